Source: an optimization exercise on an open RTL-to-GDS flow (aim: small area and a short achievable clock period). Production flows keep margins and buffers that such runs may drop. RTL that was checked went through simulation tests only; none was proved equivalent to the original. Runs are listed by start time; runs that overlapped did not see each other's results, and the first one shown may already differ from the original design. Not every run is shown, and edits may drop behaviour that the tests do not exercise. Function not checked in runs 7 and 12: the RTL went through the layout flow alone.

File: flow/design.v
module ppc_block #(
    parameter [31:0] SP_INIT           = 32'd2000000000,
    parameter [31:0] STEP_INIT         = 32'd0,
    parameter integer STEP_MIN         = -11,
    parameter integer STEP_MAX         = 11,
    parameter integer KP_NUM           = 1,
    parameter integer KP_DEN           = 5000,
    parameter integer U_MAX            = 15,
    parameter        LOWER_CLAMP_SYM   = 1'b0,    
    parameter        TRUNC8_SAT        = 1'b0,    
    parameter        DIR_POS_LEVEL     = 1'b1,
    parameter integer PWM_PERIOD_COUNTS = 6000
) (
    input  wire        clk,
    input  wire        rst,
    input  wire        tick,
    input  wire        sel,
    input  wire        we,
    input  wire [3:0]  addr,
    input  wire [31:0] wdata,
    input  wire [31:0] enc_pos,
    input  wire        enc_dir,
    input  wire [31:0] enc_vel,
    output reg  [31:0] rdata,
    output wire        dir_o,
    output wire        pwm_out_en_o,
    output wire        pwm_gen_en_o,
    output wire [7:0]  duty_pct_o,
    output wire [31:0] pulse_o
);
    localparam [3:0] A_STEP     = 4'h0;
    localparam [3:0] A_SETPOINT = 4'h1;
    localparam [3:0] A_POS_TICK = 4'h2;
    localparam [3:0] A_POS_LIVE = 4'h3;
    localparam [3:0] A_ERR      = 4'h4;
    localparam [3:0] A_U        = 4'h5;
    localparam [3:0] A_DUTY     = 4'h6;
    localparam [3:0] A_PULSE    = 4'h7;
    localparam [3:0] A_STATUS   = 4'h8;
    localparam [3:0] A_REJ_VAL  = 4'h9;
    localparam [3:0] A_VEL_S    = 4'hA;
    reg [31:0] sp_q;
    reg [31:0] step_q;
    reg [31:0] err_q;
    reg [7:0]  u8_q;
    reg [31:0] pos_tick_q;
    reg        dir_q;
    reg        pwm_en_q;
    reg [7:0]  duty_q;
    reg [31:0] pulse_q;
    reg [31:0] rej_val_q;
    reg        ticked_q;
    reg        sat_hi_q;
    reg        sat_lo_q;
    reg        wrap8_q;
    reg        step_rej_q;
    reg        acc_err_q;
    wire [31:0] sp1 = sp_q + step_q;
    wire signed [31:0] err = sp1 - enc_pos;
    localparam integer PW = 33 + $clog2(KP_NUM + 1);
    wire signed [PW-1:0] err_x = {{(PW-32){err[31]}}, err};
    wire signed [PW-1:0] p     = -(err_x * KP_NUM);
    wire signed [PW-1:0] kp_den = KP_DEN;
    wire signed [PW-1:0] q      = p / kp_den;
    wire signed [PW-1:0] sat_bound = U_MAX * KP_DEN;
    wire sat_hi = (p > sat_bound);
    wire sat_lo = LOWER_CLAMP_SYM && (p < -sat_bound);
    wire signed [PW-1:0] u_max = U_MAX;
    wire signed [PW-1:0] ui1   = sat_hi ? u_max : q;
    wire signed [PW-1:0] ui    = sat_lo ? -u_max : ui1;
    wire wrap8 = (ui < -128) || (ui > 127);
    wire [7:0] u8 = !wrap8     ? ui[7:0] :
                    TRUNC8_SAT ? (ui[PW-1] ? 8'h80 : 8'h7f) :
                                 ui[7:0];
    wire        u_zero = (u8 == 8'd0);
    wire        u_neg  = u8[7];
    wire [7:0]  mag    = u_neg ? (8'd0 - u8) : u8;   
    wire [31:0] pulse  = (PWM_PERIOD_COUNTS * {24'd0, mag}) / 100;
    wire rd = sel && !we;
    wire addr_reserved = (addr > A_VEL_S);
    wire step_ok = ($signed(wdata) >= STEP_MIN) && ($signed(wdata) <= STEP_MAX);
    wire [31:0] vel_s  = enc_dir ? enc_vel : (32'd0 - enc_vel);
    wire        duty_ovr = (duty_q > 8'd100);
    wire [31:0] status = {23'd0, sat_lo_q, acc_err_q, step_rej_q, wrap8_q,
                          sat_hi_q, duty_ovr, ticked_q, dir_q, pwm_en_q};
    always @(*) begin
        rdata = 32'd0;
        if (!rst && rd) begin
            case (addr)
                A_STEP:     rdata = step_q;
                A_SETPOINT: rdata = sp_q;
                A_POS_TICK: rdata = pos_tick_q;
                A_POS_LIVE: rdata = enc_pos;
                A_ERR:      rdata = err_q;
                A_U:        rdata = {{24{u8_q[7]}}, u8_q};
                A_DUTY:     rdata = {24'd0, duty_q};
                A_PULSE:    rdata = pulse_q;
                A_STATUS:   rdata = status;
                A_REJ_VAL:  rdata = rej_val_q;
                A_VEL_S:    rdata = vel_s;
                default:    rdata = 32'd0;
            endcase
        end
    end
    always @(posedge clk) begin
        if (rst) begin
            sp_q       <= SP_INIT;
            err_q      <= 32'd0;
            u8_q       <= 8'd0;
            pos_tick_q <= 32'd0;
            dir_q      <= 1'b0;
            pwm_en_q   <= 1'b0;
            duty_q     <= 8'd0;
            pulse_q    <= 32'd0;
            ticked_q   <= 1'b0;
            sat_hi_q   <= 1'b0;
            sat_lo_q   <= 1'b0;
            wrap8_q    <= 1'b0;
        end else if (tick) begin
            sp_q       <= sp1;
            err_q      <= err;
            u8_q       <= u8;
            pos_tick_q <= enc_pos;
            ticked_q   <= 1'b1;
            sat_hi_q   <= sat_hi;
            sat_lo_q   <= sat_lo;
            wrap8_q    <= wrap8;
            pwm_en_q   <= !u_zero;
            if (!u_zero) begin
                dir_q   <= u_neg ? ~DIR_POS_LEVEL : DIR_POS_LEVEL;
                duty_q  <= mag;
                pulse_q <= pulse;
            end
        end
    end
    always @(posedge clk) begin
        if (rst) begin
            step_q     <= STEP_INIT;
            rej_val_q  <= 32'd0;
            step_rej_q <= 1'b0;
            acc_err_q  <= 1'b0;
        end else if (sel) begin
            if (we) begin
                if (addr == A_STEP) begin
                    if (step_ok) begin
                        step_q <= wdata;
                    end else begin
                        step_rej_q <= 1'b1;
                        rej_val_q  <= wdata;
                    end
                end else if (addr == A_STATUS) begin
                    if (wdata[6]) step_rej_q <= 1'b0;
                    if (wdata[7]) acc_err_q  <= 1'b0;
                end else begin
                    acc_err_q <= 1'b1;    
                end
            end else if (addr_reserved) begin
                acc_err_q <= 1'b1;        
            end
        end
    end
    assign dir_o        = dir_q;
    assign pwm_out_en_o = pwm_en_q;
    assign pwm_gen_en_o = pwm_en_q;
    assign duty_pct_o   = duty_q;
    assign pulse_o      = pulse_q;
endmodule
File: flow/run.sh
#!/bin/bash
# synth_recipe.tcl (not shown) runs the flow's synth.tcl, then flattens the netlist and writes it again
# the make line also repeats each setting of config.mk as NAME=value (left out here)
make -C /OpenROAD-flow-scripts/flow DESIGN_CONFIG=/design/flow/config.mk WORK_HOME=/design/flow/orfs CLKGATE_MAP_FILE= SYNTH_SCRIPT=/design/flow/synth_recipe.tcl finish
File: flow/config.mk
export PLATFORM = sky130hd
export DESIGN_NAME = ppc_block
export DESIGN_NICKNAME = ppc_block
export VERILOG_FILES = /design/flow/design.v
export SDC_FILE = /design/flow/constraint.sdc
export NUM_CORES = 4
export LEC_CHECK = 0
export CAP_MARGIN = 20
export CORE_MARGIN = 2
export CORE_UTILIZATION = 40
export SLEW_MARGIN = 20
File: flow/constraint.sdc
create_clock -name core_clock -period 55.0 [get_ports {clk}]
set_input_delay 11.0000 -clock core_clock [delete_from_list [all_inputs] [get_ports {clk}]]
set_output_delay 11.0000 -clock core_clock [all_outputs]
set_load 0.01 [all_outputs]
==> run_results.csv, run 1 <==
group,metric,value,unit
status,status,"finished clean",
drt,wl_per_cell,19.0,um
run,maxCapViolCount,0,
floorplan,die_area,75600,sq um
timing,min_period,52010,ps
cells_and_area,instances_no_fill,5143,
placed_design,dp.cells,5091,
global_route,grt_pass1_vias,28239,
worst_setup_path,worstSetupStartpoint,"enc_pos[0]",
placed_design,gp_congestion,0.921,
worst_setup_path,path_class,"in2reg",
worst_setup_path,cp.depth,167,
worst_setup_path,cp.required,55380,ps
cts,cts_tree,"built",
drt,drc,0,
global_route,grt_pass1_wl,155,mm
drt,drt-initial-drc-count,2980,
worst_setup_path,r2r_setup_slack,9820,ps
floorplan,ios,181,
worst_setup_path,endpoint,"pulse_q[0]",
synthesis,synth_cells,4031,
worst_setup_path,slowest_delay,700,ps
drt,ant_nets,0,
timing,finalCritPeriodShare,94.6,%
worst_setup_path,arrival,52400,ps
worst_setup_path,crit_family,"compound AO/OA/AOI/OAI gates",
cells_and_area,fill_cells,7364,
cts,cts_buffers,17,
drt,viasPerCell,6.05,
synthesis,synth-seq-cells,198,
worst_setup_path,r2r_start,"sp_q[0]",
synthesis,synth_edf_count,0,
floorplan,design.core.area,72800,sq um
cts,clockBufferDepth,2,
synthesis,synth.distinct_cells,152,
cts,root_buffer,"clkbuf_16",
cells_and_area,seqCellArea,3960,sq um
global_route,grt_usage,24.9,%
global_route,grt_max_degree,71,
worst_setup_path,cp-start-kind,"input pin",
worst_setup_path,reg2regPathDepth,200,
drt,num_vias,31133,
timing,worst_slew_pin_slew,1040,ps
cells_and_area,diodes,0,
cts,clock_sinks,198,
cells_and_area,nNetsFinal,4417,
global_route,grt_antenna_before_repair,0,
worst_setup_path,cp-end-kind,"flop",
placed_design,port-buffer-count,163,
cells_and_area,drive_gt1_share,10.7,%
floorplan,start_util,40.3,%
drt,drt_wl_total,97.8,mm
synthesis,synth_area_leaders,"dfxtp_1 14%, nor2_1 6.7%, xnor2_1 6.6%",
synthesis,synth_top_area_share,13.5,%
synthesis,synthesis.area,29400,sq um
global_route,grt_overflow,0,
timing,max-slew-margin-rel,29.9,%
floorplan,die-width,275,um
synthesis,yosys.area.top_type,"dfxtp_1",
timing,clock-skew-final,16.5,ps
synthesis,synth-seq-area-share,13.5,%
worst_setup_path,slowest_stage,"nor4b_1",
worst_setup_path,crit_buf_inv,15,
cells_and_area,multi_input_area,24500,sq um
timing,drv_slew,0,
drt,firstDrtPassIters,6,
synthesis,avgSynthCellArea,7.28,sq um
synthesis,synthFlopType,"dfxtp_1",
worst_setup_path,r2r_end,"pulse_q[0]",
synthesis,yosysWarnings,1,
synthesis,async_reset_ff_share,0,%
worst_setup_path,worst-path-max-fanout,11,
cts,clk_pin_slew,90,ps
timing,setup_viol,0,
floorplan,core.rowCount,99,
floorplan,die_h,275,um
timing,timing.fmax,19.2,MHz
cts,clk_latency,480,ps
placed_design,dp.final_hpwl,76.6,mm
worst_setup_path,crit_top_cell,"nand2_1",
worst_hold_path,hold_path_class,"reg2reg",
timing,hold_viol,0,
cells_and_area,syn_to_final_growth,14.5,%
cts,cts_max_level,4,
==> cell type report <==
class / count / area share (%)
inverters: 176 / 1.97
multi-input cells: 3484 / 72.9
flip-flops and latches: 198 / 11.8
repair buffers: 294 / 7.86
well taps: 959 / 3.57
clock buffers: 17 / 1.27
clock inverters: 15 / 0.622
==> worst register-to-register path: cells and delay by family, from the launching register on <==
family / cells / cell delay (ps)
xor+xnor: 13 / 2710
mux: 9 / 2110
simple gates: 49 / 10380
flops: 1 / 360
buf+inv: 16 / 2380
compound gates: 102 / 22930
fa+ha+maj: 11 / 4230
==> kinds of logic after synthesis <==
logic type	count (synthesis)	synth area share [%]
AND/OR/NAND/NOR	1553	26.4
AO/OA/AOI/OAI	1224	30.3
buffers and inverters	366	5.51
XOR/XNOR	335	10.2
multiplexers	201	7.01
flip-flops	198	13.5
adder cells (fa/ha/maj)	153	7.10
other	1	0.0128
==> per-layer routing <==
metal / up-vias / global-route usage [%] / part of all wire [%]
met4: 0 / 4.45 / 1.3
li1: 15264 / - / -
met1: 14693 / 37.0 / 48
met3: 76 / 2.85 / 6.8
met5: - / 0 / 0
met2: 1100 / 38.8 / 44
==> what timing repair did <==
| action | in CTS | in global routing |
|---|---|---|
| gates resized for setup | 0 | 116 |
| setup endpoints to repair | 0 | 5 |
| hold buffers | 0 | 0 |
| setup buffers | 0 | 19 |
==> through the flow <==
stage / instance area [sq um] / hold slack [ps] / TNS (ps) / util [%] / setup slack (ps)
2_1_floorplan: 29400 / 435 / 0 / - / 4670
3_3_place_gp: 32200 / 460 / 0 / 44.2 / 981
3_5_place_dp: 32200 / 464 / 0 / 44.2 / 331
4_1_cts: 32800 / 474 / 0 / 45.0 / 650
5_1_grt: 33600 / 500 / -108 / 46.1 / -108
6_report: 33600 / 474 / 0 / 46.1 / 2990
==> layout by cell type (no fill, tap or decap), drive strengths merged, types with 25 or more instances in the layout <==
cell / count
and3: 51
nand4: 62
o21ai: 212
a41oi: 26
o21a: 40
nor3: 145
xor2: 108
a211oi: 63
nand2b: 39
nor4: 51
xnor2: 227
fa: 27
nand3: 113
a22oi: 51
inv: 186
and2: 58
a221oi: 25
dfxtp: 198
o22ai: 25
or2: 36
ha: 113
nor2b: 43
o31ai: 36
o211ai: 48
or3: 42
a211o: 29
nand2: 306
mux2i: 179
buf: 133
nor2: 525
a31oi: 59
a21o: 55
a21oi: 276
clkdlybuf4s50: 161
==> Yosys cell counts (all sizes together) (24+ instances only) <==
| cell | n |
|---|---|
| inv | 176 |
| a21o | 55 |
| o22ai | 25 |
| a211oi | 63 |
| nor2 | 525 |
| nor3 | 145 |
| dfxtp | 198 |
| and3 | 51 |
| nor4 | 51 |
| and2 | 58 |
| o211ai | 48 |
| a31oi | 59 |
| xor2 | 108 |
| o21a | 40 |
| o21ai | 212 |
| nand4 | 62 |
| a22oi | 51 |
| mux2i | 179 |
| o31ai | 36 |
| nand2b | 39 |
| nor2b | 43 |
| ha | 113 |
| xnor2 | 226 |
| fa | 27 |
| a2111oi | 24 |
| nand3 | 113 |
| a221oi | 25 |
| buf | 90 |
| nand2 | 306 |
| or2 | 36 |
| a21oi | 276 |
| or3 | 42 |
| a211o | 29 |
| a41oi | 26 |
| clkbuf | 98 |
==> sequential cells by signal, indices dropped and copies added, names as in the netlist <==
register    count
acc_err_q       1
dir_q           1
duty_q          8
err_q          32
pos_tick_q     32
pulse_q        15
pwm_en_q        1
rej_val_q      32
sat_hi_q        1
sp_q           32
step_q         32
step_rej_q      1
ticked_q        1
u8_q            8
wrap8_q         1
==> worst min path at each step <==
stage	start	end	slack (ps)	depth (start not counted)
after floorplan	ticked_q	ticked_q	440	2
after global placement	ticked_q	ticked_q	460	2
after detailed placement	err_q[19]	err_q[19]	460	2
after CTS	err_q[19]	err_q[19]	470	2
after global routing	err_q[19]	err_q[19]	500	2
final	err_q[19]	err_q[19]	470	2
Power of run 1 is not shown: default switching activity piles up to over one toggle a cycle in this logic, so the estimate is an artifact.
==> inputs of run 2 (changes only) <==
==> flow/design.v (replaced) <==
module ppc_block (
    input  wire        clk,
    input  wire        rst,
    input  wire        tick,
    input  wire        sel,
    input  wire        we,
    input  wire [3:0]  addr,
    input  wire [31:0] wdata,
    input  wire [31:0] enc_pos,
    input  wire        enc_dir,
    input  wire [31:0] enc_vel,
    output reg  [31:0] rdata,
    output wire        dir_o,
    output wire        pwm_out_en_o,
    output wire        pwm_gen_en_o,
    output wire [7:0]  duty_pct_o,
    output wire [31:0] pulse_o
);
    reg [31:0] sp_q;
    reg [4:0]  step_q;
    reg [31:0] pos_tick_q;
    reg [7:0]  lnz_q;
    reg        pwm_en_q;
    reg [31:0] rej_val_q;
    reg        ticked_q;
    reg        sat_hi_q;
    reg        wrap8_q;
    reg        step_rej_q;
    reg        acc_err_q;
    wire [31:0] sp1 = sp_q + {{27{step_q[4]}}, step_q};
    wire [31:0] e   = sp1 - enc_pos;
    wire sat_hi = $signed(e) < -32'sd75000;
    wire wrap8  = $signed(e) > 32'sd644999;
    wire [28:0] m   = e[31:3];
    wire        s   = e[31];
    wire        nz3 = |e[2:0];
    wire [12:0] wsum =
          (m[10] ? 13'd399 : 13'd0) + (m[11] ? 13'd173 : 13'd0)
        + (m[12] ? 13'd346 : 13'd0) + (m[13] ? 13'd67  : 13'd0)
        + (m[14] ? 13'd134 : 13'd0) + (m[15] ? 13'd268 : 13'd0)
        + (m[16] ? 13'd536 : 13'd0) + (m[17] ? 13'd447 : 13'd0)
        + (m[18] ? 13'd269 : 13'd0) + (m[19] ? 13'd538 : 13'd0)
        + (m[20] ? 13'd451 : 13'd0) + (m[21] ? 13'd277 : 13'd0)
        + (m[22] ? 13'd554 : 13'd0) + (m[23] ? 13'd483 : 13'd0)
        + (m[24] ? 13'd341 : 13'd0) + (m[25] ? 13'd57  : 13'd0)
        + (m[26] ? 13'd114 : 13'd0) + (m[27] ? 13'd228 : 13'd0)
        + (m[28] ? 13'd169 : 13'd0);
    wire [12:0] ssum = {3'd0, m[9:0]} + wsum + (s ? 13'd624 : 13'd0) + {12'd0, s & nz3};
    wire [3:0] kq = (ssum >= 13'd625)  + (ssum >= 13'd1250) + (ssum >= 13'd1875)
                  + (ssum >= 13'd2500) + (ssum >= 13'd3125) + (ssum >= 13'd3750)
                  + (ssum >= 13'd4375) + (ssum >= 13'd5000) + (ssum >= 13'd5625)
                  + (ssum >= 13'd6250) + (ssum >= 13'd6875);
    wire [7:0] wmul = wsum[7:0] + {wsum[3:0], 4'd0} + {wsum[0], 7'd0};
    wire [7:0] uq   = wmul - {4'd0, kq};
    wire [7:0] u8   = sat_hi ? 8'd15 : uq;
    wire       u_nz = |u8;
    wire [7:0]  duty   = lnz_q[7] ? (8'd0 - lnz_q) : lnz_q;
    wire        dir    = ~lnz_q[7] & (|lnz_q);
    wire [12:0] pulse  = {duty, 4'd0} - {5'd0, duty};       
    wire [31:0] err_q  = ticked_q ? (sp_q - pos_tick_q) : 32'd0;
    wire [7:0]  u8_q   = pwm_en_q ? lnz_q : 8'd0;
    wire rd      = sel & ~we;
    wire step_ok = ($signed(wdata) >= -32'sd11) && ($signed(wdata) <= 32'sd11);
    wire [31:0] vel_s  = enc_dir ? enc_vel : (32'd0 - enc_vel);
    wire [31:0] status = {23'd0, 1'b0, acc_err_q, step_rej_q, wrap8_q,
                          sat_hi_q, duty > 8'd100, ticked_q, dir, pwm_en_q};
    always @(*) begin
        rdata = 32'd0;
        if (!rst && rd) begin
            case (addr)
                4'h0: rdata = {{27{step_q[4]}}, step_q};
                4'h1: rdata = sp_q;
                4'h2: rdata = pos_tick_q;
                4'h3: rdata = enc_pos;
                4'h4: rdata = err_q;
                4'h5: rdata = {{24{u8_q[7]}}, u8_q};
                4'h6: rdata = {24'd0, duty};
                4'h7: rdata = {17'd0, pulse, 2'd0};
                4'h8: rdata = status;
                4'h9: rdata = rej_val_q;
                4'hA: rdata = vel_s;
                default: rdata = 32'd0;
            endcase
        end
    end
    always @(posedge clk) begin
        if (rst) begin
            sp_q       <= 32'd2000000000;
            pos_tick_q <= 32'd0;
            lnz_q      <= 8'd0;
            pwm_en_q   <= 1'b0;
            ticked_q   <= 1'b0;
            sat_hi_q   <= 1'b0;
            wrap8_q    <= 1'b0;
        end else if (tick) begin
            sp_q       <= sp1;
            pos_tick_q <= enc_pos;
            ticked_q   <= 1'b1;
            sat_hi_q   <= sat_hi;
            wrap8_q    <= wrap8;
            pwm_en_q   <= u_nz;
            if (u_nz) lnz_q <= u8;
        end
    end
    always @(posedge clk) begin
        if (rst) begin
            step_q     <= 5'd0;
            rej_val_q  <= 32'd0;
            step_rej_q <= 1'b0;
            acc_err_q  <= 1'b0;
        end else if (sel) begin
            if (we) begin
                if (addr == 4'h0) begin
                    if (step_ok) begin
                        step_q <= wdata[4:0];
                    end else begin
                        step_rej_q <= 1'b1;
                        rej_val_q  <= wdata;
                    end
                end else if (addr == 4'h8) begin
                    if (wdata[6]) step_rej_q <= 1'b0;
                    if (wdata[7]) acc_err_q  <= 1'b0;
                end else begin
                    acc_err_q <= 1'b1;
                end
            end else if (addr > 4'hA) begin
                acc_err_q <= 1'b1;
            end
        end
    end
    assign dir_o        = dir;
    assign pwm_out_en_o = pwm_en_q;
    assign pwm_gen_en_o = pwm_en_q;
    assign duty_pct_o   = duty;
    assign pulse_o      = {17'd0, pulse, 2'd0};
endmodule
==> run 2 against run 1 <==
Net effect: register-to-register slack gained 28000 ps; setup slack better by 26000 ps; synthesized area fell by 44%; clock skew is 7.6 ps lower; still clean; first-iteration DRC count shrank 50%; via count is 50% lower; wire length shrank 45%; critical path depth down 153; flip-flop and latch count down 83; sequential share of layout area is 0.30 points higher; synthesized cell count down 49%.
==> run_results.csv, run 2 <==
group,metric,value,unit
status,status,"finished clean",
worst_setup_path,cp.depth,14,
cells_and_area,drive_gt1_share,4.85,%
timing,clock-skew-final,8.94,ps
drt,ant_nets,0,
cts,root_buffer,"clkbuf_16",
timing,worst_slew_pin_slew,1130,ps
timing,hold_viol,0,
global_route,grt_pass1_wl,83.8,mm
synthesis,avgSynthCellArea,7.92,sq um
cells_and_area,instances_no_fill,2740,
synthesis,synth.distinct_cells,101,
drt,drt_wl_total,53.8,mm
worst_setup_path,path_class,"in2out",
cts,post_cts_buffers,0,
cells_and_area,nNetsFinal,2547,
synthesis,synth-seq-area-share,14.0,%
timing,max-slew-margin-rel,24.3,%
synthesis,synth_area_leaders,"dfxtp_1 14%, ha_1 14%, fa_1 8.1%",
floorplan,core.rowCount,74,
cts,clock_sinks,115,
synthesis,yosysWarnings,1,
timing,min_period,25940,ps
timing,drv_slew,0,
worst_setup_path,worstSetupStartpoint,"enc_vel[2]",
timing,finalCritPeriodShare,47.2,%
worst_setup_path,r2r_start,"sp_q[0]",
synthesis,synthFlopType,"dfxtp_1",
placed_design,dp.cells,2707,
floorplan,ios,181,
synthesis,synth-seq-cells,115,
worst_setup_path,slowest_stage,"or4_1",
synthesis,async_reset_ff_share,0,%
cts,cts_buffers,17,
cells_and_area,mostFrequentLayoutCells,"228 x inv_1, 215 x nor2_1, 181 x ha_1",
timing,setup_viol,0,
floorplan,die_area,42700,sq um
cts,cts_resized,0,
worst_setup_path,endpoint,"rdata[29]",
timing,finalSetupTns,0,ps
synthesis,synth_cells,2072,
worst_setup_path,worst-path-max-fanout,5,
global_route,grt_overflow,0,
drt,firstDrtPassIters,5,
cts,cts_tree,"built",
floorplan,design.core.area,40600,sq um
worst_setup_path,arrival,14940,ps
cts,hold_buffers,0,
worst_setup_path,slowest_delay,510,ps
drt,drc,0,
global_route,grt_pass1_vias,15140,
worst_hold_path,hold_path_class,"reg2reg",
cells_and_area,syn_to_final_growth,16.0,%
worst_setup_path,r2r_setup_slack,37990,ps
synthesis,synth_common_cells,"228 x inv_1, 216 x nor2_1, 181 x ha_1",
placed_design,port-buffer-count,161,
synthesis,synth_edf_count,0,
worst_setup_path,crit_family,"simple AND/OR/NAND/NOR gates",
cts,cts_max_level,4,
cts,clk_pin_slew,50,ps
cells_and_area,final_common_cell,"inv_1",
cells_and_area,reg_top3,"pos_tick_q x32, rej_val_q x32, sp_q x32",
synthesis,synth_most_common_cell,"inv_1",
timing,timing.fmax,38.6,MHz
global_route,grt_max_degree,68,
worst_setup_path,crit_top_cell,"nor3_1",
worst_setup_path,reg2regPathDepth,68,
worst_setup_path,cp.required,44000,ps
floorplan,die_h,207,um
global_route,grt_antenna_before_repair,0,
cells_and_area,final_util,46.8,%
global_route,grt_usage,25.1,%
synthesis,yosys.area.top_type,"dfxtp_1",
drt,wl_per_cell,19.6,um
synthesis,synthesis.area,16400,sq um
worst_setup_path,r2r_end,"lnz_q[6]",
synthesis,synth_top_area_share,14.0,%
worst_setup_path,crit_buf_inv,2,
placed_design,dp.final_hpwl,43.4,mm
drt,drt-initial-drc-count,1477,
cts,clockBufferDepth,2,
worst_setup_path,path_cells,"clkdlybuf4s50_1 > nor3_1 > nand2_1 > nor3_1 > and3b_1 > nand2_1 > or4_1 > nor3_1 > a21oi_1 > xnor2_1 > o2111ai_1 > a21oi_1 > nor2_1 > clkdlybuf4s50_1",
worst_setup_path,cp-start-kind,"input pin",
floorplan,start_util,40.4,%
drt,num_vias,15675,
cts,clk_latency,440,ps
drt,viasPerCell,5.72,
placed_design,gp_congestion,0.935,
timing,rsz0062_at_grt,"no",
run,maxCapViolCount,0,
floorplan,die-width,207,um
worst_setup_path,cp-end-kind,"output port",
-- run 2: cell types whose count changed after synthesis, sizes merged, moves of 101 or more --
cell / before / now
a21oi: 276 / 157
nand2: 306 / 75
nor3: 145 / 44
nor2: 525 / 217
o21ai: 212 / 72
xnor2: 226 / 114
-- run 2: routing by layer --
metal / wire (um) / track usage [%] / up-vias
met4: 937 / 5.84 / 0
li1: - / - / 7626
met3: 3810 / 3.58 / 53
met5: 0 / 0 / -
met2: 23800 / 39.7 / 532
met1: 25300 / 35.9 / 7464
-- run 2: final cells by class --
cell class	count	area (sq um)
clock buffers	19	443
repair buffers	179	1740
fillers	4077	21600
well taps	532	666
clock inverters	13	183
flip-flops and latches	115	2300
multi-input cells	1652	12800
inverters	229	860
diodes	1	2.50
-- run 2: cells by family (layout without fill, tap and decap cells) --
group                      after synthesis  count (layout)  share of synthesized area (%)
other                                    1              20                         0.0229
buffers and inverters                  323             440                           8.25
and+or+nand+nor                        556             556                           16.5
muxes                                   99              99                           6.05
xor gates and xnor gates               168             168                           9.10
adders and majority gates              248             248                           21.9
DFF                                    115             115                           14.0
AOI/OAI and AO/OA                      562             562                           24.1
-- run 2: worst min-delay path by stage --
stage | start | to | slack, ps | cells after the start
6_report | step_rej_q | step_rej_q | 480 | 2
5_1_grt | step_rej_q | step_rej_q | 490 | 2
4_1_cts | step_rej_q | step_rej_q | 470 | 2
3_5_place_dp | step_rej_q | step_rej_q | 470 | 2
3_3_place_gp | step_rej_q | step_rej_q | 460 | 2
2_1_floorplan | sat_hi_q | sat_hi_q | 450 | 2
-- run 2: stage by stage --
step	setup WS [ps]	instance area, sq um	hold slack [ps]
after floorplan	30700	16500	452
after global placement	29060	18400	464
after detailed placement	28850	18400	466
after CTS	29080	19000	474
after global routing	28360	19000	493
final	29060	19000	478
-- run 2: worst min-delay path: cells and delay by family (launching register included) --
kind | cells | cell delay [ps]
AOI/OAI and AO/OA | 2 | 120
DFF | 1 | 300
Power of run 2 is left out for the same reason.
==> inputs of run 3 (changes only) <==
==> flow/design.v (replaced) <==
module ppc_block (
    input  wire        clk,
    input  wire        rst,
    input  wire        tick,
    input  wire        sel,
    input  wire        we,
    input  wire [3:0]  addr,
    input  wire [31:0] wdata,
    input  wire [31:0] enc_pos,
    input  wire        enc_dir,
    input  wire [31:0] enc_vel,
    output wire [31:0] rdata,
    output wire        dir_o,
    output wire        pwm_out_en_o,
    output wire        pwm_gen_en_o,
    output wire [7:0]  duty_pct_o,
    output wire [31:0] pulse_o
);
    reg [31:0] sp_q;
    reg [4:0]  step_q;
    reg [31:0] pos_tick_q;
    reg [31:0] err_q;
    reg [7:0]  lnz_q;
    reg        pwm_en_q;
    reg [31:0] rej_val_q;
    reg        rej_vld_q;
    reg        ticked_q;
    reg        sat_hi_q;
    reg        wrap8_q;
    reg        step_rej_q;
    reg        acc_err_q;
    wire sps_1, spc_2, sps_3, spc_4, sps_5, spc_6, sps_7, spc_8, sps_9, spc_10, sps_11, spc_12, sps_13, spc_14, sps_15, spc_16, sps_17, spc_18, sps_19, spc_20, sps_21, spc_22, sps_23, spc_24, sps_25, spc_26, sps_27, spc_28, sps_29, spc_30, sps_31, spc_32, sps_33, spc_34, sps_35, spc_36, sps_37, spc_38, sps_39, spc_40, sps_41, spc_42, sps_43, spc_44, sps_45, spc_46, sps_47, spc_48, sps_49, spc_50, sps_51, spc_52, sps_53, spc_54, sps_55, spc_56, sps_57, spc_58, sps_59, spc_60, sps_61, spc_62, sps_63, spc_64, ep_65, ep_66, ep_67, ep_68, ep_69, ep_70, ep_71, ep_72, ep_73, ep_74, ep_75, ep_76, ep_77, ep_78, ep_79, ep_80, ep_81, ep_82, ep_83, ep_84, ep_85, ep_86, ep_87, ep_88, ep_89, ep_90, ep_91, ep_92, ep_93, ep_94, ep_95, ep_96, eg_97, eg_98, eg_99, eg_100, eg_101, eg_102, eg_103, eg_104, eg_105, eg_106, eg_107, eg_108, eg_109, eg_110, eg_111, eg_112, eg_113, eg_114, eg_115, eg_116, eg_117, eg_118, eg_119, eg_120, eg_121, eg_122, eg_123, eg_124, eg_125, eg_126, eg_127, eg_128, eg_129, eG_130, eP_131, eG_132, eP_133, eG_134, eP_135, eG_136, eP_137, eG_138, eP_139, eG_140, eP_141, eG_142, eP_143, eG_144, eP_145, eG_146, eP_147, eG_148, eP_149, eG_150, eP_151, eG_152, eP_153, eG_154, eP_155, eG_156, eP_157, eG_158, eP_159, eG_160, eP_161, eG_162, eP_163, eG_164, eP_165, eG_166, eP_167, eG_168, eP_169, eG_170, eP_171, eG_172, eP_173, eG_174, eP_175, eG_176, eP_177, eG_178, eP_179, eG_180, eP_181, eG_182, eP_183, eG_184, eP_185, eG_186, eP_187, eG_188, eP_189, eG_190, eP_191, eG_192, eP_193, eG_194, eP_195, eG_196, eP_197, eG_198, eP_199, eG_200, eP_201, eG_202, eP_203, eG_204, eP_205, eG_206, eP_207, eG_208, eP_209, eG_210, eP_211, eG_212, eP_213, eG_214, eP_215, eG_216, eP_217, eG_218, eP_219, eG_220, eP_221, eG_222, eP_223, eG_224, eP_225, eG_226, eP_227, eG_228, eP_229, eG_230, eP_231, eG_232, eP_233, eG_234, eP_235, eG_236, eP_237, eG_238, eP_239, eG_240, eP_241, eG_242, eP_243, es_244, es_245, es_246, es_247, es_248, es_249, es_250, es_251, es_252, es_253, es_254, es_255, es_256, es_257, es_258, es_259, es_260, es_261, es_262, es_263, es_264, es_265, es_266, es_267, es_268, es_269, es_270, es_271, es_272, es_273, es_274, es_275;
    assign sps_1 = sp_q[0] ^ step_q[0] ^ 1'b0;
    assign spc_2 = (sp_q[0] & step_q[0]) | (sp_q[0] & 1'b0) | (step_q[0] & 1'b0);
    assign sps_3 = sp_q[1] ^ step_q[1] ^ spc_2;
    assign spc_4 = (sp_q[1] & step_q[1]) | (sp_q[1] & spc_2) | (step_q[1] & spc_2);
    assign sps_5 = sp_q[2] ^ step_q[2] ^ spc_4;
    assign spc_6 = (sp_q[2] & step_q[2]) | (sp_q[2] & spc_4) | (step_q[2] & spc_4);
    assign sps_7 = sp_q[3] ^ step_q[3] ^ spc_6;
    assign spc_8 = (sp_q[3] & step_q[3]) | (sp_q[3] & spc_6) | (step_q[3] & spc_6);
    assign sps_9 = sp_q[4] ^ step_q[4] ^ spc_8;
    assign spc_10 = (sp_q[4] & step_q[4]) | (sp_q[4] & spc_8) | (step_q[4] & spc_8);
    assign sps_11 = sp_q[5] ^ step_q[4] ^ spc_10;
    assign spc_12 = (sp_q[5] & step_q[4]) | (sp_q[5] & spc_10) | (step_q[4] & spc_10);
    assign sps_13 = sp_q[6] ^ step_q[4] ^ spc_12;
    assign spc_14 = (sp_q[6] & step_q[4]) | (sp_q[6] & spc_12) | (step_q[4] & spc_12);
    assign sps_15 = sp_q[7] ^ step_q[4] ^ spc_14;
    assign spc_16 = (sp_q[7] & step_q[4]) | (sp_q[7] & spc_14) | (step_q[4] & spc_14);
    assign sps_17 = sp_q[8] ^ step_q[4] ^ spc_16;
    assign spc_18 = (sp_q[8] & step_q[4]) | (sp_q[8] & spc_16) | (step_q[4] & spc_16);
    assign sps_19 = sp_q[9] ^ step_q[4] ^ spc_18;
    assign spc_20 = (sp_q[9] & step_q[4]) | (sp_q[9] & spc_18) | (step_q[4] & spc_18);
    assign sps_21 = sp_q[10] ^ step_q[4] ^ spc_20;
    assign spc_22 = (sp_q[10] & step_q[4]) | (sp_q[10] & spc_20) | (step_q[4] & spc_20);
    assign sps_23 = sp_q[11] ^ step_q[4] ^ spc_22;
    assign spc_24 = (sp_q[11] & step_q[4]) | (sp_q[11] & spc_22) | (step_q[4] & spc_22);
    assign sps_25 = sp_q[12] ^ step_q[4] ^ spc_24;
    assign spc_26 = (sp_q[12] & step_q[4]) | (sp_q[12] & spc_24) | (step_q[4] & spc_24);
    assign sps_27 = sp_q[13] ^ step_q[4] ^ spc_26;
    assign spc_28 = (sp_q[13] & step_q[4]) | (sp_q[13] & spc_26) | (step_q[4] & spc_26);
    assign sps_29 = sp_q[14] ^ step_q[4] ^ spc_28;
    assign spc_30 = (sp_q[14] & step_q[4]) | (sp_q[14] & spc_28) | (step_q[4] & spc_28);
    assign sps_31 = sp_q[15] ^ step_q[4] ^ spc_30;
    assign spc_32 = (sp_q[15] & step_q[4]) | (sp_q[15] & spc_30) | (step_q[4] & spc_30);
    assign sps_33 = sp_q[16] ^ step_q[4] ^ spc_32;
    assign spc_34 = (sp_q[16] & step_q[4]) | (sp_q[16] & spc_32) | (step_q[4] & spc_32);
    assign sps_35 = sp_q[17] ^ step_q[4] ^ spc_34;
    assign spc_36 = (sp_q[17] & step_q[4]) | (sp_q[17] & spc_34) | (step_q[4] & spc_34);
    assign sps_37 = sp_q[18] ^ step_q[4] ^ spc_36;
    assign spc_38 = (sp_q[18] & step_q[4]) | (sp_q[18] & spc_36) | (step_q[4] & spc_36);
    assign sps_39 = sp_q[19] ^ step_q[4] ^ spc_38;
    assign spc_40 = (sp_q[19] & step_q[4]) | (sp_q[19] & spc_38) | (step_q[4] & spc_38);
    assign sps_41 = sp_q[20] ^ step_q[4] ^ spc_40;
    assign spc_42 = (sp_q[20] & step_q[4]) | (sp_q[20] & spc_40) | (step_q[4] & spc_40);
    assign sps_43 = sp_q[21] ^ step_q[4] ^ spc_42;
    assign spc_44 = (sp_q[21] & step_q[4]) | (sp_q[21] & spc_42) | (step_q[4] & spc_42);
    assign sps_45 = sp_q[22] ^ step_q[4] ^ spc_44;
    assign spc_46 = (sp_q[22] & step_q[4]) | (sp_q[22] & spc_44) | (step_q[4] & spc_44);
    assign sps_47 = sp_q[23] ^ step_q[4] ^ spc_46;
    assign spc_48 = (sp_q[23] & step_q[4]) | (sp_q[23] & spc_46) | (step_q[4] & spc_46);
    assign sps_49 = sp_q[24] ^ step_q[4] ^ spc_48;
    assign spc_50 = (sp_q[24] & step_q[4]) | (sp_q[24] & spc_48) | (step_q[4] & spc_48);
    assign sps_51 = sp_q[25] ^ step_q[4] ^ spc_50;
    assign spc_52 = (sp_q[25] & step_q[4]) | (sp_q[25] & spc_50) | (step_q[4] & spc_50);
    assign sps_53 = sp_q[26] ^ step_q[4] ^ spc_52;
    assign spc_54 = (sp_q[26] & step_q[4]) | (sp_q[26] & spc_52) | (step_q[4] & spc_52);
    assign sps_55 = sp_q[27] ^ step_q[4] ^ spc_54;
    assign spc_56 = (sp_q[27] & step_q[4]) | (sp_q[27] & spc_54) | (step_q[4] & spc_54);
    assign sps_57 = sp_q[28] ^ step_q[4] ^ spc_56;
    assign spc_58 = (sp_q[28] & step_q[4]) | (sp_q[28] & spc_56) | (step_q[4] & spc_56);
    assign sps_59 = sp_q[29] ^ step_q[4] ^ spc_58;
    assign spc_60 = (sp_q[29] & step_q[4]) | (sp_q[29] & spc_58) | (step_q[4] & spc_58);
    assign sps_61 = sp_q[30] ^ step_q[4] ^ spc_60;
    assign spc_62 = (sp_q[30] & step_q[4]) | (sp_q[30] & spc_60) | (step_q[4] & spc_60);
    assign sps_63 = sp_q[31] ^ step_q[4] ^ spc_62;
    assign spc_64 = (sp_q[31] & step_q[4]) | (sp_q[31] & spc_62) | (step_q[4] & spc_62);
    assign ep_65 = sps_1 ^ ~enc_pos[0];
    assign ep_66 = sps_3 ^ ~enc_pos[1];
    assign ep_67 = sps_5 ^ ~enc_pos[2];
    assign ep_68 = sps_7 ^ ~enc_pos[3];
    assign ep_69 = sps_9 ^ ~enc_pos[4];
    assign ep_70 = sps_11 ^ ~enc_pos[5];
    assign ep_71 = sps_13 ^ ~enc_pos[6];
    assign ep_72 = sps_15 ^ ~enc_pos[7];
    assign ep_73 = sps_17 ^ ~enc_pos[8];
    assign ep_74 = sps_19 ^ ~enc_pos[9];
    assign ep_75 = sps_21 ^ ~enc_pos[10];
    assign ep_76 = sps_23 ^ ~enc_pos[11];
    assign ep_77 = sps_25 ^ ~enc_pos[12];
    assign ep_78 = sps_27 ^ ~enc_pos[13];
    assign ep_79 = sps_29 ^ ~enc_pos[14];
    assign ep_80 = sps_31 ^ ~enc_pos[15];
    assign ep_81 = sps_33 ^ ~enc_pos[16];
    assign ep_82 = sps_35 ^ ~enc_pos[17];
    assign ep_83 = sps_37 ^ ~enc_pos[18];
    assign ep_84 = sps_39 ^ ~enc_pos[19];
    assign ep_85 = sps_41 ^ ~enc_pos[20];
    assign ep_86 = sps_43 ^ ~enc_pos[21];
    assign ep_87 = sps_45 ^ ~enc_pos[22];
    assign ep_88 = sps_47 ^ ~enc_pos[23];
    assign ep_89 = sps_49 ^ ~enc_pos[24];
    assign ep_90 = sps_51 ^ ~enc_pos[25];
    assign ep_91 = sps_53 ^ ~enc_pos[26];
    assign ep_92 = sps_55 ^ ~enc_pos[27];
    assign ep_93 = sps_57 ^ ~enc_pos[28];
    assign ep_94 = sps_59 ^ ~enc_pos[29];
    assign ep_95 = sps_61 ^ ~enc_pos[30];
    assign ep_96 = sps_63 ^ ~enc_pos[31];
    assign eg_97 = sps_1 & ~enc_pos[0];
    assign eg_98 = sps_3 & ~enc_pos[1];
    assign eg_99 = sps_5 & ~enc_pos[2];
    assign eg_100 = sps_7 & ~enc_pos[3];
    assign eg_101 = sps_9 & ~enc_pos[4];
    assign eg_102 = sps_11 & ~enc_pos[5];
    assign eg_103 = sps_13 & ~enc_pos[6];
    assign eg_104 = sps_15 & ~enc_pos[7];
    assign eg_105 = sps_17 & ~enc_pos[8];
    assign eg_106 = sps_19 & ~enc_pos[9];
    assign eg_107 = sps_21 & ~enc_pos[10];
    assign eg_108 = sps_23 & ~enc_pos[11];
    assign eg_109 = sps_25 & ~enc_pos[12];
    assign eg_110 = sps_27 & ~enc_pos[13];
    assign eg_111 = sps_29 & ~enc_pos[14];
    assign eg_112 = sps_31 & ~enc_pos[15];
    assign eg_113 = sps_33 & ~enc_pos[16];
    assign eg_114 = sps_35 & ~enc_pos[17];
    assign eg_115 = sps_37 & ~enc_pos[18];
    assign eg_116 = sps_39 & ~enc_pos[19];
    assign eg_117 = sps_41 & ~enc_pos[20];
    assign eg_118 = sps_43 & ~enc_pos[21];
    assign eg_119 = sps_45 & ~enc_pos[22];
    assign eg_120 = sps_47 & ~enc_pos[23];
    assign eg_121 = sps_49 & ~enc_pos[24];
    assign eg_122 = sps_51 & ~enc_pos[25];
    assign eg_123 = sps_53 & ~enc_pos[26];
    assign eg_124 = sps_55 & ~enc_pos[27];
    assign eg_125 = sps_57 & ~enc_pos[28];
    assign eg_126 = sps_59 & ~enc_pos[29];
    assign eg_127 = sps_61 & ~enc_pos[30];
    assign eg_128 = sps_63 & ~enc_pos[31];
    assign eg_129 = eg_97 | (ep_65 & 1'b1);
    assign eG_130 = eg_98 | (ep_66 & eg_129);
    assign eP_131 = ep_66 & ep_65;
    assign eG_132 = eg_100 | (ep_68 & eg_99);
    assign eP_133 = ep_68 & ep_67;
    assign eG_134 = eg_102 | (ep_70 & eg_101);
    assign eP_135 = ep_70 & ep_69;
    assign eG_136 = eg_104 | (ep_72 & eg_103);
    assign eP_137 = ep_72 & ep_71;
    assign eG_138 = eg_106 | (ep_74 & eg_105);
    assign eP_139 = ep_74 & ep_73;
    assign eG_140 = eg_108 | (ep_76 & eg_107);
    assign eP_141 = ep_76 & ep_75;
    assign eG_142 = eg_110 | (ep_78 & eg_109);
    assign eP_143 = ep_78 & ep_77;
    assign eG_144 = eg_112 | (ep_80 & eg_111);
    assign eP_145 = ep_80 & ep_79;
    assign eG_146 = eg_114 | (ep_82 & eg_113);
    assign eP_147 = ep_82 & ep_81;
    assign eG_148 = eg_116 | (ep_84 & eg_115);
    assign eP_149 = ep_84 & ep_83;
    assign eG_150 = eg_118 | (ep_86 & eg_117);
    assign eP_151 = ep_86 & ep_85;
    assign eG_152 = eg_120 | (ep_88 & eg_119);
    assign eP_153 = ep_88 & ep_87;
    assign eG_154 = eg_122 | (ep_90 & eg_121);
    assign eP_155 = ep_90 & ep_89;
    assign eG_156 = eg_124 | (ep_92 & eg_123);
    assign eP_157 = ep_92 & ep_91;
    assign eG_158 = eg_126 | (ep_94 & eg_125);
    assign eP_159 = ep_94 & ep_93;
    assign eG_160 = eg_128 | (ep_96 & eg_127);
    assign eP_161 = ep_96 & ep_95;
    assign eG_162 = eG_132 | (eP_133 & eG_130);
    assign eP_163 = eP_133 & eP_131;
    assign eG_164 = eG_136 | (eP_137 & eG_134);
    assign eP_165 = eP_137 & eP_135;
    assign eG_166 = eG_140 | (eP_141 & eG_138);
    assign eP_167 = eP_141 & eP_139;
    assign eG_168 = eG_144 | (eP_145 & eG_142);
    assign eP_169 = eP_145 & eP_143;
    assign eG_170 = eG_148 | (eP_149 & eG_146);
    assign eP_171 = eP_149 & eP_147;
    assign eG_172 = eG_152 | (eP_153 & eG_150);
    assign eP_173 = eP_153 & eP_151;
    assign eG_174 = eG_156 | (eP_157 & eG_154);
    assign eP_175 = eP_157 & eP_155;
    assign eG_176 = eG_160 | (eP_161 & eG_158);
    assign eP_177 = eP_161 & eP_159;
    assign eG_178 = eG_164 | (eP_165 & eG_162);
    assign eP_179 = eP_165 & eP_163;
    assign eG_180 = eG_168 | (eP_169 & eG_166);
    assign eP_181 = eP_169 & eP_167;
    assign eG_182 = eG_172 | (eP_173 & eG_170);
    assign eP_183 = eP_173 & eP_171;
    assign eG_184 = eG_176 | (eP_177 & eG_174);
    assign eP_185 = eP_177 & eP_175;
    assign eG_186 = eG_180 | (eP_181 & eG_178);
    assign eP_187 = eP_181 & eP_179;
    assign eG_188 = eG_184 | (eP_185 & eG_182);
    assign eP_189 = eP_185 & eP_183;
    assign eG_190 = eG_188 | (eP_189 & eG_186);
    assign eP_191 = eP_189 & eP_187;
    assign eG_192 = eG_182 | (eP_183 & eG_186);
    assign eP_193 = eP_183 & eP_187;
    assign eG_194 = eG_166 | (eP_167 & eG_178);
    assign eP_195 = eP_167 & eP_179;
    assign eG_196 = eG_170 | (eP_171 & eG_186);
    assign eP_197 = eP_171 & eP_187;
    assign eG_198 = eG_174 | (eP_175 & eG_192);
    assign eP_199 = eP_175 & eP_193;
    assign eG_200 = eG_134 | (eP_135 & eG_162);
    assign eP_201 = eP_135 & eP_163;
    assign eG_202 = eG_138 | (eP_139 & eG_178);
    assign eP_203 = eP_139 & eP_179;
    assign eG_204 = eG_142 | (eP_143 & eG_194);
    assign eP_205 = eP_143 & eP_195;
    assign eG_206 = eG_146 | (eP_147 & eG_186);
    assign eP_207 = eP_147 & eP_187;
    assign eG_208 = eG_150 | (eP_151 & eG_196);
    assign eP_209 = eP_151 & eP_197;
    assign eG_210 = eG_154 | (eP_155 & eG_192);
    assign eP_211 = eP_155 & eP_193;
    assign eG_212 = eG_158 | (eP_159 & eG_198);
    assign eP_213 = eP_159 & eP_199;
    assign eG_214 = eg_99 | (ep_67 & eG_130);
    assign eP_215 = ep_67 & eP_131;
    assign eG_216 = eg_101 | (ep_69 & eG_162);
    assign eP_217 = ep_69 & eP_163;
    assign eG_218 = eg_103 | (ep_71 & eG_200);
    assign eP_219 = ep_71 & eP_201;
    assign eG_220 = eg_105 | (ep_73 & eG_178);
    assign eP_221 = ep_73 & eP_179;
    assign eG_222 = eg_107 | (ep_75 & eG_202);
    assign eP_223 = ep_75 & eP_203;
    assign eG_224 = eg_109 | (ep_77 & eG_194);
    assign eP_225 = ep_77 & eP_195;
    assign eG_226 = eg_111 | (ep_79 & eG_204);
    assign eP_227 = ep_79 & eP_205;
    assign eG_228 = eg_113 | (ep_81 & eG_186);
    assign eP_229 = ep_81 & eP_187;
    assign eG_230 = eg_115 | (ep_83 & eG_206);
    assign eP_231 = ep_83 & eP_207;
    assign eG_232 = eg_117 | (ep_85 & eG_196);
    assign eP_233 = ep_85 & eP_197;
    assign eG_234 = eg_119 | (ep_87 & eG_208);
    assign eP_235 = ep_87 & eP_209;
    assign eG_236 = eg_121 | (ep_89 & eG_192);
    assign eP_237 = ep_89 & eP_193;
    assign eG_238 = eg_123 | (ep_91 & eG_210);
    assign eP_239 = ep_91 & eP_211;
    assign eG_240 = eg_125 | (ep_93 & eG_198);
    assign eP_241 = ep_93 & eP_199;
    assign eG_242 = eg_127 | (ep_95 & eG_212);
    assign eP_243 = ep_95 & eP_213;
    assign es_244 = ep_65 ^ 1'b1;
    assign es_245 = ep_66 ^ eg_129;
    assign es_246 = ep_67 ^ eG_130;
    assign es_247 = ep_68 ^ eG_214;
    assign es_248 = ep_69 ^ eG_162;
    assign es_249 = ep_70 ^ eG_216;
    assign es_250 = ep_71 ^ eG_200;
    assign es_251 = ep_72 ^ eG_218;
    assign es_252 = ep_73 ^ eG_178;
    assign es_253 = ep_74 ^ eG_220;
    assign es_254 = ep_75 ^ eG_202;
    assign es_255 = ep_76 ^ eG_222;
    assign es_256 = ep_77 ^ eG_194;
    assign es_257 = ep_78 ^ eG_224;
    assign es_258 = ep_79 ^ eG_204;
    assign es_259 = ep_80 ^ eG_226;
    assign es_260 = ep_81 ^ eG_186;
    assign es_261 = ep_82 ^ eG_228;
    assign es_262 = ep_83 ^ eG_206;
    assign es_263 = ep_84 ^ eG_230;
    assign es_264 = ep_85 ^ eG_196;
    assign es_265 = ep_86 ^ eG_232;
    assign es_266 = ep_87 ^ eG_208;
    assign es_267 = ep_88 ^ eG_234;
    assign es_268 = ep_89 ^ eG_192;
    assign es_269 = ep_90 ^ eG_236;
    assign es_270 = ep_91 ^ eG_210;
    assign es_271 = ep_92 ^ eG_238;
    assign es_272 = ep_93 ^ eG_198;
    assign es_273 = ep_94 ^ eG_240;
    assign es_274 = ep_95 ^ eG_212;
    assign es_275 = ep_96 ^ eG_242;
    wire [31:0] e = {es_275, es_274, es_273, es_272, es_271, es_270, es_269, es_268, es_267, es_266, es_265, es_264, es_263, es_262, es_261, es_260, es_259, es_258, es_257, es_256, es_255, es_254, es_253, es_252, es_251, es_250, es_249, es_248, es_247, es_246, es_245, es_244};
    wire [31:0] sp1 = {sps_63, sps_61, sps_59, sps_57, sps_55, sps_53, sps_51, sps_49, sps_47, sps_45, sps_43, sps_41, sps_39, sps_37, sps_35, sps_33, sps_31, sps_29, sps_27, sps_25, sps_23, sps_21, sps_19, sps_17, sps_15, sps_13, sps_11, sps_9, sps_7, sps_5, sps_3, sps_1};
    wire [28:0] m   = e[31:3];
    wire        s   = e[31];
    wire        snz = s & (|e[2:0]);
    wire sat_hi = s & ~(e[30] & (e[29] & (e[28] & (e[27] & (e[26] & (e[25] & (e[24] & (e[23] & (e[22] & (e[21] & (e[20] & (e[19] & (e[18] & (e[17] & (e[16] | (e[15] & (e[14] & (e[13] | (e[12] & (e[11] & (e[10] | (e[9] & (e[8] & (e[7] | (e[6] | (e[5] | (e[4] | e[3])))))))))))))))))))))))))));
    wire wrap8  = ~s & (e[30] | (e[29] | (e[28] | (e[27] | (e[26] | (e[25] | (e[24] | (e[23] | (e[22] | (e[21] | (e[20] | (e[19] & (e[18] | (e[17] | (e[16] & (e[15] & (e[14] & (e[13] | (e[12] & (e[11] | (e[10] & (e[9] & (e[8] & (e[7] & (e[6] | (e[5] | (e[4] | e[3])))))))))))))))))))))))))));
    wire cs_1, cc_2, cs_3, cc_4, cs_5, cc_6, cs_7, cc_8, cs_9, cc_10, cs_11, cc_12, cs_13, cc_14, cs_15, cc_16, cs_17, cc_18, cs_19, cc_20, cs_21, cc_22, cs_23, cc_24, cs_25, cc_26, cs_27, cc_28, cs_29, cc_30, cs_31, cc_32, cs_33, cc_34, cs_35, cc_36, cs_37, cc_38, cs_39, cc_40, cs_41, cc_42, cs_43, cc_44, cs_45, cc_46, cs_47, cc_48, cs_49, cc_50, cs_51, cc_52, cs_53, cc_54, cs_55, cc_56, cs_57, cc_58, cs_59, cc_60, cs_61, cc_62, cs_63, cc_64, cs_65, cc_66, cs_67, cc_68, cs_69, cc_70, cs_71, cc_72, cs_73, cc_74, cs_75, cc_76, cs_77, cc_78, cs_79, cc_80, cs_81, cc_82, cs_83, cc_84, cs_85, cc_86, cs_87, cc_88, cs_89, cc_90, cs_91, cc_92, cs_93, cc_94, cs_95, cc_96, cs_97, cc_98, cs_99, cc_100, cs_101, cc_102, cs_103, cc_104, cs_105, cc_106, cs_107, cc_108, cs_109, cc_110, cs_111, cc_112, cs_113, cc_114, cs_115, cc_116, cs_117, cc_118, cs_119, cc_120, cs_121, cc_122, cs_123, cc_124, srp_125, srp_126, srp_127, srp_128, srp_129, srp_130, srp_131, srp_132, srp_133, srp_134, srp_135, srp_136, srp_137, srg_138, srg_139, srg_140, srg_141, srg_142, srg_143, srg_144, srg_145, srg_146, srg_147, srg_148, srg_149, srg_150, srG_151, srP_152, srG_153, srP_154, srG_155, srP_156, srG_157, srP_158, srG_159, srP_160, srG_161, srP_162, srG_163, srP_164, srG_165, srP_166, srG_167, srP_168, srG_169, srP_170, srG_171, srP_172, srG_173, srP_174, srG_175, srP_176, srG_177, srP_178, srG_179, srP_180, srG_181, srP_182, srG_183, srP_184, srG_185, srP_186, srG_187, srP_188, srs_189, srs_190, srs_191, srs_192, srs_193, srs_194, srs_195, srs_196, srs_197, srs_198, srs_199, srs_200, srs_201;
    assign cs_1 = es_247 ^ es_259 ^ ~es_260;
    assign cc_2 = (es_247 & es_259) | (es_247 & ~es_260) | (es_259 & ~es_260);
    assign cs_3 = ~es_263 ^ ~es_264 ^ es_265;
    assign cc_4 = (~es_263 & ~es_264) | (~es_263 & es_265) | (~es_264 & es_265);
    assign cs_5 = es_266 ^ es_268 ^ es_269;
    assign cc_6 = (es_266 & es_268) | (es_266 & es_269) | (es_268 & es_269);
    assign cs_7 = es_272 ^ snz ^ cs_1;
    assign cc_8 = (es_272 & snz) | (es_272 & cs_1) | (snz & cs_1);
    assign cs_9 = cs_3 ^ cs_5 ^ cs_7;
    assign cc_10 = (cs_3 & cs_5) | (cs_3 & cs_7) | (cs_5 & cs_7);
    assign cs_11 = es_248 ^ ~es_257 ^ ~es_261;
    assign cc_12 = (es_248 & ~es_257) | (es_248 & ~es_261) | (~es_257 & ~es_261);
    assign cs_13 = es_267 ^ es_270 ^ es_273;
    assign cc_14 = (es_267 & es_270) | (es_267 & es_273) | (es_270 & es_273);
    assign cs_15 = cc_2 ^ cc_4 ^ cc_6;
    assign cc_16 = (cc_2 & cc_4) | (cc_2 & cc_6) | (cc_4 & cc_6);
    assign cs_17 = cs_11 ^ cs_13 ^ cc_8;
    assign cc_18 = (cs_11 & cs_13) | (cs_11 & cc_8) | (cs_13 & cc_8);
    assign cs_19 = cs_15 ^ cc_10 ^ cs_17;
    assign cc_20 = (cs_15 & cc_10) | (cs_15 & cs_17) | (cc_10 & cs_17);
    assign cs_21 = es_249 ^ ~es_258 ^ es_260;
    assign cc_22 = (es_249 & ~es_258) | (es_249 & es_260) | (~es_258 & es_260);
    assign cs_23 = ~es_262 ^ ~es_265 ^ es_268;
    assign cc_24 = (~es_262 & ~es_265) | (~es_262 & es_268) | (~es_265 & es_268);
    assign cs_25 = es_271 ^ es_274 ^ cc_12;
    assign cc_26 = (es_271 & es_274) | (es_271 & cc_12) | (es_274 & cc_12);
    assign cs_27 = cc_14 ^ cs_21 ^ cs_23;
    assign cc_28 = (cc_14 & cs_21) | (cc_14 & cs_23) | (cs_21 & cs_23);
    assign cs_29 = cc_16 ^ cs_25 ^ cs_27;
    assign cc_30 = (cc_16 & cs_25) | (cc_16 & cs_27) | (cs_25 & cs_27);
    assign cs_31 = cc_18 ^ cs_29 ^ cc_20;
    assign cc_32 = (cc_18 & cs_29) | (cc_18 & cc_20) | (cs_29 & cc_20);
    assign cs_33 = es_250 ^ es_259 ^ es_261;
    assign cc_34 = (es_250 & es_259) | (es_250 & es_261) | (es_259 & es_261);
    assign cs_35 = es_263 ^ es_266 ^ ~es_269;
    assign cc_36 = (es_263 & es_266) | (es_263 & ~es_269) | (es_266 & ~es_269);
    assign cs_37 = ~es_272 ^ es_275 ^ cc_22;
    assign cc_38 = (~es_272 & es_275) | (~es_272 & cc_22) | (es_275 & cc_22);
    assign cs_39 = cc_24 ^ cs_33 ^ cs_35;
    assign cc_40 = (cc_24 & cs_33) | (cc_24 & cs_35) | (cs_33 & cs_35);
    assign cs_41 = cc_26 ^ cc_28 ^ cs_37;
    assign cc_42 = (cc_26 & cc_28) | (cc_26 & cs_37) | (cc_28 & cs_37);
    assign cs_43 = cs_39 ^ cc_30 ^ cs_41;
    assign cc_44 = (cs_39 & cc_30) | (cs_39 & cs_41) | (cc_30 & cs_41);
    assign cs_45 = 1'b1 ^ es_251 ^ es_262;
    assign cc_46 = (1'b1 & es_251) | (1'b1 & es_262) | (es_251 & es_262);
    assign cs_47 = es_265 ^ es_267 ^ es_268;
    assign cc_48 = (es_265 & es_267) | (es_265 & es_268) | (es_267 & es_268);
    assign cs_49 = ~es_270 ^ ~es_273 ^ cc_34;
    assign cc_50 = (~es_270 & ~es_273) | (~es_270 & cc_34) | (~es_273 & cc_34);
    assign cs_51 = cc_36 ^ cs_45 ^ cs_47;
    assign cc_52 = (cc_36 & cs_45) | (cc_36 & cs_47) | (cs_45 & cs_47);
    assign cs_53 = cc_38 ^ cc_40 ^ cs_49;
    assign cc_54 = (cc_38 & cc_40) | (cc_38 & cs_49) | (cc_40 & cs_49);
    assign cs_55 = cs_51 ^ cc_42 ^ cs_53;
    assign cc_56 = (cs_51 & cc_42) | (cs_51 & cs_53) | (cc_42 & cs_53);
    assign cs_57 = 1'b1 ^ es_252 ^ es_257;
    assign cc_58 = (1'b1 & es_252) | (1'b1 & es_257) | (es_252 & es_257);
    assign cs_59 = ~es_259 ^ es_263 ^ es_266;
    assign cc_60 = (~es_259 & es_263) | (~es_259 & es_266) | (es_263 & es_266);
    assign cs_61 = ~es_271 ^ ~es_274 ^ es_275;
    assign cc_62 = (~es_271 & ~es_274) | (~es_271 & es_275) | (~es_274 & es_275);
    assign cs_63 = cc_46 ^ cc_48 ^ cs_57;
    assign cc_64 = (cc_46 & cc_48) | (cc_46 & cs_57) | (cc_48 & cs_57);
    assign cs_65 = cs_59 ^ cs_61 ^ cc_50;
    assign cc_66 = (cs_59 & cs_61) | (cs_59 & cc_50) | (cs_61 & cc_50);
    assign cs_67 = cc_52 ^ cs_63 ^ cc_54;
    assign cc_68 = (cc_52 & cs_63) | (cc_52 & cc_54) | (cs_63 & cc_54);
    assign cs_69 = cs_65 ^ cc_56 ^ cs_67;
    assign cc_70 = (cs_65 & cc_56) | (cs_65 & cs_67) | (cc_56 & cs_67);
    assign cs_71 = es_253 ^ es_258 ^ es_260;
    assign cc_72 = (es_253 & es_258) | (es_253 & es_260) | (es_258 & es_260);
    assign cs_73 = ~es_264 ^ es_267 ^ ~es_269;
    assign cc_74 = (~es_264 & es_267) | (~es_264 & ~es_269) | (es_267 & ~es_269);
    assign cs_75 = es_272 ^ cc_58 ^ cc_60;
    assign cc_76 = (es_272 & cc_58) | (es_272 & cc_60) | (cc_58 & cc_60);
    assign cs_77 = cc_62 ^ cs_71 ^ cs_73;
    assign cc_78 = (cc_62 & cs_71) | (cc_62 & cs_73) | (cs_71 & cs_73);
    assign cs_79 = cc_64 ^ cs_75 ^ cs_77;
    assign cc_80 = (cc_64 & cs_75) | (cc_64 & cs_77) | (cs_75 & cs_77);
    assign cs_81 = cc_66 ^ cs_79 ^ cc_68;
    assign cc_82 = (cc_66 & cs_79) | (cc_66 & cc_68) | (cs_79 & cc_68);
    assign cs_83 = 1'b1 ^ es_254 ^ es_261;
    assign cc_84 = (1'b1 & es_254) | (1'b1 & es_261) | (es_254 & es_261);
    assign cs_85 = ~es_263 ^ ~es_266 ^ ~es_270;
    assign cc_86 = (~es_263 & ~es_266) | (~es_263 & ~es_270) | (~es_266 & ~es_270);
    assign cs_87 = es_273 ^ es_275 ^ cc_72;
    assign cc_88 = (es_273 & es_275) | (es_273 & cc_72) | (es_275 & cc_72);
    assign cs_89 = cc_74 ^ cs_83 ^ cs_85;
    assign cc_90 = (cc_74 & cs_83) | (cc_74 & cs_85) | (cs_83 & cs_85);
    assign cs_91 = cc_76 ^ cc_78 ^ cs_87;
    assign cc_92 = (cc_76 & cc_78) | (cc_76 & cs_87) | (cc_78 & cs_87);
    assign cs_93 = cs_89 ^ cc_80 ^ cs_91;
    assign cc_94 = (cs_89 & cc_80) | (cs_89 & cs_91) | (cc_80 & cs_91);
    assign cs_95 = es_255 ^ ~es_257 ^ ~es_259;
    assign cc_96 = (es_255 & ~es_257) | (es_255 & ~es_259) | (~es_257 & ~es_259);
    assign cs_97 = es_262 ^ es_265 ^ ~es_267;
    assign cc_98 = (es_262 & es_265) | (es_262 & ~es_267) | (es_265 & ~es_267);
    assign cs_99 = es_268 ^ ~es_271 ^ es_274;
    assign cc_100 = (es_268 & ~es_271) | (es_268 & es_274) | (~es_271 & es_274);
    assign cs_101 = cc_84 ^ cc_86 ^ cs_95;
    assign cc_102 = (cc_84 & cc_86) | (cc_84 & cs_95) | (cc_86 & cs_95);
    assign cs_103 = cs_97 ^ cs_99 ^ cc_88;
    assign cc_104 = (cs_97 & cs_99) | (cs_97 & cc_88) | (cs_99 & cc_88);
    assign cs_105 = cc_90 ^ cs_101 ^ cc_92;
    assign cc_106 = (cc_90 & cs_101) | (cc_90 & cc_92) | (cs_101 & cc_92);
    assign cs_107 = cs_103 ^ cc_94 ^ cs_105;
    assign cc_108 = (cs_103 & cc_94) | (cs_103 & cs_105) | (cc_94 & cs_105);
    assign cs_109 = 1'b1 ^ es_256 ^ ~es_258;
    assign cc_110 = (1'b1 & es_256) | (1'b1 & ~es_258) | (es_256 & ~es_258);
    assign cs_111 = es_264 ^ cc_96 ^ cc_98;
    assign cc_112 = (es_264 & cc_96) | (es_264 & cc_98) | (cc_96 & cc_98);
    assign cs_113 = cc_100 ^ cs_109 ^ cc_102;
    assign cc_114 = (cc_100 & cs_109) | (cc_100 & cc_102) | (cs_109 & cc_102);
    assign cs_115 = cs_111 ^ cc_104 ^ cs_113;
    assign cc_116 = (cs_111 & cc_104) | (cs_111 & cs_113) | (cc_104 & cs_113);
    assign cs_117 = cc_106 ^ cs_115 ^ cc_108;
    assign cc_118 = (cc_106 & cs_115) | (cc_106 & cc_108) | (cs_115 & cc_108);
    assign cs_119 = 1'b1 ^ cc_110 ^ cc_112;
    assign cc_120 = (1'b1 & cc_110) | (1'b1 & cc_112) | (cc_110 & cc_112);
    assign cs_121 = cc_114 ^ cs_119 ^ cc_116;
    assign cc_122 = (cc_114 & cs_119) | (cc_114 & cc_116) | (cs_119 & cc_116);
    assign cs_123 = 1'b1 ^ cc_120 ^ cc_122;
    assign cc_124 = (1'b1 & cc_120) | (1'b1 & cc_122) | (cc_120 & cc_122);
    assign srp_125 = cs_9 ^ 1'b0;
    assign srp_126 = cs_19 ^ 1'b0;
    assign srp_127 = cs_31 ^ 1'b0;
    assign srp_128 = cc_32 ^ cs_43;
    assign srp_129 = cc_44 ^ cs_55;
    assign srp_130 = cs_69 ^ 1'b0;
    assign srp_131 = cc_70 ^ cs_81;
    assign srp_132 = cc_82 ^ cs_93;
    assign srp_133 = cs_107 ^ 1'b0;
    assign srp_134 = cs_117 ^ 1'b0;
    assign srp_135 = cc_118 ^ cs_121;
    assign srp_136 = cs_123 ^ 1'b0;
    assign srp_137 = 1'b1 ^ cc_124;
    assign srg_138 = cs_9 & 1'b0;
    assign srg_139 = cs_19 & 1'b0;
    assign srg_140 = cs_31 & 1'b0;
    assign srg_141 = cc_32 & cs_43;
    assign srg_142 = cc_44 & cs_55;
    assign srg_143 = cs_69 & 1'b0;
    assign srg_144 = cc_70 & cs_81;
    assign srg_145 = cc_82 & cs_93;
    assign srg_146 = cs_107 & 1'b0;
    assign srg_147 = cs_117 & 1'b0;
    assign srg_148 = cc_118 & cs_121;
    assign srg_149 = cs_123 & 1'b0;
    assign srg_150 = 1'b1 & cc_124;
    assign srG_151 = srg_139 | (srp_126 & srg_138);
    assign srP_152 = srp_126 & srp_125;
    assign srG_153 = srg_141 | (srp_128 & srg_140);
    assign srP_154 = srp_128 & srp_127;
    assign srG_155 = srg_143 | (srp_130 & srg_142);
    assign srP_156 = srp_130 & srp_129;
    assign srG_157 = srg_145 | (srp_132 & srg_144);
    assign srP_158 = srp_132 & srp_131;
    assign srG_159 = srg_147 | (srp_134 & srg_146);
    assign srP_160 = srp_134 & srp_133;
    assign srG_161 = srg_149 | (srp_136 & srg_148);
    assign srP_162 = srp_136 & srp_135;
    assign srG_163 = srG_153 | (srP_154 & srG_151);
    assign srP_164 = srP_154 & srP_152;
    assign srG_165 = srG_157 | (srP_158 & srG_155);
    assign srP_166 = srP_158 & srP_156;
    assign srG_167 = srG_161 | (srP_162 & srG_159);
    assign srP_168 = srP_162 & srP_160;
    assign srG_169 = srG_165 | (srP_166 & srG_163);
    assign srP_170 = srP_166 & srP_164;
    assign srG_171 = srG_167 | (srP_168 & srG_169);
    assign srP_172 = srP_168 & srP_170;
    assign srG_173 = srG_155 | (srP_156 & srG_163);
    assign srP_174 = srP_156 & srP_164;
    assign srG_175 = srG_159 | (srP_160 & srG_169);
    assign srP_176 = srP_160 & srP_170;
    assign srG_177 = srg_140 | (srp_127 & srG_151);
    assign srP_178 = srp_127 & srP_152;
    assign srG_179 = srg_142 | (srp_129 & srG_163);
    assign srP_180 = srp_129 & srP_164;
    assign srG_181 = srg_144 | (srp_131 & srG_173);
    assign srP_182 = srp_131 & srP_174;
    assign srG_183 = srg_146 | (srp_133 & srG_169);
    assign srP_184 = srp_133 & srP_170;
    assign srG_185 = srg_148 | (srp_135 & srG_175);
    assign srP_186 = srp_135 & srP_176;
    assign srG_187 = srg_150 | (srp_137 & srG_171);
    assign srP_188 = srp_137 & srP_172;
    assign srs_189 = srp_125 ^ 1'b0;
    assign srs_190 = srp_126 ^ srg_138;
    assign srs_191 = srp_127 ^ srG_151;
    assign srs_192 = srp_128 ^ srG_177;
    assign srs_193 = srp_129 ^ srG_163;
    assign srs_194 = srp_130 ^ srG_179;
    assign srs_195 = srp_131 ^ srG_173;
    assign srs_196 = srp_132 ^ srG_181;
    assign srs_197 = srp_133 ^ srG_169;
    assign srs_198 = srp_134 ^ srG_183;
    assign srs_199 = srp_135 ^ srG_175;
    assign srs_200 = srp_136 ^ srG_185;
    assign srs_201 = srp_137 ^ srG_171;
    wire [12:0] sr = {srs_201, srs_200, srs_199, srs_198, srs_197, srs_196, srs_195, srs_194, srs_193, srs_192, srs_191, srs_190, srs_189};
    wire t1 = (sr[12] | (sr[11] | (sr[10] | (sr[9] & (sr[8] | (sr[7] | (sr[6] & (sr[5] & (sr[4] & (sr[3] | (sr[2] | (sr[1] | sr[0]))))))))))));
    wire t2 = (sr[12] | (sr[11] | (sr[10] & (sr[9] | (sr[8] | (sr[7] & (sr[6] & (sr[5] & (sr[4] | (sr[3] | (sr[2] | sr[1])))))))))));
    wire t3 = (sr[12] | (sr[11] | (sr[10] & (sr[9] & (sr[8] & (sr[7] | (sr[6] & (sr[5] | (sr[4] & (sr[3] | (sr[2] | (sr[1] & sr[0]))))))))))));
    wire t4 = (sr[12] | (sr[11] & (sr[10] | (sr[9] | (sr[8] & (sr[7] & (sr[6] & (sr[5] | (sr[4] | (sr[3] | sr[2]))))))))));
    wire t5 = (sr[12] | (sr[11] & (sr[10] & (sr[9] | (sr[8] | (sr[7] | (sr[6] | (sr[5] & (sr[4] & (sr[3] | (sr[2] & (sr[1] | sr[0]))))))))))));
    wire t6 = (sr[12] | (sr[11] & (sr[10] & (sr[9] & (sr[8] | (sr[7] & (sr[6] | (sr[5] & (sr[4] | (sr[3] | (sr[2] & sr[1])))))))))));
    wire t7 = (sr[12] & (sr[11] | (sr[10] | (sr[9] | (sr[8] & (sr[7] | (sr[6] | (sr[5] | (sr[4] & (sr[3] | (sr[2] & (sr[1] & sr[0]))))))))))));
    wire [3:0] kq = {3'd0, t1} + {3'd0, t2} + {3'd0, t3} + {3'd0, t4} + {3'd0, t5} + {3'd0, t6} + {3'd0, t7};
    genvar i;
    wire [7:0] ua  = sr[7:0] - m[7:0] - {7'd0, snz};
    wire [7:0] ub  = ua + {ua[3:0], 4'd0} + {ua[0], 7'd0};
    wire [7:0] uq  = ub - {1'b0, {3{s}}, 4'd0} - {4'd0, kq};
    wire [7:0] u8  = sat_hi ? 8'd15 : uq;
    wire       u_nz = |u8;
    wire [7:0]  duty  = lnz_q[7] ? (8'd0 - lnz_q) : lnz_q;
    wire        dir   = ~lnz_q[7] & (|lnz_q);
    wire [10:0] p15   = {duty, 4'd0} - {4'd0, duty};        
    wire [32:0] vor;
    wire [31:0] vel_s;
    assign vor[0] = 1'b0;
    generate for (i = 0; i < 32; i = i + 1) begin : g_v
        assign vel_s[i] = enc_vel[i] ^ (~enc_dir & vor[i]);
        assign vor[i+1] = vor[i] | enc_vel[i];
    end endgenerate
    wire rd = sel & ~we & ~rst;
    wire a0  = rd & (addr == 4'h0);
    wire a1  = rd & (addr == 4'h1);
    wire a2  = rd & (addr == 4'h2) & ticked_q;
    wire a3  = rd & (addr == 4'h3);
    wire a4  = rd & (addr == 4'h4) & ticked_q;
    wire a5  = rd & (addr == 4'h5) & pwm_en_q;
    wire a6  = rd & (addr == 4'h6);
    wire a7  = rd & (addr == 4'h7);
    wire a8  = rd & (addr == 4'h8);
    wire a9  = rd & (addr == 4'h9) & rej_vld_q;
    wire a10 = rd & (addr == 4'hA);
    wire [31:0] status = {23'd0, 1'b0, acc_err_q, step_rej_q, wrap8_q,
                          sat_hi_q, duty > 8'd100, ticked_q, dir, pwm_en_q};
    assign rdata = ({32{a0}}  & {{27{step_q[4]}}, step_q})
                 | ({32{a1}}  & sp_q)
                 | ({32{a2}}  & pos_tick_q)
                 | ({32{a3}}  & enc_pos)
                 | ({32{a4}}  & err_q)
                 | ({32{a5}}  & {{24{lnz_q[7]}}, lnz_q})
                 | ({32{a6}}  & {24'd0, duty})
                 | ({32{a7}}  & {19'd0, p15, 2'd0})
                 | ({32{a8}}  & status)
                 | ({32{a9}}  & rej_val_q)
                 | ({32{a10}} & vel_s);
    wire step_ok = wdata[31] ? (&wdata[30:4] & (wdata[3:0] >= 4'd5))
                             : (~|wdata[30:4] & (wdata[3:0] <= 4'd11));
    always @(posedge clk) begin
        if (rst) begin
            sp_q     <= 32'd2000000000;
            lnz_q    <= 8'd0;
            pwm_en_q <= 1'b0;
            ticked_q <= 1'b0;
            sat_hi_q <= 1'b0;
            wrap8_q  <= 1'b0;
        end else begin
            if (tick) begin
                sp_q     <= sp1;
                ticked_q <= 1'b1;
                sat_hi_q <= sat_hi;
                wrap8_q  <= wrap8;
                pwm_en_q <= u_nz;
                if (u_nz) lnz_q <= u8;
            end
        end
    end
    always @(posedge clk) begin
        if (!rst && tick) begin
            pos_tick_q <= enc_pos;
            err_q      <= e;
        end
    end
    wire wr_step = ~rst & sel & we & (addr == 4'h0);
    always @(posedge clk) begin
        if (wr_step && !step_ok) rej_val_q <= wdata;
    end
    always @(posedge clk) begin
        if (rst) begin
            step_q     <= 5'd0;
            rej_vld_q  <= 1'b0;
            step_rej_q <= 1'b0;
            acc_err_q  <= 1'b0;
        end else if (sel) begin
            if (we) begin
                if (addr == 4'h0) begin
                    if (step_ok) begin
                        step_q <= wdata[4:0];
                    end else begin
                        step_rej_q <= 1'b1;
                        rej_vld_q  <= 1'b1;
                    end
                end else if (addr == 4'h8) begin
                    if (wdata[6]) step_rej_q <= 1'b0;
                    if (wdata[7]) acc_err_q  <= 1'b0;
                end else begin
                    acc_err_q <= 1'b1;
                end
            end else if (addr > 4'hA) begin
                acc_err_q <= 1'b1;
            end
        end
    end
    assign dir_o        = dir;
    assign pwm_out_en_o = pwm_en_q;
    assign pwm_gen_en_o = pwm_en_q;
    assign duty_pct_o   = duty;
    assign pulse_o      = {19'd0, p15, 2'd0};
endmodule
==> run 3 against run 2 <==
Net effect: synthesized area down 22%; global-route usage decreased by 2.0 points; clock skew increased by 2.3 ps; critical path depth down 4; core utilization grew 1.6 points; synthesized cell count fell by 36%; worst hold slack worse by 1.3 ps; wire length shrank 30%; sequential share of layout area is 14 points higher; die area is 21% lower; setup slack gained 82 ps; critical path type unchanged; critical endpoint is now rdata[17].
==> run_results.csv, run 3 <==
group,metric,value,unit
status,status,"finished clean",
synthesis,synth-seq-area-share,30.6,%
global_route,grt_pass1_wl,59.1,mm
synthesis,synth.distinct_cells,76,
drt,viasPerCell,5.54,
synthesis,synth_common_cells,"224 x inv_1, 113 x fa_1, 96 x edfxtp_1, 96 x nor2_1, 72 x ha_1",
synthesis,synth_top_area_share,22.4,%
worst_hold_path,hold_path_class,"reg2reg",
synthesis,synthFlopType,"edfxtp_1",
worst_setup_path,cp.required,44000,ps
global_route,grt_overflow,0,
cts,cts_max_level,4,
worst_setup_path,cp-end-kind,"output port",
drt,firstDrtPassIters,6,
synthesis,yosys.area.top_type,"edfxtp_1",
timing,worst_slew_pin_slew,1020,ps
cts,clockBufferDepth,2,
synthesis,synth_area_leaders,"edfxtp_1 22%, fa_1 18%, dfxtp_1 8.1%",
floorplan,die_area,33600,sq um
cts,cts_tree,"built",
timing,finalSetupTns,0,ps
cts,clk_latency,430,ps
worst_hold_path,holdPathStages,2,
timing,hold_viol,0,
cells_and_area,mostFrequentLayoutCells,"224 x inv_1, 157 x clkdlybuf4s50_1, 113 x fa_1",
cells_and_area,final_common_cell,"inv_1",
floorplan,die_h,183,um
global_route,grt_max_degree,69,
timing,min_period,25860,ps
worst_setup_path,worst-path-max-fanout,25,
global_route,grt_antenna_before_repair,0,
worst_setup_path,path_class,"in2out",
floorplan,ios,181,
cts,cts_resized,0,
floorplan,design.core.area,31600,sq um
worst_setup_path,slowest_stage,"nand2_1",
floorplan,core.rowCount,65,
drt,wl_per_cell,20.2,um
cells_and_area,nNetsFinal,1749,
synthesis,synthesis.area,12800,sq um
timing,setup_viol,0,
floorplan,die-width,183,um
cells_and_area,syn_to_final_growth,19.0,%
cts,clk_pin_slew,70,ps
drt,drt_wl_total,37.9,mm
timing,clock-skew-final,11.3,ps
drt,drc,0,
cts,root_buffer,"clkbuf_16",
global_route,grt_usage,23.0,%
placed_design,dp.final_hpwl,30.2,mm
placed_design,gp_congestion,0.877,
cts,clock_sinks,148,
timing,rsz0062_at_grt,"no",
cts,hold_buffers,0,
cells_and_area,diodes,0,
drt,ant_nets,0,
global_route,grt_pass1_vias,10311,
timing,max-slew-margin-rel,31.0,%
worst_setup_path,arrival,14860,ps
synthesis,yosysWarnings,1,
cts,cts_buffers,17,
run,maxCapViolCount,0,
cts,post_cts_buffers,0,
timing,finalCritPeriodShare,47.0,%
drt,drt-initial-drc-count,1027,
timing,timing.fmax,38.7,MHz
worst_setup_path,path_cells,"clkdlybuf4s50_1 > or3b_1 > or3_1 > nor3_1 > nand2_1 > nand2_1 > a221oi_1 > and3_1 > o21ai_0 > clkdlybuf4s50_1",
synthesis,avgSynthCellArea,9.72,sq um
placed_design,port-buffer-count,159,
worst_setup_path,cp-start-kind,"input pin",
timing,drv_slew,0,
drt,num_vias,10376,
synthesis,synth-seq-cells,148,
synthesis,synth_most_common_cell,"inv_1",
floorplan,start_util,40.7,%
cells_and_area,drive_gt1_share,5.03,%
synthesis,synth_cells,1321,
worst_setup_path,reg2regPathDepth,73,
synthesis,async_reset_ff_share,0,%
cells_and_area,fill_cells,2949,
cells_and_area,final_util,48.4,%
worst_setup_path,slowest_delay,730,ps
synthesis,synth_edf_count,96,
-- run 3: path summary, 6_finish.rpt --
kind	start	slack, ps	end
hold reg to reg	rej_vld_q	480	rej_vld_q
setup reg to reg	sp_q[0]	32040	lnz_q[5]
hold / removal	rej_vld_q	480	rej_vld_q
setup / recovery	sel	29140	rdata[17]
-- run 3: layout make-up --
| class | count | area, sq um | area share (%) |
|---|---|---|---|
| clock inverter | 13 | 124 | 0.811 |
| sequential | 148 | 3920 | 25.7 |
| tap | 402 | 503 | 3.29 |
| timing repair buffer | 173 | 1690 | 11.0 |
| clock buffer | 19 | 443 | 2.90 |
| multi-input combinational | 893 | 7760 | 50.8 |
| inverter | 225 | 845 | 5.53 |
-- run 3: per-stage QoR --
step	cell area, sq um	hold WS (ps)	instances	setup slack [ps]
after floorplan	12900	439	1341	30850
after global placement	14700	466	1841	29300
after detailed placement	14700	465	1841	29190
after CTS	15300	479	1873	29190
after global routing	15300	500	1873	28910
final	15300	477	1873	29140
-- run 3: per-layer routing --
metal  up-vias  track usage, %  wire length (um)
li1       4850               -                 -
met1      5040            33.6             17000
met2       441            35.3             16900
met3        45            3.55              3160
met4         0            6.69               777
met5         -               0                 0
-- run 3: worst max-delay path: cells and delay by family --
family	cells	cell delay [ps]
AO/OA/AOI/OAI	2	170
AND/OR/NAND/NOR	6	2550
buffers and inverters	2	1110
-- run 3: cell families after synthesis --
group                      count (synthesis)  synth area share (%)
AOI/OAI and AO/OA                        273                  15.6
xor gates and xnor gates                  88                  6.39
adders and majority gates                185                  24.6
buffers and inverters                    300                  9.76
DFF                                      148                  30.6
muxes                                      9                 0.702
other                                      1                0.0292
and+or+nand+nor                          317                  12.3
Power of run 3 is left out for the same reason.
==> inputs of run 4 (changes only) <==
==> flow/design.v (replaced) <==
module ppc_block (
    input  wire        clk,
    input  wire        rst,
    input  wire        tick,
    input  wire        sel,
    input  wire        we,
    input  wire [3:0]  addr,
    input  wire [31:0] wdata,
    input  wire [31:0] enc_pos,
    input  wire        enc_dir,
    input  wire [31:0] enc_vel,
    output wire [31:0] rdata,
    output wire        dir_o,
    output wire        pwm_out_en_o,
    output wire        pwm_gen_en_o,
    output wire [7:0]  duty_pct_o,
    output wire [31:0] pulse_o
);
    reg [31:0] nsp_q;         
    reg [4:0]  nstep_q;       
    reg [31:0] pos_tick_q;
    reg [31:0] err_q;
    reg [7:0]  lnz_q;
    reg        pwm_en_q;
    reg [31:0] rej_val_q;
    reg        rej_vld_q;
    reg        ticked_q;
    reg        sat_hi_q;
    reg        wrap8_q;
    reg        step_rej_q;
    reg        acc_err_q;
    wire spn_1, sps_2, spn_3, sps_4, spn_5, sps_6, spn_7, sps_8, spn_9, sps_10, spn_11, sps_12, spn_13, sps_14, spn_15, sps_16, spn_17, sps_18, spn_19, sps_20, spn_21, sps_22, spn_23, sps_24, spn_25, sps_26, spn_27, sps_28, spn_29, sps_30, spn_31, sps_32, spn_33, sps_34, spn_35, sps_36, spn_37, sps_38, spn_39, sps_40, spn_41, sps_42, spn_43, sps_44, spn_45, sps_46, spn_47, sps_48, spn_49, sps_50, spn_51, sps_52, spn_53, sps_54, spn_55, sps_56, spn_57, sps_58, spn_59, sps_60, spn_61, sps_62, spn_63, sps_64, ep_65, ep_66, ep_67, ep_68, ep_69, ep_70, ep_71, ep_72, ep_73, ep_74, ep_75, ep_76, ep_77, ep_78, ep_79, ep_80, ep_81, ep_82, ep_83, ep_84, ep_85, ep_86, ep_87, ep_88, ep_89, ep_90, ep_91, ep_92, ep_93, ep_94, ep_95, ep_96, eg_97, eg_98, eg_99, eg_100, eg_101, eg_102, eg_103, eg_104, eg_105, eg_106, eg_107, eg_108, eg_109, eg_110, eg_111, eg_112, eg_113, eg_114, eg_115, eg_116, eg_117, eg_118, eg_119, eg_120, eg_121, eg_122, eg_123, eg_124, eg_125, eg_126, eg_127, eg_128, eG_129, eP_130, eG_131, eP_132, eG_133, eP_134, eG_135, eP_136, eG_137, eP_138, eG_139, eP_140, eG_141, eP_142, eG_143, eP_144, eG_145, eP_146, eG_147, eP_148, eG_149, eP_150, eG_151, eP_152, eG_153, eP_154, eG_155, eP_156, eG_157, eP_158, eG_159, eP_160, eG_161, eP_162, eG_163, eP_164, eG_165, eP_166, eG_167, eP_168, eG_169, eP_170, eG_171, eP_172, eG_173, eP_174, eG_175, eP_176, eG_177, eP_178, eG_179, eP_180, eG_181, eP_182, eG_183, eP_184, eG_185, eP_186, eG_187, eP_188, eG_189, eP_190, eG_191, eP_192, eG_193, eP_194, eG_195, eP_196, eG_197, eP_198, eG_199, eP_200, eG_201, eP_202, eG_203, eP_204, eG_205, eP_206, eG_207, eP_208, eG_209, eP_210, eG_211, eP_212, eG_213, eP_214, eG_215, eP_216, eG_217, eP_218, eG_219, eP_220, eG_221, eP_222, eG_223, eP_224, eG_225, eP_226, eG_227, eP_228, eG_229, eP_230, eG_231, eP_232, eG_233, eP_234, eG_235, eP_236, eG_237, eP_238, eG_239, eP_240, eG_241, eP_242, es_243, es_244, es_245, es_246, es_247, es_248, es_249, es_250, es_251, es_252, es_253, es_254, es_255, es_256, es_257, es_258, es_259, es_260, es_261, es_262, es_263, es_264, es_265, es_266, es_267, es_268, es_269, es_270, es_271, es_272, es_273, es_274;
    assign spn_1 = (~nsp_q[0] & ~nstep_q[0]) | (~nsp_q[0] & 1'b0) | (~nstep_q[0] & 1'b0);
    assign sps_2 = ~(nsp_q[0] ^ nstep_q[0] ^ 1'b0);
    assign spn_3 = (~nsp_q[1] & ~nstep_q[1]) | (~nsp_q[1] & spn_1) | (~nstep_q[1] & spn_1);
    assign sps_4 = ~(nsp_q[1] ^ nstep_q[1] ^ spn_1);
    assign spn_5 = (~nsp_q[2] & ~nstep_q[2]) | (~nsp_q[2] & spn_3) | (~nstep_q[2] & spn_3);
    assign sps_6 = ~(nsp_q[2] ^ nstep_q[2] ^ spn_3);
    assign spn_7 = (~nsp_q[3] & ~nstep_q[3]) | (~nsp_q[3] & spn_5) | (~nstep_q[3] & spn_5);
    assign sps_8 = ~(nsp_q[3] ^ nstep_q[3] ^ spn_5);
    assign spn_9 = (~nsp_q[4] & ~nstep_q[4]) | (~nsp_q[4] & spn_7) | (~nstep_q[4] & spn_7);
    assign sps_10 = ~(nsp_q[4] ^ nstep_q[4] ^ spn_7);
    assign spn_11 = (~nsp_q[5] & ~nstep_q[4]) | (~nsp_q[5] & spn_9) | (~nstep_q[4] & spn_9);
    assign sps_12 = ~(nsp_q[5] ^ nstep_q[4] ^ spn_9);
    assign spn_13 = (~nsp_q[6] & ~nstep_q[4]) | (~nsp_q[6] & spn_11) | (~nstep_q[4] & spn_11);
    assign sps_14 = ~(nsp_q[6] ^ nstep_q[4] ^ spn_11);
    assign spn_15 = (~nsp_q[7] & ~nstep_q[4]) | (~nsp_q[7] & spn_13) | (~nstep_q[4] & spn_13);
    assign sps_16 = ~(nsp_q[7] ^ nstep_q[4] ^ spn_13);
    assign spn_17 = (~nsp_q[8] & ~nstep_q[4]) | (~nsp_q[8] & spn_15) | (~nstep_q[4] & spn_15);
    assign sps_18 = ~(nsp_q[8] ^ nstep_q[4] ^ spn_15);
    assign spn_19 = (~nsp_q[9] & ~nstep_q[4]) | (~nsp_q[9] & spn_17) | (~nstep_q[4] & spn_17);
    assign sps_20 = ~(nsp_q[9] ^ nstep_q[4] ^ spn_17);
    assign spn_21 = (~nsp_q[10] & ~nstep_q[4]) | (~nsp_q[10] & spn_19) | (~nstep_q[4] & spn_19);
    assign sps_22 = ~(nsp_q[10] ^ nstep_q[4] ^ spn_19);
    assign spn_23 = (~nsp_q[11] & ~nstep_q[4]) | (~nsp_q[11] & spn_21) | (~nstep_q[4] & spn_21);
    assign sps_24 = ~(nsp_q[11] ^ nstep_q[4] ^ spn_21);
    assign spn_25 = (~nsp_q[12] & ~nstep_q[4]) | (~nsp_q[12] & spn_23) | (~nstep_q[4] & spn_23);
    assign sps_26 = ~(nsp_q[12] ^ nstep_q[4] ^ spn_23);
    assign spn_27 = (~nsp_q[13] & ~nstep_q[4]) | (~nsp_q[13] & spn_25) | (~nstep_q[4] & spn_25);
    assign sps_28 = ~(nsp_q[13] ^ nstep_q[4] ^ spn_25);
    assign spn_29 = (~nsp_q[14] & ~nstep_q[4]) | (~nsp_q[14] & spn_27) | (~nstep_q[4] & spn_27);
    assign sps_30 = ~(nsp_q[14] ^ nstep_q[4] ^ spn_27);
    assign spn_31 = (~nsp_q[15] & ~nstep_q[4]) | (~nsp_q[15] & spn_29) | (~nstep_q[4] & spn_29);
    assign sps_32 = ~(nsp_q[15] ^ nstep_q[4] ^ spn_29);
    assign spn_33 = (~nsp_q[16] & ~nstep_q[4]) | (~nsp_q[16] & spn_31) | (~nstep_q[4] & spn_31);
    assign sps_34 = ~(nsp_q[16] ^ nstep_q[4] ^ spn_31);
    assign spn_35 = (~nsp_q[17] & ~nstep_q[4]) | (~nsp_q[17] & spn_33) | (~nstep_q[4] & spn_33);
    assign sps_36 = ~(nsp_q[17] ^ nstep_q[4] ^ spn_33);
    assign spn_37 = (~nsp_q[18] & ~nstep_q[4]) | (~nsp_q[18] & spn_35) | (~nstep_q[4] & spn_35);
    assign sps_38 = ~(nsp_q[18] ^ nstep_q[4] ^ spn_35);
    assign spn_39 = (~nsp_q[19] & ~nstep_q[4]) | (~nsp_q[19] & spn_37) | (~nstep_q[4] & spn_37);
    assign sps_40 = ~(nsp_q[19] ^ nstep_q[4] ^ spn_37);
    assign spn_41 = (~nsp_q[20] & ~nstep_q[4]) | (~nsp_q[20] & spn_39) | (~nstep_q[4] & spn_39);
    assign sps_42 = ~(nsp_q[20] ^ nstep_q[4] ^ spn_39);
    assign spn_43 = (~nsp_q[21] & ~nstep_q[4]) | (~nsp_q[21] & spn_41) | (~nstep_q[4] & spn_41);
    assign sps_44 = ~(nsp_q[21] ^ nstep_q[4] ^ spn_41);
    assign spn_45 = (~nsp_q[22] & ~nstep_q[4]) | (~nsp_q[22] & spn_43) | (~nstep_q[4] & spn_43);
    assign sps_46 = ~(nsp_q[22] ^ nstep_q[4] ^ spn_43);
    assign spn_47 = (~nsp_q[23] & ~nstep_q[4]) | (~nsp_q[23] & spn_45) | (~nstep_q[4] & spn_45);
    assign sps_48 = ~(nsp_q[23] ^ nstep_q[4] ^ spn_45);
    assign spn_49 = (~nsp_q[24] & ~nstep_q[4]) | (~nsp_q[24] & spn_47) | (~nstep_q[4] & spn_47);
    assign sps_50 = ~(nsp_q[24] ^ nstep_q[4] ^ spn_47);
    assign spn_51 = (~nsp_q[25] & ~nstep_q[4]) | (~nsp_q[25] & spn_49) | (~nstep_q[4] & spn_49);
    assign sps_52 = ~(nsp_q[25] ^ nstep_q[4] ^ spn_49);
    assign spn_53 = (~nsp_q[26] & ~nstep_q[4]) | (~nsp_q[26] & spn_51) | (~nstep_q[4] & spn_51);
    assign sps_54 = ~(nsp_q[26] ^ nstep_q[4] ^ spn_51);
    assign spn_55 = (~nsp_q[27] & ~nstep_q[4]) | (~nsp_q[27] & spn_53) | (~nstep_q[4] & spn_53);
    assign sps_56 = ~(nsp_q[27] ^ nstep_q[4] ^ spn_53);
    assign spn_57 = (~nsp_q[28] & ~nstep_q[4]) | (~nsp_q[28] & spn_55) | (~nstep_q[4] & spn_55);
    assign sps_58 = ~(nsp_q[28] ^ nstep_q[4] ^ spn_55);
    assign spn_59 = (~nsp_q[29] & ~nstep_q[4]) | (~nsp_q[29] & spn_57) | (~nstep_q[4] & spn_57);
    assign sps_60 = ~(nsp_q[29] ^ nstep_q[4] ^ spn_57);
    assign spn_61 = (~nsp_q[30] & ~nstep_q[4]) | (~nsp_q[30] & spn_59) | (~nstep_q[4] & spn_59);
    assign sps_62 = ~(nsp_q[30] ^ nstep_q[4] ^ spn_59);
    assign spn_63 = (~nsp_q[31] & ~nstep_q[4]) | (~nsp_q[31] & spn_61) | (~nstep_q[4] & spn_61);
    assign sps_64 = ~(nsp_q[31] ^ nstep_q[4] ^ spn_61);
    assign ep_65 = sps_2 ^ enc_pos[0];
    assign ep_66 = sps_4 ^ enc_pos[1];
    assign ep_67 = sps_6 ^ enc_pos[2];
    assign ep_68 = sps_8 ^ enc_pos[3];
    assign ep_69 = sps_10 ^ enc_pos[4];
    assign ep_70 = sps_12 ^ enc_pos[5];
    assign ep_71 = sps_14 ^ enc_pos[6];
    assign ep_72 = sps_16 ^ enc_pos[7];
    assign ep_73 = sps_18 ^ enc_pos[8];
    assign ep_74 = sps_20 ^ enc_pos[9];
    assign ep_75 = sps_22 ^ enc_pos[10];
    assign ep_76 = sps_24 ^ enc_pos[11];
    assign ep_77 = sps_26 ^ enc_pos[12];
    assign ep_78 = sps_28 ^ enc_pos[13];
    assign ep_79 = sps_30 ^ enc_pos[14];
    assign ep_80 = sps_32 ^ enc_pos[15];
    assign ep_81 = sps_34 ^ enc_pos[16];
    assign ep_82 = sps_36 ^ enc_pos[17];
    assign ep_83 = sps_38 ^ enc_pos[18];
    assign ep_84 = sps_40 ^ enc_pos[19];
    assign ep_85 = sps_42 ^ enc_pos[20];
    assign ep_86 = sps_44 ^ enc_pos[21];
    assign ep_87 = sps_46 ^ enc_pos[22];
    assign ep_88 = sps_48 ^ enc_pos[23];
    assign ep_89 = sps_50 ^ enc_pos[24];
    assign ep_90 = sps_52 ^ enc_pos[25];
    assign ep_91 = sps_54 ^ enc_pos[26];
    assign ep_92 = sps_56 ^ enc_pos[27];
    assign ep_93 = sps_58 ^ enc_pos[28];
    assign ep_94 = sps_60 ^ enc_pos[29];
    assign ep_95 = sps_62 ^ enc_pos[30];
    assign ep_96 = sps_64 ^ enc_pos[31];
    assign eg_97 = sps_2 & enc_pos[0];
    assign eg_98 = sps_4 & enc_pos[1];
    assign eg_99 = sps_6 & enc_pos[2];
    assign eg_100 = sps_8 & enc_pos[3];
    assign eg_101 = sps_10 & enc_pos[4];
    assign eg_102 = sps_12 & enc_pos[5];
    assign eg_103 = sps_14 & enc_pos[6];
    assign eg_104 = sps_16 & enc_pos[7];
    assign eg_105 = sps_18 & enc_pos[8];
    assign eg_106 = sps_20 & enc_pos[9];
    assign eg_107 = sps_22 & enc_pos[10];
    assign eg_108 = sps_24 & enc_pos[11];
    assign eg_109 = sps_26 & enc_pos[12];
    assign eg_110 = sps_28 & enc_pos[13];
    assign eg_111 = sps_30 & enc_pos[14];
    assign eg_112 = sps_32 & enc_pos[15];
    assign eg_113 = sps_34 & enc_pos[16];
    assign eg_114 = sps_36 & enc_pos[17];
    assign eg_115 = sps_38 & enc_pos[18];
    assign eg_116 = sps_40 & enc_pos[19];
    assign eg_117 = sps_42 & enc_pos[20];
    assign eg_118 = sps_44 & enc_pos[21];
    assign eg_119 = sps_46 & enc_pos[22];
    assign eg_120 = sps_48 & enc_pos[23];
    assign eg_121 = sps_50 & enc_pos[24];
    assign eg_122 = sps_52 & enc_pos[25];
    assign eg_123 = sps_54 & enc_pos[26];
    assign eg_124 = sps_56 & enc_pos[27];
    assign eg_125 = sps_58 & enc_pos[28];
    assign eg_126 = sps_60 & enc_pos[29];
    assign eg_127 = sps_62 & enc_pos[30];
    assign eg_128 = sps_64 & enc_pos[31];
    assign eG_129 = eg_98 | (ep_66 & eg_97);
    assign eP_130 = ep_66 & ep_65;
    assign eG_131 = eg_100 | (ep_68 & eg_99);
    assign eP_132 = ep_68 & ep_67;
    assign eG_133 = eg_102 | (ep_70 & eg_101);
    assign eP_134 = ep_70 & ep_69;
    assign eG_135 = eg_104 | (ep_72 & eg_103);
    assign eP_136 = ep_72 & ep_71;
    assign eG_137 = eg_106 | (ep_74 & eg_105);
    assign eP_138 = ep_74 & ep_73;
    assign eG_139 = eg_108 | (ep_76 & eg_107);
    assign eP_140 = ep_76 & ep_75;
    assign eG_141 = eg_110 | (ep_78 & eg_109);
    assign eP_142 = ep_78 & ep_77;
    assign eG_143 = eg_112 | (ep_80 & eg_111);
    assign eP_144 = ep_80 & ep_79;
    assign eG_145 = eg_114 | (ep_82 & eg_113);
    assign eP_146 = ep_82 & ep_81;
    assign eG_147 = eg_116 | (ep_84 & eg_115);
    assign eP_148 = ep_84 & ep_83;
    assign eG_149 = eg_118 | (ep_86 & eg_117);
    assign eP_150 = ep_86 & ep_85;
    assign eG_151 = eg_120 | (ep_88 & eg_119);
    assign eP_152 = ep_88 & ep_87;
    assign eG_153 = eg_122 | (ep_90 & eg_121);
    assign eP_154 = ep_90 & ep_89;
    assign eG_155 = eg_124 | (ep_92 & eg_123);
    assign eP_156 = ep_92 & ep_91;
    assign eG_157 = eg_126 | (ep_94 & eg_125);
    assign eP_158 = ep_94 & ep_93;
    assign eG_159 = eg_128 | (ep_96 & eg_127);
    assign eP_160 = ep_96 & ep_95;
    assign eG_161 = eG_131 | (eP_132 & eG_129);
    assign eP_162 = eP_132 & eP_130;
    assign eG_163 = eG_135 | (eP_136 & eG_133);
    assign eP_164 = eP_136 & eP_134;
    assign eG_165 = eG_139 | (eP_140 & eG_137);
    assign eP_166 = eP_140 & eP_138;
    assign eG_167 = eG_143 | (eP_144 & eG_141);
    assign eP_168 = eP_144 & eP_142;
    assign eG_169 = eG_147 | (eP_148 & eG_145);
    assign eP_170 = eP_148 & eP_146;
    assign eG_171 = eG_151 | (eP_152 & eG_149);
    assign eP_172 = eP_152 & eP_150;
    assign eG_173 = eG_155 | (eP_156 & eG_153);
    assign eP_174 = eP_156 & eP_154;
    assign eG_175 = eG_159 | (eP_160 & eG_157);
    assign eP_176 = eP_160 & eP_158;
    assign eG_177 = eG_163 | (eP_164 & eG_161);
    assign eP_178 = eP_164 & eP_162;
    assign eG_179 = eG_167 | (eP_168 & eG_165);
    assign eP_180 = eP_168 & eP_166;
    assign eG_181 = eG_171 | (eP_172 & eG_169);
    assign eP_182 = eP_172 & eP_170;
    assign eG_183 = eG_175 | (eP_176 & eG_173);
    assign eP_184 = eP_176 & eP_174;
    assign eG_185 = eG_179 | (eP_180 & eG_177);
    assign eP_186 = eP_180 & eP_178;
    assign eG_187 = eG_183 | (eP_184 & eG_181);
    assign eP_188 = eP_184 & eP_182;
    assign eG_189 = eG_187 | (eP_188 & eG_185);
    assign eP_190 = eP_188 & eP_186;
    assign eG_191 = eG_181 | (eP_182 & eG_185);
    assign eP_192 = eP_182 & eP_186;
    assign eG_193 = eG_165 | (eP_166 & eG_177);
    assign eP_194 = eP_166 & eP_178;
    assign eG_195 = eG_169 | (eP_170 & eG_185);
    assign eP_196 = eP_170 & eP_186;
    assign eG_197 = eG_173 | (eP_174 & eG_191);
    assign eP_198 = eP_174 & eP_192;
    assign eG_199 = eG_133 | (eP_134 & eG_161);
    assign eP_200 = eP_134 & eP_162;
    assign eG_201 = eG_137 | (eP_138 & eG_177);
    assign eP_202 = eP_138 & eP_178;
    assign eG_203 = eG_141 | (eP_142 & eG_193);
    assign eP_204 = eP_142 & eP_194;
    assign eG_205 = eG_145 | (eP_146 & eG_185);
    assign eP_206 = eP_146 & eP_186;
    assign eG_207 = eG_149 | (eP_150 & eG_195);
    assign eP_208 = eP_150 & eP_196;
    assign eG_209 = eG_153 | (eP_154 & eG_191);
    assign eP_210 = eP_154 & eP_192;
    assign eG_211 = eG_157 | (eP_158 & eG_197);
    assign eP_212 = eP_158 & eP_198;
    assign eG_213 = eg_99 | (ep_67 & eG_129);
    assign eP_214 = ep_67 & eP_130;
    assign eG_215 = eg_101 | (ep_69 & eG_161);
    assign eP_216 = ep_69 & eP_162;
    assign eG_217 = eg_103 | (ep_71 & eG_199);
    assign eP_218 = ep_71 & eP_200;
    assign eG_219 = eg_105 | (ep_73 & eG_177);
    assign eP_220 = ep_73 & eP_178;
    assign eG_221 = eg_107 | (ep_75 & eG_201);
    assign eP_222 = ep_75 & eP_202;
    assign eG_223 = eg_109 | (ep_77 & eG_193);
    assign eP_224 = ep_77 & eP_194;
    assign eG_225 = eg_111 | (ep_79 & eG_203);
    assign eP_226 = ep_79 & eP_204;
    assign eG_227 = eg_113 | (ep_81 & eG_185);
    assign eP_228 = ep_81 & eP_186;
    assign eG_229 = eg_115 | (ep_83 & eG_205);
    assign eP_230 = ep_83 & eP_206;
    assign eG_231 = eg_117 | (ep_85 & eG_195);
    assign eP_232 = ep_85 & eP_196;
    assign eG_233 = eg_119 | (ep_87 & eG_207);
    assign eP_234 = ep_87 & eP_208;
    assign eG_235 = eg_121 | (ep_89 & eG_191);
    assign eP_236 = ep_89 & eP_192;
    assign eG_237 = eg_123 | (ep_91 & eG_209);
    assign eP_238 = ep_91 & eP_210;
    assign eG_239 = eg_125 | (ep_93 & eG_197);
    assign eP_240 = ep_93 & eP_198;
    assign eG_241 = eg_127 | (ep_95 & eG_211);
    assign eP_242 = ep_95 & eP_212;
    assign es_243 = ep_65 ^ 1'b0;
    assign es_244 = ep_66 ^ eg_97;
    assign es_245 = ep_67 ^ eG_129;
    assign es_246 = ep_68 ^ eG_213;
    assign es_247 = ep_69 ^ eG_161;
    assign es_248 = ep_70 ^ eG_215;
    assign es_249 = ep_71 ^ eG_199;
    assign es_250 = ep_72 ^ eG_217;
    assign es_251 = ep_73 ^ eG_177;
    assign es_252 = ep_74 ^ eG_219;
    assign es_253 = ep_75 ^ eG_201;
    assign es_254 = ep_76 ^ eG_221;
    assign es_255 = ep_77 ^ eG_193;
    assign es_256 = ep_78 ^ eG_223;
    assign es_257 = ep_79 ^ eG_203;
    assign es_258 = ep_80 ^ eG_225;
    assign es_259 = ep_81 ^ eG_185;
    assign es_260 = ep_82 ^ eG_227;
    assign es_261 = ep_83 ^ eG_205;
    assign es_262 = ep_84 ^ eG_229;
    assign es_263 = ep_85 ^ eG_195;
    assign es_264 = ep_86 ^ eG_231;
    assign es_265 = ep_87 ^ eG_207;
    assign es_266 = ep_88 ^ eG_233;
    assign es_267 = ep_89 ^ eG_191;
    assign es_268 = ep_90 ^ eG_235;
    assign es_269 = ep_91 ^ eG_209;
    assign es_270 = ep_92 ^ eG_237;
    assign es_271 = ep_93 ^ eG_197;
    assign es_272 = ep_94 ^ eG_239;
    assign es_273 = ep_95 ^ eG_211;
    assign es_274 = ep_96 ^ eG_241;
    wire [31:0] nsp1 = {sps_64, sps_62, sps_60, sps_58, sps_56, sps_54, sps_52, sps_50, sps_48, sps_46, sps_44, sps_42, sps_40, sps_38, sps_36, sps_34, sps_32, sps_30, sps_28, sps_26, sps_24, sps_22, sps_20, sps_18, sps_16, sps_14, sps_12, sps_10, sps_8, sps_6, sps_4, sps_2};
    wire [31:0] t    = {es_274, es_273, es_272, es_271, es_270, es_269, es_268, es_267, es_266, es_265, es_264, es_263, es_262, es_261, es_260, es_259, es_258, es_257, es_256, es_255, es_254, es_253, es_252, es_251, es_250, es_249, es_248, es_247, es_246, es_245, es_244, es_243};
    wire [31:0] e    = ~t;
    wire [28:0] m    = e[31:3];
    wire        s    = e[31];
    wire        snz  = s & (|e[2:0]);
    wire sat_hi = s & ~(e[30] & (e[29] & (e[28] & (e[27] & (e[26] & (e[25] & (e[24] & (e[23] & (e[22] & (e[21] & (e[20] & (e[19] & (e[18] & (e[17] & (e[16] | (e[15] & (e[14] & (e[13] | (e[12] & (e[11] & (e[10] | (e[9] & (e[8] & (e[7] | (e[6] | (e[5] | (e[4] | e[3])))))))))))))))))))))))))));
    wire wrap8  = ~s & (e[30] | (e[29] | (e[28] | (e[27] | (e[26] | (e[25] | (e[24] | (e[23] | (e[22] | (e[21] | (e[20] | (e[19] & (e[18] | (e[17] | (e[16] & (e[15] & (e[14] & (e[13] | (e[12] & (e[11] | (e[10] & (e[9] & (e[8] & (e[7] & (e[6] | (e[5] | (e[4] | e[3])))))))))))))))))))))))))));
    wire csn_1, css_2, csn_3, css_4, csn_5, css_6, csn_7, css_8, csn_9, css_10, csn_11, css_12, csn_13, css_14, csn_15, css_16, csn_17, css_18, csn_19, css_20, csn_21, css_22, csn_23, css_24, csn_25, css_26, csn_27, css_28, csn_29, css_30, csn_31, css_32, csn_33, css_34, csn_35, css_36, csn_37, css_38, csn_39, css_40, csn_41, css_42, csn_43, css_44, csn_45, css_46, csn_47, css_48, csn_49, css_50, csn_51, css_52, csn_53, css_54, csn_55, css_56, csn_57, css_58, csn_59, css_60, csn_61, css_62, csn_63, css_64, csn_65, css_66, csn_67, css_68, csn_69, css_70, csn_71, css_72, csn_73, css_74, csn_75, css_76, csn_77, css_78, csn_79, css_80, csn_81, css_82, csn_83, css_84, csn_85, css_86, csn_87, css_88, csn_89, css_90, csn_91, css_92, csn_93, css_94, csn_95, css_96, csn_97, css_98, csn_99, css_100, csn_101, css_102, csn_103, css_104, csn_105, css_106, csn_107, css_108, csn_109, css_110, csn_111, css_112, csn_113, css_114, csn_115, css_116, svp_117, svp_118, svp_119, svp_120, svp_121, svp_122, svp_123, svp_124, svp_125, svp_126, svp_127, svp_128, svp_129, svg_130, svg_131, svg_132, svg_133, svg_134, svg_135, svg_136, svg_137, svg_138, svg_139, svg_140, svg_141, svg_142, svG_143, svP_144, svG_145, svP_146, svG_147, svP_148, svG_149, svP_150, svG_151, svP_152, svG_153, svP_154, svG_155, svP_156, svG_157, svP_158, svG_159, svP_160, svG_161, svP_162, svG_163, svP_164, svG_165, svP_166, svG_167, svP_168, svG_169, svP_170, svG_171, svP_172, svG_173, svP_174, svG_175, svP_176, svG_177, svP_178, svG_179, svP_180, svs_181, svs_182, svs_183, svs_184, svs_185, svs_186, svs_187, svs_188, svs_189, svs_190, svs_191, svs_192, svs_193;
    assign csn_1 = (~e[3] & ~e[15]) | (~e[3] & ~t[16]) | (~e[15] & ~t[16]);
    assign css_2 = ~(e[3] ^ e[15] ^ ~t[16]);
    assign csn_3 = (~t[19] & ~t[20]) | (~t[19] & ~e[21]) | (~t[20] & ~e[21]);
    assign css_4 = ~(t[19] ^ t[20] ^ ~e[21]);
    assign csn_5 = (~e[22] & ~e[24]) | (~e[22] & ~e[25]) | (~e[24] & ~e[25]);
    assign css_6 = ~(e[22] ^ e[24] ^ ~e[25]);
    assign csn_7 = (~e[28] & ~snz) | (~e[28] & ~css_2) | (~snz & ~css_2);
    assign css_8 = ~(e[28] ^ snz ^ ~css_2);
    assign csn_9 = (~css_4 & ~css_6) | (~css_4 & ~css_8) | (~css_6 & ~css_8);
    assign css_10 = ~(css_4 ^ css_6 ^ ~css_8);
    assign csn_11 = (~e[4] & ~t[13]) | (~e[4] & ~t[17]) | (~t[13] & ~t[17]);
    assign css_12 = ~(e[4] ^ t[13] ^ ~t[17]);
    assign csn_13 = (~e[23] & ~e[26]) | (~e[23] & ~e[29]) | (~e[26] & ~e[29]);
    assign css_14 = ~(e[23] ^ e[26] ^ ~e[29]);
    assign csn_15 = (csn_1 & csn_3) | (csn_1 & csn_5) | (csn_3 & csn_5);
    assign css_16 = ~(~csn_1 ^ ~csn_3 ^ csn_5);
    assign csn_17 = (~css_12 & ~css_14) | (~css_12 & csn_7) | (~css_14 & csn_7);
    assign css_18 = ~(css_12 ^ css_14 ^ csn_7);
    assign csn_19 = (~css_16 & csn_9) | (~css_16 & ~css_18) | (csn_9 & ~css_18);
    assign css_20 = ~(css_16 ^ ~csn_9 ^ ~css_18);
    assign csn_21 = (~e[5] & ~t[14]) | (~e[5] & ~e[16]) | (~t[14] & ~e[16]);
    assign css_22 = ~(e[5] ^ t[14] ^ ~e[16]);
    assign csn_23 = (~t[18] & ~t[21]) | (~t[18] & ~e[24]) | (~t[21] & ~e[24]);
    assign css_24 = ~(t[18] ^ t[21] ^ ~e[24]);
    assign csn_25 = (~e[27] & ~e[30]) | (~e[27] & csn_11) | (~e[30] & csn_11);
    assign css_26 = ~(e[27] ^ e[30] ^ csn_11);
    assign csn_27 = (csn_13 & ~css_22) | (csn_13 & ~css_24) | (~css_22 & ~css_24);
    assign css_28 = ~(~csn_13 ^ css_22 ^ ~css_24);
    assign csn_29 = (csn_15 & ~css_26) | (csn_15 & ~css_28) | (~css_26 & ~css_28);
    assign css_30 = ~(~csn_15 ^ css_26 ^ ~css_28);
    assign csn_31 = (csn_17 & ~css_30) | (csn_17 & csn_19) | (~css_30 & csn_19);
    assign css_32 = ~(~csn_17 ^ css_30 ^ csn_19);
    assign csn_33 = (~e[6] & ~e[15]) | (~e[6] & ~e[17]) | (~e[15] & ~e[17]);
    assign css_34 = ~(e[6] ^ e[15] ^ ~e[17]);
    assign csn_35 = (~e[19] & ~e[22]) | (~e[19] & ~t[25]) | (~e[22] & ~t[25]);
    assign css_36 = ~(e[19] ^ e[22] ^ ~t[25]);
    assign csn_37 = (~t[28] & ~e[31]) | (~t[28] & csn_21) | (~e[31] & csn_21);
    assign css_38 = ~(t[28] ^ e[31] ^ csn_21);
    assign csn_39 = (csn_23 & ~css_34) | (csn_23 & ~css_36) | (~css_34 & ~css_36);
    assign css_40 = ~(~csn_23 ^ css_34 ^ ~css_36);
    assign csn_41 = (csn_25 & csn_27) | (csn_25 & ~css_38) | (csn_27 & ~css_38);
    assign css_42 = ~(~csn_25 ^ ~csn_27 ^ ~css_38);
    assign csn_43 = (~css_40 & csn_29) | (~css_40 & ~css_42) | (csn_29 & ~css_42);
    assign css_44 = ~(css_40 ^ ~csn_29 ^ ~css_42);
    assign csn_45 = (~e[7] & ~e[18]) | (~e[7] & ~e[21]) | (~e[18] & ~e[21]);
    assign css_46 = ~(e[7] ^ e[18] ^ ~e[21]);
    assign csn_47 = (~e[23] & ~e[24]) | (~e[23] & ~t[26]) | (~e[24] & ~t[26]);
    assign css_48 = ~(e[23] ^ e[24] ^ ~t[26]);
    assign csn_49 = (~t[29] & csn_33) | (~t[29] & csn_35) | (csn_33 & csn_35);
    assign css_50 = ~(t[29] ^ ~csn_33 ^ csn_35);
    assign csn_51 = (~css_46 & ~css_48) | (~css_46 & csn_37) | (~css_48 & csn_37);
    assign css_52 = ~(css_46 ^ css_48 ^ csn_37);
    assign csn_53 = (csn_39 & ~css_50) | (csn_39 & csn_41) | (~css_50 & csn_41);
    assign css_54 = ~(~csn_39 ^ css_50 ^ csn_41);
    assign csn_55 = (~css_52 & csn_43) | (~css_52 & ~css_54) | (csn_43 & ~css_54);
    assign css_56 = ~(css_52 ^ ~csn_43 ^ ~css_54);
    assign csn_57 = (~e[8] & ~e[13]) | (~e[8] & ~t[15]) | (~e[13] & ~t[15]);
    assign css_58 = ~(e[8] ^ e[13] ^ ~t[15]);
    assign csn_59 = (~e[19] & ~e[22]) | (~e[19] & ~t[27]) | (~e[22] & ~t[27]);
    assign css_60 = ~(e[19] ^ e[22] ^ ~t[27]);
    assign csn_61 = (~t[30] & ~e[31]) | (~t[30] & csn_45) | (~e[31] & csn_45);
    assign css_62 = ~(t[30] ^ e[31] ^ csn_45);
    assign csn_63 = (csn_47 & ~css_58) | (csn_47 & ~css_60) | (~css_58 & ~css_60);
    assign css_64 = ~(~csn_47 ^ css_58 ^ ~css_60);
    assign csn_65 = (csn_49 & ~css_62) | (csn_49 & ~css_64) | (~css_62 & ~css_64);
    assign css_66 = ~(~csn_49 ^ css_62 ^ ~css_64);
    assign csn_67 = (csn_51 & ~css_66) | (csn_51 & csn_53) | (~css_66 & csn_53);
    assign css_68 = ~(~csn_51 ^ css_66 ^ csn_53);
    assign csn_69 = (~e[9] & ~e[14]) | (~e[9] & ~e[16]) | (~e[14] & ~e[16]);
    assign css_70 = ~(e[9] ^ e[14] ^ ~e[16]);
    assign csn_71 = (~t[20] & ~e[23]) | (~t[20] & ~t[25]) | (~e[23] & ~t[25]);
    assign css_72 = ~(t[20] ^ e[23] ^ ~t[25]);
    assign csn_73 = (~e[28] & csn_57) | (~e[28] & csn_59) | (csn_57 & csn_59);
    assign css_74 = ~(e[28] ^ ~csn_57 ^ csn_59);
    assign csn_75 = (~css_70 & ~css_72) | (~css_70 & csn_61) | (~css_72 & csn_61);
    assign css_76 = ~(css_70 ^ css_72 ^ csn_61);
    assign csn_77 = (csn_63 & ~css_74) | (csn_63 & csn_65) | (~css_74 & csn_65);
    assign css_78 = ~(~csn_63 ^ css_74 ^ csn_65);
    assign csn_79 = (~css_76 & ~css_78) | (~css_76 & csn_67) | (~css_78 & csn_67);
    assign css_80 = ~(css_76 ^ css_78 ^ csn_67);
    assign csn_81 = (~e[10] & ~e[17]) | (~e[10] & ~t[19]) | (~e[17] & ~t[19]);
    assign css_82 = ~(e[10] ^ e[17] ^ ~t[19]);
    assign csn_83 = (~t[22] & ~t[26]) | (~t[22] & ~e[29]) | (~t[26] & ~e[29]);
    assign css_84 = ~(t[22] ^ t[26] ^ ~e[29]);
    assign csn_85 = (~e[31] & csn_69) | (~e[31] & csn_71) | (csn_69 & csn_71);
    assign css_86 = ~(e[31] ^ ~csn_69 ^ csn_71);
    assign csn_87 = (~css_82 & ~css_84) | (~css_82 & csn_73) | (~css_84 & csn_73);
    assign css_88 = ~(css_82 ^ css_84 ^ csn_73);
    assign csn_89 = (~css_86 & csn_75) | (~css_86 & ~css_88) | (csn_75 & ~css_88);
    assign css_90 = ~(css_86 ^ ~csn_75 ^ ~css_88);
    assign csn_91 = (csn_77 & ~css_90) | (csn_77 & csn_79) | (~css_90 & csn_79);
    assign css_92 = ~(~csn_77 ^ css_90 ^ csn_79);
    assign csn_93 = (~e[11] & ~t[13]) | (~e[11] & ~t[15]) | (~t[13] & ~t[15]);
    assign css_94 = ~(e[11] ^ t[13] ^ ~t[15]);
    assign csn_95 = (~e[18] & ~e[21]) | (~e[18] & ~t[23]) | (~e[21] & ~t[23]);
    assign css_96 = ~(e[18] ^ e[21] ^ ~t[23]);
    assign csn_97 = (~e[24] & ~t[27]) | (~e[24] & ~e[30]) | (~t[27] & ~e[30]);
    assign css_98 = ~(e[24] ^ t[27] ^ ~e[30]);
    assign csn_99 = (csn_81 & csn_83) | (csn_81 & ~css_94) | (csn_83 & ~css_94);
    assign css_100 = ~(~csn_81 ^ ~csn_83 ^ ~css_94);
    assign csn_101 = (~css_96 & ~css_98) | (~css_96 & csn_85) | (~css_98 & csn_85);
    assign css_102 = ~(css_96 ^ css_98 ^ csn_85);
    assign csn_103 = (~css_100 & csn_87) | (~css_100 & ~css_102) | (csn_87 & ~css_102);
    assign css_104 = ~(css_100 ^ ~csn_87 ^ ~css_102);
    assign csn_105 = (csn_89 & ~css_104) | (csn_89 & csn_91) | (~css_104 & csn_91);
    assign css_106 = ~(~csn_89 ^ css_104 ^ csn_91);
    assign csn_107 = (~e[12] & ~t[14]) | (~e[12] & ~e[20]) | (~t[14] & ~e[20]);
    assign css_108 = ~(e[12] ^ t[14] ^ ~e[20]);
    assign csn_109 = (csn_93 & csn_95) | (csn_93 & csn_97) | (csn_95 & csn_97);
    assign css_110 = ~(~csn_93 ^ ~csn_95 ^ csn_97);
    assign csn_111 = (~css_108 & csn_99) | (~css_108 & ~css_110) | (csn_99 & ~css_110);
    assign css_112 = ~(css_108 ^ ~csn_99 ^ ~css_110);
    assign csn_113 = (csn_101 & ~css_112) | (csn_101 & csn_103) | (~css_112 & csn_103);
    assign css_114 = ~(~csn_101 ^ css_112 ^ csn_103);
    assign csn_115 = (csn_107 & csn_109) | (csn_107 & csn_111) | (csn_109 & csn_111);
    assign css_116 = ~(~csn_107 ^ ~csn_109 ^ csn_111);
    assign svp_117 = css_10 ^ 1'b0;
    assign svp_118 = css_20 ^ 1'b0;
    assign svp_119 = css_32 ^ 1'b0;
    assign svp_120 = ~csn_31 ^ css_44;
    assign svp_121 = css_56 ^ 1'b0;
    assign svp_122 = ~csn_55 ^ css_68;
    assign svp_123 = css_80 ^ 1'b0;
    assign svp_124 = css_92 ^ 1'b0;
    assign svp_125 = css_106 ^ 1'b0;
    assign svp_126 = ~csn_105 ^ css_114;
    assign svp_127 = ~csn_113 ^ css_116;
    assign svp_128 = ~csn_115 ^ 1'b0;
    assign svp_129 = 1'b0 ^ 1'b0;
    assign svg_130 = css_10 & 1'b0;
    assign svg_131 = css_20 & 1'b0;
    assign svg_132 = css_32 & 1'b0;
    assign svg_133 = ~csn_31 & css_44;
    assign svg_134 = css_56 & 1'b0;
    assign svg_135 = ~csn_55 & css_68;
    assign svg_136 = css_80 & 1'b0;
    assign svg_137 = css_92 & 1'b0;
    assign svg_138 = css_106 & 1'b0;
    assign svg_139 = ~csn_105 & css_114;
    assign svg_140 = ~csn_113 & css_116;
    assign svg_141 = ~csn_115 & 1'b0;
    assign svg_142 = 1'b0 & 1'b0;
    assign svG_143 = svg_131 | (svp_118 & svg_130);
    assign svP_144 = svp_118 & svp_117;
    assign svG_145 = svg_133 | (svp_120 & svg_132);
    assign svP_146 = svp_120 & svp_119;
    assign svG_147 = svg_135 | (svp_122 & svg_134);
    assign svP_148 = svp_122 & svp_121;
    assign svG_149 = svg_137 | (svp_124 & svg_136);
    assign svP_150 = svp_124 & svp_123;
    assign svG_151 = svg_139 | (svp_126 & svg_138);
    assign svP_152 = svp_126 & svp_125;
    assign svG_153 = svg_141 | (svp_128 & svg_140);
    assign svP_154 = svp_128 & svp_127;
    assign svG_155 = svG_145 | (svP_146 & svG_143);
    assign svP_156 = svP_146 & svP_144;
    assign svG_157 = svG_149 | (svP_150 & svG_147);
    assign svP_158 = svP_150 & svP_148;
    assign svG_159 = svG_153 | (svP_154 & svG_151);
    assign svP_160 = svP_154 & svP_152;
    assign svG_161 = svG_157 | (svP_158 & svG_155);
    assign svP_162 = svP_158 & svP_156;
    assign svG_163 = svG_159 | (svP_160 & svG_161);
    assign svP_164 = svP_160 & svP_162;
    assign svG_165 = svG_147 | (svP_148 & svG_155);
    assign svP_166 = svP_148 & svP_156;
    assign svG_167 = svG_151 | (svP_152 & svG_161);
    assign svP_168 = svP_152 & svP_162;
    assign svG_169 = svg_132 | (svp_119 & svG_143);
    assign svP_170 = svp_119 & svP_144;
    assign svG_171 = svg_134 | (svp_121 & svG_155);
    assign svP_172 = svp_121 & svP_156;
    assign svG_173 = svg_136 | (svp_123 & svG_165);
    assign svP_174 = svp_123 & svP_166;
    assign svG_175 = svg_138 | (svp_125 & svG_161);
    assign svP_176 = svp_125 & svP_162;
    assign svG_177 = svg_140 | (svp_127 & svG_167);
    assign svP_178 = svp_127 & svP_168;
    assign svG_179 = svg_142 | (svp_129 & svG_163);
    assign svP_180 = svp_129 & svP_164;
    assign svs_181 = svp_117 ^ 1'b0;
    assign svs_182 = svp_118 ^ svg_130;
    assign svs_183 = svp_119 ^ svG_143;
    assign svs_184 = svp_120 ^ svG_169;
    assign svs_185 = svp_121 ^ svG_155;
    assign svs_186 = svp_122 ^ svG_171;
    assign svs_187 = svp_123 ^ svG_165;
    assign svs_188 = svp_124 ^ svG_173;
    assign svs_189 = svp_125 ^ svG_161;
    assign svs_190 = svp_126 ^ svG_175;
    assign svs_191 = svp_127 ^ svG_167;
    assign svs_192 = svp_128 ^ svG_177;
    assign svs_193 = svp_129 ^ svG_163;
    wire [12:0] sv = {svs_193, svs_192, svs_191, svs_190, svs_189, svs_188, svs_187, svs_186, svs_185, svs_184, svs_183, svs_182, svs_181};
    wire t1 = (sv[12] | (sv[11] | (sv[10] | (sv[9] & (sv[8] & (sv[7] & (sv[6] & (sv[5] | (sv[4] | (sv[3] | (sv[2] | (sv[1] | sv[0]))))))))))));
    wire t2 = (sv[12] | (sv[11] | (sv[10] & (sv[9] & (sv[8] | (sv[7] | (sv[6] | (sv[5] & (sv[4] & (sv[3] | (sv[2] | sv[1])))))))))));
    wire t3 = (sv[12] | (sv[11] & (sv[10] | (sv[9] | (sv[8] | (sv[7] & (sv[6] | (sv[5] & (sv[4] | (sv[3] | (sv[2] | (sv[1] & sv[0]))))))))))));
    wire t4 = (sv[12] | (sv[11] & (sv[10] | (sv[9] & (sv[8] & (sv[7] | (sv[6] | (sv[5] | (sv[4] & (sv[3] | sv[2]))))))))));
    wire t5 = (sv[12] | (sv[11] & (sv[10] & (sv[9] | (sv[8] & (sv[7] & (sv[6] | (sv[5] | (sv[4] | (sv[3] | (sv[2] & (sv[1] | sv[0]))))))))))));
    wire t6 = (sv[12] | (sv[11] & (sv[10] & (sv[9] & (sv[8] & (sv[7] & (sv[6] & (sv[5] & (sv[4] & (sv[3] | (sv[2] & sv[1])))))))))));
    wire t7 = (sv[12] & (sv[11] | (sv[10] | (sv[9] & (sv[8] | (sv[7] | (sv[6] & (sv[5] & (sv[4] | (sv[3] | (sv[2] & (sv[1] & sv[0]))))))))))));
    wire [3:0] kq = {3'd0, t1} + {3'd0, t2} + {3'd0, t3} + {3'd0, t4} + {3'd0, t5} + {3'd0, t6} + {3'd0, t7};
    wire [7:0] ua  = sv[7:0] + 8'd176 - m[7:0] - {7'd0, snz};
    wire [7:0] ub  = ua + {ua[3:0], 4'd0} + {ua[0], 7'd0};
    wire [7:0] uq  = ub - {1'b0, {3{s}}, 4'd0} - {4'd0, kq};
    wire [7:0] u8  = sat_hi ? 8'd15 : uq;
    wire       u_nz = |u8;
    wire vo_1, vo_2, vo_3, vo_4, vo_5, vo_6, vo_7, vo_8, vo_9, vo_10, vo_11, vo_12, vo_13, vo_14, vo_15, vo_16, vo_17, vo_18, vo_19, vo_20, vo_21, vo_22, vo_23, vo_24, vo_25, vo_26, vo_27, vo_28, vo_29, vo_30, vo_31, vo_32, vo_33, vo_34, vo_35, vo_36, vo_37, vo_38, vo_39, vo_40, vo_41, vo_42, vo_43, vo_44, vo_45, vo_46, vo_47, vo_48, vo_49, vo_50, vo_51, vo_52, vo_53, vo_54, vo_55, vo_56, vo_57, vo_58, vo_59, vo_60, vo_61, vo_62, vo_63, vo_64, vo_65, vo_66, vo_67, vo_68, vo_69, vo_70, vo_71, vo_72, vo_73, vo_74, vo_75, vo_76, vo_77, vo_78, vo_79, vo_80, vs_81, vs_82, vs_83, vs_84, vs_85, vs_86, vs_87, vs_88, vs_89, vs_90, vs_91, vs_92, vs_93, vs_94, vs_95, vs_96, vs_97, vs_98, vs_99, vs_100, vs_101, vs_102, vs_103, vs_104, vs_105, vs_106, vs_107, vs_108, vs_109, vs_110, vs_111, vs_112;
    assign vo_1 = enc_vel[1] | enc_vel[0];
    assign vo_2 = enc_vel[3] | enc_vel[2];
    assign vo_3 = enc_vel[5] | enc_vel[4];
    assign vo_4 = enc_vel[7] | enc_vel[6];
    assign vo_5 = enc_vel[9] | enc_vel[8];
    assign vo_6 = enc_vel[11] | enc_vel[10];
    assign vo_7 = enc_vel[13] | enc_vel[12];
    assign vo_8 = enc_vel[15] | enc_vel[14];
    assign vo_9 = enc_vel[17] | enc_vel[16];
    assign vo_10 = enc_vel[19] | enc_vel[18];
    assign vo_11 = enc_vel[21] | enc_vel[20];
    assign vo_12 = enc_vel[23] | enc_vel[22];
    assign vo_13 = enc_vel[25] | enc_vel[24];
    assign vo_14 = enc_vel[27] | enc_vel[26];
    assign vo_15 = enc_vel[29] | enc_vel[28];
    assign vo_16 = enc_vel[31] | enc_vel[30];
    assign vo_17 = enc_vel[2] | vo_1;
    assign vo_18 = vo_2 | vo_1;
    assign vo_19 = enc_vel[6] | vo_3;
    assign vo_20 = vo_4 | vo_3;
    assign vo_21 = enc_vel[10] | vo_5;
    assign vo_22 = vo_6 | vo_5;
    assign vo_23 = enc_vel[14] | vo_7;
    assign vo_24 = vo_8 | vo_7;
    assign vo_25 = enc_vel[18] | vo_9;
    assign vo_26 = vo_10 | vo_9;
    assign vo_27 = enc_vel[22] | vo_11;
    assign vo_28 = vo_12 | vo_11;
    assign vo_29 = enc_vel[26] | vo_13;
    assign vo_30 = vo_14 | vo_13;
    assign vo_31 = enc_vel[30] | vo_15;
    assign vo_32 = vo_16 | vo_15;
    assign vo_33 = enc_vel[4] | vo_18;
    assign vo_34 = vo_3 | vo_18;
    assign vo_35 = vo_19 | vo_18;
    assign vo_36 = vo_20 | vo_18;
    assign vo_37 = enc_vel[12] | vo_22;
    assign vo_38 = vo_7 | vo_22;
    assign vo_39 = vo_23 | vo_22;
    assign vo_40 = vo_24 | vo_22;
    assign vo_41 = enc_vel[20] | vo_26;
    assign vo_42 = vo_11 | vo_26;
    assign vo_43 = vo_27 | vo_26;
    assign vo_44 = vo_28 | vo_26;
    assign vo_45 = enc_vel[28] | vo_30;
    assign vo_46 = vo_15 | vo_30;
    assign vo_47 = vo_31 | vo_30;
    assign vo_48 = vo_32 | vo_30;
    assign vo_49 = enc_vel[8] | vo_36;
    assign vo_50 = vo_5 | vo_36;
    assign vo_51 = vo_21 | vo_36;
    assign vo_52 = vo_22 | vo_36;
    assign vo_53 = vo_37 | vo_36;
    assign vo_54 = vo_38 | vo_36;
    assign vo_55 = vo_39 | vo_36;
    assign vo_56 = vo_40 | vo_36;
    assign vo_57 = enc_vel[24] | vo_44;
    assign vo_58 = vo_13 | vo_44;
    assign vo_59 = vo_29 | vo_44;
    assign vo_60 = vo_30 | vo_44;
    assign vo_61 = vo_45 | vo_44;
    assign vo_62 = vo_46 | vo_44;
    assign vo_63 = vo_47 | vo_44;
    assign vo_64 = vo_48 | vo_44;
    assign vo_65 = enc_vel[16] | vo_56;
    assign vo_66 = vo_9 | vo_56;
    assign vo_67 = vo_25 | vo_56;
    assign vo_68 = vo_26 | vo_56;
    assign vo_69 = vo_41 | vo_56;
    assign vo_70 = vo_42 | vo_56;
    assign vo_71 = vo_43 | vo_56;
    assign vo_72 = vo_44 | vo_56;
    assign vo_73 = vo_57 | vo_56;
    assign vo_74 = vo_58 | vo_56;
    assign vo_75 = vo_59 | vo_56;
    assign vo_76 = vo_60 | vo_56;
    assign vo_77 = vo_61 | vo_56;
    assign vo_78 = vo_62 | vo_56;
    assign vo_79 = vo_63 | vo_56;
    assign vo_80 = vo_64 | vo_56;
    assign vs_81 = enc_vel[0] ^ (~enc_dir & 1'b0);
    assign vs_82 = enc_vel[1] ^ (~enc_dir & enc_vel[0]);
    assign vs_83 = enc_vel[2] ^ (~enc_dir & vo_1);
    assign vs_84 = enc_vel[3] ^ (~enc_dir & vo_17);
    assign vs_85 = enc_vel[4] ^ (~enc_dir & vo_18);
    assign vs_86 = enc_vel[5] ^ (~enc_dir & vo_33);
    assign vs_87 = enc_vel[6] ^ (~enc_dir & vo_34);
    assign vs_88 = enc_vel[7] ^ (~enc_dir & vo_35);
    assign vs_89 = enc_vel[8] ^ (~enc_dir & vo_36);
    assign vs_90 = enc_vel[9] ^ (~enc_dir & vo_49);
    assign vs_91 = enc_vel[10] ^ (~enc_dir & vo_50);
    assign vs_92 = enc_vel[11] ^ (~enc_dir & vo_51);
    assign vs_93 = enc_vel[12] ^ (~enc_dir & vo_52);
    assign vs_94 = enc_vel[13] ^ (~enc_dir & vo_53);
    assign vs_95 = enc_vel[14] ^ (~enc_dir & vo_54);
    assign vs_96 = enc_vel[15] ^ (~enc_dir & vo_55);
    assign vs_97 = enc_vel[16] ^ (~enc_dir & vo_56);
    assign vs_98 = enc_vel[17] ^ (~enc_dir & vo_65);
    assign vs_99 = enc_vel[18] ^ (~enc_dir & vo_66);
    assign vs_100 = enc_vel[19] ^ (~enc_dir & vo_67);
    assign vs_101 = enc_vel[20] ^ (~enc_dir & vo_68);
    assign vs_102 = enc_vel[21] ^ (~enc_dir & vo_69);
    assign vs_103 = enc_vel[22] ^ (~enc_dir & vo_70);
    assign vs_104 = enc_vel[23] ^ (~enc_dir & vo_71);
    assign vs_105 = enc_vel[24] ^ (~enc_dir & vo_72);
    assign vs_106 = enc_vel[25] ^ (~enc_dir & vo_73);
    assign vs_107 = enc_vel[26] ^ (~enc_dir & vo_74);
    assign vs_108 = enc_vel[27] ^ (~enc_dir & vo_75);
    assign vs_109 = enc_vel[28] ^ (~enc_dir & vo_76);
    assign vs_110 = enc_vel[29] ^ (~enc_dir & vo_77);
    assign vs_111 = enc_vel[30] ^ (~enc_dir & vo_78);
    assign vs_112 = enc_vel[31] ^ (~enc_dir & vo_79);
    wire [31:0] vel_s = {vs_112, vs_111, vs_110, vs_109, vs_108, vs_107, vs_106, vs_105, vs_104, vs_103, vs_102, vs_101, vs_100, vs_99, vs_98, vs_97, vs_96, vs_95, vs_94, vs_93, vs_92, vs_91, vs_90, vs_89, vs_88, vs_87, vs_86, vs_85, vs_84, vs_83, vs_82, vs_81};
    wire [31:0] sp_v  = ~nsp_q;
    wire [4:0]  stp_v = ~nstep_q;
    wire [7:0]  duty  = lnz_q[7] ? (8'd0 - lnz_q) : lnz_q;
    wire        dir   = ~lnz_q[7] & (|lnz_q);
    wire [10:0] p15   = {duty, 4'd0} - {4'd0, duty};        
    wire rd = sel & ~we & ~rst;
    wire a0  = rd & (addr == 4'h0);
    wire a1  = rd & (addr == 4'h1);
    wire a2  = rd & (addr == 4'h2) & ticked_q;
    wire a3  = rd & (addr == 4'h3);
    wire a4  = rd & (addr == 4'h4) & ticked_q;
    wire a5  = rd & (addr == 4'h5) & pwm_en_q;
    wire a6  = rd & (addr == 4'h6);
    wire a7  = rd & (addr == 4'h7);
    wire a8  = rd & (addr == 4'h8);
    wire a9  = rd & (addr == 4'h9) & rej_vld_q;
    wire a10 = rd & (addr == 4'hA);
    wire [31:0] status = {23'd0, 1'b0, acc_err_q, step_rej_q, wrap8_q,
                          sat_hi_q, duty > 8'd100, ticked_q, dir, pwm_en_q};
    assign rdata = ({32{a0}}  & {{27{stp_v[4]}}, stp_v})
                 | ({32{a1}}  & sp_v)
                 | ({32{a2}}  & pos_tick_q)
                 | ({32{a3}}  & enc_pos)
                 | ({32{a4}}  & err_q)
                 | ({32{a5}}  & {{24{lnz_q[7]}}, lnz_q})
                 | ({32{a6}}  & {24'd0, duty})
                 | ({32{a7}}  & {19'd0, p15, 2'd0})
                 | ({32{a8}}  & status)
                 | ({32{a9}}  & rej_val_q)
                 | ({32{a10}} & vel_s);
    wire step_ok = wdata[31] ? (&wdata[30:4] & (wdata[3:0] >= 4'd5))
                             : (~|wdata[30:4] & (wdata[3:0] <= 4'd11));
    always @(posedge clk) begin
        if (rst) begin
            nsp_q    <= ~32'd2000000000;
            lnz_q    <= 8'd0;
            pwm_en_q <= 1'b0;
            ticked_q <= 1'b0;
            sat_hi_q <= 1'b0;
            wrap8_q  <= 1'b0;
        end else if (tick) begin
            nsp_q    <= nsp1;
            ticked_q <= 1'b1;
            sat_hi_q <= sat_hi;
            wrap8_q  <= wrap8;
            pwm_en_q <= u_nz;
            if (u_nz) lnz_q <= u8;
        end
    end
    always @(posedge clk) begin
        if (!rst && tick) begin
            pos_tick_q <= enc_pos;
            err_q      <= e;
        end
    end
    wire wr_step = ~rst & sel & we & (addr == 4'h0);
    always @(posedge clk) begin
        if (wr_step && !step_ok) rej_val_q <= wdata;
    end
    always @(posedge clk) begin
        if (rst) begin
            nstep_q    <= 5'h1f;
            rej_vld_q  <= 1'b0;
            step_rej_q <= 1'b0;
            acc_err_q  <= 1'b0;
        end else if (sel) begin
            if (we) begin
                if (addr == 4'h0) begin
                    if (step_ok) begin
                        nstep_q <= ~wdata[4:0];
                    end else begin
                        step_rej_q <= 1'b1;
                        rej_vld_q  <= 1'b1;
                    end
                end else if (addr == 4'h8) begin
                    if (wdata[6]) step_rej_q <= 1'b0;
                    if (wdata[7]) acc_err_q  <= 1'b0;
                end else begin
                    acc_err_q <= 1'b1;
                end
            end else if (addr > 4'hA) begin
                acc_err_q <= 1'b1;
            end
        end
    end
    assign dir_o        = dir;
    assign pwm_out_en_o = pwm_en_q;
    assign pwm_gen_en_o = pwm_en_q;
    assign duty_pct_o   = duty;
    assign pulse_o      = {19'd0, p15, 2'd0};
endmodule
==> flow/flow/run.sh (new file) <==
#!/bin/bash
set -e
export BUFFER_PORTS_ARGS="-buffer_cell sky130_fd_sc_hd__buf_1"
cp standard.sh standard_sh_copy.log
bash standard.sh > standard.log 2>&1
==> flow/standard.sh (new file) <==
#!/bin/bash
# synth_recipe.tcl (not shown) runs the flow's synth.tcl, then flattens the netlist and writes it again
# the make line also repeats each setting of config.mk as NAME=value (left out here)
make -C /OpenROAD-flow-scripts/flow DESIGN_CONFIG=/design/flow/config.mk WORK_HOME=/design/flow/orfs CLKGATE_MAP_FILE= SYNTH_SCRIPT=/design/flow/synth_recipe.tcl "${@:-finish}"
removed: flow/run.sh
==> run 4 against run 3 <==
Net effect: final area is 7.4% lower; die area shrank 2.0%; core utilization decreased by 2.4 points; global-route usage is 0.84 points higher; via count up 0.83%; synthesized area decreased by 2.0%; still clean on timing, DRC and antenna; largest cell class unchanged; critical endpoint is now rdata[7]; final cell count down 3.2%; clock skew about the same; first-iteration DRC count is 4.8% higher; critical path depth unchanged.
==> run_results.csv, run 4 <==
group,metric,value,unit
status,status,"finished clean",
cts,cts_resized,0,
cts,clk_latency,430,ps
worst_hold_path,hold_path_class,"reg2reg",
floorplan,start_util,40.9,%
cells_and_area,final_common_cell,"inv_1",
placed_design,dp.cells,1781,
drt,drt_wl_total,38.7,mm
worst_setup_path,cp-end-kind,"output port",
synthesis,synth_cells,1259,
floorplan,design.core.area,30700,sq um
synthesis,yosysWarnings,1,
drt,drc,0,
timing,hold_viol,0,
timing,rsz0062_at_grt,"no",
synthesis,synth-xor-area-share,5.39,%
drt,num_vias,10462,
synthesis,synth_edf_count,96,
timing,setup_viol,0,
timing,worst_slew_pin_slew,1060,ps
synthesis,async_reset_ff_share,0,%
synthesis,synth.distinct_cells,72,
global_route,grt_overflow,0,
cts,clockBufferDepth,2,
cts,clock_sinks,148,
cts,cts_buffers,17,
drt,drt-initial-drc-count,1076,
synthesis,synth_common_cells,"165 x inv_1, 117 x fa_1, 96 x edfxtp_1",
worst_setup_path,arrival,13600,ps
cells_and_area,nNetsFinal,1701,
placed_design,preCtsSetupSlack,30450,ps
global_route,grt_antenna_before_repair,1,
placed_design,dp.final_hpwl,31.0,mm
synthesis,avgSynthCellArea,9.99,sq um
synthesis,synthFlopType,"edfxtp_1",
global_route,grt_pass1_wl,59.9,mm
worst_setup_path,path_class,"in2out",
cts,cts_tree,"built",
synthesis,synth_most_common_cell,"inv_1",
synthesis,synth_comb_area_leader,"adder cells",
synthesis,synth-simple-area-share,12.3,%
global_route,grt_usage,23.9,%
drt,viasPerCell,5.77,
cells_and_area,syn_to_final_growth,12.5,%
cts,hold_buffers,0,
floorplan,core.rowCount,64,
cts,post_cts_buffers,0,
synthesis,synth_area_leaders,"edfxtp_1 23%, fa_1 19%, dfxtp_1 8.3%",
placed_design,gp_congestion,0.903,
timing,finalCritPeriodShare,44.7,%
run,maxCapViolCount,0,
timing,clock-skew-final,11.5,ps
global_route,grt_pass1_vias,10157,
synthesis,synth-seq-area-share,31.2,%
synthesis,synth_compound_area_share,14.7,%
synthesis,synthesis.area,12600,sq um
worst_setup_path,cp.required,44000,ps
drt,wl_per_cell,21.4,um
cts,clk_pin_slew,60,ps
cells_and_area,mostFrequentLayoutCells,"165 x inv_1, 157 x buf_1, 117 x fa_1",
floorplan,die_area,32900,sq um
floorplan,die_h,181,um
timing,drv_slew,0,
worst_setup_path,cp-start-kind,"input pin",
cts,root_buffer,"clkbuf_16",
cells_and_area,fill_cells,2909,
synthesis,synth-seq-cells,148,
timing,timing.fmax,40.7,MHz
synthesis,synthAdderAreaFrac,26.0,%
drt,ant_nets,0,
cells_and_area,drive_gt1_share,5.01,%
drt,firstDrtPassIters,10,
timing,min_period,24600,ps
synthesis,synthMuxAreaShare,2.56,%
timing,max-slew-margin-rel,29.6,%
placed_design,port-buffer-count,159,
worst_setup_path,worst-path-max-fanout,34,
cts,cts_max_level,4,
floorplan,ios,181,
cells_and_area,instances_no_fill,1814,
global_route,grt_max_degree,66,
synthesis,yosys.area.top_type,"edfxtp_1",
floorplan,die-width,181,um
synthesis,synth_top_area_share,22.9,%
timing,setup_ws,30400,ps
timing,finalSetupTns,0,ps
[run 4: worst paths after layout]
check | from | to | slack (ps) | cells past startpoint
worst max register to register | nsp_q[0] | lnz_q[0] | 32070 | 70
worst min register to register | step_rej_q | step_rej_q | 460 | 2
worst max-delay path | rst | rdata[7] | 30400 | 10
worst min-delay path | step_rej_q | step_rej_q | 460 | 2
[run 4: area by class of cell]
| class | instances | area, sq um | area share, % |
|---|---|---|---|
| inverters | 166 | 623 | 4.40 |
| clock buffers | 18 | 429 | 3.03 |
| flip-flops and latches | 148 | 3930 | 27.7 |
| clock inverters | 13 | 159 | 1.12 |
| well taps | 396 | 495 | 3.50 |
| diodes | 1 | 2.50 | 0.0177 |
| multi-input cells | 893 | 7760 | 54.8 |
| repair buffers | 179 | 762 | 5.38 |
[run 4: metrics by stage]
step	util, %	cell area, sq um	hold WS [ps]
floorplan	-	12700	421
global placement	44.0	13500	449
detailed placement	44.0	13500	449
CTS	46.0	14100	457
global route	46.0	14100	494
finish	46.0	14200	460
[run 4: logic make-up after synthesis]
logic type      after synthesis
fa+ha+maj                   191
xor+xnor                     75
buf+inv                     238
other cells                   1
compound gates              262
mux                          32
simple gates                312
flops                       148
[run 4: metal layers]
metal  vias up  part of all wire [%]  track usage (%)
met5         -                     0                0
met4         0                   2.1             6.31
met3        53                   7.3             2.74
met2       516                    46             38.4
met1      5134                    44             34.2
li1       4759                     -                -
[run 4: critical path, stage by stage]
cell	delay (ps)
clkbuf_2	80
buf_4	260
or3b_1	500
nor3b_1	320
and3_1	430
a21o_1	460
a221oi_1	110
nand3_1	150
a221o_1	110
buf_1	150
Power of run 4 is left out for the same reason.
==> inputs of run 5 (changes only) <==
==> flow/flow/run.sh (replaced) <==
#!/bin/bash
set -e
export SETUP_SLACK_MARGIN=31.2
export BUFFER_PORTS_ARGS="-buffer_cell sky130_fd_sc_hd__buf_1"
export CTS_ARGS="-sink_clustering_enable -repair_clock_nets -dont_use_dummy_load -buf_list sky130_fd_sc_hd__clkbuf_8"
cp standard.sh standard_sh_copy.log
bash standard.sh > standard.log 2>&1
==> run 5 against run 4 <==
Net effect: count of clock-buffer cells in the layout down 1; core utilization grew 2.6 points; register-to-register slack better by 350 ps; flip-flop and latch count is the same; setup slack gained 620 ps; non-clock buffer count up 40; first-iteration DRC count increased by 15%; global-route usage is 1.3 points higher; maximum frequency grew 2.6%; clock skew is 13 ps higher.
==> run_results.csv, run 5 <==
group,metric,value,unit
timing,min_period,23980,ps
worst_hold_path,holdCritStartpoint,"rej_vld_q",
timing,finalCritPeriodShare,43.6,%
floorplan,core.rowCount,64,
timing,worst_slew_pin_slew,1100,ps
drt,wl_per_cell,22.6,um
synthesis,synth_top_area_share,22.9,%
global_route,grt_pass1_vias,10421,
synthesis,yosysWarnings,1,
cts,root_buffer,"clkbuf_8",
worst_setup_path,worst-path-max-fanout,16,
floorplan,die_h,181,um
floorplan,die-width,181,um
floorplan,design.core.area,30700,sq um
placed_design,dpl_cell_area,13500,sq um
timing,setup_viol,0,
drt,drt-initial-drc-count,1239,
cts,clockBufferDepth,2,
cts,hold_buffers,0,
worst_hold_path,hold_path_class,"reg2reg",
synthesis,synth_cells,1259,
run,maxCapViolCount,0,
status,status,"finished clean",
cells_and_area,multi_input_area,8250,sq um
global_route,grt_usage,25.1,%
cells_and_area,seqCellArea,3930,sq um
drt,drc,0,
cells_and_area,nNetsFinal,1742,
floorplan,start_util,40.9,%
cts,clk_pin_slew,60,ps
synthesis,synth_common_cells,"165 x inv_1, 117 x fa_1, 96 x edfxtp_1",
cells_and_area,drive_gt1_share,14.6,%
worst_setup_path,cp-start-kind,"input pin",
worst_setup_path,arrival,12980,ps
timing,finalSetupTns,0,ps
worst_setup_path,path_class,"in2out",
synthesis,synth.distinct_cells,72,
synthesis,synthesis.area,12600,sq um
cells_and_area,mostFrequentLayoutCells,"165 x inv_1, 117 x fa_1, 116 x buf_1",
drt,firstDrtPassIters,6,
global_route,grt_overflow,0,
timing,max-slew-margin-rel,26.5,%
synthesis,synth_area_leaders,"edfxtp_1 23%, fa_1 19%, dfxtp_1 8.3%",
drt,ant_nets,0,
cts,clk_latency,470,ps
synthesis,synthFlopType,"edfxtp_1",
worst_setup_path,cp-end-kind,"output port",
cts,cts_max_level,4,
placed_design,gp_congestion,0.881,
placed_design,dp.final_hpwl,30.8,mm
synthesis,synth-seq-area-share,31.2,%
drt,viasPerCell,5.89,
timing,drv_slew,0,
cts,cts_buffers,17,
timing,hold_viol,0,
synthesis,synth_edf_count,96,
cts,clock_sinks,148,
synthesis,async_reset_ff_share,0,%
cells_and_area,final_common_cell,"inv_1",
cells_and_area,syn_to_final_growth,18.9,%
synthesis,avgSynthCellArea,9.99,sq um
drt,drt_wl_total,41.6,mm
cells_and_area,design_area,15000,sq um
synthesis,synth_most_common_cell,"inv_1",
timing,rsz0062_at_grt,"yes",
floorplan,die_area,32900,sq um
worst_setup_path,r2r_setup_slack,32420,ps
worst_setup_path,worstSetupStartpoint,"rst",
worst_setup_path,r2r_start,"nstep_q[0]",
timing,clock-skew-final,24.3,ps
timing,timing.fmax,41.7,MHz
worst_setup_path,cp.required,44000,ps
floorplan,ios,181,
cts,cts_tree,"built",
global_route,grt_max_degree,66,
placed_design,port-buffer-count,159,
cells_and_area,fill_cells,2802,
synthesis,yosys.area.top_type,"edfxtp_1",
global_route,grt_antenna_before_repair,2,
drt,num_vias,10837,
synthesis,synth-seq-cells,148,
global_route,grt_pass1_wl,62.4,mm
run 5: cell counts after synthesis:
No cell type changed its count.
run 5: logic make-up after synthesis:
family,Yosys count,synth area share [%]
AND/OR/NAND/NOR,312,12.3
AO/OA/AOI/OAI,262,14.7
buffers and inverters,238,7.93
adder cells (fa/ha/maj),191,26.0
flip-flops,148,31.2
XOR/XNOR,75,5.39
multiplexers,32,2.56
other,1,0.0298
run 5: through the flow:
stage | instances | hold slack, ps | utilization, % | setup slack (ps)
2_1_floorplan | 1279 | 421 | - | 31180
3_3_place_gp | 1781 | 432 | 44.0 | 30460
3_5_place_dp | 1781 | 445 | 44.0 | 30400
4_1_cts | 1831 | 459 | 47.6 | 31070
5_1_grt | 1840 | 515 | 48.6 | 30930
6_report | 1841 | 464 | 48.7 | 31020
run 5: layer usage:
layer | track usage [%] | vias to the layer above | share of wire, %
li1 | - | 4831 | -
met4 | 8.20 | 2 | 2.8
met1 | 34.3 | 5416 | 43
met5 | 0 | - | 0.019
met2 | 40.7 | 513 | 47
met3 | 4.07 | 75 | 7.5
run 5: final cells by class:
cell class | count | share of cell area (%)
Inverter | 166 | 4.16
Clock buffer | 17 | 1.56
Tap cell | 396 | 3.31
Sequential cell | 148 | 26.2
Timing Repair Buffer | 219 | 9.58
Multi-Input combinational cell | 894 | 55.1
Antenna cell | 1 | 0.0167
run 5: path summary, 6_finish.rpt:
kind,endpoint,cells past startpoint
worst min register to register,rej_vld_q,2
worst max-delay path,rdata[25],12
worst min-delay path,rej_vld_q,2
worst max register to register,lnz_q[2],75
run 5: timing repair:
item / 4_1_cts / 5_1_grt
pin swaps: 41 / 34
gates cloned: 7 / 1
gates resized for setup: 127 / 56
endpoints found under the setup margin: 32 / 41
hold endpoints to repair: 0 / 0
setup buffers: 26 / 8
run 5: critical path, stage by stage:
cell and delay (ps):
clkbuf_16 120, buf_12 130, buf_4 130, nor4b_4 390
and2_4 220, and3_4 240, buf_12 180, a222oi_1 120
o2111ai_4 140, a21oi_2 50, o21ai_1 80, buf_2 150
Power of run 5 is left out for the same reason.
==> inputs of run 6 (changes only) <==
==> flow/flow/run.sh (replaced) <==
#!/bin/bash
set -e
export BUFFER_PORTS_ARGS="-buffer_cell sky130_fd_sc_hd__buf_1"
export CTS_ARGS="-sink_clustering_enable -repair_clock_nets -dont_use_dummy_load -buf_list {sky130_fd_sc_hd__clkbuf_4 sky130_fd_sc_hd__clkbuf_8}"
cp standard.sh standard_sh_copy.log
bash standard.sh > standard.log 2>&1
==> run 6 against run 5 <==
Net effect: still clean on timing, DRC and antenna; setup slack worse by 670 ps; largest cell class unchanged; worst hold slack better by 3.5 ps; via count down 4.4%; register-to-register slack worse by 300 ps; wire length down 7.6%; critical path depth down 1.
==> run_results.csv, run 6 <==
group,metric,value,unit
floorplan,start_util,40.9,%
timing,rsz0062_at_grt,"no",
placed_design,port-buffer-count,159,
synthesis,synth_top_area_share,22.9,%
drt,firstDrtPassIters,9,
worst_setup_path,path_class,"in2out",
worst_hold_path,hold_path_class,"reg2reg",
worst_hold_path,holdCritStartpoint,"step_rej_q",
cells_and_area,nNetsFinal,1701,
synthesis,synth_common_cells,"165 x inv_1, 117 x fa_1, 96 x edfxtp_1",
cells_and_area,final_common_cell,"inv_1",
timing,min_period,24650,ps
worst_setup_path,worst-path-max-fanout,34,
worst_setup_path,path_cells,"clkbuf_2 > buf_4 > or3b_1 > nor3b_1 > and3_1 > buf_4 > nand2_1 > o21ai_0 > a221oi_1 > nand4_1 > buf_1",
timing,setup_viol,0,
cts,clk_latency,440,ps
cts,cts_max_level,4,
synthesis,synth_area_leaders,"edfxtp_1 23%, fa_1 19%, dfxtp_1 8.3%",
floorplan,design.core.area,30700,sq um
placed_design,dp.final_hpwl,31.0,mm
drt,drt_wl_total,38.5,mm
floorplan,die_area,32900,sq um
worst_setup_path,crit_top_cell,"buf_4",
cts,post_cts_buffers,0,
timing,finalSetupTns,0,ps
timing,timing.fmax,40.6,MHz
synthesis,synth_compound_area_share,14.7,%
timing,clock-skew-final,28.6,ps
global_route,grt_max_degree,66,
synthesis,synth.distinct_cells,72,
floorplan,die_h,181,um
worst_setup_path,worstSetupStartpoint,"rst",
global_route,grt_overflow,0,
global_route,grt_antenna_before_repair,1,
cells_and_area,syn_to_final_growth,9.68,%
synthesis,synthMuxAreaShare,2.56,%
timing,worst_slew_pin_slew,1060,ps
global_route,grt_pass1_vias,10073,
cts,cts_resized,0,
worst_setup_path,cp-end-kind,"output port",
synthesis,synth-seq-cells,148,
cts,cts_tree,"built",
cells_and_area,fill_cells,2955,
synthesis,synth-seq-area-share,31.2,%
synthesis,synth-simple-area-share,12.3,%
timing,finalCritPeriodShare,44.8,%
drt,wl_per_cell,21.4,um
worst_setup_path,cp.required,44000,ps
synthesis,yosysWarnings,1,
timing,max-slew-margin-rel,29.1,%
worst_setup_path,slowest_delay,500,ps
timing,hold_viol,0,
worst_setup_path,crit_buf_inv,4,
floorplan,die-width,181,um
global_route,grt_pass1_wl,59.5,mm
cells_and_area,mostFrequentLayoutCells,"165 x inv_1, 157 x buf_1, 117 x fa_1",
synthesis,synth-xor-area-share,5.39,%
worst_hold_path,holdPathStages,2,
synthesis,synthesis.area,12600,sq um
synthesis,synth_edf_count,96,
cts,hold_buffers,0,
worst_setup_path,cp-start-kind,"input pin",
floorplan,core.rowCount,64,
synthesis,yosys.area.top_type,"edfxtp_1",
synthesis,synth_most_common_cell,"inv_1",
timing,drv_slew,0,
synthesis,synthAdderAreaFrac,26.0,%
cts,cts_buffers,17,
drt,num_vias,10364,
cts,clockBufferDepth,2,
synthesis,synth_comb_area_leader,"adder cells",
run,maxCapViolCount,0,
cts,clock_sinks,148,
drt,drc,0,
worst_setup_path,r2r_start,"nsp_q[0]",
synthesis,synth_cells,1259,
synthesis,avgSynthCellArea,9.99,sq um
worst_setup_path,cp.depth,11,
worst_setup_path,arrival,13650,ps
worst_setup_path,slowest_stage,"or3b_1",
cells_and_area,drive_gt1_share,4.21,%
placed_design,gp_congestion,0.903,
worst_setup_path,reg2regPathDepth,70,
synthesis,async_reset_ff_share,0,%
floorplan,ios,181,
worst_setup_path,crit_family,"simple AND/OR/NAND/NOR gates",
cts,root_buffer,"clkbuf_8",
synthesis,synthFlopType,"edfxtp_1",
status,status,"finished clean",
drt,ant_nets,0,
cts,clk_pin_slew,80,ps
global_route,grt_usage,23.6,%
drt,viasPerCell,5.76,
drt,drt-initial-drc-count,1066,
run 6: cell counts after synthesis:
Identical to the previous run, type by type.
run 6: final cells by class:
| cell class | count | area [sq um] | share of cell area, % |
|---|---|---|---|
| Clock buffer | 17 | 234 | 1.70 |
| Antenna cell | 1 | 2.50 | 0.0181 |
| Timing Repair Buffer | 179 | 762 | 5.52 |
| Sequential cell | 148 | 3930 | 28.4 |
| Inverter | 166 | 623 | 4.52 |
| Tap cell | 396 | 495 | 3.59 |
| Multi-Input combinational cell | 893 | 7760 | 56.2 |
run 6: worst paths after layout:
path | end | slack [ps]
max reg2reg | lnz_q[0] | 32120
min | step_rej_q | 470
min reg2reg | step_rej_q | 470
max | rdata[3] | 30350
run 6: kinds of logic after synthesis:
logic type      Yosys count
simple gates            312
other cells               1
xor+xnor                 75
flops                   148
fa+ha+maj               191
mux                      32
compound gates          262
buf+inv                 238
run 6: metal layers:
layer	GRT usage (%)	routed length, um	up-vias
li1	-	-	4741
met1	33.6	16900	5078
met2	37.7	17700	495
met3	3.51	3090	50
met4	6.37	774	0
met5	0	0	-
run 6: stage by stage:
| stage | area [sq um] | instances | util [%] | hold WS (ps) | worst slack [ps] |
|---|---|---|---|---|---|
| 5_1_grt | 13800 | 1799 | 44.9 | 491 | 30080 |
| 3_5_place_dp | 13500 | 1781 | 44.0 | 449 | 30450 |
| 4_1_cts | 13800 | 1798 | 44.8 | 469 | 30450 |
| 6_report | 13800 | 1800 | 44.9 | 467 | 30350 |
| 3_3_place_gp | 13500 | 1781 | 44.0 | 449 | 30480 |
| 2_1_floorplan | 12700 | 1279 | - | 421 | 31180 |
run 6: worst register-to-register path, delay by kind of cell, from the launching register on:
| family | cells | cell delay [ps] |
|---|---|---|
| AO/OA/AOI/OAI | 7 | 1390 |
| adder cells (fa/ha/maj) | 45 | 17120 |
| buffers and inverters | 10 | 940 |
| flip-flops | 1 | 350 |
| XOR/XNOR | 3 | 1050 |
| AND/OR/NAND/NOR | 5 | 1920 |
Power of run 6 is left out for the same reason.
==> inputs of run 7 (changes only) <==
--- a/flow/design.v
+++ b/flow/design.v
@@ -522,2 +522,100 @@
     wire       u_nz = |u8;
+    wire [31:0] sp_v  = ~nsp_q;
+    wire [4:0]  stp_v = ~nstep_q;
+    wire [7:0]  duty  = lnz_q[7] ? (8'd0 - lnz_q) : lnz_q;
+    wire        dir   = ~lnz_q[7] & (|lnz_q);
+    wire [10:0] p15   = {duty, 4'd0} - {4'd0, duty};        
+    wire [31:0] status = {23'd0, 1'b0, acc_err_q, step_rej_q, wrap8_q,
+                          sat_hi_q, duty > 8'd100, ticked_q, dir, pwm_en_q};
+    ppc_block_rd u_rd (
+        .rst(rst), .sel(sel), .we(we), .addr(addr),
+        .enc_pos(enc_pos), .enc_dir(enc_dir), .enc_vel(enc_vel),
+        .stp_v(stp_v), .sp_v(sp_v), .pos_tick_q(pos_tick_q), .err_q(err_q),
+        .lnz_q(lnz_q), .duty(duty), .p15(p15), .status(status[8:0]),
+        .rej_val_q(rej_val_q), .ticked_q(ticked_q), .pwm_en_q(pwm_en_q),
+        .rej_vld_q(rej_vld_q), .rdata(rdata)
+    );
+    wire step_ok = wdata[31] ? (&wdata[30:4] & (wdata[3:0] >= 4'd5))
+                             : (~|wdata[30:4] & (wdata[3:0] <= 4'd11));
+    always @(posedge clk) begin
+        if (rst) begin
+            nsp_q    <= ~32'd2000000000;
+            lnz_q    <= 8'd0;
+            pwm_en_q <= 1'b0;
+            ticked_q <= 1'b0;
+            sat_hi_q <= 1'b0;
+            wrap8_q  <= 1'b0;
+        end else if (tick) begin
+            nsp_q    <= nsp1;
+            ticked_q <= 1'b1;
+            sat_hi_q <= sat_hi;
+            wrap8_q  <= wrap8;
+            pwm_en_q <= u_nz;
+            if (u_nz) lnz_q <= u8;
+        end
+    end
+    always @(posedge clk) begin
+        if (!rst && tick) begin
+            pos_tick_q <= enc_pos;
+            err_q      <= e;
+        end
+    end
+    wire wr_step = ~rst & sel & we & (addr == 4'h0);
+    always @(posedge clk) begin
+        if (wr_step && !step_ok) rej_val_q <= wdata;
+    end
+    always @(posedge clk) begin
+        if (rst) begin
+            nstep_q    <= 5'h1f;
+            rej_vld_q  <= 1'b0;
+            step_rej_q <= 1'b0;
+            acc_err_q  <= 1'b0;
+        end else if (sel) begin
+            if (we) begin
+                if (addr == 4'h0) begin
+                    if (step_ok) begin
+                        nstep_q <= ~wdata[4:0];
+                    end else begin
+                        step_rej_q <= 1'b1;
+                        rej_vld_q  <= 1'b1;
+                    end
+                end else if (addr == 4'h8) begin
+                    if (wdata[6]) step_rej_q <= 1'b0;
+                    if (wdata[7]) acc_err_q  <= 1'b0;
+                end else begin
+                    acc_err_q <= 1'b1;
+                end
+            end else if (addr > 4'hA) begin
+                acc_err_q <= 1'b1;
+            end
+        end
+    end
+    assign dir_o        = dir;
+    assign pwm_out_en_o = pwm_en_q;
+    assign pwm_gen_en_o = pwm_en_q;
+    assign duty_pct_o   = duty;
+    assign pulse_o      = {19'd0, p15, 2'd0};
+endmodule
+module ppc_block_rd (
+    input  wire        rst,
+    input  wire        sel,
+    input  wire        we,
+    input  wire [3:0]  addr,
+    input  wire [31:0] enc_pos,
+    input  wire        enc_dir,
+    input  wire [31:0] enc_vel,
+    input  wire [4:0]  stp_v,
+    input  wire [31:0] sp_v,
+    input  wire [31:0] pos_tick_q,
+    input  wire [31:0] err_q,
+    input  wire [7:0]  lnz_q,
+    input  wire [7:0]  duty,
+    input  wire [10:0] p15,
+    input  wire [8:0]  status,
+    input  wire [31:0] rej_val_q,
+    input  wire        ticked_q,
+    input  wire        pwm_en_q,
+    input  wire        rej_vld_q,
+    output wire [31:0] rdata
+);
     wire vo_1, vo_2, vo_3, vo_4, vo_5, vo_6, vo_7, vo_8, vo_9, vo_10, vo_11, vo_12, vo_13, vo_14, vo_15, vo_16, vo_17, vo_18, vo_19, vo_20, vo_21, vo_22, vo_23, vo_24, vo_25, vo_26, vo_27, vo_28, vo_29, vo_30, vo_31, vo_32, vo_33, vo_34, vo_35, vo_36, vo_37, vo_38, vo_39, vo_40, vo_41, vo_42, vo_43, vo_44, vo_45, vo_46, vo_47, vo_48, vo_49, vo_50, vo_51, vo_52, vo_53, vo_54, vo_55, vo_56, vo_57, vo_58, vo_59, vo_60, vo_61, vo_62, vo_63, vo_64, vo_65, vo_66, vo_67, vo_68, vo_69, vo_70, vo_71, vo_72, vo_73, vo_74, vo_75, vo_76, vo_77, vo_78, vo_79, vo_80, vs_81, vs_82, vs_83, vs_84, vs_85, vs_86, vs_87, vs_88, vs_89, vs_90, vs_91, vs_92, vs_93, vs_94, vs_95, vs_96, vs_97, vs_98, vs_99, vs_100, vs_101, vs_102, vs_103, vs_104, vs_105, vs_106, vs_107, vs_108, vs_109, vs_110, vs_111, vs_112;
@@ -636,7 +734,2 @@
     wire [31:0] vel_s = {vs_112, vs_111, vs_110, vs_109, vs_108, vs_107, vs_106, vs_105, vs_104, vs_103, vs_102, vs_101, vs_100, vs_99, vs_98, vs_97, vs_96, vs_95, vs_94, vs_93, vs_92, vs_91, vs_90, vs_89, vs_88, vs_87, vs_86, vs_85, vs_84, vs_83, vs_82, vs_81};
-    wire [31:0] sp_v  = ~nsp_q;
-    wire [4:0]  stp_v = ~nstep_q;
-    wire [7:0]  duty  = lnz_q[7] ? (8'd0 - lnz_q) : lnz_q;
-    wire        dir   = ~lnz_q[7] & (|lnz_q);
-    wire [10:0] p15   = {duty, 4'd0} - {4'd0, duty};        
     wire rd = sel & ~we & ~rst;
@@ -653,4 +746,2 @@
     wire a10 = rd & (addr == 4'hA);
-    wire [31:0] status = {23'd0, 1'b0, acc_err_q, step_rej_q, wrap8_q,
-                          sat_hi_q, duty > 8'd100, ticked_q, dir, pwm_en_q};
     assign rdata = ({32{a0}}  & {{27{stp_v[4]}}, stp_v})
@@ -663,65 +754,5 @@
                  | ({32{a7}}  & {19'd0, p15, 2'd0})
-                 | ({32{a8}}  & status)
+                 | ({32{a8}}  & {23'd0, status})
                  | ({32{a9}}  & rej_val_q)
                  | ({32{a10}} & vel_s);
-    wire step_ok = wdata[31] ? (&wdata[30:4] & (wdata[3:0] >= 4'd5))
-                             : (~|wdata[30:4] & (wdata[3:0] <= 4'd11));
-    always @(posedge clk) begin
-        if (rst) begin
-            nsp_q    <= ~32'd2000000000;
-            lnz_q    <= 8'd0;
-            pwm_en_q <= 1'b0;
-            ticked_q <= 1'b0;
-            sat_hi_q <= 1'b0;
-            wrap8_q  <= 1'b0;
-        end else if (tick) begin
-            nsp_q    <= nsp1;
-            ticked_q <= 1'b1;
-            sat_hi_q <= sat_hi;
-            wrap8_q  <= wrap8;
-            pwm_en_q <= u_nz;
-            if (u_nz) lnz_q <= u8;
-        end
-    end
-    always @(posedge clk) begin
-        if (!rst && tick) begin
-            pos_tick_q <= enc_pos;
-            err_q      <= e;
-        end
-    end
-    wire wr_step = ~rst & sel & we & (addr == 4'h0);
-    always @(posedge clk) begin
-        if (wr_step && !step_ok) rej_val_q <= wdata;
-    end
-    always @(posedge clk) begin
-        if (rst) begin
-            nstep_q    <= 5'h1f;
-            rej_vld_q  <= 1'b0;
-            step_rej_q <= 1'b0;
-            acc_err_q  <= 1'b0;
-        end else if (sel) begin
-            if (we) begin
-                if (addr == 4'h0) begin
-                    if (step_ok) begin
-                        nstep_q <= ~wdata[4:0];
-                    end else begin
-                        step_rej_q <= 1'b1;
-                        rej_vld_q  <= 1'b1;
-                    end
-                end else if (addr == 4'h8) begin
-                    if (wdata[6]) step_rej_q <= 1'b0;
-                    if (wdata[7]) acc_err_q  <= 1'b0;
-                end else begin
-                    acc_err_q <= 1'b1;
-                end
-            end else if (addr > 4'hA) begin
-                acc_err_q <= 1'b1;
-            end
-        end
-    end
-    assign dir_o        = dir;
-    assign pwm_out_en_o = pwm_en_q;
-    assign pwm_gen_en_o = pwm_en_q;
-    assign duty_pct_o   = duty;
-    assign pulse_o      = {19'd0, p15, 2'd0};
 endmodule
==> flow/flow/run.sh (replaced) <==
#!/bin/bash
set -e
export BUFFER_PORTS_ARGS="-buffer_cell sky130_fd_sc_hd__buf_1"
export CTS_ARGS="-sink_clustering_enable -repair_clock_nets -dont_use_dummy_load -buf_list sky130_fd_sc_hd__clkbuf_8"
cp standard.sh standard_sh_copy.log
bash standard.sh > standard.log 2>&1
--- a/flow/config.mk
+++ b/flow/config.mk
@@ -11 +11,2 @@
 export SLEW_MARGIN = 20
+export SYNTH_HIERARCHICAL = 1
==> run 7 against run 6 <==
Net effect: synthesized cell count grew 4.2%; non-clock buffer count fell by 4; register-to-register slack got worse by 40 ps; setup slack improved by 49 ps; global-route usage is 0.59 points lower; core utilization is 0.74 points lower; wire length is 1.0% higher; flip-flop and latch count is the same; still clean on timing, DRC and antenna.
==> run_results.csv, run 7 <==
group,metric,value,unit
timing,clock-skew-final,19.4,ps
worst_setup_path,slowest_stage,"nand2b_1",
timing,drv_slew,0,
synthesis,yosys.area.top_type,"edfxtp_1",
synthesis,synthFlopType,"edfxtp_1",
cells_and_area,instances_no_fill,1892,
synthesis,synth_area_leaders,"edfxtp_1 22%, fa_1 18%, dfxtp_1 7.9%",
drt,viasPerCell,5.53,
floorplan,ios,181,
placed_design,gp_congestion,0.906,
synthesis,synth.distinct_cells,86,
worst_setup_path,worst-path-max-fanout,25,
cts,cts_buffers,17,
worst_setup_path,crit_top_cell,"buf_1",
synthesis,yosysWarnings,7,
global_route,grt_pass1_vias,10261,
drt,dr_wl_met3,2.84,mm
cts,cts_tree,"built",
global_route,grt_antenna_before_repair,1,
worst_setup_path,path_class,"in2out",
drt,met2_length,17.9,mm
timing,finalSetupTns,0,ps
worst_setup_path,reg2regPathDepth,77,
worst_setup_path,cp-start-kind,"input pin",
floorplan,core.rowCount,66,
drt,met1_length,17.5,mm
synthesis,synth_common_cells,"195 x inv_1, 117 x fa_1, 96 x edfxtp_1",
cts,root_buffer,"clkbuf_8",
synthesis,synth-seq-area-share,29.8,%
drt,drt_wl_total,38.9,mm
run,maxCapViolCount,0,
floorplan,die_h,186,um
worst_hold_path,hold_path_class,"reg2reg",
timing,max-slew-margin-rel,29.5,%
timing,hold_viol,0,
floorplan,die-width,186,um
drt,route.top_layer_used,"met4",
synthesis,synth_edf_count,96,
placed_design,dp.final_hpwl,31.5,mm
worst_setup_path,r2r_end,"lnz_q[3]",
timing,finalCritPeriodShare,44.7,%
floorplan,design.core.area,32500,sq um
cts,post_cts_buffers,0,
timing,min_period,24600,ps
drt,ant_nets,0,
timing,timing.fmax,40.7,MHz
worst_setup_path,r2r_setup_slack,32080,ps
cts,hold_buffers,0,
drt,drc,0,
worst_setup_path,worstSetupStartpoint,"addr[3]",
floorplan,start_util,40.5,%
worst_setup_path,r2r_start,"nstep_q[0]",
synthesis,async_reset_ff_share,0,%
worst_setup_path,endpoint,"rdata[15]",
drt,firstDrtPassIters,8,
cts,clockBufferDepth,2,
cells_and_area,nNetsFinal,1747,
worst_setup_path,cp-end-kind,"output port",
worst_setup_path,slowest_delay,740,ps
cts,clk_latency,460,ps
worst_setup_path,arrival,13600,ps
timing,worst_slew_pin_slew,1060,ps
timing,rsz0062_at_grt,"no",
placed_design,dp.cells,1874,
synthesis,avgSynthCellArea,10.1,sq um
cts,clk_pin_slew,50,ps
placed_design,port-buffer-count,159,
cts,cts_max_level,4,
cts,clock_sinks,148,
floorplan,die_area,34400,sq um
synthesis,synth_most_common_cell,"inv_1",
global_route,grt_overflow,0,
drt,wl_per_cell,20.5,um
drt,num_vias,10464,
global_route,grt_usage,23.0,%
global_route,grt_pass1_wl,59.7,mm
synthesis,synth-seq-cells,148,
synthesis,synth_top_area_share,21.9,%
status,status,"finished clean",
cells_and_area,mostFrequentLayoutCells,"195 x inv_1, 156 x buf_1, 117 x fa_1",
cells_and_area,final_common_cell,"inv_1",
cells_and_area,syn_to_final_growth,8.87,%
cells_and_area,drive_gt1_share,5.11,%
synthesis,synthesis.area,13200,sq um
worst_setup_path,path_cells,"buf_1 > nor4b_4 > nand2b_1 > o22ai_2 > a221oi_1 > o21ai_0 > or2_1 > buf_1",
cts,cts_resized,0,
timing,setup_viol,0,
synthesis,synth_cells,1312,
global_route,grt_max_degree,65,
drt,drt-initial-drc-count,947,
worst_setup_path,cp.required,44000,ps
[run 7: cell count changes in the layout (fill, tap and decap cells not counted), moves of 16 or more]
cell,delta
nand4_1,-17
nand2_1,-17
inv_1,+30
a21oi_1,-16
o211ai_1,+27
a22oi_1,+28
a222oi_1,-20
[run 7: critical path, delay by kind of cell]
family	cells	cell delay [ps]
buf+inv	2	660
compound gates	3	800
simple gates	3	1130
[run 7: kinds of logic (layout without fill, tap and decap cells)]
family	Yosys count	after routing	share of synthesized area, %
simple gates	265	265	10.7
xor+xnor	81	81	5.91
compound gates	324	324	17.7
fa+ha+maj	190	190	24.7
flops	148	148	29.8
other cells	1	23	0.0284
mux	30	30	2.34
buf+inv	273	389	8.90
[run 7: stage by stage]
step	hold slack, ps	instance area [sq um]	setup WS (ps)	utilization (%)
floorplan	442	13300	31590	-
global placement	468	14100	30470	43.4
detailed placement	476	14100	30440	43.4
CTS	492	14400	30430	44.1
global route	531	14400	30190	44.1
finish	490	14400	30400	44.1
[run 7: area by class of cell]
class,count,area (sq um)
antenna,1,2.50
tap,442,553
clock buffer,17,234
fill,3168,18200
multi-input combinational,912,8180
inverter,197,739
timing repair buffer,175,721
sequential,148,3930
[run 7: modules after synthesis (local to each module, per instance)]
module | times used | flops+latches | cells
ppc_block | 1 | 148 | 934
ppc_block_rd | 1 | 0 | 378
[run 7: routing by layer]
metal | GRT usage [%] | vias up
met1 | 33.1 | 5121
met2 | 36.8 | 448
li1 | - | 4864
met4 | 5.76 | 0
met3 | 3.05 | 31
met5 | 0 | -
[run 7: worst min path at each step]
| stage | start | end | cells after the start |
|---|---|---|---|
| global route | step_rej_q | step_rej_q | 2 |
| floorplan | rej_vld_q | rej_vld_q | 1 |
| detailed placement | rej_vld_q | rej_vld_q | 1 |
| finish | nsp_q[0] | nsp_q[0] | 2 |
| CTS | step_rej_q | step_rej_q | 2 |
| global placement | step_rej_q | step_rej_q | 2 |
Power of run 7 is left out for the same reason.
==> inputs of run 8 (changes only) <==
==> flow/design.v: back to that of run 4 <==
--- a/flow/config.mk
+++ b/flow/config.mk
@@ -10,3 +10,2 @@
 export CORE_UTILIZATION = 40
-export SLEW_MARGIN = 20
-export SYNTH_HIERARCHICAL = 1
+export SLEW_MARGIN = 80
==> run 8 against run 7 <==
Net effect: sequential share of layout area down 1.5 points; flip-flop and latch count unchanged; register-to-register slack worse by 180 ps; synthesized area down 4.6%; global-route usage up 1.0 points; die area down 4.5%; non-clock buffer count up 69; synthesized cell count down 4.0%; maximum frequency down 0.54%; setup slack worse by 130 ps; worst hold slack worse by 9.3 ps; final area up 6.4%; largest cell class unchanged.
==> run_results.csv, run 8 <==
group,metric,value,unit
drt,drt-initial-drc-count,1100,
worst_setup_path,worst-path-max-fanout,29,
worst_setup_path,path_class,"in2out",
timing,clock-skew-final,29.6,ps
cells_and_area,nNetsFinal,1766,
worst_setup_path,cp.depth,12,
worst_setup_path,slowest_stage,"or3b_1",
global_route,grt_overflow,0,
synthesis,synth_top_area_share,22.9,%
cts,cts_buffers,17,
synthesis,yosysWarnings,1,
cells_and_area,drive_gt1_share,15.0,%
synthesis,synth-seq-cells,148,
drt,drt_wl_total,39.8,mm
synthesis,synth_cells,1259,
timing,setup_viol,0,
placed_design,dpl_cell_area,14800,sq um
synthesis,synth_edf_count,96,
placed_design,dp.final_hpwl,32.2,mm
worst_setup_path,crit_buf_inv,5,
global_route,grt_max_degree,35,
floorplan,die-width,181,um
timing,finalSetupTns,0,ps
cts,cts_max_level,4,
cells_and_area,syn_to_final_growth,21.4,%
cts,post_cts_buffers,0,
worst_setup_path,worstSetupStartpoint,"rst",
synthesis,avgSynthCellArea,9.99,sq um
worst_hold_path,hold_path_class,"reg2reg",
cts,root_buffer,"clkbuf_8",
run,maxCapViolCount,0,
floorplan,ios,181,
cts,clock_sinks,148,
timing,rsz0062_at_grt,"no",
cts,cts_resized,0,
synthesis,async_reset_ff_share,0,%
placed_design,dp.cells,1844,
cells_and_area,fill_cells,2796,
drt,wl_per_cell,21.3,um
synthesis,synth.distinct_cells,72,
synthesis,synth_common_cells,"165 x inv_1, 117 x fa_1, 96 x edfxtp_1",
floorplan,start_util,40.9,%
drt,viasPerCell,5.77,
timing,min_period,24730,ps
cells_and_area,instances_no_fill,1865,
cells_and_area,final_common_cell,"inv_1",
worst_setup_path,cp-end-kind,"output port",
cts,clk_pin_slew,80,ps
worst_setup_path,path_cells,"clkbuf_2 > buf_8 > or3b_1 > nor3b_2 > and3_1 > clkbuf_8 > a222oi_1 > clkdlybuf4s50_1 > o2111ai_1 > a21oi_1 > nand2_1 > buf_1",
global_route,grt_usage,24.1,%
drt,drc,0,
global_route,grt_pass1_wl,60.7,mm
worst_hold_path,holdCritStartpoint,"step_rej_q",
synthesis,synthesis.area,12600,sq um
worst_setup_path,arrival,13730,ps
drt,ant_nets,0,
cells_and_area,design_area,15300,sq um
worst_setup_path,slowest_delay,490,ps
synthesis,synth-seq-area-share,31.2,%
synthesis,synth_most_common_cell,"inv_1",
worst_setup_path,cp-start-kind,"input pin",
floorplan,design.core.area,30700,sq um
worst_setup_path,r2r_start,"nsp_q[0]",
synthesis,yosys.area.top_type,"edfxtp_1",
cts,hold_buffers,0,
placed_design,gp_congestion,0.903,
timing,timing.fmax,40.4,MHz
drt,num_vias,10762,
worst_setup_path,crit_family,"buffers and inverters",
cells_and_area,mostFrequentLayoutCells,"161 x inv_1, 156 x buf_1, 107 x fa_1",
timing,finalCritPeriodShare,45.0,%
drt,firstDrtPassIters,7,
synthesis,synth_area_leaders,"edfxtp_1 23%, fa_1 19%, dfxtp_1 8.3%",
floorplan,core.rowCount,64,
timing,drv_slew,0,
worst_setup_path,cp.required,44000,ps
synthesis,synthFlopType,"edfxtp_1",
floorplan,die_h,181,um
cts,clockBufferDepth,2,
global_route,grt_pass1_vias,10381,
worst_setup_path,reg2regPathDepth,75,
worst_hold_path,holdPathStages,2,
floorplan,die_area,32900,sq um
cts,cts_tree,"built",
timing,hold_viol,0,
cts,clk_latency,450,ps
placed_design,port-buffer-count,159,
global_route,grt_antenna_before_repair,1,
status,status,"finished clean",
run 8: cell types whose count changed after synthesis, sizes merged, moves of 10 or more:
cell,previous run,this run
inv,197,166
a22oi,42,14
o211ai,41,14
a222oi,1,21
a21oi,51,67
nand2,64,80
nand4,14,30
a22o,13,1
nor2,80,92
o22ai,13,1
o2111ai,1,11
o21ai,43,33
run 8: area by class of cell:
cell class | count | area [sq um] | area share [%]
timing repair buffer | 244 | 1390 | 9.11
antenna | 1 | 2.50 | 0.0164
tap | 396 | 495 | 3.24
sequential | 148 | 3940 | 25.8
clock buffer | 17 | 234 | 1.53
multi-input combinational | 893 | 8580 | 56.2
inverter | 166 | 628 | 4.11
run 8: stage by stage:
stage / hold WS (ps) / util (%) / setup slack [ps]
floorplan: 421 / - / 31180
global placement: 449 / 44.0 / 30480
detailed placement: 470 / 48.0 / 30360
CTS: 480 / 48.8 / 30340
global route: 497 / 49.7 / 30160
finish: 480 / 49.7 / 30270
run 8: path summary, 6_finish.rpt:
path | to | slack, ps
worst min register to register | step_rej_q | 480
worst max register to register | lnz_q[7] | 31900
worst min-delay path | step_rej_q | 480
worst max-delay path | rdata[23] | 30270
run 8: worst register-to-register path, delay by kind of cell (launching register included):
family / cells / cell delay (ps)
compound gates: 5 / 900
buf+inv: 15 / 2150
xor+xnor: 4 / 660
fa+ha+maj: 47 / 17920
simple gates: 4 / 1020
flops: 1 / 350
run 8: cells by family (layout without fill, tap and decap cells):
kind of cell,Yosys count,count (layout),share of synthesized area [%]
other,1,22,0.0298
xor gates and xnor gates,75,75,5.39
DFF,148,148,31.2
adders and majority gates,191,191,26.0
and+or+nand+nor,312,312,12.3
AOI/OAI and AO/OA,262,262,14.7
muxes,32,32,2.56
buffers and inverters,238,427,7.93
run 8: routing by layer:
| metal | vias up | global-route usage (%) | part of all wire [%] |
|---|---|---|---|
| met4 | 0 | 5.82 | 1.7 |
| met1 | 5360 | 34.3 | 44 |
| met2 | 496 | 38.6 | 47 |
| li1 | 4864 | - | - |
| met3 | 42 | 3.47 | 7.5 |
| met5 | - | 0 | 0 |
Power of run 8 is left out for the same reason.
==> inputs of run 9 (changes only) <==
--- a/flow/config.mk
+++ b/flow/config.mk
@@ -7,5 +7,5 @@
 export LEC_CHECK = 0
-export CAP_MARGIN = 20
+export CAP_MARGIN = 50
 export CORE_MARGIN = 2
 export CORE_UTILIZATION = 40
-export SLEW_MARGIN = 80
+export SLEW_MARGIN = 90
==> run 9 against run 8 <==
Net effect: the run now fails in global routing (5_1_grt); synthesized cell count unchanged; synthesized area is the same.
==> run_results.csv, run 9 <==
group,metric,value,unit
synthesis,synth_cells,1259,
synthesis,yosys.area.top_type,"edfxtp_1",
status,tool.error,"[ERROR DPL-0038] Utilization greater than 100%, impossible to legalize",
cts,clock_sinks,148,
synthesis,synth_most_common_cell,"inv_1",
placed_design,dp.final_hpwl,77.7,mm
floorplan,core.rowCount,64,
synthesis,async_reset_ff_share,0,%
synthesis,synth_top_area_share,22.9,%
synthesis,synth_common_cells,"165 x inv_1, 117 x fa_1, 96 x edfxtp_1",
synthesis,synth_edf_count,96,
synthesis,synth-seq-cells,148,
cts,cts_buffers,17,
synthesis,synth_area_leaders,"edfxtp_1 23%, fa_1 19%, dfxtp_1 8.3%",
floorplan,die_h,181,um
synthesis,avgSynthCellArea,9.99,sq um
cts,clockBufferDepth,2,
status,failing_step,"global routing (5_1_grt)",
floorplan,die-width,181,um
placed_design,preCtsSetupSlack,-3040,ps
floorplan,ios,181,
cts,cts_max_level,4,
status,status,"aborted with a tool error",
cts,hold_buffers,0,
placed_design,port-buffer-count,159,
synthesis,synthesis.area,12600,sq um
synthesis,synthFlopType,"edfxtp_1",
cts,root_buffer,"clkbuf_8",
synthesis,yosysWarnings,1,
synthesis,synth.distinct_cells,72,
global_route,grt_max_degree,17,
floorplan,start_util,40.9,%
synthesis,synth-seq-area-share,31.2,%
placed_design,gp_congestion,0.903,
==> run 9: cell counts after synthesis <==
Identical to the previous run, type by type.
==> run 9: worst max-delay path by stage <==
stage | from | endpoint | slack, ps | cells after the start
floorplan | enc_vel[2] | rdata[29] | 31180 | 7
global placement | rst | rdata[3] | 30480 | 11
detailed placement | enc_pos[0] | lnz_q[0] | -3040 | 121
CTS | enc_pos[0] | lnz_q[0] | 20 | 113
==> run 9: cell families after synthesis <==
| group | share of synthesized area [%] |
|---|---|
| xor+xnor | 5.39 |
| buf+inv | 7.93 |
| compound gates | 14.7 |
| other cells | 0.0298 |
| flops | 31.2 |
| simple gates | 12.3 |
| fa+ha+maj | 26.0 |
| mux | 2.56 |
==> run 9: timing repair <==
item / in CTS
pin swaps: 1
setup buffers: 1
setup endpoints to repair: 7
gates resized for setup: 6
endpoints found under the hold margin: 0
==> run 9: through the flow <==
step	hold slack (ps)	cell area (sq um)	setup TNS, ps	std cells
after CTS	531	26000	0	2759
after global placement	449	13500	0	1781
after detailed placement	500	25800	-8080	2753
after floorplan	421	12700	0	1279
==> inputs of run 10 (changes only) <==
--- a/flow/config.mk
+++ b/flow/config.mk
@@ -7,5 +7,5 @@
 export LEC_CHECK = 0
-export CAP_MARGIN = 50
+export CAP_MARGIN = 20
 export CORE_MARGIN = 2
 export CORE_UTILIZATION = 40
-export SLEW_MARGIN = 90
+export SLEW_MARGIN = 20
==> run 10 against run 9 <==
Net effect: the run now finishes clean; synthesized cell count stayed put; synthesized area stayed put.
==> run_results.csv, run 10 <==
group,metric,value,unit
synthesis,synth_edf_count,96,
synthesis,synthMuxAreaShare,2.56,%
synthesis,yosysWarnings,1,
timing,hold_viol,0,
placed_design,port-buffer-count,159,
synthesis,synthFlopType,"edfxtp_1",
cts,post_cts_buffers,0,
global_route,grt_pass1_vias,10073,
synthesis,synth_area_leaders,"edfxtp_1 23%, fa_1 19%, dfxtp_1 8.3%",
synthesis,synthAdderAreaFrac,26.0,%
worst_setup_path,worstSetupStartpoint,"rst",
cts,clk_pin_slew,80,ps
drt,firstDrtPassIters,9,
worst_setup_path,r2r_end,"lnz_q[0]",
drt,viasPerCell,5.76,
placed_design,dp.final_hpwl,31.0,mm
floorplan,core.rowCount,64,
cells_and_area,mostFrequentLayoutCells,"165 x inv_1, 157 x buf_1, 117 x fa_1",
timing,worst_slew_pin_slew,1060,ps
timing,finalSetupTns,0,ps
synthesis,synth-seq-area-share,31.2,%
floorplan,die_area,32900,sq um
timing,rsz0062_at_grt,"no",
cts,cts_resized,0,
worst_setup_path,worst-path-max-fanout,34,
worst_setup_path,cp.required,44000,ps
drt,ant_nets,0,
synthesis,async_reset_ff_share,0,%
timing,finalCritPeriodShare,44.8,%
timing,drv_slew,0,
synthesis,synth-simple-area-share,12.3,%
synthesis,synth_compound_area_share,14.7,%
cells_and_area,seqCellArea,3930,sq um
run,maxCapViolCount,0,
cells_and_area,final_common_cell,"inv_1",
synthesis,synth_most_common_cell,"inv_1",
floorplan,start_util,40.9,%
worst_setup_path,path_cells,"clkbuf_2 > buf_4 > or3b_1 > nor3b_1 > and3_1 > buf_4 > nand2_1 > o21ai_0 > a221oi_1 > nand4_1 > buf_1",
drt,drt_wl_total,38.5,mm
timing,clock-skew-final,28.6,ps
synthesis,synth_top_area_share,22.9,%
worst_setup_path,endpoint,"rdata[3]",
drt,drc,0,
global_route,grt_overflow,0,
worst_setup_path,crit_top_cell,"buf_4",
worst_hold_path,hold_path_class,"reg2reg",
synthesis,synth_cells,1259,
worst_setup_path,path_class,"in2out",
synthesis,yosys.area.top_type,"edfxtp_1",
synthesis,avgSynthCellArea,9.99,sq um
cells_and_area,syn_to_final_growth,9.68,%
synthesis,synthesis.area,12600,sq um
worst_setup_path,slowest_delay,500,ps
cts,clock_sinks,148,
cts,hold_buffers,0,
cts,clk_latency,440,ps
synthesis,synth-xor-area-share,5.39,%
synthesis,synth.distinct_cells,72,
worst_setup_path,crit_buf_inv,4,
timing,max-slew-margin-rel,29.1,%
drt,drt-initial-drc-count,1066,
drt,num_vias,10364,
global_route,grt_max_degree,66,
synthesis,synth-seq-cells,148,
cells_and_area,multi_input_area,7760,sq um
drt,wl_per_cell,21.4,um
floorplan,design.core.area,30700,sq um
cts,root_buffer,"clkbuf_8",
global_route,grt_antenna_before_repair,1,
worst_setup_path,crit_family,"simple AND/OR/NAND/NOR gates",
timing,min_period,24650,ps
global_route,grt_usage,23.6,%
worst_setup_path,r2r_setup_slack,32120,ps
floorplan,die_h,181,um
worst_setup_path,arrival,13650,ps
floorplan,ios,181,
cts,clockBufferDepth,2,
timing,timing.fmax,40.6,MHz
cts,cts_buffers,17,
synthesis,synth_comb_area_leader,"adder cells",
worst_setup_path,cp-end-kind,"output port",
worst_setup_path,r2r_start,"nsp_q[0]",
worst_setup_path,reg2regPathDepth,70,
worst_setup_path,slowest_stage,"or3b_1",
global_route,grt_pass1_wl,59.5,mm
worst_setup_path,cp.depth,11,
status,status,"finished clean",
synthesis,synth_common_cells,"165 x inv_1, 117 x fa_1, 96 x edfxtp_1",
placed_design,gp_congestion,0.903,
timing,setup_viol,0,
worst_setup_path,cp-start-kind,"input pin",
cts,cts_tree,"built",
cts,cts_max_level,4,
cells_and_area,drive_gt1_share,4.21,%
cells_and_area,nNetsFinal,1701,
cells_and_area,fill_cells,2955,
floorplan,die-width,181,um
-- run 10: cell counts after synthesis --
Identical to the previous run, type by type.
-- run 10: worst min path at each step --
stage / start / endpoint / slack (ps) / cells past startpoint
after floorplan: rej_vld_q / rej_vld_q / 420 / 2
after global placement: step_rej_q / step_rej_q / 450 / 2
after CTS: step_rej_q / step_rej_q / 470 / 2
final: step_rej_q / step_rej_q / 470 / 2
after global routing: step_rej_q / step_rej_q / 490 / 2
after detailed placement: step_rej_q / step_rej_q / 450 / 2
-- run 10: tightest hold or removal path: stages, from the launching register on --
cell and delay, ps:
dfxtp_1 310, nand2_1 50, a21oi_1 60
-- run 10: kinds of logic after synthesis --
kind of cell,Yosys count
fa+ha+maj,191
mux,32
simple gates,312
compound gates,262
buf+inv,238
other cells,1
flops,148
xor+xnor,75
-- run 10: per-stage QoR --
step                cells  util, %  cell area, sq um  hold slack, ps  worst slack [ps]
floorplan            1279        -             12700             421             31180
global placement     1781     44.0             13500             449             30480
detailed placement   1781     44.0             13500             449             30450
CTS                  1798     44.8             13800             469             30450
global route         1799     44.9             13800             491             30080
finish               1800     44.9             13800             467             30350
-- run 10: cell type report --
| cell class | count | share of cell area, % |
|---|---|---|
| Antenna cell | 1 | 0.0181 |
| Multi-Input combinational cell | 893 | 56.2 |
| Tap cell | 396 | 3.59 |
| Sequential cell | 148 | 28.4 |
| Inverter | 166 | 4.52 |
| Clock buffer | 17 | 1.70 |
| Timing Repair Buffer | 179 | 5.52 |
-- run 10: per-layer routing --
layer	GRT usage (%)	vias to the layer above	wire, um
met1	33.6	5078	16900
met3	3.51	50	3090
met5	0	-	0
met2	37.7	495	17700
met4	6.37	0	774
li1	-	4741	-
Power of run 10 is left out for the same reason.
==> inputs of run 11 (changes only) <==
--- a/flow/flow/run.sh
+++ b/flow/flow/run.sh
@@ -2,2 +2,4 @@
 set -e
+export SETUP_SLACK_MARGIN=31.0
+export SETUP_MOVE_SEQUENCE="sizeup,swap"
 export BUFFER_PORTS_ARGS="-buffer_cell sky130_fd_sc_hd__buf_1"
==> run 11 against run 10 <==
Net effect: synthesized cell count is the same; first-iteration DRC count shrank 9.5%; via count increased by 0.48%; sequential share of layout area down 0.95 points; wire length rose by 1.3%; final area is 3.5% higher.
==> run_results.csv, run 11 <==
group,metric,value,unit
worst_setup_path,cp-start-kind,"input pin",
global_route,grt_pass1_wl,59.9,mm
synthesis,synthFlopType,"edfxtp_1",
cts,clockBufferDepth,2,
synthesis,synth_common_cells,"165 x inv_1, 117 x fa_1, 96 x edfxtp_1",
timing,timing.fmax,41.4,MHz
synthesis,avgSynthCellArea,9.99,sq um
synthesis,yosys.area.top_type,"edfxtp_1",
synthesis,yosysWarnings,1,
timing,drv_slew,0,
synthesis,async_reset_ff_share,0,%
floorplan,core.rowCount,64,
placed_design,dp.final_hpwl,31.0,mm
drt,num_vias,10414,
timing,finalCritPeriodShare,43.9,%
cts,root_buffer,"clkbuf_8",
synthesis,synth_top_area_share,22.9,%
worst_setup_path,cp.required,44000,ps
drt,firstDrtPassIters,10,
floorplan,die-width,181,um
cts,clk_latency,450,ps
worst_setup_path,arrival,13150,ps
global_route,grt_usage,23.8,%
synthesis,synthesis.area,12600,sq um
worst_setup_path,worst-path-max-fanout,8,
cells_and_area,final_common_cell,"inv_1",
run,maxCapViolCount,0,
drt,ant_nets,0,
worst_hold_path,hold_path_class,"reg2reg",
worst_setup_path,cp-end-kind,"output port",
cts,post_cts_buffers,0,
synthesis,synth_area_leaders,"edfxtp_1 23%, fa_1 19%, dfxtp_1 8.3%",
cts,clk_pin_slew,80,ps
synthesis,synth_most_common_cell,"inv_1",
timing,min_period,24150,ps
drt,viasPerCell,5.79,
cts,hold_buffers,0,
cts,cts_buffers,17,
global_route,grt_antenna_before_repair,1,
worst_setup_path,worstSetupStartpoint,"enc_vel[5]",
drt,drc,0,
global_route,grt_max_degree,66,
worst_setup_path,crit_family,"simple AND/OR/NAND/NOR gates",
worst_setup_path,cp.depth,8,
timing,setup_viol,0,
timing,clock-skew-final,32.2,ps
synthesis,synth.distinct_cells,72,
cells_and_area,drive_gt1_share,9.98,%
status,status,"finished clean",
cells_and_area,nNetsFinal,1701,
worst_setup_path,crit_buf_inv,2,
worst_setup_path,path_cells,"buf_6 > or3_4 > nor4_4 > nand4b_4 > nor4_4 > nor4_1 > a311o_1 > buf_2",
worst_hold_path,holdPathStages,2,
worst_setup_path,path_class,"in2out",
timing,worst_slew_pin_slew,1070,ps
drt,wl_per_cell,21.7,um
worst_hold_path,holdCritStartpoint,"step_rej_q",
floorplan,design.core.area,30700,sq um
placed_design,gp_congestion,0.903,
worst_setup_path,slowest_delay,500,ps
synthesis,synth_cells,1259,
worst_setup_path,slowest_stage,"nor4_4",
worst_setup_path,r2r_start,"nsp_q[0]",
worst_setup_path,crit_top_cell,"nor4_4",
placed_design,port-buffer-count,159,
worst_setup_path,reg2regPathDepth,70,
cells_and_area,mostFrequentLayoutCells,"165 x inv_1, 126 x buf_1, 117 x fa_1",
cts,clock_sinks,148,
synthesis,synth_edf_count,96,
global_route,grt_pass1_vias,10113,
timing,max-slew-margin-rel,28.3,%
floorplan,die_area,32900,sq um
cts,cts_tree,"built",
cts,cts_max_level,4,
drt,drt_wl_total,39.0,mm
floorplan,die_h,181,um
timing,hold_viol,0,
synthesis,synth-seq-area-share,31.2,%
cells_and_area,fill_cells,2911,
global_route,grt_overflow,0,
timing,finalSetupTns,0,ps
drt,drt-initial-drc-count,965,
floorplan,start_util,40.9,%
timing,rsz0062_at_grt,"yes",
cells_and_area,syn_to_final_growth,13.5,%
synthesis,synth-seq-cells,148,
floorplan,ios,181,
## run 11: cell types whose count changed in the layout (fill, tap and decap cells not counted), sizes merged
cell and delta:
buf -5, clkbuf +5
## run 11: worst min-delay path: stages, from the launching register on
cell and delay, ps:
dfxtp_1 320, nand2_1 60, a21oi_1 60
## run 11: area by class of cell
| cell class | count | area (sq um) | share of cell area [%] |
|---|---|---|---|
| multi-input cells | 893 | 8100 | 56.7 |
| flip-flops and latches | 148 | 3930 | 27.5 |
| repair buffers | 179 | 901 | 6.31 |
| inverters | 166 | 623 | 4.36 |
| well taps | 396 | 495 | 3.47 |
| clock buffers | 17 | 234 | 1.64 |
| diodes | 1 | 2.50 | 0.0175 |
## run 11: cells by family after synthesis
group / share of synthesized area [%]
simple gates: 12.3
compound gates: 14.7
buf+inv: 7.93
fa+ha+maj: 26.0
flops: 31.2
xor+xnor: 5.39
mux: 2.56
other cells: 0.0298
## run 11: metal layers
metal / part of all wire [%] / vias to the layer above / global-route usage [%]
met2: 46 / 476 / 38.5
li1: - / 4745 / -
met4: 2.3 / 0 / 6.21
met3: 7.4 / 66 / 3.39
met1: 44 / 5127 / 33.5
met5: 0 / - / 0
## run 11: metrics by stage
stage	hold slack (ps)	utilization [%]	area (sq um)	setup slack, ps	std cells
detailed placement	449	44.0	13500	30450	1781
CTS	469	45.6	14000	30860	1798
floorplan	421	-	12700	31180	1279
global route	491	46.4	14300	30720	1799
global placement	449	44.0	13500	30480	1781
finish	471	46.4	14300	30850	1800
## run 11: what timing repair did
item | CTS | global route
setup endpoints to repair | 32 | 38
endpoints found under the hold margin | 0 | 0
gates resized for setup | 70 | 66
pin swaps | 24 | 30
## run 11: final timing paths
check / end / slack (ps)
hold reg to reg: step_rej_q / 470
setup / recovery: rdata[24] / 30850
setup reg to reg: lnz_q[0] / 32350
hold / removal: step_rej_q / 470
Power of run 11 is left out for the same reason.
==> inputs of run 12 (changes only) <==
==> flow/design.v (replaced) <==
module ppc_block (
    input  wire        clk,
    input  wire        rst,
    input  wire        tick,
    input  wire        sel,
    input  wire        we,
    input  wire [3:0]  addr,
    input  wire [31:0] wdata,
    input  wire [31:0] enc_pos,
    input  wire        enc_dir,
    input  wire [31:0] enc_vel,
    output wire [31:0] rdata,
    output wire        dir_o,
    output wire        pwm_out_en_o,
    output wire        pwm_gen_en_o,
    output wire [7:0]  duty_pct_o,
    output wire [31:0] pulse_o
);
    reg [31:0] nsp_q;         
    reg [4:0]  nstep_q;       
    reg [31:0] pos_tick_q;
    reg [31:0] err_q;
    reg [7:0]  lnz_q;
    reg        pwm_en_q;
    reg [31:0] rej_val_q;
    reg        rej_vld_q;
    reg        ticked_q;
    reg        sat_hi_q;
    reg        wrap8_q;
    reg        step_rej_q;
    reg        acc_err_q;
    wire sps_1, spc_2, sps_3, spc_4, sps_5, spc_6, sps_7, spc_8, sps_9, spc_10, sps_11, spc_12, sps_13, spc_14, sps_15, spc_16, sps_17, spc_18, sps_19, spc_20, sps_21, spc_22, sps_23, spc_24, sps_25, spc_26, sps_27, spc_28, sps_29, spc_30, sps_31, spc_32, sps_33, spc_34, sps_35, spc_36, sps_37, spc_38, sps_39, spc_40, sps_41, spc_42, sps_43, spc_44, sps_45, spc_46, sps_47, spc_48, sps_49, spc_50, sps_51, spc_52, sps_53, spc_54, sps_55, spc_56, sps_57, spc_58, sps_59, spc_60, sps_61, spc_62, sps_63, spc_64, ep_65, ep_66, ep_67, ep_68, ep_69, ep_70, ep_71, ep_72, ep_73, ep_74, ep_75, ep_76, ep_77, ep_78, ep_79, ep_80, ep_81, ep_82, ep_83, ep_84, ep_85, ep_86, ep_87, ep_88, ep_89, ep_90, ep_91, ep_92, ep_93, ep_94, ep_95, ep_96, eg_97, eg_98, eg_99, eg_100, eg_101, eg_102, eg_103, eg_104, eg_105, eg_106, eg_107, eg_108, eg_109, eg_110, eg_111, eg_112, eg_113, eg_114, eg_115, eg_116, eg_117, eg_118, eg_119, eg_120, eg_121, eg_122, eg_123, eg_124, eg_125, eg_126, eg_127, eg_128, eG_129, eP_130, eG_131, eP_132, eG_133, eP_134, eG_135, eP_136, eG_137, eP_138, eG_139, eP_140, eG_141, eP_142, eG_143, eP_144, eG_145, eP_146, eG_147, eP_148, eG_149, eP_150, eG_151, eP_152, eG_153, eP_154, eG_155, eP_156, eG_157, eP_158, eG_159, eP_160, eG_161, eP_162, eG_163, eP_164, eG_165, eP_166, eG_167, eP_168, eG_169, eP_170, eG_171, eP_172, eG_173, eP_174, eG_175, eP_176, eG_177, eP_178, eG_179, eP_180, eG_181, eP_182, eG_183, eP_184, eG_185, eP_186, eG_187, eP_188, eG_189, eP_190, eG_191, eP_192, eG_193, eP_194, eG_195, eP_196, eG_197, eP_198, eG_199, eP_200, eG_201, eP_202, eG_203, eP_204, eG_205, eP_206, eG_207, eP_208, eG_209, eP_210, eG_211, eP_212, eG_213, eP_214, eG_215, eP_216, eG_217, eP_218, eG_219, eP_220, eG_221, eP_222, eG_223, eP_224, eG_225, eP_226, eG_227, eP_228, eG_229, eP_230, eG_231, eP_232, eG_233, eP_234, eG_235, eP_236, eG_237, eP_238, eG_239, eP_240, eG_241, eP_242, es_243, es_244, es_245, es_246, es_247, es_248, es_249, es_250, es_251, es_252, es_253, es_254, es_255, es_256, es_257, es_258, es_259, es_260, es_261, es_262, es_263, es_264, es_265, es_266, es_267, es_268, es_269, es_270, es_271, es_272, es_273, es_274;
    assign sps_1 = nsp_q[0] ^ nstep_q[0] ^ 1'b1;
    assign spc_2 = (nsp_q[0] & nstep_q[0]) | (nsp_q[0] & 1'b1) | (nstep_q[0] & 1'b1);
    assign sps_3 = nsp_q[1] ^ nstep_q[1] ^ spc_2;
    assign spc_4 = (nsp_q[1] & nstep_q[1]) | (nsp_q[1] & spc_2) | (nstep_q[1] & spc_2);
    assign sps_5 = nsp_q[2] ^ nstep_q[2] ^ spc_4;
    assign spc_6 = (nsp_q[2] & nstep_q[2]) | (nsp_q[2] & spc_4) | (nstep_q[2] & spc_4);
    assign sps_7 = nsp_q[3] ^ nstep_q[3] ^ spc_6;
    assign spc_8 = (nsp_q[3] & nstep_q[3]) | (nsp_q[3] & spc_6) | (nstep_q[3] & spc_6);
    assign sps_9 = nsp_q[4] ^ nstep_q[4] ^ spc_8;
    assign spc_10 = (nsp_q[4] & nstep_q[4]) | (nsp_q[4] & spc_8) | (nstep_q[4] & spc_8);
    assign sps_11 = nsp_q[5] ^ nstep_q[4] ^ spc_10;
    assign spc_12 = (nsp_q[5] & nstep_q[4]) | (nsp_q[5] & spc_10) | (nstep_q[4] & spc_10);
    assign sps_13 = nsp_q[6] ^ nstep_q[4] ^ spc_12;
    assign spc_14 = (nsp_q[6] & nstep_q[4]) | (nsp_q[6] & spc_12) | (nstep_q[4] & spc_12);
    assign sps_15 = nsp_q[7] ^ nstep_q[4] ^ spc_14;
    assign spc_16 = (nsp_q[7] & nstep_q[4]) | (nsp_q[7] & spc_14) | (nstep_q[4] & spc_14);
    assign sps_17 = nsp_q[8] ^ nstep_q[4] ^ spc_16;
    assign spc_18 = (nsp_q[8] & nstep_q[4]) | (nsp_q[8] & spc_16) | (nstep_q[4] & spc_16);
    assign sps_19 = nsp_q[9] ^ nstep_q[4] ^ spc_18;
    assign spc_20 = (nsp_q[9] & nstep_q[4]) | (nsp_q[9] & spc_18) | (nstep_q[4] & spc_18);
    assign sps_21 = nsp_q[10] ^ nstep_q[4] ^ spc_20;
    assign spc_22 = (nsp_q[10] & nstep_q[4]) | (nsp_q[10] & spc_20) | (nstep_q[4] & spc_20);
    assign sps_23 = nsp_q[11] ^ nstep_q[4] ^ spc_22;
    assign spc_24 = (nsp_q[11] & nstep_q[4]) | (nsp_q[11] & spc_22) | (nstep_q[4] & spc_22);
    assign sps_25 = nsp_q[12] ^ nstep_q[4] ^ spc_24;
    assign spc_26 = (nsp_q[12] & nstep_q[4]) | (nsp_q[12] & spc_24) | (nstep_q[4] & spc_24);
    assign sps_27 = nsp_q[13] ^ nstep_q[4] ^ spc_26;
    assign spc_28 = (nsp_q[13] & nstep_q[4]) | (nsp_q[13] & spc_26) | (nstep_q[4] & spc_26);
    assign sps_29 = nsp_q[14] ^ nstep_q[4] ^ spc_28;
    assign spc_30 = (nsp_q[14] & nstep_q[4]) | (nsp_q[14] & spc_28) | (nstep_q[4] & spc_28);
    assign sps_31 = nsp_q[15] ^ nstep_q[4] ^ spc_30;
    assign spc_32 = (nsp_q[15] & nstep_q[4]) | (nsp_q[15] & spc_30) | (nstep_q[4] & spc_30);
    assign sps_33 = nsp_q[16] ^ nstep_q[4] ^ spc_32;
    assign spc_34 = (nsp_q[16] & nstep_q[4]) | (nsp_q[16] & spc_32) | (nstep_q[4] & spc_32);
    assign sps_35 = nsp_q[17] ^ nstep_q[4] ^ spc_34;
    assign spc_36 = (nsp_q[17] & nstep_q[4]) | (nsp_q[17] & spc_34) | (nstep_q[4] & spc_34);
    assign sps_37 = nsp_q[18] ^ nstep_q[4] ^ spc_36;
    assign spc_38 = (nsp_q[18] & nstep_q[4]) | (nsp_q[18] & spc_36) | (nstep_q[4] & spc_36);
    assign sps_39 = nsp_q[19] ^ nstep_q[4] ^ spc_38;
    assign spc_40 = (nsp_q[19] & nstep_q[4]) | (nsp_q[19] & spc_38) | (nstep_q[4] & spc_38);
    assign sps_41 = nsp_q[20] ^ nstep_q[4] ^ spc_40;
    assign spc_42 = (nsp_q[20] & nstep_q[4]) | (nsp_q[20] & spc_40) | (nstep_q[4] & spc_40);
    assign sps_43 = nsp_q[21] ^ nstep_q[4] ^ spc_42;
    assign spc_44 = (nsp_q[21] & nstep_q[4]) | (nsp_q[21] & spc_42) | (nstep_q[4] & spc_42);
    assign sps_45 = nsp_q[22] ^ nstep_q[4] ^ spc_44;
    assign spc_46 = (nsp_q[22] & nstep_q[4]) | (nsp_q[22] & spc_44) | (nstep_q[4] & spc_44);
    assign sps_47 = nsp_q[23] ^ nstep_q[4] ^ spc_46;
    assign spc_48 = (nsp_q[23] & nstep_q[4]) | (nsp_q[23] & spc_46) | (nstep_q[4] & spc_46);
    assign sps_49 = nsp_q[24] ^ nstep_q[4] ^ spc_48;
    assign spc_50 = (nsp_q[24] & nstep_q[4]) | (nsp_q[24] & spc_48) | (nstep_q[4] & spc_48);
    assign sps_51 = nsp_q[25] ^ nstep_q[4] ^ spc_50;
    assign spc_52 = (nsp_q[25] & nstep_q[4]) | (nsp_q[25] & spc_50) | (nstep_q[4] & spc_50);
    assign sps_53 = nsp_q[26] ^ nstep_q[4] ^ spc_52;
    assign spc_54 = (nsp_q[26] & nstep_q[4]) | (nsp_q[26] & spc_52) | (nstep_q[4] & spc_52);
    assign sps_55 = nsp_q[27] ^ nstep_q[4] ^ spc_54;
    assign spc_56 = (nsp_q[27] & nstep_q[4]) | (nsp_q[27] & spc_54) | (nstep_q[4] & spc_54);
    assign sps_57 = nsp_q[28] ^ nstep_q[4] ^ spc_56;
    assign spc_58 = (nsp_q[28] & nstep_q[4]) | (nsp_q[28] & spc_56) | (nstep_q[4] & spc_56);
    assign sps_59 = nsp_q[29] ^ nstep_q[4] ^ spc_58;
    assign spc_60 = (nsp_q[29] & nstep_q[4]) | (nsp_q[29] & spc_58) | (nstep_q[4] & spc_58);
    assign sps_61 = nsp_q[30] ^ nstep_q[4] ^ spc_60;
    assign spc_62 = (nsp_q[30] & nstep_q[4]) | (nsp_q[30] & spc_60) | (nstep_q[4] & spc_60);
    assign sps_63 = nsp_q[31] ^ nstep_q[4] ^ spc_62;
    assign spc_64 = (nsp_q[31] & nstep_q[4]) | (nsp_q[31] & spc_62) | (nstep_q[4] & spc_62);
    assign ep_65 = sps_1 ^ enc_pos[0];
    assign ep_66 = sps_3 ^ enc_pos[1];
    assign ep_67 = sps_5 ^ enc_pos[2];
    assign ep_68 = sps_7 ^ enc_pos[3];
    assign ep_69 = sps_9 ^ enc_pos[4];
    assign ep_70 = sps_11 ^ enc_pos[5];
    assign ep_71 = sps_13 ^ enc_pos[6];
    assign ep_72 = sps_15 ^ enc_pos[7];
    assign ep_73 = sps_17 ^ enc_pos[8];
    assign ep_74 = sps_19 ^ enc_pos[9];
    assign ep_75 = sps_21 ^ enc_pos[10];
    assign ep_76 = sps_23 ^ enc_pos[11];
    assign ep_77 = sps_25 ^ enc_pos[12];
    assign ep_78 = sps_27 ^ enc_pos[13];
    assign ep_79 = sps_29 ^ enc_pos[14];
    assign ep_80 = sps_31 ^ enc_pos[15];
    assign ep_81 = sps_33 ^ enc_pos[16];
    assign ep_82 = sps_35 ^ enc_pos[17];
    assign ep_83 = sps_37 ^ enc_pos[18];
    assign ep_84 = sps_39 ^ enc_pos[19];
    assign ep_85 = sps_41 ^ enc_pos[20];
    assign ep_86 = sps_43 ^ enc_pos[21];
    assign ep_87 = sps_45 ^ enc_pos[22];
    assign ep_88 = sps_47 ^ enc_pos[23];
    assign ep_89 = sps_49 ^ enc_pos[24];
    assign ep_90 = sps_51 ^ enc_pos[25];
    assign ep_91 = sps_53 ^ enc_pos[26];
    assign ep_92 = sps_55 ^ enc_pos[27];
    assign ep_93 = sps_57 ^ enc_pos[28];
    assign ep_94 = sps_59 ^ enc_pos[29];
    assign ep_95 = sps_61 ^ enc_pos[30];
    assign ep_96 = sps_63 ^ enc_pos[31];
    assign eg_97 = sps_1 & enc_pos[0];
    assign eg_98 = sps_3 & enc_pos[1];
    assign eg_99 = sps_5 & enc_pos[2];
    assign eg_100 = sps_7 & enc_pos[3];
    assign eg_101 = sps_9 & enc_pos[4];
    assign eg_102 = sps_11 & enc_pos[5];
    assign eg_103 = sps_13 & enc_pos[6];
    assign eg_104 = sps_15 & enc_pos[7];
    assign eg_105 = sps_17 & enc_pos[8];
    assign eg_106 = sps_19 & enc_pos[9];
    assign eg_107 = sps_21 & enc_pos[10];
    assign eg_108 = sps_23 & enc_pos[11];
    assign eg_109 = sps_25 & enc_pos[12];
    assign eg_110 = sps_27 & enc_pos[13];
    assign eg_111 = sps_29 & enc_pos[14];
    assign eg_112 = sps_31 & enc_pos[15];
    assign eg_113 = sps_33 & enc_pos[16];
    assign eg_114 = sps_35 & enc_pos[17];
    assign eg_115 = sps_37 & enc_pos[18];
    assign eg_116 = sps_39 & enc_pos[19];
    assign eg_117 = sps_41 & enc_pos[20];
    assign eg_118 = sps_43 & enc_pos[21];
    assign eg_119 = sps_45 & enc_pos[22];
    assign eg_120 = sps_47 & enc_pos[23];
    assign eg_121 = sps_49 & enc_pos[24];
    assign eg_122 = sps_51 & enc_pos[25];
    assign eg_123 = sps_53 & enc_pos[26];
    assign eg_124 = sps_55 & enc_pos[27];
    assign eg_125 = sps_57 & enc_pos[28];
    assign eg_126 = sps_59 & enc_pos[29];
    assign eg_127 = sps_61 & enc_pos[30];
    assign eg_128 = sps_63 & enc_pos[31];
    assign eG_129 = eg_98 | (ep_66 & eg_97);
    assign eP_130 = ep_66 & ep_65;
    assign eG_131 = eg_100 | (ep_68 & eg_99);
    assign eP_132 = ep_68 & ep_67;
    assign eG_133 = eg_102 | (ep_70 & eg_101);
    assign eP_134 = ep_70 & ep_69;
    assign eG_135 = eg_104 | (ep_72 & eg_103);
    assign eP_136 = ep_72 & ep_71;
    assign eG_137 = eg_106 | (ep_74 & eg_105);
    assign eP_138 = ep_74 & ep_73;
    assign eG_139 = eg_108 | (ep_76 & eg_107);
    assign eP_140 = ep_76 & ep_75;
    assign eG_141 = eg_110 | (ep_78 & eg_109);
    assign eP_142 = ep_78 & ep_77;
    assign eG_143 = eg_112 | (ep_80 & eg_111);
    assign eP_144 = ep_80 & ep_79;
    assign eG_145 = eg_114 | (ep_82 & eg_113);
    assign eP_146 = ep_82 & ep_81;
    assign eG_147 = eg_116 | (ep_84 & eg_115);
    assign eP_148 = ep_84 & ep_83;
    assign eG_149 = eg_118 | (ep_86 & eg_117);
    assign eP_150 = ep_86 & ep_85;
    assign eG_151 = eg_120 | (ep_88 & eg_119);
    assign eP_152 = ep_88 & ep_87;
    assign eG_153 = eg_122 | (ep_90 & eg_121);
    assign eP_154 = ep_90 & ep_89;
    assign eG_155 = eg_124 | (ep_92 & eg_123);
    assign eP_156 = ep_92 & ep_91;
    assign eG_157 = eg_126 | (ep_94 & eg_125);
    assign eP_158 = ep_94 & ep_93;
    assign eG_159 = eg_128 | (ep_96 & eg_127);
    assign eP_160 = ep_96 & ep_95;
    assign eG_161 = eG_131 | (eP_132 & eG_129);
    assign eP_162 = eP_132 & eP_130;
    assign eG_163 = eG_135 | (eP_136 & eG_133);
    assign eP_164 = eP_136 & eP_134;
    assign eG_165 = eG_139 | (eP_140 & eG_137);
    assign eP_166 = eP_140 & eP_138;
    assign eG_167 = eG_143 | (eP_144 & eG_141);
    assign eP_168 = eP_144 & eP_142;
    assign eG_169 = eG_147 | (eP_148 & eG_145);
    assign eP_170 = eP_148 & eP_146;
    assign eG_171 = eG_151 | (eP_152 & eG_149);
    assign eP_172 = eP_152 & eP_150;
    assign eG_173 = eG_155 | (eP_156 & eG_153);
    assign eP_174 = eP_156 & eP_154;
    assign eG_175 = eG_159 | (eP_160 & eG_157);
    assign eP_176 = eP_160 & eP_158;
    assign eG_177 = eG_163 | (eP_164 & eG_161);
    assign eP_178 = eP_164 & eP_162;
    assign eG_179 = eG_167 | (eP_168 & eG_165);
    assign eP_180 = eP_168 & eP_166;
    assign eG_181 = eG_171 | (eP_172 & eG_169);
    assign eP_182 = eP_172 & eP_170;
    assign eG_183 = eG_175 | (eP_176 & eG_173);
    assign eP_184 = eP_176 & eP_174;
    assign eG_185 = eG_179 | (eP_180 & eG_177);
    assign eP_186 = eP_180 & eP_178;
    assign eG_187 = eG_183 | (eP_184 & eG_181);
    assign eP_188 = eP_184 & eP_182;
    assign eG_189 = eG_187 | (eP_188 & eG_185);
    assign eP_190 = eP_188 & eP_186;
    assign eG_191 = eG_181 | (eP_182 & eG_185);
    assign eP_192 = eP_182 & eP_186;
    assign eG_193 = eG_165 | (eP_166 & eG_177);
    assign eP_194 = eP_166 & eP_178;
    assign eG_195 = eG_169 | (eP_170 & eG_185);
    assign eP_196 = eP_170 & eP_186;
    assign eG_197 = eG_173 | (eP_174 & eG_191);
    assign eP_198 = eP_174 & eP_192;
    assign eG_199 = eG_133 | (eP_134 & eG_161);
    assign eP_200 = eP_134 & eP_162;
    assign eG_201 = eG_137 | (eP_138 & eG_177);
    assign eP_202 = eP_138 & eP_178;
    assign eG_203 = eG_141 | (eP_142 & eG_193);
    assign eP_204 = eP_142 & eP_194;
    assign eG_205 = eG_145 | (eP_146 & eG_185);
    assign eP_206 = eP_146 & eP_186;
    assign eG_207 = eG_149 | (eP_150 & eG_195);
    assign eP_208 = eP_150 & eP_196;
    assign eG_209 = eG_153 | (eP_154 & eG_191);
    assign eP_210 = eP_154 & eP_192;
    assign eG_211 = eG_157 | (eP_158 & eG_197);
    assign eP_212 = eP_158 & eP_198;
    assign eG_213 = eg_99 | (ep_67 & eG_129);
    assign eP_214 = ep_67 & eP_130;
    assign eG_215 = eg_101 | (ep_69 & eG_161);
    assign eP_216 = ep_69 & eP_162;
    assign eG_217 = eg_103 | (ep_71 & eG_199);
    assign eP_218 = ep_71 & eP_200;
    assign eG_219 = eg_105 | (ep_73 & eG_177);
    assign eP_220 = ep_73 & eP_178;
    assign eG_221 = eg_107 | (ep_75 & eG_201);
    assign eP_222 = ep_75 & eP_202;
    assign eG_223 = eg_109 | (ep_77 & eG_193);
    assign eP_224 = ep_77 & eP_194;
    assign eG_225 = eg_111 | (ep_79 & eG_203);
    assign eP_226 = ep_79 & eP_204;
    assign eG_227 = eg_113 | (ep_81 & eG_185);
    assign eP_228 = ep_81 & eP_186;
    assign eG_229 = eg_115 | (ep_83 & eG_205);
    assign eP_230 = ep_83 & eP_206;
    assign eG_231 = eg_117 | (ep_85 & eG_195);
    assign eP_232 = ep_85 & eP_196;
    assign eG_233 = eg_119 | (ep_87 & eG_207);
    assign eP_234 = ep_87 & eP_208;
    assign eG_235 = eg_121 | (ep_89 & eG_191);
    assign eP_236 = ep_89 & eP_192;
    assign eG_237 = eg_123 | (ep_91 & eG_209);
    assign eP_238 = ep_91 & eP_210;
    assign eG_239 = eg_125 | (ep_93 & eG_197);
    assign eP_240 = ep_93 & eP_198;
    assign eG_241 = eg_127 | (ep_95 & eG_211);
    assign eP_242 = ep_95 & eP_212;
    assign es_243 = ep_65 ^ 1'b0;
    assign es_244 = ep_66 ^ eg_97;
    assign es_245 = ep_67 ^ eG_129;
    assign es_246 = ep_68 ^ eG_213;
    assign es_247 = ep_69 ^ eG_161;
    assign es_248 = ep_70 ^ eG_215;
    assign es_249 = ep_71 ^ eG_199;
    assign es_250 = ep_72 ^ eG_217;
    assign es_251 = ep_73 ^ eG_177;
    assign es_252 = ep_74 ^ eG_219;
    assign es_253 = ep_75 ^ eG_201;
    assign es_254 = ep_76 ^ eG_221;
    assign es_255 = ep_77 ^ eG_193;
    assign es_256 = ep_78 ^ eG_223;
    assign es_257 = ep_79 ^ eG_203;
    assign es_258 = ep_80 ^ eG_225;
    assign es_259 = ep_81 ^ eG_185;
    assign es_260 = ep_82 ^ eG_227;
    assign es_261 = ep_83 ^ eG_205;
    assign es_262 = ep_84 ^ eG_229;
    assign es_263 = ep_85 ^ eG_195;
    assign es_264 = ep_86 ^ eG_231;
    assign es_265 = ep_87 ^ eG_207;
    assign es_266 = ep_88 ^ eG_233;
    assign es_267 = ep_89 ^ eG_191;
    assign es_268 = ep_90 ^ eG_235;
    assign es_269 = ep_91 ^ eG_209;
    assign es_270 = ep_92 ^ eG_237;
    assign es_271 = ep_93 ^ eG_197;
    assign es_272 = ep_94 ^ eG_239;
    assign es_273 = ep_95 ^ eG_211;
    assign es_274 = ep_96 ^ eG_241;
    wire [31:0] nsp1 = {sps_63, sps_61, sps_59, sps_57, sps_55, sps_53, sps_51, sps_49, sps_47, sps_45, sps_43, sps_41, sps_39, sps_37, sps_35, sps_33, sps_31, sps_29, sps_27, sps_25, sps_23, sps_21, sps_19, sps_17, sps_15, sps_13, sps_11, sps_9, sps_7, sps_5, sps_3, sps_1};
    wire [31:0] t    = {es_274, es_273, es_272, es_271, es_270, es_269, es_268, es_267, es_266, es_265, es_264, es_263, es_262, es_261, es_260, es_259, es_258, es_257, es_256, es_255, es_254, es_253, es_252, es_251, es_250, es_249, es_248, es_247, es_246, es_245, es_244, es_243};
    wire [31:0] e    = ~t;
    wire [28:0] m    = e[31:3];
    wire        s    = e[31];
    wire        snz  = s & (|e[2:0]);
    wire sat_hi = s & ~(e[30] & (e[29] & (e[28] & (e[27] & (e[26] & (e[25] & (e[24] & (e[23] & (e[22] & (e[21] & (e[20] & (e[19] & (e[18] & (e[17] & (e[16] | (e[15] & (e[14] & (e[13] | (e[12] & (e[11] & (e[10] | (e[9] & (e[8] & (e[7] | (e[6] | (e[5] | (e[4] | e[3])))))))))))))))))))))))))));
    wire wrap8  = ~s & (e[30] | (e[29] | (e[28] | (e[27] | (e[26] | (e[25] | (e[24] | (e[23] | (e[22] | (e[21] | (e[20] | (e[19] & (e[18] | (e[17] | (e[16] & (e[15] & (e[14] & (e[13] | (e[12] & (e[11] | (e[10] & (e[9] & (e[8] & (e[7] & (e[6] | (e[5] | (e[4] | e[3])))))))))))))))))))))))))));
    wire cs_1, cc_2, cs_3, cc_4, cs_5, cc_6, cs_7, cc_8, cs_9, cc_10, cs_11, cc_12, cs_13, cc_14, cs_15, cc_16, cs_17, cc_18, cs_19, cc_20, cs_21, cc_22, cs_23, cc_24, cs_25, cc_26, cs_27, cc_28, cs_29, cc_30, cs_31, cc_32, cs_33, cc_34, cs_35, cc_36, cs_37, cc_38, cs_39, cc_40, cs_41, cc_42, cs_43, cc_44, cs_45, cc_46, cs_47, cc_48, cs_49, cc_50, cs_51, cc_52, cs_53, cc_54, cs_55, cc_56, cs_57, cc_58, cs_59, cc_60, cs_61, cc_62, cs_63, cc_64, cs_65, cc_66, cs_67, cc_68, cs_69, cc_70, cs_71, cc_72, cs_73, cc_74, cs_75, cc_76, cs_77, cc_78, cs_79, cc_80, cs_81, cc_82, cs_83, cc_84, cs_85, cc_86, cs_87, cc_88, cs_89, cc_90, cs_91, cc_92, cs_93, cc_94, cs_95, cc_96, cs_97, cc_98, cs_99, cc_100, cs_101, cc_102, cs_103, cc_104, cs_105, cc_106, cs_107, cc_108, cs_109, cc_110, cs_111, cc_112, cs_113, cc_114, cs_115, cc_116, svp_117, svp_118, svp_119, svp_120, svp_121, svp_122, svp_123, svp_124, svp_125, svp_126, svp_127, svp_128, svp_129, svg_130, svg_131, svg_132, svg_133, svg_134, svg_135, svg_136, svg_137, svg_138, svg_139, svg_140, svg_141, svg_142, svG_143, svP_144, svG_145, svP_146, svG_147, svP_148, svG_149, svP_150, svG_151, svP_152, svG_153, svP_154, svG_155, svP_156, svG_157, svP_158, svG_159, svP_160, svG_161, svP_162, svG_163, svP_164, svG_165, svP_166, svG_167, svP_168, svG_169, svP_170, svG_171, svP_172, svG_173, svP_174, svG_175, svP_176, svG_177, svP_178, svG_179, svP_180, svs_181, svs_182, svs_183, svs_184, svs_185, svs_186, svs_187, svs_188, svs_189, svs_190, svs_191, svs_192, svs_193;
    assign cs_1 = e[3] ^ e[15] ^ t[16];
    assign cc_2 = (e[3] & e[15]) | (e[3] & t[16]) | (e[15] & t[16]);
    assign cs_3 = t[19] ^ t[20] ^ e[21];
    assign cc_4 = (t[19] & t[20]) | (t[19] & e[21]) | (t[20] & e[21]);
    assign cs_5 = e[22] ^ e[24] ^ e[25];
    assign cc_6 = (e[22] & e[24]) | (e[22] & e[25]) | (e[24] & e[25]);
    assign cs_7 = e[28] ^ snz ^ cs_1;
    assign cc_8 = (e[28] & snz) | (e[28] & cs_1) | (snz & cs_1);
    assign cs_9 = cs_3 ^ cs_5 ^ cs_7;
    assign cc_10 = (cs_3 & cs_5) | (cs_3 & cs_7) | (cs_5 & cs_7);
    assign cs_11 = e[4] ^ t[13] ^ t[17];
    assign cc_12 = (e[4] & t[13]) | (e[4] & t[17]) | (t[13] & t[17]);
    assign cs_13 = e[23] ^ e[26] ^ e[29];
    assign cc_14 = (e[23] & e[26]) | (e[23] & e[29]) | (e[26] & e[29]);
    assign cs_15 = cc_2 ^ cc_4 ^ cc_6;
    assign cc_16 = (cc_2 & cc_4) | (cc_2 & cc_6) | (cc_4 & cc_6);
    assign cs_17 = cs_11 ^ cs_13 ^ cc_8;
    assign cc_18 = (cs_11 & cs_13) | (cs_11 & cc_8) | (cs_13 & cc_8);
    assign cs_19 = cs_15 ^ cc_10 ^ cs_17;
    assign cc_20 = (cs_15 & cc_10) | (cs_15 & cs_17) | (cc_10 & cs_17);
    assign cs_21 = e[5] ^ t[14] ^ e[16];
    assign cc_22 = (e[5] & t[14]) | (e[5] & e[16]) | (t[14] & e[16]);
    assign cs_23 = t[18] ^ t[21] ^ e[24];
    assign cc_24 = (t[18] & t[21]) | (t[18] & e[24]) | (t[21] & e[24]);
    assign cs_25 = e[27] ^ e[30] ^ cc_12;
    assign cc_26 = (e[27] & e[30]) | (e[27] & cc_12) | (e[30] & cc_12);
    assign cs_27 = cc_14 ^ cs_21 ^ cs_23;
    assign cc_28 = (cc_14 & cs_21) | (cc_14 & cs_23) | (cs_21 & cs_23);
    assign cs_29 = cc_16 ^ cs_25 ^ cs_27;
    assign cc_30 = (cc_16 & cs_25) | (cc_16 & cs_27) | (cs_25 & cs_27);
    assign cs_31 = cc_18 ^ cs_29 ^ cc_20;
    assign cc_32 = (cc_18 & cs_29) | (cc_18 & cc_20) | (cs_29 & cc_20);
    assign cs_33 = e[6] ^ e[15] ^ e[17];
    assign cc_34 = (e[6] & e[15]) | (e[6] & e[17]) | (e[15] & e[17]);
    assign cs_35 = e[19] ^ e[22] ^ t[25];
    assign cc_36 = (e[19] & e[22]) | (e[19] & t[25]) | (e[22] & t[25]);
    assign cs_37 = t[28] ^ e[31] ^ cc_22;
    assign cc_38 = (t[28] & e[31]) | (t[28] & cc_22) | (e[31] & cc_22);
    assign cs_39 = cc_24 ^ cs_33 ^ cs_35;
    assign cc_40 = (cc_24 & cs_33) | (cc_24 & cs_35) | (cs_33 & cs_35);
    assign cs_41 = cc_26 ^ cc_28 ^ cs_37;
    assign cc_42 = (cc_26 & cc_28) | (cc_26 & cs_37) | (cc_28 & cs_37);
    assign cs_43 = cs_39 ^ cc_30 ^ cs_41;
    assign cc_44 = (cs_39 & cc_30) | (cs_39 & cs_41) | (cc_30 & cs_41);
    assign cs_45 = e[7] ^ e[18] ^ e[21];
    assign cc_46 = (e[7] & e[18]) | (e[7] & e[21]) | (e[18] & e[21]);
    assign cs_47 = e[23] ^ e[24] ^ t[26];
    assign cc_48 = (e[23] & e[24]) | (e[23] & t[26]) | (e[24] & t[26]);
    assign cs_49 = t[29] ^ cc_34 ^ cc_36;
    assign cc_50 = (t[29] & cc_34) | (t[29] & cc_36) | (cc_34 & cc_36);
    assign cs_51 = cs_45 ^ cs_47 ^ cc_38;
    assign cc_52 = (cs_45 & cs_47) | (cs_45 & cc_38) | (cs_47 & cc_38);
    assign cs_53 = cc_40 ^ cs_49 ^ cc_42;
    assign cc_54 = (cc_40 & cs_49) | (cc_40 & cc_42) | (cs_49 & cc_42);
    assign cs_55 = cs_51 ^ cc_44 ^ cs_53;
    assign cc_56 = (cs_51 & cc_44) | (cs_51 & cs_53) | (cc_44 & cs_53);
    assign cs_57 = e[8] ^ e[13] ^ t[15];
    assign cc_58 = (e[8] & e[13]) | (e[8] & t[15]) | (e[13] & t[15]);
    assign cs_59 = e[19] ^ e[22] ^ t[27];
    assign cc_60 = (e[19] & e[22]) | (e[19] & t[27]) | (e[22] & t[27]);
    assign cs_61 = t[30] ^ e[31] ^ cc_46;
    assign cc_62 = (t[30] & e[31]) | (t[30] & cc_46) | (e[31] & cc_46);
    assign cs_63 = cc_48 ^ cs_57 ^ cs_59;
    assign cc_64 = (cc_48 & cs_57) | (cc_48 & cs_59) | (cs_57 & cs_59);
    assign cs_65 = cc_50 ^ cs_61 ^ cs_63;
    assign cc_66 = (cc_50 & cs_61) | (cc_50 & cs_63) | (cs_61 & cs_63);
    assign cs_67 = cc_52 ^ cs_65 ^ cc_54;
    assign cc_68 = (cc_52 & cs_65) | (cc_52 & cc_54) | (cs_65 & cc_54);
    assign cs_69 = e[9] ^ e[14] ^ e[16];
    assign cc_70 = (e[9] & e[14]) | (e[9] & e[16]) | (e[14] & e[16]);
    assign cs_71 = t[20] ^ e[23] ^ t[25];
    assign cc_72 = (t[20] & e[23]) | (t[20] & t[25]) | (e[23] & t[25]);
    assign cs_73 = e[28] ^ cc_58 ^ cc_60;
    assign cc_74 = (e[28] & cc_58) | (e[28] & cc_60) | (cc_58 & cc_60);
    assign cs_75 = cs_69 ^ cs_71 ^ cc_62;
    assign cc_76 = (cs_69 & cs_71) | (cs_69 & cc_62) | (cs_71 & cc_62);
    assign cs_77 = cc_64 ^ cs_73 ^ cc_66;
    assign cc_78 = (cc_64 & cs_73) | (cc_64 & cc_66) | (cs_73 & cc_66);
    assign cs_79 = cs_75 ^ cs_77 ^ cc_68;
    assign cc_80 = (cs_75 & cs_77) | (cs_75 & cc_68) | (cs_77 & cc_68);
    assign cs_81 = e[10] ^ e[17] ^ t[19];
    assign cc_82 = (e[10] & e[17]) | (e[10] & t[19]) | (e[17] & t[19]);
    assign cs_83 = t[22] ^ t[26] ^ e[29];
    assign cc_84 = (t[22] & t[26]) | (t[22] & e[29]) | (t[26] & e[29]);
    assign cs_85 = e[31] ^ cc_70 ^ cc_72;
    assign cc_86 = (e[31] & cc_70) | (e[31] & cc_72) | (cc_70 & cc_72);
    assign cs_87 = cs_81 ^ cs_83 ^ cc_74;
    assign cc_88 = (cs_81 & cs_83) | (cs_81 & cc_74) | (cs_83 & cc_74);
    assign cs_89 = cs_85 ^ cc_76 ^ cs_87;
    assign cc_90 = (cs_85 & cc_76) | (cs_85 & cs_87) | (cc_76 & cs_87);
    assign cs_91 = cc_78 ^ cs_89 ^ cc_80;
    assign cc_92 = (cc_78 & cs_89) | (cc_78 & cc_80) | (cs_89 & cc_80);
    assign cs_93 = e[11] ^ t[13] ^ t[15];
    assign cc_94 = (e[11] & t[13]) | (e[11] & t[15]) | (t[13] & t[15]);
    assign cs_95 = e[18] ^ e[21] ^ t[23];
    assign cc_96 = (e[18] & e[21]) | (e[18] & t[23]) | (e[21] & t[23]);
    assign cs_97 = e[24] ^ t[27] ^ e[30];
    assign cc_98 = (e[24] & t[27]) | (e[24] & e[30]) | (t[27] & e[30]);
    assign cs_99 = cc_82 ^ cc_84 ^ cs_93;
    assign cc_100 = (cc_82 & cc_84) | (cc_82 & cs_93) | (cc_84 & cs_93);
    assign cs_101 = cs_95 ^ cs_97 ^ cc_86;
    assign cc_102 = (cs_95 & cs_97) | (cs_95 & cc_86) | (cs_97 & cc_86);
    assign cs_103 = cs_99 ^ cc_88 ^ cs_101;
    assign cc_104 = (cs_99 & cc_88) | (cs_99 & cs_101) | (cc_88 & cs_101);
    assign cs_105 = cc_90 ^ cs_103 ^ cc_92;
    assign cc_106 = (cc_90 & cs_103) | (cc_90 & cc_92) | (cs_103 & cc_92);
    assign cs_107 = e[12] ^ t[14] ^ e[20];
    assign cc_108 = (e[12] & t[14]) | (e[12] & e[20]) | (t[14] & e[20]);
    assign cs_109 = cc_94 ^ cc_96 ^ cc_98;
    assign cc_110 = (cc_94 & cc_96) | (cc_94 & cc_98) | (cc_96 & cc_98);
    assign cs_111 = cs_107 ^ cc_100 ^ cs_109;
    assign cc_112 = (cs_107 & cc_100) | (cs_107 & cs_109) | (cc_100 & cs_109);
    assign cs_113 = cc_102 ^ cs_111 ^ cc_104;
    assign cc_114 = (cc_102 & cs_111) | (cc_102 & cc_104) | (cs_111 & cc_104);
    assign cs_115 = cc_108 ^ cc_110 ^ cc_112;
    assign cc_116 = (cc_108 & cc_110) | (cc_108 & cc_112) | (cc_110 & cc_112);
    assign svp_117 = cs_9 ^ 1'b0;
    assign svp_118 = cs_19 ^ 1'b0;
    assign svp_119 = cs_31 ^ 1'b0;
    assign svp_120 = cc_32 ^ cs_43;
    assign svp_121 = cs_55 ^ 1'b0;
    assign svp_122 = cc_56 ^ cs_67;
    assign svp_123 = cs_79 ^ 1'b0;
    assign svp_124 = cs_91 ^ 1'b0;
    assign svp_125 = cs_105 ^ 1'b0;
    assign svp_126 = cc_106 ^ cs_113;
    assign svp_127 = cc_114 ^ cs_115;
    assign svp_128 = cc_116 ^ 1'b0;
    assign svp_129 = 1'b0 ^ 1'b0;
    assign svg_130 = cs_9 & 1'b0;
    assign svg_131 = cs_19 & 1'b0;
    assign svg_132 = cs_31 & 1'b0;
    assign svg_133 = cc_32 & cs_43;
    assign svg_134 = cs_55 & 1'b0;
    assign svg_135 = cc_56 & cs_67;
    assign svg_136 = cs_79 & 1'b0;
    assign svg_137 = cs_91 & 1'b0;
    assign svg_138 = cs_105 & 1'b0;
    assign svg_139 = cc_106 & cs_113;
    assign svg_140 = cc_114 & cs_115;
    assign svg_141 = cc_116 & 1'b0;
    assign svg_142 = 1'b0 & 1'b0;
    assign svG_143 = svg_131 | (svp_118 & svg_130);
    assign svP_144 = svp_118 & svp_117;
    assign svG_145 = svg_133 | (svp_120 & svg_132);
    assign svP_146 = svp_120 & svp_119;
    assign svG_147 = svg_135 | (svp_122 & svg_134);
    assign svP_148 = svp_122 & svp_121;
    assign svG_149 = svg_137 | (svp_124 & svg_136);
    assign svP_150 = svp_124 & svp_123;
    assign svG_151 = svg_139 | (svp_126 & svg_138);
    assign svP_152 = svp_126 & svp_125;
    assign svG_153 = svg_141 | (svp_128 & svg_140);
    assign svP_154 = svp_128 & svp_127;
    assign svG_155 = svG_145 | (svP_146 & svG_143);
    assign svP_156 = svP_146 & svP_144;
    assign svG_157 = svG_149 | (svP_150 & svG_147);
    assign svP_158 = svP_150 & svP_148;
    assign svG_159 = svG_153 | (svP_154 & svG_151);
    assign svP_160 = svP_154 & svP_152;
    assign svG_161 = svG_157 | (svP_158 & svG_155);
    assign svP_162 = svP_158 & svP_156;
    assign svG_163 = svG_159 | (svP_160 & svG_161);
    assign svP_164 = svP_160 & svP_162;
    assign svG_165 = svG_147 | (svP_148 & svG_155);
    assign svP_166 = svP_148 & svP_156;
    assign svG_167 = svG_151 | (svP_152 & svG_161);
    assign svP_168 = svP_152 & svP_162;
    assign svG_169 = svg_132 | (svp_119 & svG_143);
    assign svP_170 = svp_119 & svP_144;
    assign svG_171 = svg_134 | (svp_121 & svG_155);
    assign svP_172 = svp_121 & svP_156;
    assign svG_173 = svg_136 | (svp_123 & svG_165);
    assign svP_174 = svp_123 & svP_166;
    assign svG_175 = svg_138 | (svp_125 & svG_161);
    assign svP_176 = svp_125 & svP_162;
    assign svG_177 = svg_140 | (svp_127 & svG_167);
    assign svP_178 = svp_127 & svP_168;
    assign svG_179 = svg_142 | (svp_129 & svG_163);
    assign svP_180 = svp_129 & svP_164;
    assign svs_181 = svp_117 ^ 1'b0;
    assign svs_182 = svp_118 ^ svg_130;
    assign svs_183 = svp_119 ^ svG_143;
    assign svs_184 = svp_120 ^ svG_169;
    assign svs_185 = svp_121 ^ svG_155;
    assign svs_186 = svp_122 ^ svG_171;
    assign svs_187 = svp_123 ^ svG_165;
    assign svs_188 = svp_124 ^ svG_173;
    assign svs_189 = svp_125 ^ svG_161;
    assign svs_190 = svp_126 ^ svG_175;
    assign svs_191 = svp_127 ^ svG_167;
    assign svs_192 = svp_128 ^ svG_177;
    assign svs_193 = svp_129 ^ svG_163;
    wire [12:0] sv = {svs_193, svs_192, svs_191, svs_190, svs_189, svs_188, svs_187, svs_186, svs_185, svs_184, svs_183, svs_182, svs_181};
    wire t1 = (sv[12] | (sv[11] | (sv[10] | (sv[9] & (sv[8] & (sv[7] & (sv[6] & (sv[5] | (sv[4] | (sv[3] | (sv[2] | (sv[1] | sv[0]))))))))))));
    wire t2 = (sv[12] | (sv[11] | (sv[10] & (sv[9] & (sv[8] | (sv[7] | (sv[6] | (sv[5] & (sv[4] & (sv[3] | (sv[2] | sv[1])))))))))));
    wire t3 = (sv[12] | (sv[11] & (sv[10] | (sv[9] | (sv[8] | (sv[7] & (sv[6] | (sv[5] & (sv[4] | (sv[3] | (sv[2] | (sv[1] & sv[0]))))))))))));
    wire t4 = (sv[12] | (sv[11] & (sv[10] | (sv[9] & (sv[8] & (sv[7] | (sv[6] | (sv[5] | (sv[4] & (sv[3] | sv[2]))))))))));
    wire t5 = (sv[12] | (sv[11] & (sv[10] & (sv[9] | (sv[8] & (sv[7] & (sv[6] | (sv[5] | (sv[4] | (sv[3] | (sv[2] & (sv[1] | sv[0]))))))))))));
    wire t6 = (sv[12] | (sv[11] & (sv[10] & (sv[9] & (sv[8] & (sv[7] & (sv[6] & (sv[5] & (sv[4] & (sv[3] | (sv[2] & sv[1])))))))))));
    wire t7 = (sv[12] & (sv[11] | (sv[10] | (sv[9] & (sv[8] | (sv[7] | (sv[6] & (sv[5] & (sv[4] | (sv[3] | (sv[2] & (sv[1] & sv[0]))))))))))));
    wire [3:0] kq = {3'd0, t1} + {3'd0, t2} + {3'd0, t3} + {3'd0, t4} + {3'd0, t5} + {3'd0, t6} + {3'd0, t7};
    wire [7:0] ua  = sv[7:0] + 8'd176 - m[7:0] - {7'd0, snz};
    wire [7:0] ub  = ua + {ua[3:0], 4'd0} + {ua[0], 7'd0};
    wire [7:0] uq  = ub - {1'b0, {3{s}}, 4'd0} - {4'd0, kq};
    wire [7:0] u8  = sat_hi ? 8'd15 : uq;
    wire       u_nz = |u8;
    wire vo_1, vo_2, vo_3, vo_4, vo_5, vo_6, vo_7, vo_8, vo_9, vo_10, vo_11, vo_12, vo_13, vo_14, vo_15, vo_16, vo_17, vo_18, vo_19, vo_20, vo_21, vo_22, vo_23, vo_24, vo_25, vo_26, vo_27, vo_28, vo_29, vo_30, vo_31, vo_32, vo_33, vo_34, vo_35, vo_36, vo_37, vo_38, vo_39, vo_40, vo_41, vo_42, vo_43, vo_44, vo_45, vo_46, vo_47, vo_48, vo_49, vo_50, vo_51, vo_52, vo_53, vo_54, vo_55, vo_56, vo_57, vo_58, vo_59, vo_60, vo_61, vo_62, vo_63, vo_64, vo_65, vo_66, vo_67, vo_68, vo_69, vo_70, vo_71, vo_72, vo_73, vo_74, vo_75, vo_76, vo_77, vo_78, vo_79, vo_80, vs_81, vs_82, vs_83, vs_84, vs_85, vs_86, vs_87, vs_88, vs_89, vs_90, vs_91, vs_92, vs_93, vs_94, vs_95, vs_96, vs_97, vs_98, vs_99, vs_100, vs_101, vs_102, vs_103, vs_104, vs_105, vs_106, vs_107, vs_108, vs_109, vs_110, vs_111, vs_112;
    assign vo_1 = enc_vel[1] | enc_vel[0];
    assign vo_2 = enc_vel[3] | enc_vel[2];
    assign vo_3 = enc_vel[5] | enc_vel[4];
    assign vo_4 = enc_vel[7] | enc_vel[6];
    assign vo_5 = enc_vel[9] | enc_vel[8];
    assign vo_6 = enc_vel[11] | enc_vel[10];
    assign vo_7 = enc_vel[13] | enc_vel[12];
    assign vo_8 = enc_vel[15] | enc_vel[14];
    assign vo_9 = enc_vel[17] | enc_vel[16];
    assign vo_10 = enc_vel[19] | enc_vel[18];
    assign vo_11 = enc_vel[21] | enc_vel[20];
    assign vo_12 = enc_vel[23] | enc_vel[22];
    assign vo_13 = enc_vel[25] | enc_vel[24];
    assign vo_14 = enc_vel[27] | enc_vel[26];
    assign vo_15 = enc_vel[29] | enc_vel[28];
    assign vo_16 = enc_vel[31] | enc_vel[30];
    assign vo_17 = enc_vel[2] | vo_1;
    assign vo_18 = vo_2 | vo_1;
    assign vo_19 = enc_vel[6] | vo_3;
    assign vo_20 = vo_4 | vo_3;
    assign vo_21 = enc_vel[10] | vo_5;
    assign vo_22 = vo_6 | vo_5;
    assign vo_23 = enc_vel[14] | vo_7;
    assign vo_24 = vo_8 | vo_7;
    assign vo_25 = enc_vel[18] | vo_9;
    assign vo_26 = vo_10 | vo_9;
    assign vo_27 = enc_vel[22] | vo_11;
    assign vo_28 = vo_12 | vo_11;
    assign vo_29 = enc_vel[26] | vo_13;
    assign vo_30 = vo_14 | vo_13;
    assign vo_31 = enc_vel[30] | vo_15;
    assign vo_32 = vo_16 | vo_15;
    assign vo_33 = enc_vel[4] | vo_18;
    assign vo_34 = vo_3 | vo_18;
    assign vo_35 = vo_19 | vo_18;
    assign vo_36 = vo_20 | vo_18;
    assign vo_37 = enc_vel[12] | vo_22;
    assign vo_38 = vo_7 | vo_22;
    assign vo_39 = vo_23 | vo_22;
    assign vo_40 = vo_24 | vo_22;
    assign vo_41 = enc_vel[20] | vo_26;
    assign vo_42 = vo_11 | vo_26;
    assign vo_43 = vo_27 | vo_26;
    assign vo_44 = vo_28 | vo_26;
    assign vo_45 = enc_vel[28] | vo_30;
    assign vo_46 = vo_15 | vo_30;
    assign vo_47 = vo_31 | vo_30;
    assign vo_48 = vo_32 | vo_30;
    assign vo_49 = enc_vel[8] | vo_36;
    assign vo_50 = vo_5 | vo_36;
    assign vo_51 = vo_21 | vo_36;
    assign vo_52 = vo_22 | vo_36;
    assign vo_53 = vo_37 | vo_36;
    assign vo_54 = vo_38 | vo_36;
    assign vo_55 = vo_39 | vo_36;
    assign vo_56 = vo_40 | vo_36;
    assign vo_57 = enc_vel[24] | vo_44;
    assign vo_58 = vo_13 | vo_44;
    assign vo_59 = vo_29 | vo_44;
    assign vo_60 = vo_30 | vo_44;
    assign vo_61 = vo_45 | vo_44;
    assign vo_62 = vo_46 | vo_44;
    assign vo_63 = vo_47 | vo_44;
    assign vo_64 = vo_48 | vo_44;
    assign vo_65 = enc_vel[16] | vo_56;
    assign vo_66 = vo_9 | vo_56;
    assign vo_67 = vo_25 | vo_56;
    assign vo_68 = vo_26 | vo_56;
    assign vo_69 = vo_41 | vo_56;
    assign vo_70 = vo_42 | vo_56;
    assign vo_71 = vo_43 | vo_56;
    assign vo_72 = vo_44 | vo_56;
    assign vo_73 = vo_57 | vo_56;
    assign vo_74 = vo_58 | vo_56;
    assign vo_75 = vo_59 | vo_56;
    assign vo_76 = vo_60 | vo_56;
    assign vo_77 = vo_61 | vo_56;
    assign vo_78 = vo_62 | vo_56;
    assign vo_79 = vo_63 | vo_56;
    assign vo_80 = vo_64 | vo_56;
    assign vs_81 = enc_vel[0] ^ (~enc_dir & 1'b0);
    assign vs_82 = enc_vel[1] ^ (~enc_dir & enc_vel[0]);
    assign vs_83 = enc_vel[2] ^ (~enc_dir & vo_1);
    assign vs_84 = enc_vel[3] ^ (~enc_dir & vo_17);
    assign vs_85 = enc_vel[4] ^ (~enc_dir & vo_18);
    assign vs_86 = enc_vel[5] ^ (~enc_dir & vo_33);
    assign vs_87 = enc_vel[6] ^ (~enc_dir & vo_34);
    assign vs_88 = enc_vel[7] ^ (~enc_dir & vo_35);
    assign vs_89 = enc_vel[8] ^ (~enc_dir & vo_36);
    assign vs_90 = enc_vel[9] ^ (~enc_dir & vo_49);
    assign vs_91 = enc_vel[10] ^ (~enc_dir & vo_50);
    assign vs_92 = enc_vel[11] ^ (~enc_dir & vo_51);
    assign vs_93 = enc_vel[12] ^ (~enc_dir & vo_52);
    assign vs_94 = enc_vel[13] ^ (~enc_dir & vo_53);
    assign vs_95 = enc_vel[14] ^ (~enc_dir & vo_54);
    assign vs_96 = enc_vel[15] ^ (~enc_dir & vo_55);
    assign vs_97 = enc_vel[16] ^ (~enc_dir & vo_56);
    assign vs_98 = enc_vel[17] ^ (~enc_dir & vo_65);
    assign vs_99 = enc_vel[18] ^ (~enc_dir & vo_66);
    assign vs_100 = enc_vel[19] ^ (~enc_dir & vo_67);
    assign vs_101 = enc_vel[20] ^ (~enc_dir & vo_68);
    assign vs_102 = enc_vel[21] ^ (~enc_dir & vo_69);
    assign vs_103 = enc_vel[22] ^ (~enc_dir & vo_70);
    assign vs_104 = enc_vel[23] ^ (~enc_dir & vo_71);
    assign vs_105 = enc_vel[24] ^ (~enc_dir & vo_72);
    assign vs_106 = enc_vel[25] ^ (~enc_dir & vo_73);
    assign vs_107 = enc_vel[26] ^ (~enc_dir & vo_74);
    assign vs_108 = enc_vel[27] ^ (~enc_dir & vo_75);
    assign vs_109 = enc_vel[28] ^ (~enc_dir & vo_76);
    assign vs_110 = enc_vel[29] ^ (~enc_dir & vo_77);
    assign vs_111 = enc_vel[30] ^ (~enc_dir & vo_78);
    assign vs_112 = enc_vel[31] ^ (~enc_dir & vo_79);
    wire [31:0] vel_s = {vs_112, vs_111, vs_110, vs_109, vs_108, vs_107, vs_106, vs_105, vs_104, vs_103, vs_102, vs_101, vs_100, vs_99, vs_98, vs_97, vs_96, vs_95, vs_94, vs_93, vs_92, vs_91, vs_90, vs_89, vs_88, vs_87, vs_86, vs_85, vs_84, vs_83, vs_82, vs_81};
    wire [31:0] sp_v  = ~nsp_q;
    wire [4:0]  stp_v = ~nstep_q;
    wire [7:0]  duty  = lnz_q[7] ? (8'd0 - lnz_q) : lnz_q;
    wire        dir   = ~lnz_q[7] & (|lnz_q);
    wire [10:0] p15   = {duty, 4'd0} - {4'd0, duty};        
    wire rd = sel & ~we & ~rst;
    wire a0  = rd & (addr == 4'h0);
    wire a1  = rd & (addr == 4'h1);
    wire a2  = rd & (addr == 4'h2) & ticked_q;
    wire a3  = rd & (addr == 4'h3);
    wire a4  = rd & (addr == 4'h4) & ticked_q;
    wire a5  = rd & (addr == 4'h5) & pwm_en_q;
    wire a6  = rd & (addr == 4'h6);
    wire a7  = rd & (addr == 4'h7);
    wire a8  = rd & (addr == 4'h8);
    wire a9  = rd & (addr == 4'h9) & rej_vld_q;
    wire a10 = rd & (addr == 4'hA);
    wire [31:0] status = {23'd0, 1'b0, acc_err_q, step_rej_q, wrap8_q,
                          sat_hi_q, duty > 8'd100, ticked_q, dir, pwm_en_q};
    assign rdata = ({32{a0}}  & {{27{stp_v[4]}}, stp_v})
                 | ({32{a1}}  & sp_v)
                 | ({32{a2}}  & pos_tick_q)
                 | ({32{a3}}  & enc_pos)
                 | ({32{a4}}  & err_q)
                 | ({32{a5}}  & {{24{lnz_q[7]}}, lnz_q})
                 | ({32{a6}}  & {24'd0, duty})
                 | ({32{a7}}  & {19'd0, p15, 2'd0})
                 | ({32{a8}}  & status)
                 | ({32{a9}}  & rej_val_q)
                 | ({32{a10}} & vel_s);
    wire step_ok = wdata[31] ? (&wdata[30:4] & (wdata[3:0] >= 4'd5))
                             : (~|wdata[30:4] & (wdata[3:0] <= 4'd11));
    always @(posedge clk) begin
        if (rst) begin
            nsp_q    <= ~32'd2000000000;
            lnz_q    <= 8'd0;
            pwm_en_q <= 1'b0;
            ticked_q <= 1'b0;
            sat_hi_q <= 1'b0;
            wrap8_q  <= 1'b0;
        end else if (tick) begin
            nsp_q    <= nsp1;
            ticked_q <= 1'b1;
            sat_hi_q <= sat_hi;
            wrap8_q  <= wrap8;
            pwm_en_q <= u_nz;
            if (u_nz) lnz_q <= u8;
        end
    end
    always @(posedge clk) begin
        if (!rst && tick) begin
            pos_tick_q <= enc_pos;
            err_q      <= e;
        end
    end
    wire wr_step = ~rst & sel & we & (addr == 4'h0);
    always @(posedge clk) begin
        if (wr_step && !step_ok) rej_val_q <= wdata;
    end
    always @(posedge clk) begin
        if (rst) begin
            nstep_q    <= 5'h1f;
            rej_vld_q  <= 1'b0;
            step_rej_q <= 1'b0;
            acc_err_q  <= 1'b0;
        end else if (sel) begin
            if (we) begin
                if (addr == 4'h0) begin
                    if (step_ok) begin
                        nstep_q <= ~wdata[4:0];
                    end else begin
                        step_rej_q <= 1'b1;
                        rej_vld_q  <= 1'b1;
                    end
                end else if (addr == 4'h8) begin
                    if (wdata[6]) step_rej_q <= 1'b0;
                    if (wdata[7]) acc_err_q  <= 1'b0;
                end else begin
                    acc_err_q <= 1'b1;
                end
            end else if (addr > 4'hA) begin
                acc_err_q <= 1'b1;
            end
        end
    end
    assign dir_o        = dir;
    assign pwm_out_en_o = pwm_en_q;
    assign pwm_gen_en_o = pwm_en_q;
    assign duty_pct_o   = duty;
    assign pulse_o      = {19'd0, p15, 2'd0};
endmodule
==> flow/flow/run.sh (replaced) <==
#!/bin/bash
# The standard layout (standard.sh), with three changes:
#  * synthesis is the standard flow's own script (synth_recipe.tcl, same ORFS synth.tcl, same -nofsm
#    -noshare, same flatten and renaming), except that Yosys's quick intermediate
#    "abc -fast" mapping inside synth is skipped (-noabc), so extract_fa sees the
#    adders as the RTL writes them; the final ABC mapping is unchanged;
#  * the port buffers that buffer_ports inserts are sky130_fd_sc_hd__buf_1 instead of
#    the default cell (every port still gets a buffer);
#  * clock tree synthesis builds the tree from clkbuf_8 and adds no dummy loads.
# Each tool's output goes to standard.log (ORFS keeps its per-step logs in orfs/logs).
set -e
export BUFFER_PORTS_ARGS="-buffer_cell sky130_fd_sc_hd__buf_1"
export CTS_ARGS="-sink_clustering_enable -repair_clock_nets -dont_use_dummy_load -buf_list sky130_fd_sc_hd__clkbuf_8"
sed 's/yosys synth -nofsm -noshare /yosys synth -nofsm -noshare -noabc /' synth_recipe.tcl > own_synth.tcl
grep -q -- '-noabc' own_synth.tcl
sed "s#SYNTH_SCRIPT=[^ ]*#SYNTH_SCRIPT=$PWD/own_synth.tcl#" standard.sh > own_standard.sh
grep -q 'own_synth.tcl' own_standard.sh
cp own_standard.sh own_standard_sh.log
bash own_standard.sh > standard.log 2>&1
==> run 12 against run 11 <==
Net effect: critical path depth is 4 higher; critical endpoint is now rdata[12]; setup slack got worse by 1000 ps; first-iteration DRC count down 7.5%; final area shrank 3.0%.
==> run_results.csv, run 12 <==
group,metric,value,unit
synthesis,synth_edf_count,96,
synthesis,async_reset_ff_share,0,%
synthesis,synth_area_leaders,"edfxtp_1 23%, fa_1 18%, dfxtp_1 8.2%",
drt,drc,0,
floorplan,die_area,33200,sq um
cells_and_area,diodes,0,
cts,clk_latency,450,ps
timing,finalSetupTns,0,ps
worst_setup_path,path_class,"in2out",
placed_design,dp.final_hpwl,32.2,mm
timing,min_period,25170,ps
floorplan,start_util,40.5,%
worst_setup_path,arrival,14170,ps
timing,hold_viol,0,
drt,ant_nets,0,
cts,post_cts_buffers,0,
cells_and_area,mostFrequentLayoutCells,"157 x buf_1, 125 x inv_1, 117 x fa_1",
placed_design,gp_congestion,0.912,
drt,num_vias,10475,
synthesis,synth_top_area_share,22.7,%
global_route,grt_overflow,0,
synthesis,synthesis.area,12700,sq um
synthesis,synth.distinct_cells,72,
timing,drv_slew,0,
floorplan,die_h,182,um
cts,clockBufferDepth,2,
synthesis,synthFlopType,"edfxtp_1",
cells_and_area,nNetsFinal,1712,
cts,cts_buffers,17,
global_route,grt_antenna_before_repair,1,
timing,setup_viol,0,
cts,cts_max_level,4,
cts,clock_sinks,148,
synthesis,avgSynthCellArea,9.95,sq um
global_route,grt_pass1_vias,10090,
timing,clock-skew-final,38.3,ps
drt,wl_per_cell,21.7,um
global_route,grt_max_degree,65,
cts,cts_resized,0,
worst_hold_path,hold_path_class,"reg2reg",
cts,clk_pin_slew,70,ps
drt,drt_wl_total,39.4,mm
synthesis,synth_most_common_cell,"inv_1",
worst_setup_path,cp.required,44000,ps
synthesis,yosysWarnings,1,
status,status,"finished clean",
drt,viasPerCell,5.78,
cts,hold_buffers,0,
cts,root_buffer,"clkbuf_8",
timing,finalCritPeriodShare,45.8,%
timing,holdWs,453,ps
synthesis,synth-seq-cells,148,
floorplan,design.core.area,31400,sq um
timing,worst_slew_pin_slew,1050,ps
synthesis,synth_cells,1278,
worst_setup_path,cp-start-kind,"input pin",
worst_setup_path,cp-end-kind,"output port",
cells_and_area,final_common_cell,"buf_1",
cts,cts_tree,"built",
timing,max-slew-margin-rel,30.1,%
placed_design,dp.cells,1796,
worst_hold_path,holdPathStages,2,
worst_setup_path,reg2regPathDepth,68,
drt,firstDrtPassIters,7,
timing,rsz0062_at_grt,"no",
synthesis,synth_common_cells,"125 x inv_1, 117 x fa_1, 96 x edfxtp_1",
floorplan,ios,181,
global_route,grt_pass1_wl,60.7,mm
synthesis,yosys.area.top_type,"edfxtp_1",
floorplan,die-width,182,um
cells_and_area,final_util,44.1,%
cells_and_area,fill_cells,3056,
timing,timing.fmax,39.7,MHz
floorplan,core.rowCount,65,
cells_and_area,drive_gt1_share,3.90,%
placed_design,port-buffer-count,159,
cells_and_area,instances_no_fill,1813,
worst_setup_path,worst-path-max-fanout,33,
drt,drt-initial-drc-count,893,
run,maxCapViolCount,0,
cells_and_area,syn_to_final_growth,8.90,%
synthesis,synth-seq-area-share,30.9,%
global_route,grt_usage,24.1,%
run 12: logic make-up (layout without fill, tap and decap cells):
logic type	after synthesis	in the layout	synth area share, %
XOR/XNOR	77	77	5.54
AO/OA/AOI/OAI	308	308	16.1
AND/OR/NAND/NOR	323	323	12.5
other	1	21	0.0295
flip-flops	148	148	30.9
adder cells (fa/ha/maj)	193	193	25.9
multiplexers	31	31	2.44
buffers and inverters	197	310	6.64
run 12: layer usage:
layer / GRT usage [%] / part of all wire [%] / vias up
li1: - / - / 4800
met1: 34.6 / 44 / 5115
met2: 38.1 / 46 / 512
met3: 3.19 / 7.8 / 46
met4: 7.65 / 2.6 / 2
met5: 0 / 0.028 / -
run 12: layout make-up:
type | count | area, sq um | share of cell area (%)
clock buffers | 17 | 234 | 1.69
repair buffers | 168 | 667 | 4.81
well taps | 402 | 503 | 3.63
inverters | 125 | 469 | 3.39
multi-input cells | 953 | 8050 | 58.1
flip-flops and latches | 148 | 3930 | 28.3
run 12: critical path: stages:
cell and delay, ps:
clkbuf_2 650, nor3b_1 130, buf_4 220, nand2_2 290, nor2_1 90, buf_4 220
a222oi_1 350, o2111ai_1 180, or4_1 530, a41oi_1 180, o311ai_1 120, buf_1 160
run 12: final timing paths:
kind                            startpoint   endpoint  slack [ps]
worst max-delay path                   rst  rdata[12]       29830
worst min register to register   rej_vld_q  rej_vld_q         450
worst min-delay path             rej_vld_q  rej_vld_q         450
worst max register to register    nsp_q[0]   lnz_q[2]       31510
run 12: metrics by stage:
stage	cell area, sq um	worst slack [ps]
final	13900	29830
after global routing	13900	29520
after CTS	13900	29860
after detailed placement	13600	29870
after global placement	13600	29890
after floorplan	12800	31170
Power of run 12 is left out for the same reason.
==> inputs of run 13 (changes only) <==
==> flow/design.v: back to that of run 4 <==
==> flow/flow/run.sh (replaced) <==
#!/bin/bash
set -e
export BUFFER_PORTS_ARGS="-buffer_cell sky130_fd_sc_hd__buf_1"
export CTS_ARGS="-sink_clustering_enable -repair_clock_nets -dont_use_dummy_load -buf_list sky130_fd_sc_hd__clkbuf_8"
cp standard.sh standard_sh_copy.log
bash standard.sh > standard.log 2>&1
--- a/flow/config.mk
+++ b/flow/config.mk
@@ -9,3 +9,3 @@
 export CORE_MARGIN = 2
-export CORE_UTILIZATION = 40
+export CORE_UTILIZATION = 65
 export SLEW_MARGIN = 20
==> run 13 against run 12 <==
Net effect: core utilization rose by 28 points; final area fell by 1.8%; critical path depth fell by 1; critical endpoint is now rdata[6].
==> run_results.csv, run 13 <==
group,metric,value,unit
timing,setup_viol,0,
timing,worst_slew_pin_slew,1030,ps
global_route,grt_max_degree,40,
worst_setup_path,cp-start-kind,"input pin",
synthesis,synthesis.area,12600,sq um
floorplan,design.core.area,18800,sq um
floorplan,die-width,143,um
synthesis,synth-seq-area-share,31.2,%
placed_design,port-buffer-count,159,
drt,viasPerCell,6.38,
cells_and_area,final_util,72.2,%
synthesis,synth_area_leaders,"edfxtp_1 23%, fa_1 19%, dfxtp_1 8.3%",
worst_hold_path,hold_path_class,"reg2reg",
timing,finalCritPeriodShare,45.2,%
cells_and_area,instances_no_fill,1660,
drt,route.top_layer_used,"met4",
worst_setup_path,worst-path-max-fanout,34,
cells_and_area,diodes,0,
cells_and_area,syn_to_final_growth,8.08,%
global_route,grt_pass1_vias,9927,
synthesis,async_reset_ff_share,0,%
cells_and_area,design_area,13600,sq um
cells_and_area,final_common_cell,"inv_1",
floorplan,core.rowCount,50,
timing,rsz0062_at_grt,"no",
worst_setup_path,cp-end-kind,"output port",
synthesis,synth-seq-cells,148,
synthesis,yosysWarnings,1,
drt,dr_wl_met3,4.42,mm
cts,clockBufferDepth,2,
timing,timing.fmax,40.2,MHz
timing,clock-skew-final,33.3,ps
synthesis,synth_common_cells,"165 x inv_1, 117 x fa_1, 96 x edfxtp_1",
synthesis,synth_top_area_share,22.9,%
drt,num_vias,10585,
status,status,"finished clean",
drt,drt_wl_total,37.1,mm
cells_and_area,fill_cells,1469,
cells_and_area,nNetsFinal,1698,
synthesis,synth_cells,1259,
drt,firstDrtPassIters,10,
drt,met2_length,16.4,mm
worst_setup_path,path_class,"in2out",
placed_design,gp_congestion,1.02,
drt,drc,0,
timing,min_period,24850,ps
cts,clk_latency,460,ps
synthesis,synth_most_common_cell,"inv_1",
timing,drv_slew,0,
floorplan,die_h,143,um
placed_design,dp.final_hpwl,29.8,mm
synthesis,synthFlopType,"edfxtp_1",
global_route,grt_usage,37.4,%
timing,finalSetupTns,0,ps
cts,root_buffer,"clkbuf_8",
drt,drt-initial-drc-count,1309,
drt,ant_nets,0,
cts,cts_resized,0,
global_route,grt_antenna_before_repair,0,
cts,clk_pin_slew,50,ps
worst_setup_path,arrival,13850,ps
timing,max-slew-margin-rel,31.3,%
drt,met1_length,15.1,mm
cts,cts_tree,"built",
drt,wl_per_cell,22.3,um
cts,cts_max_level,4,
placed_design,dp.cells,1643,
synthesis,yosys.area.top_type,"edfxtp_1",
worst_setup_path,cp.required,44000,ps
floorplan,start_util,66.8,%
cts,clock_sinks,148,
cts,post_cts_buffers,0,
global_route,grt_pass1_wl,56.6,mm
floorplan,ios,181,
cts,cts_buffers,17,
cells_and_area,mostFrequentLayoutCells,"165 x inv_1, 157 x buf_1, 117 x fa_1",
synthesis,synth_edf_count,96,
placed_design,dpl_cell_area,13400,sq um
floorplan,die_area,20500,sq um
cells_and_area,drive_gt1_share,4.07,%
timing,hold_viol,0,
synthesis,avgSynthCellArea,9.99,sq um
synthesis,synth.distinct_cells,72,
cts,hold_buffers,0,
global_route,grt_overflow,0,
run,maxCapViolCount,0,
==> run 13: per-stage QoR <==
stage | setup WS (ps) | hold slack [ps]
finish | 30150 | 450
detailed placement | 30230 | 442
CTS | 30240 | 450
floorplan | 31180 | 421
global route | 30020 | 494
global placement | 30300 | 429
==> run 13: final cells by class <==
type	count	area [sq um]	share of cell area, %
Clock buffer	17	234	1.72
Timing Repair Buffer	176	727	5.35
Inverter	166	623	4.58
Sequential cell	148	3930	28.9
Multi-Input combinational cell	893	7760	57.1
Tap cell	260	325	2.39
==> run 13: cell families (layout without fill, tap and decap cells) <==
group / count (synthesis) / after routing / synth area share [%]
DFF: 148 / 148 / 31.2
and+or+nand+nor: 312 / 312 / 12.3
buffers and inverters: 238 / 359 / 7.93
muxes: 32 / 32 / 2.56
adders and majority gates: 191 / 191 / 26.0
AOI/OAI and AO/OA: 262 / 262 / 14.7
other: 1 / 21 / 0.0298
xor gates and xnor gates: 75 / 75 / 5.39
==> run 13: worst paths after layout <==
check,startpoint,endpoint,slack [ps],cells after the start
max,rst,rdata[6],30150,11
min,rej_vld_q,rej_vld_q,450,2
max reg2reg,nsp_q[0],lnz_q[0],31950,75
min reg2reg,rej_vld_q,rej_vld_q,450,2
==> run 13: worst max-delay path: stages <==
cell	delay, ps
clkbuf_2	80
buf_4	260
or3b_1	490
nor3b_1	350
and3_1	680
buf_4	370
a221oi_1	120
nand2_1	90
a221oi_1	50
o2111ai_1	140
buf_1	190
==> run 13: metal layers <==
metal / GRT usage [%] / vias up
met5: 0 / -
met4: 12.5 / 0
met3: 7.48 / 92
met2: 56.0 / 679
met1: 54.8 / 5083
li1: - / 4731
Power of run 13 is left out for the same reason.
==> inputs of run 14 (changes only) <==
--- a/flow/config.mk
+++ b/flow/config.mk
@@ -9,3 +9,4 @@
 export CORE_MARGIN = 2
-export CORE_UTILIZATION = 65
+export CORE_UTILIZATION = 40
+export GPL_TIMING_DRIVEN = 0
 export SLEW_MARGIN = 20
==> run 14 against run 13 <==
Net effect: first-iteration DRC count fell by 18%; final area rose by 3.7%; sequential share of layout area fell by 1.0 points; critical endpoint is now rdata[0]; via count rose by 0.58%; count of clock-buffer cells in the layout did not move.
==> run_results.csv, run 14 <==
group,metric,value,unit
synthesis,synthFlopType,"edfxtp_1",
cts,hold_buffers,0,
synthesis,avgSynthCellArea,9.99,sq um
timing,min_period,25090,ps
global_route,grt_antenna_before_repair,1,
synthesis,synth_cells,1259,
worst_setup_path,path_class,"in2out",
global_route,grt_pass1_vias,10500,
timing,clock-skew-final,19.9,ps
placed_design,dp.cells,1837,
cts,clk_pin_slew,70,ps
synthesis,synth-seq-area-share,31.2,%
drt,viasPerCell,5.74,
floorplan,die_area,32900,sq um
timing,finalSetupTns,0,ps
timing,max-slew-margin-rel,27.6,%
placed_design,dpl_cell_area,13900,sq um
cells_and_area,fill_cells,2950,
global_route,grt_pass1_wl,61.7,mm
placed_design,dp.final_hpwl,33.7,mm
cells_and_area,instances_no_fill,1854,
drt,dr_wl_met3,3.61,mm
synthesis,yosysWarnings,1,
worst_hold_path,hold_path_class,"reg2reg",
timing,setup_viol,0,
worst_setup_path,cp-start-kind,"input pin",
placed_design,gp_congestion,0.910,
timing,worst_slew_pin_slew,1080,ps
worst_hold_path,holdPathStages,2,
cells_and_area,mostFrequentLayoutCells,"165 x inv_1, 162 x buf_1, 117 x fa_1",
cts,post_cts_buffers,0,
cells_and_area,diodes,0,
timing,rsz0062_at_grt,"no",
worst_setup_path,cp.required,44000,ps
timing,timing.fmax,39.9,MHz
drt,num_vias,10646,
cells_and_area,design_area,14100,sq um
worst_setup_path,cp-end-kind,"output port",
worst_setup_path,arrival,14090,ps
floorplan,design.core.area,30700,sq um
worst_setup_path,worst-path-max-fanout,10,
cells_and_area,drive_gt1_share,5.21,%
drt,drc,0,
drt,drt-initial-drc-count,1075,
cells_and_area,nNetsFinal,1756,
synthesis,async_reset_ff_share,0,%
synthesis,synthesis.area,12600,sq um
synthesis,synth_area_leaders,"edfxtp_1 23%, fa_1 19%, dfxtp_1 8.3%",
synthesis,synth.distinct_cells,72,
cells_and_area,final_common_cell,"inv_1",
cts,cts_max_level,4,
cts,clock_sinks,148,
timing,drv_slew,0,
synthesis,synth-seq-cells,148,
drt,route.top_layer_used,"met5",
drt,wl_per_cell,22.0,um
status,status,"finished clean",
cts,cts_tree,"built",
cells_and_area,syn_to_final_growth,12.1,%
worst_setup_path,r2r_setup_slack,31850,ps
drt,firstDrtPassIters,5,
placed_design,port-buffer-count,157,
run,maxCapViolCount,0,
synthesis,synth_most_common_cell,"inv_1",
timing,finalCritPeriodShare,45.6,%
floorplan,ios,181,
cts,root_buffer,"clkbuf_8",
cts,clk_latency,450,ps
synthesis,synth_common_cells,"165 x inv_1, 117 x fa_1, 96 x edfxtp_1",
floorplan,die_h,181,um
synthesis,synth_edf_count,96,
drt,ant_nets,0,
drt,drt_wl_total,40.9,mm
synthesis,yosys.area.top_type,"edfxtp_1",
floorplan,start_util,40.9,%
drt,met2_length,19.0,mm
global_route,grt_max_degree,26,
worst_setup_path,reg2regPathDepth,70,
synthesis,synth_top_area_share,22.9,%
cts,clockBufferDepth,2,
cts,cts_buffers,17,
global_route,grt_overflow,0,
timing,hold_viol,0,
global_route,grt_usage,25.0,%
cts,cts_resized,0,
floorplan,core.rowCount,64,
drt,met1_length,16.7,mm
floorplan,die-width,181,um
run 14: changes by cell type in the layout (fill, tap and decap cells not counted), sizes merged:
cell,delta
clkbuf,+30
buf,+28
run 14: worst max-delay path, stage by stage:
cell and delay (ps):
buf_1 250, or3b_1 510, nor3_1 190, and3_1 200
clkbuf_1 290, buf_2 350, clkbuf_1 690, a22oi_1 240
o2111ai_1 180, buf_1 190
run 14: path summary, 6_finish.rpt:
kind,from,endpoint
setup / recovery,rst,rdata[0]
hold / removal,rej_vld_q,rej_vld_q
setup reg to reg,nstep_q[0],lnz_q[0]
hold reg to reg,rej_vld_q,rej_vld_q
run 14: through the flow:
step	util (%)	worst slack [ps]	hold slack, ps
2_1_floorplan	-	31180	421
3_3_place_gp	44.7	30070	440
3_5_place_dp	45.1	29980	448
4_1_cts	45.9	29970	457
5_1_grt	45.9	29850	491
6_report	45.9	29910	457
run 14: cell type report:
cell class	count	area (sq um)	area share (%)
sequential	148	3930	27.8
inverter	166	623	4.42
clock buffer	17	234	1.66
multi-input combinational	893	7750	54.9
buffer	72	374	2.65
timing repair buffer	162	704	4.99
tap	396	495	3.51
run 14: cell families (layout without fill, tap and decap cells):
group / after synthesis / after routing / share of synthesized area [%]
adders and majority gates: 191 / 191 / 26.0
AOI/OAI and AO/OA: 262 / 262 / 14.7
and+or+nand+nor: 312 / 312 / 12.3
xor gates and xnor gates: 75 / 75 / 5.39
muxes: 32 / 32 / 2.56
buffers and inverters: 238 / 417 / 7.93
DFF: 148 / 148 / 31.2
other: 1 / 21 / 0.0298
run 14: metal layers:
metal	up-vias	global-route usage, %
met5	-	0
met4	2	10.4
met3	83	5.14
met2	515	40.9
met1	5196	32.3
li1	4850	-
Power of run 14 is left out for the same reason.
==> inputs of run 15 (changes only) <==
==> flow/flow/run.sh (replaced) <==
#!/bin/bash
# The standard layout (standard.sh), with three changes:
#  * synthesis is the standard flow's own script (synth_recipe.tcl) followed by flow/invopt.py, which
#    turns full-adder cells around (FA(~a,~b,~c) = ~FA(a,b,c)) where that removes
#    inverters from the netlist; registers and all other cells are left as they are;
#  * the port buffers that buffer_ports inserts are sky130_fd_sc_hd__buf_1 instead of
#    the default cell (every port still gets a buffer);
#  * clock tree synthesis builds the tree from clkbuf_8 and adds no dummy loads.
# Yosys and invopt.py write to ORFS's 1_2_yosys.log; the whole make run goes to standard.log.
set -e
export BUFFER_PORTS_ARGS="-buffer_cell sky130_fd_sc_hd__buf_1"
export CTS_ARGS="-sink_clustering_enable -repair_clock_nets -dont_use_dummy_load -buf_list sky130_fd_sc_hd__clkbuf_8"
cp synth_recipe.tcl own_synth.tcl
cat >> own_synth.tcl <<EOT
puts [exec \$::env(PYTHON_EXE) $PWD/flow/invopt.py \$::env(RESULTS_DIR)/1_2_yosys.v 2>@1]
EOT
sed "s#SYNTH_SCRIPT=[^ ]*#SYNTH_SCRIPT=$PWD/own_synth.tcl#" standard.sh > own_standard.sh
grep -q 'own_synth.tcl' own_standard.sh
cp own_standard.sh own_standard_sh.log
cp own_synth.tcl own_synth_tcl.log
bash own_standard.sh > standard.log 2>&1
==> flow/flow/invopt.py (new file) <==
#!/usr/bin/env python3
"""Remove inverters around sky130 full adders in a Yosys-written netlist.

A full adder is self-dual: FA(~a, ~b, ~c) = (~SUM, ~COUT). When a fa cell's inputs come
through inverters, or its outputs go into inverters, the cell can be turned around (take
the complement of every input, give the complement on both outputs) with fewer inverters
in all. This pass does that greedily, one fa cell at a time, only when the inverter count
drops, and leaves every other cell and every flip-flop as it is.

usage: invopt.py netlist.v [out.v]      (rewrites in place without out.v)
"""
import re
import sys

INV_RE = re.compile(r'^sky130_fd_sc_hd__(inv|clkinv)_\d+$')
OUT_PINS = {'X', 'Y', 'Q', 'Q_N', 'SUM', 'COUT', 'HI', 'LO'}

src_path = sys.argv[1]
dst_path = sys.argv[2] if len(sys.argv) > 2 else src_path
text = open(src_path).read()

m = re.search(r'^module\s+(\S+)\s*\((.*?)\);', text, re.S | re.M)
ports = set(p.strip() for p in m.group(2).split(','))
end = text.rindex('endmodule')

cell_re = re.compile(r'^  (sky130_fd_sc_hd__\w+) (\S+)\s+\((.*?)\n  \);\n', re.S | re.M)
pin_re = re.compile(r'\.(\w+)\(([^()]*)\)')

cells = {}        # name -> [type, {pin: net}]
order = []
first = None
for cm in cell_re.finditer(text):
    if first is None:
        first = cm.start()
    pins = {p: n.strip() for p, n in pin_re.findall(cm.group(3))}
    cells[cm.group(2)] = [cm.group(1), pins]
    order.append(cm.group(2))
last = max(cm.end() for cm in cell_re.finditer(text))
head = text[:first]
mid = text[last:end]
assert mid.strip() == '', 'unexpected statements after the cells'
assert 'assign' not in head, 'assign statements are not handled'


def port_net(n):
    base = n.split('[')[0].strip().lstrip('\\')
    return base in ports or n.lstrip('\\').split('[')[0].strip() in ports


driver = {}
loads = {}


def rebuild():
    driver.clear()
    loads.clear()
    for name, (typ, pins) in cells.items():
        for p, n in pins.items():
            if p in OUT_PINS:
                driver[n] = (name, p)
            else:
                loads.setdefault(n, []).append((name, p))


def is_inv(name):
    return name in cells and INV_RE.match(cells[name][0]) is not None


def inv_input(net):
    """the net this net is the complement of, through a driving inverter"""
    d = driver.get(net)
    if d and is_inv(d[0]):
        return cells[d[0]][1]['A']
    return None


def inv_output(net):
    """an existing inverter output that is the complement of net"""
    for ld, p in loads.get(net, []):
        if is_inv(ld):
            return cells[ld][1]['Y']
    return None


new_id = [0]


def fresh(prefix):
    new_id[0] += 1
    return '_invopt_%s_%d_' % (prefix, new_id[0])


new_wires = []


def gain(fa):
    """inverters saved by turning fa around (negative: more inverters)"""
    typ, pins = cells[fa]
    g = 0
    for p in ('A', 'B', 'CIN'):
        x = pins[p]
        if x.startswith("1'"):
            return None
        xi = inv_input(x)
        if xi is not None:
            # x = ~xi; we would use xi. The inverter goes if fa is its only load.
            others = [l for l in loads.get(x, []) if l != (fa, p)]
            if not others and not port_net(x):
                g += 1
        elif inv_output(x) is None:
            g -= 1
    for p in ('SUM', 'COUT'):
        y = pins[p]
        if port_net(y):
            return None
        lds = loads.get(y, [])
        invs = [l for l in lds if is_inv(l[0])]
        plain = [l for l in lds if not is_inv(l[0])]
        for l, _ in invs:
            if port_net(cells[l][1]['Y']):
                return None
        g += len(invs)
        if plain:
            g -= 1
    return g


def rename_loads(old, new):
    for ld, p in list(loads.get(old, [])):
        cells[ld][1][p] = new


def flip(fa):
    typ, pins = cells[fa]
    for p in ('A', 'B', 'CIN'):
        x = pins[p]
        xi = inv_input(x)
        if xi is not None:
            pins[p] = xi
        else:
            xo = inv_output(x)
            if xo is None:
                xo = fresh('n')
                new_wires.append(xo)
                cells[fresh('i')] = ['sky130_fd_sc_hd__inv_1', {'A': x, 'Y': xo}]
            pins[p] = xo
    rebuild()
    for p in ('SUM', 'COUT'):
        y = pins[p]                      # net now carrying the complement
        lds = list(loads.get(y, []))
        invs = [l for l in lds if is_inv(l[0])]
        plain = [l for l in lds if not is_inv(l[0])]
        yn = fresh('c')
        new_wires.append(yn)
        pins[p] = yn                     # yn = ~(old value)
        for l, _ in invs:
            # this inverter gave ~old = yn: its loads take yn directly
            rename_loads(cells[l][1]['Y'], yn)
            del cells[l]
        if plain:
            # the old net keeps the old value through a new inverter
            cells[fresh('i')] = ['sky130_fd_sc_hd__inv_1', {'A': yn, 'Y': y}]
        rebuild()
    # drop inverters left without loads
    changed = True
    while changed:
        changed = False
        for name in list(cells):
            if is_inv(name):
                yy = cells[name][1]['Y']
                if not loads.get(yy) and not port_net(yy):
                    del cells[name]
                    changed = True
        rebuild()


rebuild()
n_inv0 = sum(1 for c in cells if is_inv(c))
flips = 0
while True:
    best = None
    for name, (typ, pins) in cells.items():
        if typ != 'sky130_fd_sc_hd__fa_1':
            continue
        g = gain(name)
        if g is not None and g > 0 and (best is None or g > best[0]):
            best = (g, name)
    if best is None:
        break
    flip(best[1])
    flips += 1
n_inv1 = sum(1 for c in cells if is_inv(c))
sys.stderr.write('invopt: %d fa cells turned around, inverters %d -> %d\n' % (flips, n_inv0, n_inv1))

out = [head.rstrip('\n') + '\n']
for w in new_wires:
    out.append('  wire %s;\n' % w)
for name, (typ, pins) in cells.items():
    body = ',\n'.join('    .%s(%s%s)' % (p, n, ' ' if n.startswith('\\') else '')
                      for p, n in pins.items())
    out.append('  %s %s (\n%s\n  );\n' % (typ, name, body))
out.append('endmodule\n')
open(dst_path, 'w').write(''.join(out))
--- a/flow/config.mk
+++ b/flow/config.mk
@@ -10,3 +10,2 @@
 export CORE_UTILIZATION = 40
-export GPL_TIMING_DRIVEN = 0
 export SLEW_MARGIN = 20
==> run 15 against run 14 <==
Net effect: die area is 1.1% lower; non-clock buffer count is 55 lower; still clean; maximum frequency is 1.6% higher; clock skew is 16 ps higher; highest routed layer unchanged; critical path type unchanged; final cell count is 5.1% lower; core utilization is 1.2 points lower.
==> run_results.csv, run 15 <==
group,metric,value,unit
status,status,"finished clean",
synthesis,avgSynthCellArea,10.2,sq um
floorplan,design.core.area,30600,sq um
timing,holdWs,463,ps
worst_setup_path,slowest_delay,770,ps
cells_and_area,final_common_cell,"buf_1",
timing,timing.fmax,40.5,MHz
synthesis,synthesis.area,12400,sq um
placed_design,port-buffer-count,159,
drt,ant_nets,0,
worst_setup_path,path_cells,"clkbuf_2 > buf_4 > or3b_1 > nor3b_1 > and3_1 > a21oi_2 > o2111ai_1 > a211oi_1 > o21ai_0 > buf_1",
cts,root_buffer,"clkbuf_8",
timing,setup_viol,0,
timing,hold_viol,0,
drt,drt_wl_total,38.7,mm
worst_setup_path,cp-start-kind,"input pin",
drt,viasPerCell,5.84,
global_route,grt_antenna_before_repair,0,
cells_and_area,mostFrequentLayoutCells,"157 x buf_1, 126 x inv_1, 117 x fa_1",
global_route,grt_max_degree,59,
worst_setup_path,cp.required,44000,ps
cts,hold_buffers,0,
cts,clk_pin_slew,70,ps
timing,drv_slew,0,
cts,clock_sinks,148,
cells_and_area,fill_cells,2964,
timing,worst_slew_pin_slew,1080,ps
global_route,grt_usage,24.1,%
worst_setup_path,crit_family,"compound AO/OA/AOI/OAI gates",
cts,cts_tree,"built",
placed_design,gp_congestion,0.910,
cells_and_area,drive_gt1_share,4.40,%
cts,cts_max_level,4,
floorplan,die_h,180,um
timing,clock-skew-final,35.9,ps
cts,cts_buffers,17,
worst_setup_path,cp-end-kind,"output port",
timing,finalSetupTns,0,ps
run,maxCapViolCount,0,
drt,wl_per_cell,22.0,um
floorplan,ios,181,
timing,rsz0062_at_grt,"no",
global_route,grt_overflow,0,
drt,num_vias,10280,
placed_design,dp.final_hpwl,31.1,mm
cts,cts_resized,0,
drt,drc,0,
global_route,grt_pass1_vias,9962,
timing,finalCritPeriodShare,44.9,%
drt,drt-initial-drc-count,1134,
synthesis,yosysWarnings,1,
floorplan,core.rowCount,64,
cells_and_area,diodes,0,
synthesis,synth_cells,1220,
worst_setup_path,slowest_stage,"a21oi_2",
timing,min_period,24690,ps
cts,clk_latency,460,ps
worst_setup_path,arrival,13690,ps
cells_and_area,syn_to_final_growth,9.80,%
worst_setup_path,crit_buf_inv,3,
floorplan,die-width,180,um
cts,post_cts_buffers,0,
worst_hold_path,hold_path_class,"reg2reg",
drt,firstDrtPassIters,8,
cts,clockBufferDepth,2,
timing,max-slew-margin-rel,27.1,%
global_route,grt_pass1_wl,60.7,mm
floorplan,start_util,40.6,%
floorplan,die_area,32500,sq um
worst_setup_path,worst-path-max-fanout,34,
worst_setup_path,path_class,"in2out",
cells_and_area,nNetsFinal,1662,
-- run 15: worst paths after layout --
check             start         to  slack (ps)  cells past startpoint
max                 rst  rdata[29]       30310                     10
min           rej_vld_q  rej_vld_q         460                      2
max reg2reg  nstep_q[0]   lnz_q[0]       31460                     65
min reg2reg   rej_vld_q  rej_vld_q         460                      2
-- run 15: metrics by stage --
stage	utilization [%]	area (sq um)	setup WS [ps]	instances
floorplan	-	12500	31180	1240
global placement	43.8	13400	30440	1742
detailed placement	43.8	13400	30390	1742
CTS	44.6	13600	30370	1759
global route	44.6	13700	30150	1760
finish	44.6	13700	30310	1760
-- run 15: cell type report --
type | instances | area (sq um) | area share (%)
Inverter | 127 | 477 | 3.49
Multi-Input combinational cell | 893 | 7760 | 56.8
Sequential cell | 148 | 3930 | 28.7
Clock buffer | 17 | 234 | 1.71
Tap cell | 396 | 495 | 3.63
Timing Repair Buffer | 179 | 762 | 5.58
-- run 15: metal layers --
layer  vias to the layer above  routed length (um)  track usage, %
met5                         -                  51            1.19
li1                       4659                   -               -
met2                       529               17900            37.8
met3                        51                3010            3.13
met4                         2                 830            6.61
met1                      5039               17000            35.1
-- run 15: tightest hold or removal path: stages (launching register included) --
cell and delay, ps:
dfxtp_1 310, inv_1 50, a21oi_1 50
Power of run 15 is left out for the same reason.

==> port drivers added, routing unchanged <==
The flow's constraints put no driver on any port. The routed layouts listed below were extracted and timed again, unchanged, in two steps. Step 1 assumes that a clkbuf_16 drives the clock port and a buf_2 every other input. Step 2, shift: input delay + t, output delay - t, t = (earliest + latest rising clock arrival at the registers) / 2. This alone moves slack from input paths to output paths. Slacks: ideal / step 1 / step 2; pairs: ideal / step 1.
run	t, ns	setup WS [ns]	hold slack, ns	latest minus earliest clock arrival (ns)
run 1	0.526	2.989 / 3.016 / 2.489	0.474 / 0.474 / 0.474	0.017 / 0.017
run 2	0.481	29.062 / 29.038 / 28.844	0.478 / 0.478 / 0.478	0.009 / 0.010
run 3	0.464	29.144 / 29.097 / 29.097	0.477 / 0.477 / 0.477	0.013 / 0.013
run 4	0.467	30.400 / 30.378 / 30.378	0.460 / 0.460 / 0.460	0.011 / 0.011
run 5	0.496	31.019 / 30.979 / 30.979	0.464 / 0.464 / 0.464	0.025 / 0.025
run 6	0.467	30.354 / 30.333 / 30.333	0.467 / 0.467 / 0.467	0.029 / 0.029
run 7	0.492	30.403 / 30.357 / 30.357	0.490 / 0.490 / 0.490	0.020 / 0.020
run 8	0.473	30.270 / 30.248 / 30.248	0.480 / 0.480 / 0.480	0.030 / 0.030
run 10	0.467	30.354 / 30.333 / 30.333	0.467 / 0.467 / 0.467	0.029 / 0.029
run 11	0.470	30.850 / 30.818 / 30.818	0.471 / 0.471 / 0.471	0.033 / 0.032
run 12	0.479	29.826 / 29.806 / 29.806	0.453 / 0.453 / 0.453	0.039 / 0.039
run 13	0.477	30.148 / 30.126 / 30.126	0.450 / 0.450 / 0.450	0.035 / 0.035
run 14	0.477	29.911 / 29.887 / 29.887	0.457 / 0.457 / 0.457	0.020 / 0.020
run 15	0.485	30.306 / 30.284 / 30.284	0.463 / 0.463 / 0.463	0.036 / 0.036
After both steps setup and hold are still met in every run listed. The setup slack of run 1, which loses most, moves by +0.027 ns with the drivers and by -0.500 ns with both steps.
